Context: an optimization exercise on an open-source flow, tuned for small area and a short achievable clock period. The choices shown serve that exercise and are no tape-out recipe. At most, simulation tests tie the RTL to the original design; equivalence was not proved. The runs stand in the order in which they began. Some may have run side by side, so a run need not build on the results above it, and the first need not be the original design. Not every run is shown, and edits may drop behaviour that the tests do not exercise. No functional check of the RTL was part of runs 3 to 8, 18, 19 and 21.

==> flow/design.v <==
module usim_dispatch (
    input  wire         clk,
    input  wire         rst_n,
    input  wire         cfg_we,
    input  wire [2:0]   cfg_idx,
    input  wire [16:0]  cfg_base,
    input  wire [16:0]  cfg_size,
    input  wire [3:0]   cfg_count,
    input  wire         build_start,
    output reg  [1:0]   phase,
    output reg  [1:0]   fault_code,
    output reg  [2:0]   fault_i,
    output reg  [2:0]   fault_j,
    input  wire         c_req,
    input  wire         c_we,
    input  wire [15:0]  c_addr,
    input  wire [7:0]   c_wdata,
    output reg          c_ack,
    output reg  [7:0]   c_rdata,
    output reg          m_req,
    output wire         m_we,
    output wire [15:0]  m_addr,
    output wire [7:0]   m_wdata,
    input  wire         m_ack,
    input  wire [7:0]   m_rdata,
    output reg  [7:0]   d_req,
    output wire         d_we,
    output reg  [127:0] d_off,
    output wire [7:0]   d_wdata,
    input  wire [7:0]   d_ack,
    input  wire [63:0]  d_rdata
);
    localparam NB = 8;
    localparam PH_EMPTY    = 2'd0;
    localparam PH_BUILDING = 2'd1;
    localparam PH_RUNNING  = 2'd2;
    localparam PH_DEFECT   = 2'd3;
    localparam F_RANGE   = 2'd1;
    localparam F_OVERLAP = 2'd2;
    localparam F_ZERO    = 2'd3;
    localparam ST_IDLE   = 3'd0;    
    localparam ST_CHECK1 = 3'd1;    
    localparam ST_SORT   = 3'd2;    
    localparam ST_CHECK2 = 3'd3;    
    localparam ST_RUN    = 3'd4;
    reg [16:0] base_r [0:NB-1];
    reg [16:0] size_r [0:NB-1];
    reg [3:0]  n_r;
    reg [2:0]  pi_r   [0:NB-1];
    reg [2:0]  st;
    reg [3:0]  k;
    integer i, j;
    reg [2:0] rank [0:NB-1];
    reg [3:0] cnt;
    always @* begin
        for (i = 0; i < NB; i = i + 1) begin
            cnt = 4'd0;
            for (j = 0; j < NB; j = j + 1) begin
                if (j != i && j < n_r) begin
                    if (base_r[j] < base_r[i] || (base_r[j] == base_r[i] && j < i))
                        cnt = cnt + 4'd1;
                end
            end
            rank[i] = cnt[2:0];
        end
    end
    wire [16:0] chk_base = base_r[k[2:0]];
    wire [16:0] chk_size = size_r[k[2:0]];
    wire [17:0] chk_end  = {1'b0, chk_base} + {1'b0, chk_size};
    wire        chk_zero  = (chk_size == 17'd0);
    wire        chk_range = chk_base[16] || (chk_end > 18'h10000);
    wire [2:0]  ov_a   = pi_r[k[2:0]];
    wire [2:0]  ov_b   = pi_r[k[2:0] + 3'd1];
    wire [17:0] ov_end = {1'b0, base_r[ov_a]} + {1'b0, size_r[ov_a]};
    wire        ov_hit = ov_end > {1'b0, base_r[ov_b]};
    always @(posedge clk) begin
        if (!rst_n) begin
            st         <= ST_IDLE;
            phase      <= PH_EMPTY;
            fault_code <= 2'd0;
            fault_i    <= 3'd0;
            fault_j    <= 3'd0;
            k          <= 4'd0;
            n_r        <= 4'd0;
        end else begin
            case (st)
            ST_IDLE: begin
                if (cfg_we) begin
                    base_r[cfg_idx] <= cfg_base;
                    size_r[cfg_idx] <= cfg_size;
                end
                if (build_start) begin
                    n_r   <= cfg_count;
                    k     <= 4'd0;
                    st    <= ST_CHECK1;
                    phase <= PH_BUILDING;
                end
            end
            ST_CHECK1: begin
                if (k >= n_r) begin
                    st <= ST_SORT;
                end else if (chk_zero) begin
                    st         <= ST_IDLE;
                    phase      <= PH_DEFECT;
                    fault_code <= F_ZERO;
                    fault_i    <= k[2:0];
                    fault_j    <= 3'd0;
                end else if (chk_range) begin
                    st         <= ST_IDLE;
                    phase      <= PH_DEFECT;
                    fault_code <= F_RANGE;
                    fault_i    <= k[2:0];
                    fault_j    <= 3'd0;
                end else begin
                    k <= k + 4'd1;
                end
            end
            ST_SORT: begin
                for (i = 0; i < NB; i = i + 1)
                    if (i < n_r)
                        pi_r[rank[i]] <= i[2:0];
                k  <= 4'd0;
                st <= ST_CHECK2;
            end
            ST_CHECK2: begin
                if (k + 4'd1 >= n_r) begin
                    st         <= ST_RUN;
                    phase      <= PH_RUNNING;
                    fault_code <= 2'd0;
                end else if (ov_hit) begin
                    st         <= ST_IDLE;
                    phase      <= PH_DEFECT;
                    fault_code <= F_OVERLAP;
                    fault_i    <= ov_a;
                    fault_j    <= ov_b;
                end else begin
                    k <= k + 4'd1;
                end
            end
            ST_RUN: begin
            end
            default: begin
                st    <= ST_IDLE;
                phase <= PH_EMPTY;
            end
            endcase
        end
    end
    reg [16:0] off  [0:NB-1];
    reg [NB-1:0] hit;
    reg        found;
    reg [2:0]  sel;
    always @* begin
        for (i = 0; i < NB; i = i + 1) begin
            off[i] = {1'b0, c_addr} - base_r[i];
            hit[i] = (i < n_r) && ({1'b0, c_addr} >= base_r[i]) && (off[i] < size_r[i]);
            d_off[i*16 +: 16] = off[i][15:0];
        end
        found = 1'b0;
        sel   = 3'd0;
        for (i = 0; i < NB; i = i + 1) begin
            if (hit[i] && !found) begin
                found = 1'b1;
                sel   = i[2:0];
            end
        end
        d_req   = 8'd0;
        m_req   = 1'b0;
        c_ack   = 1'b0;
        c_rdata = 8'd0;
        if (phase == PH_RUNNING && c_req) begin
            if (found) begin
                d_req[sel] = 1'b1;
                c_ack      = d_ack[sel];
                c_rdata    = d_rdata[sel*8 +: 8];
            end else begin
                m_req   = 1'b1;
                c_ack   = m_ack;
                c_rdata = m_rdata;
            end
        end
    end
    assign m_we    = c_we;
    assign m_addr  = c_addr;
    assign m_wdata = c_wdata;
    assign d_we    = c_we;
    assign d_wdata = c_wdata;
endmodule
==> flow/run.sh <==
#!/bin/bash
# synth_recipe.tcl (not shown) runs the flow's synth.tcl, then flattens the netlist and writes it again
# the make line also repeats each setting of config.mk as NAME=value (left out here)
make -C /OpenROAD-flow-scripts/flow DESIGN_CONFIG=/design/flow/config.mk WORK_HOME=/design/flow/orfs CLKGATE_MAP_FILE= SYNTH_SCRIPT=/design/flow/synth_recipe.tcl finish
==> flow/config.mk <==
export PLATFORM = sky130hd
export DESIGN_NAME = usim_dispatch
export DESIGN_NICKNAME = usim_dispatch
export VERILOG_FILES = /design/flow/design.v
export SDC_FILE = /design/flow/constraint.sdc
export NUM_CORES = 4
export LEC_CHECK = 0
export CAP_MARGIN = 20
export CORE_MARGIN = 2
export CORE_UTILIZATION = 40
export SLEW_MARGIN = 20
==> flow/constraint.sdc <==
create_clock -name core_clock -period 12.0 [get_ports {clk}]
set_input_delay 2.4000 -clock core_clock [delete_from_list [all_inputs] [get_ports {clk}]]
set_output_delay 2.4000 -clock core_clock [all_outputs]
set_load 0.01 [all_outputs]
==> impl_metrics.py, run 1 <==
metrics = {
    "clock_network": {
        "clk_pin_slew_worst_paths_ps": 60,
        "cts_inserted_buffers": 45,
        "cts_max_path_buffers": 3,
        "clk_latency_ps": 650,
        "h-tree-depth": 2,
        "root_buffer": "clkbuf_16",
        "cts_tree": "done",
        "cts_setup_buffers": 0,
        "ctsHoldBuffers": 0,
        "clock-sinks": 320,
        "cts_repair_resize_count": 0,
    },
    "worst_setup_path": {
        "path_max_fanout": 7,
        "end_kind": "output port",
        "worst-path-stages": 34,
        "reg2regPathDepth": 40,
        "cpMaxStageDelayCell": "clkdlybuf4s50_1",
        "slowest_delay_ps": 530,
        "critical-path-top-delay-family": "compound AO/OA/AOI/OAI gates",
        "crit_buf_inv": 10,
        "startpoint": "c_addr[0]",
        "cp.required_ps": 9600,
        "cp-start-kind": "input pin",
        "critPathKind": "input pin to output port",
        "critPathMostFrequentCell": "buf_4",
        "rr_startpoint": "base_r[2][1]",
        "cp.arrival_ps": 9190,
    },
    "floorplanning": {
        "start_util_pct": 40.25,
        "die_y_um": 332.0,
        "ioPinCount": 342,
        "die_w_um": 332.0,
        "dieArea_um2": 110200,
        "core_um2": 106900,
        "row_count": 120,
    },
    "route": {
        "drtIter0Drc": 5417,
        "drc": 0,
        "drt_wl_total_um": 207000,
        "viasPerCell": 6.479,
        "route.vias.total": 43250,
        "dr.pass1.iters": 6,
        "final_antenna_net_count": 0,
        "wl_per_cell_um": 31.02,
    },
    "place": {
        "dp_hpwl_um": 165900,
        "placed_area_um2": 48360,
        "dp.cells": 6591,
        "gp_congestion": 1.035,
        "io_buffers": 314,
    },
    "grt": {
        "antenna_found_initial": 9,
        "gr-max-usage-layer": "met2",
        "grt_use_met3_pct": 6.428,
        "grt_pass1_wl_um": 290900,
        "grt_use_met1_pct": 46.99,
        "grt_overflow": 0,
        "gr-usage-met2_pct": 56.41,
        "grt_pass1_vias": 40950,
        "grtUsageTotal_pct": 36.36,
        "grt_max_degree": 94,
    },
    "layout": {
        "fin_nets": 6241,
        "final_common_cell": "ha_1",
        "mostFrequentLayoutCells": "ha_1, nand2_1, inv_1",
        "areaGrowthSynthToFinish_pct": 16.20,
        "regArea_um2": 9138,
        "multiInputGateArea_um2": 31910,
        "n_fill_cell": 10450,
        "design_area_um2": 50000,
        "drive_above_1_share_pct": 7.647,
        "instances_no_fill": 6675,
    },
    "synth": {
        "synthCells": 4908,
        "synth_area_um2": 43030,
        "async_flop_share_pct": 0,
        "yosysTopAreaCell": "ha_1",
        "synth_ff_type": "edfxtp_1",
        "ys_types": 87,
        "ys_ff_latch": 320,
        "yosys-top-cells-area": "ha_1, edfxtp_1, a21oi_1, mux4_2, nand2_1",
        "yosysSeqAreaShare_pct": 21.21,
        "synth_edf_count": 272,
        "synth_top_area_share_pct": 24.54,
        "syn_nets": 5914,
        "syn_area_per_cell_um2": 8.767,
        "yosysWarnings": 3,
    },
    "timing": {
        "whs_ps": 451.4,
        "hold_viol": 0,
        "finalClockSkew_ps": 36.31,
        "tightest_slew_ps": 1205,
        "relSlewSlack_pct": 18.59,
        "max_freq_mhz": 86.30,
        "final.setup.tns_ps": 0,
        "final.period_utilization_pct": 96.57,
        "rsz0062_at_grt": "no",
        "final_max_slew_viol_count": 0,
        "min_period_ps": 11590,
        "setup_violations": 0,
    },
    "worst_hold_path": {
        "worst_hold_path.num_cells": 2,
        "hold_class": "flop to flop",
        "hp-start": "fault_i[2]",
    },
    "job": {
        "cap_violations": 0,
    },
    "run_status": {
        "status": "complete, no violations",
    },
}
-- final timing paths --
kind | end | slack (ps)
min reg2reg | fault_i[2] | 450
max reg2reg | pi_r[4][2] | 3060
max | c_rdata[6] | 410
min | fault_i[2] | 450
-- registers in the layout (all words and copies together) (netlist names), named ones only --
name        flops
n_r             4
size_r        136
phase           2
k               4
st              3
fault_code      2
fault_j         3
base_r        136
fault_i         3
pi_r           24
-- worst min-delay path, stage by stage (launching register included) --
cell and delay, ps:
dfxtp_1 300, nand2_1 50, mux2i_1 50
-- final cells by class --
type	instances	area share, %
well taps	1403	3.511
flip-flops and latches	320	18.27
clock inverters	28	0.6206
diodes	2	0.01001
clock buffers	54	2.425
repair buffers	444	8.350
multi-input cells	4026	63.82
inverters	398	2.988
-- synthesized netlist by cell type (77+ instances only) --
library cell	n
nand4_1	106
nand3_1	130
mux4_2	80
nand2_1	453
edfxtp_1	272
xnor2_1	122
a211oi_1	77
nor2_1	301
inv_1	398
ha_1	844
o211ai_1	113
a21oi_1	364
a21o_1	167
clkbuf_1	106
o21ai_0	279
-- through the flow --
stage	utilization, %	setup slack (ps)
2_1_floorplan	-	1510
3_3_place_gp	45.23	129.4
3_5_place_dp	45.23	38.04
4_1_cts	46.66	10.02
5_1_grt	46.77	13.83
6_report	46.77	412.2
-- cell families after synthesis --
kind of cell,synth area share [%]
XOR/XNOR,4.850
adder cells (fa/ha/maj),25.01
multiplexers,6.141
AND/OR/NAND/NOR,15.32
flip-flops,21.21
AO/OA/AOI/OAI,22.25
buffers and inverters,5.219
-- layer usage --
| metal | vias to the layer above | part of all wire [%] |
|---|---|---|
| met3 | 557 | 10 |
| met5 | - | 0.027 |
| met1 | 20830 | 39 |
| li1 | 19230 | - |
| met2 | 2627 | 43 |
| met4 | 8 | 7.2 |
Power of run 1 is not shown: the default activity estimate is doubtful for this run.
==> run 2: changes to the inputs <==
==> flow/design.v (replaced) <==
module usim_dispatch (
    input  wire         clk,
    input  wire         rst_n,
    input  wire         cfg_we,
    input  wire [2:0]   cfg_idx,
    input  wire [16:0]  cfg_base,
    input  wire [16:0]  cfg_size,
    input  wire [3:0]   cfg_count,
    input  wire         build_start,
    output reg  [1:0]   phase,
    output reg  [1:0]   fault_code,
    output reg  [2:0]   fault_i,
    output reg  [2:0]   fault_j,
    input  wire         c_req,
    input  wire         c_we,
    input  wire [15:0]  c_addr,
    input  wire [7:0]   c_wdata,
    output reg          c_ack,
    output reg  [7:0]   c_rdata,
    output reg          m_req,
    output wire         m_we,
    output wire [15:0]  m_addr,
    output wire [7:0]   m_wdata,
    input  wire         m_ack,
    input  wire [7:0]   m_rdata,
    output reg  [7:0]   d_req,
    output wire         d_we,
    output reg  [127:0] d_off,
    output wire [7:0]   d_wdata,
    input  wire [7:0]   d_ack,
    input  wire [63:0]  d_rdata
);
    localparam NB = 8;
    localparam PH_EMPTY    = 2'd0;
    localparam PH_BUILDING = 2'd1;
    localparam PH_RUNNING  = 2'd2;
    localparam PH_DEFECT   = 2'd3;
    localparam F_RANGE   = 2'd1;
    localparam F_OVERLAP = 2'd2;
    localparam F_ZERO    = 2'd3;
    reg [15:0] base_r [0:NB-1];
    reg [15:0] last_r [0:NB-1];
    reg [3:0]  n_r;
    reg [3:0]  c;           
    reg        bvalid;      
    reg [2:0]  bb;          
    reg [2:0]  ba;          
    integer i;
    wire idle    = phase[0] == phase[1];       
    wire bld     = phase == PH_BUILDING;
    wire running = phase == PH_RUNNING;
    wire [17:0] w_last = {1'b0, cfg_base} + {1'b0, cfg_size} + 18'h3FFFF;
    wire        w_zero = cfg_size == 17'd0;
    wire        w_rng  = cfg_base[16] | w_last[17] | w_last[16];
    wire        w_bad  = w_zero | w_rng;
    wire [15:0] w_b    = {cfg_base[15:1] | {15{w_bad}}, w_zero | (~w_rng & cfg_base[0])};
    wire [15:0] w_l    = w_last[15:0] & {16{~w_bad}};
    always @(posedge clk) begin
        if (rst_n && idle && cfg_we) begin
            base_r[cfg_idx] <= w_b;
            last_r[cfg_idx] <= w_l;
        end
    end
    wire [15:0] qx = base_r[c[2:0]];
    wire [15:0] x  = bld ? qx : c_addr;
    reg [16:0]   off [0:NB-1];
    reg [NB-1:0] ge, le, eq, en, hq;
    always @* begin
        for (i = 0; i < NB; i = i + 1) begin
            off[i] = {1'b0, x} - {1'b0, base_r[i]};
            ge[i]  = ~off[i][16];
            le[i]  = x <= last_r[i];
            eq[i]  = x == base_r[i];
            en[i]  = i < n_r;
            hq[i]  = ge[i] & le[i];
            d_off[i*16 +: 16] = off[i][15:0];
        end
    end
    reg [NB-1:0] below;
    always @*
        for (i = 0; i < NB; i = i + 1)
            below[i] = hq[i] & en[i] & (~eq[i] | (i < c));
    wire       c_bad   = ~hq[c[2:0]];
    wire       c_cand  = |below;
    wire [2:0] c_a     = {|below[7:4], |{below[7:6], below[3:2]},
                          |{below[7], below[5], below[3], below[1]}};
    always @(posedge clk) begin
        if (!rst_n) begin
            phase <= PH_EMPTY;
        end else if (idle) begin
            if (build_start) begin
                n_r    <= cfg_count;
                c      <= 4'd0;
                bvalid <= 1'b0;
                phase  <= PH_BUILDING;
            end
        end else if (bld) begin
            if (c == n_r) begin
                if (bvalid) begin
                    phase      <= PH_DEFECT;
                    fault_code <= F_OVERLAP;
                    fault_i    <= ba;
                    fault_j    <= bb;
                end else begin
                    phase      <= PH_RUNNING;
                end
            end else if (c_bad) begin
                phase      <= PH_DEFECT;
                fault_code <= qx[0] ? F_ZERO : F_RANGE;
                fault_i    <= c[2:0];
            end else begin
                c <= c + 4'd1;
                if (c_cand && !(bvalid && ge[bb])) begin
                    bvalid <= 1'b1;
                    bb     <= c[2:0];
                    ba     <= c_a;
                end
            end
        end
    end
    wire [NB-1:0] hit   = hq & en;
    wire          found = |hit;
    wire          go    = running & c_req;
    always @* begin
        d_req   = hit & {NB{go}};
        m_req   = go & ~found;
        c_ack   = go & (|(hit & d_ack) | (~found & m_ack));
        c_rdata = m_rdata & {8{~found}};
        for (i = 0; i < NB; i = i + 1)
            c_rdata = c_rdata | (d_rdata[i*8 +: 8] & {8{hit[i]}});
    end
    assign m_we    = c_we;
    assign m_addr  = c_addr;
    assign m_wdata = c_wdata;
    assign d_we    = c_we;
    assign d_wdata = c_wdata;
endmodule
==> run 2 against run 1 <==
Compared with the run above: fmax up 14%; via count down 58%; critical path depth down 20; first-iteration DRC count down 75%; setup slack better by 1400 ps; non-clock buffer count down 90; sequential share of layout area up 13 points; worst hold slack better by 54 ps; critical path type unchanged; critical endpoint is now c_ack.
==> impl_metrics.py, run 2 <==
metrics = {
    "synth": {
        "synth_edf_count": 279,
        "synth_top_area_share_pct": 38.38,
        "synth_ff_type": "edfxtp_1",
        "syn_nets": 2665,
        "yosysTopAreaCell": "edfxtp_1",
        "synthCells": 2210,
        "async_flop_share_pct": 0,
        "synth_most_common_cell": "inv_1",
        "ys_types": 78,
        "ys_ff_latch": 284,
        "synth_area_um2": 21830,
        "yosysWarnings": 2,
        "syn_area_per_cell_um2": 9.877,
        "yosys-top-cells-area": "edfxtp_1, ha_1, inv_1, a21oi_1, xnor2_1",
        "yosysSeqAreaShare_pct": 38.84,
        "synthTopCellsByCount": "inv_1, ha_1, edfxtp_1",
    },
    "floorplanning": {
        "dieArea_um2": 56460,
        "die_y_um": 237.6,
        "core_um2": 53920,
        "die_w_um": 237.6,
        "start_util_pct": 40.48,
        "row_count": 85,
        "ioPinCount": 342,
    },
    "timing": {
        "setup_violations": 0,
        "hold_viol": 0,
        "rsz0062_at_grt": "no",
        "min_period_ps": 10150,
        "max_freq_mhz": 98.55,
        "finalClockSkew_ps": 13.08,
        "final.period_utilization_pct": 84.56,
        "tightest_slew_ps": 1024,
        "final_max_slew_viol_count": 0,
        "final.setup.tns_ps": 0,
        "relSlewSlack_pct": 30.81,
    },
    "clock_network": {
        "clk_pin_slew_worst_paths_ps": 70,
        "cts_setup_buffers": 0,
        "cts_repair_resize_count": 0,
        "clk_latency_ps": 570,
        "clock-sinks": 284,
        "h-tree-depth": 1,
        "root_buffer": "clkbuf_16",
        "ctsHoldBuffers": 0,
        "cts_inserted_buffers": 28,
        "cts_max_path_buffers": 3,
        "cts_tree": "done",
    },
    "worst_setup_path": {
        "path_cells": "clkdlybuf4s50_1, nor2_1, a21oi_1, buf_4, ha_1, nand4_1, or4_1, o221a_1, o221a_1, or4_4, nor4b_4, nand2_2, a41oi_2, clkdlybuf4s50_1",
        "path_max_fanout": 12,
        "cp.arrival_ps": 7750,
        "cp-start-kind": "input pin",
        "cp.required_ps": 9600,
        "critical-path-top-delay-family": "simple AND/OR/NAND/NOR gates",
        "critPathKind": "input pin to output port",
        "crit_buf_inv": 3,
        "cpMaxStageDelayCell": "a21oi_1",
        "end_kind": "output port",
        "slowest_delay_ps": 670,
    },
    "route": {
        "viasPerCell": 5.596,
        "drc": 0,
        "drtIter0Drc": 1370,
        "wl_per_cell_um": 24.11,
        "dr.pass1.iters": 5,
        "final_antenna_net_count": 0,
        "route.vias.total": 18130,
        "drt_wl_total_um": 78130,
    },
    "layout": {
        "areaGrowthSynthToFinish_pct": 22.80,
        "fin_nets": 2977,
        "antenna_cells": 0,
        "drive_above_1_share_pct": 6.250,
        "final_common_cell": "inv_1",
        "mostFrequentLayoutCells": "inv_1, clkdlybuf4s50_1, ha_1",
    },
    "grt": {
        "antenna_found_initial": 0,
        "grt_pass1_vias": 18670,
        "grt_pass1_wl_um": 114600,
        "grt_overflow": 0,
        "grtUsageTotal_pct": 27.38,
        "grt_max_degree": 34,
    },
    "place": {
        "io_buffers": 314,
        "dp_hpwl_um": 63430,
        "gp_congestion": 0.9031,
    },
    "worst_hold_path": {
        "hold_class": "flop to flop",
    },
    "job": {
        "cap_violations": 0,
    },
    "run_status": {
        "status": "complete, no violations",
    },
}
==> run 2: cell type report <==
cell class,instances,area (µm²)
clock inverters,19,244.0
clock buffers,33,760.7
inverters,373,1400
well taps,696,870.8
repair buffers,354,3441
multi-input cells,1481,11610
flip-flops and latches,284,8481
fillers,4927,27120
==> run 2: per-layer routing <==
layer	up-vias	global-route usage, %	part of all wire (%)
met5	-	0	0
met1	8782	32.21	39
met4	0	12.62	5.0
li1	8524	-	-
met2	676	49.81	50
met3	148	3.205	5.9
==> run 2: final timing paths <==
path,start,end,slack (ps),cells past startpoint
worst min register to register,bb[0],fault_j[0],510,0
worst max-delay path,c_addr[12],c_ack,1850,14
worst max register to register,flop,bb[2],5430,14
worst min-delay path,bb[0],fault_j[0],510,0
==> run 2: kinds of logic (layout without fill, tap and decap cells) <==
kind of cell / after synthesis / in the layout / share of synthesized area [%]
adder cells (fa/ha/maj): 303 / 303 / 17.68
flip-flops: 284 / 284 / 38.84
AND/OR/NAND/NOR: 561 / 561 / 12.87
multiplexers: 57 / 57 / 4.758
AO/OA/AOI/OAI: 440 / 440 / 12.78
XOR/XNOR: 120 / 120 / 4.815
buffers and inverters: 445 / 779 / 8.265
==> run 2: stage by stage <==
stage | cell area [µm²] | utilization (%) | cells | hold WS (ps) | setup slack [ps]
floorplan | 21830 | - | 2210 | 424.4 | 3583
global placement | 25790 | 47.82 | 3187 | 471.0 | 1909
detailed placement | 25790 | 47.82 | 3187 | 495.8 | 1843
CTS | 26790 | 49.69 | 3239 | 502.9 | 1832
global route | 26800 | 49.71 | 3240 | 526.5 | 1381
finish | 26800 | 49.71 | 3240 | 505.2 | 1853
Power of run 2 is not shown: the default activity estimate is doubtful for this run.
==> run 3: changes to the inputs <==
--- a/flow/design.v
+++ b/flow/design.v
@@ -38,8 +38,8 @@
     localparam F_RANGE   = 2'd1;
     localparam F_OVERLAP = 2'd2;
     localparam F_ZERO    = 2'd3;
-    reg [15:0] base_r [0:NB-1];
-    reg [15:0] last_r [0:NB-1];
+    reg [15:0] nbase_r [0:NB-1];    
+    reg [15:0] last_r  [0:NB-1];
     reg [3:0]  n_r;
     reg [3:0]  c;           
     reg        bvalid;      
@@ -49,37 +49,54 @@
     wire idle    = phase[0] == phase[1];       
     wire bld     = phase == PH_BUILDING;
     wire running = phase == PH_RUNNING;
-    wire [17:0] w_last = {1'b0, cfg_base} + {1'b0, cfg_size} + 18'h3FFFF;
+    wire [17:0] w_s    = {1'b1, ~(cfg_base ^ cfg_size)};
+    wire [17:0] w_c    = {cfg_base | cfg_size, 1'b0};
+    wire [17:0] w_last = w_s + w_c;
     wire        w_zero = cfg_size == 17'd0;
     wire        w_rng  = cfg_base[16] | w_last[17] | w_last[16];
     wire        w_bad  = w_zero | w_rng;
-    wire [15:0] w_b    = {cfg_base[15:1] | {15{w_bad}}, w_zero | (~w_rng & cfg_base[0])};
+    wire [15:0] w_nb   = {~cfg_base[15:1] & {15{~w_bad}}, ~w_zero & (w_rng | ~cfg_base[0])};
     wire [15:0] w_l    = w_last[15:0] & {16{~w_bad}};
     always @(posedge clk) begin
         if (rst_n && idle && cfg_we) begin
-            base_r[cfg_idx] <= w_b;
-            last_r[cfg_idx] <= w_l;
+            nbase_r[cfg_idx] <= w_nb;
+            last_r[cfg_idx]  <= w_l;
         end
     end
-    wire [15:0] qx = base_r[c[2:0]];
+    function automatic [1:0] cout16(input [15:0] a, input [15:0] b);
+        reg [15:0] g, p;
+        integer s, k;
+        begin
+            g = a & b;
+            p = a | b;
+            for (s = 1; s < 16; s = s * 2)
+                for (k = 0; k + s < 16; k = k + 2 * s) begin
+                    g[k] = g[k + s] | (p[k + s] & g[k]);
+                    p[k] = p[k + s] & p[k];
+                end
+            cout16 = {g[0], g[0] | p[0]};
+        end
+    endfunction
+    wire [15:0] qx = ~nbase_r[c[2:0]];
     wire [15:0] x  = bld ? qx : c_addr;
-    reg [16:0]   off [0:NB-1];
-    reg [NB-1:0] ge, le, eq, en, hq;
+    reg [NB-1:0] ge, gt, le, en, hq;
+    reg [1:0]    r;
     always @* begin
         for (i = 0; i < NB; i = i + 1) begin
-            off[i] = {1'b0, x} - {1'b0, base_r[i]};
-            ge[i]  = ~off[i][16];
-            le[i]  = x <= last_r[i];
-            eq[i]  = x == base_r[i];
-            en[i]  = i < n_r;
+            r      = cout16(x, nbase_r[i]);
+            gt[i]  = r[1];
+            ge[i]  = r[0];
+            r      = cout16(last_r[i], ~x);
+            le[i]  = r[0];
+            en[i]  = n_r[3] | (i < n_r[2:0]);
             hq[i]  = ge[i] & le[i];
-            d_off[i*16 +: 16] = off[i][15:0];
+            d_off[i*16 +: 16] = x - ~nbase_r[i];
         end
     end
     reg [NB-1:0] below;
     always @*
         for (i = 0; i < NB; i = i + 1)
-            below[i] = hq[i] & en[i] & (~eq[i] | (i < c));
+            below[i] = hq[i] & en[i] & (gt[i] | (i < c));
     wire       c_bad   = ~hq[c[2:0]];
     wire       c_cand  = |below;
     wire [2:0] c_a     = {|below[7:4], |{below[7:6], below[3:2]},
==> flow/flow/run.sh (new file) <==
#!/bin/bash
# Layout: the standard flow, with small fast port buffers and ABC left to
# map the adders itself (no ripple half/full-adder cells).
set -euo pipefail
bash standard.sh \
    "BUFFER_PORTS_ARGS=-buffer_cell sky130_fd_sc_hd__buf_1" \
    ADDER_MAP_FILE= \
    finish > standard_flow.log 2>&1
==> flow/standard.sh (new file) <==
#!/bin/bash
# synth_recipe.tcl (not shown) runs the flow's synth.tcl, then flattens the netlist and writes it again
# the make line also repeats each setting of config.mk as NAME=value (left out here)
make -C /OpenROAD-flow-scripts/flow DESIGN_CONFIG=/design/flow/config.mk WORK_HOME=/design/flow/orfs CLKGATE_MAP_FILE= SYNTH_SCRIPT=/design/flow/synth_recipe.tcl "${@:-finish}"
removed: flow/run.sh
==> run 3 against run 2 <==
Compared with the run above: still clean; worst hold slack got worse by 36 ps; critical path depth increased by 1; cell count decreased by 4.0%; register-to-register slack got worse by 810 ps; first-iteration DRC count increased by 51%; area after synthesis decreased by 3.5%; via count increased by 5.0%; critical endpoint is now c_rdata[5]; highest routed layer is now met5.
==> impl_metrics.py, run 3 <==
metrics = {
    "run_status": {
        "status": "complete, no violations",
    },
    "route": {
        "wl_per_cell_um": 24.31,
        "drtIter0Drc": 2068,
        "maxUsedRoutingLayer": "met5",
        "route.vias.total": 19030,
        "wl_met3_um": 6267,
        "final_antenna_net_count": 0,
        "dr.pass1.iters": 10,
        "drc": 0,
        "drt_wl_total_um": 75670,
        "met2_length_um": 34830,
        "viasPerCell": 6.114,
        "wl_met1_um": 31510,
    },
    "layout": {
        "multiInputGateArea_um2": 11490,
        "antenna_cells": 0,
        "instances_no_fill": 3112,
        "final_common_cell": "buf_1",
        "mostFrequentLayoutCells": "buf_1, edfxtp_1, nor2_1",
        "drive_above_1_share_pct": 8.663,
        "n_fill_cell": 5032,
        "regArea_um2": 8479,
        "areaGrowthSynthToFinish_pct": 12.38,
        "fin_nets": 2553,
    },
    "worst_setup_path": {
        "end_kind": "output port",
        "critPathKind": "flop to output port",
        "cp.required_ps": 9600,
        "reg2regPathDepth": 14,
        "cp.arrival_ps": 7530,
        "reg2reg_slack_ps": 4620,
        "cp-start-kind": "flop",
        "r2r-end": "bb[1]",
        "path_max_fanout": 36,
    },
    "worst_hold_path": {
        "hold_class": "flop to flop",
        "holdPathEnd": "fault_j[2]",
        "hp-start": "bb[2]",
        "worst_hold_path.num_cells": 0,
    },
    "grt": {
        "grt_overflow": 0,
        "grtUsageTotal_pct": 26.64,
        "grt_pass1_wl_um": 109000,
        "grt_pass1_vias": 17270,
        "grt_max_degree": 42,
        "antenna_found_initial": 2,
    },
    "clock_network": {
        "clock-sinks": 284,
        "h-tree-depth": 1,
        "root_buffer": "clkbuf_16",
        "ctsHoldBuffers": 0,
        "clk_pin_slew_worst_paths_ps": 60,
        "clk_latency_ps": 580,
        "cts_inserted_buffers": 31,
        "cts_max_path_buffers": 3,
        "cts_repair_resize_count": 0,
        "cts_setup_buffers": 0,
        "cts_tree": "done",
    },
    "timing": {
        "rsz0062_at_grt": "no",
        "final.period_utilization_pct": 82.77,
        "hold_viol": 0,
        "relSlewSlack_pct": 26.73,
        "min_period_ps": 9933,
        "max_freq_mhz": 100.7,
        "final_max_slew_viol_count": 0,
        "final.setup.tns_ps": 0,
        "tightest_slew_ps": 1095,
        "finalClockSkew_ps": 13.66,
        "setup_violations": 0,
    },
    "synth": {
        "yosysTopAreaCell": "edfxtp_1",
        "synthTopCellsByCount": "edfxtp_1, nor2_1, xnor2_1",
        "synth_ff_type": "edfxtp_1",
        "syn_nets": 2338,
        "ys_ff_latch": 284,
        "yosys.area_share.xor_xnor_pct": 10.69,
        "async_flop_share_pct": 0,
        "synthCells": 2186,
        "synth_top_area_share_pct": 39.78,
        "synthMuxAreaShare_pct": 4.260,
        "ys_types": 96,
        "yosysSeqAreaShare_pct": 40.26,
        "syn_area_per_cell_um2": 9.634,
        "yosys.area_share.simple_pct": 13.37,
        "yosys-top-cells-area": "edfxtp_1, xnor2_1, nor2_1, maj3_1, a21oi_1",
        "synth_fa_ha_area_share_pct": 4.640,
        "synth_area_um2": 21060,
        "yosysWarnings": 1,
        "synth_comb_area_leader": "compound AO/OA/AOI/OAI gates",
        "synth_edf_count": 279,
        "synth_compound_area_share_pct": 20.99,
        "synth_most_common_cell": "edfxtp_1",
    },
    "floorplanning": {
        "die_y_um": 233.5,
        "core_um2": 52340,
        "start_util_pct": 40.23,
        "dieArea_um2": 54500,
        "ioPinCount": 342,
        "die_w_um": 233.5,
        "row_count": 84,
    },
    "place": {
        "io_buffers": 314,
        "dp_hpwl_um": 57050,
        "gp_congestion": 0.9410,
        "dp.cells": 3054,
    },
    "job": {
        "cap_violations": 0,
    },
}
==> run 3: cell types whose count changed after synthesis, sizes merged, moves of 33 or more <==
cell / previous run / this run
a21oi: 183 / 116
a22oi: 10 / 52
a31oi: 9 / 44
buf: 39 / 109
clkbuf: 32 / 65
ha: 294 / 0
inv: 372 / 78
maj3: 0 / 95
nand4: 56 / 5
nor2: 162 / 256
o22ai: 1 / 50
xnor2: 99 / 234
==> run 3: worst max path at each step <==
stage / from / to
floorplan: c_addr[0] / d_off[7]
global placement: c_addr[1] / c_rdata[0]
detailed placement: c_addr[1] / c_rdata[5]
CTS: flop / c_rdata[5]
global route: flop / c_rdata[4]
finish: flop / c_rdata[5]
==> run 3: per-layer routing <==
layer / GRT usage [%] / vias to the layer above
met3: 3.735 / 146
met2: 42.57 / 946
met4: 10.68 / 2
met1: 36.38 / 9334
met5: 0 / -
li1: - / 8600
==> run 3: through the flow <==
step	cell area, µm²	util [%]	hold WS (ps)	worst slack [ps]
detailed placement	22600	43.18	457.4	2536
CTS	23630	45.14	475.8	2284
finish	23670	45.22	469.2	2067
floorplan	21060	-	424.4	4100
global placement	22590	43.16	473.3	2628
global route	23670	45.22	501.1	1730
==> run 3: kinds of logic after synthesis <==
kind of cell,count (synthesis)
AO/OA/AOI/OAI,614
multiplexers,62
AND/OR/NAND/NOR,622
adder cells (fa/ha/maj),95
XOR/XNOR,257
buffers and inverters,252
flip-flops,284
==> run 3: layout make-up <==
| class | instances | area share [%] |
|---|---|---|
| clock buffer | 34 | 3.325 |
| clock inverter | 22 | 1.026 |
| inverter | 78 | 1.237 |
| multi-input combinational | 1650 | 48.55 |
| sequential | 284 | 35.83 |
| tap | 688 | 3.637 |
| timing repair buffer | 356 | 6.397 |
==> run 3: worst max-delay path: stages, from the launching register on <==
cell      delay, ps
dfxtp_1         850
buf_4           390
nor2b_1         710
a22oi_2         240
a31oi_4         910
o31ai_2         180
a31oi_1         400
o21ai_2         190
a211oi_1        840
o22ai_1         290
nor2_1          790
or4_1           220
or4_1           410
nor2_1          100
a211o_1         290
buf_1           130
Power of run 3 is not shown: the default activity estimate is doubtful for this run.
==> run 4: changes to the inputs <==
--- a/flow/design.v
+++ b/flow/design.v
@@ -90,7 +90,6 @@
             le[i]  = r[0];
             en[i]  = n_r[3] | (i < n_r[2:0]);
             hq[i]  = ge[i] & le[i];
-            d_off[i*16 +: 16] = x - ~nbase_r[i];
         end
     end
     reg [NB-1:0] below;
@@ -138,6 +137,14 @@
     wire [NB-1:0] hit   = hq & en;
     wire          found = |hit;
     wire          go    = running & c_req;
+    reg [15:0] nbsel;
+    always @* begin
+        nbsel = 16'd0;
+        for (i = 0; i < NB; i = i + 1)
+            nbsel = nbsel | (nbase_r[i] & {16{hit[i]}});
+        for (i = 0; i < NB; i = i + 1)
+            d_off[i*16 +: 16] = c_addr - ~nbsel;
+    end
     always @* begin
         d_req   = hit & {NB{go}};
         m_req   = go & ~found;
==> run 4 against run 3 <==
Compared with the run above: via count down 5.6%; highest routed layer unchanged; die area down 4.5%; largest cell class unchanged; area after synthesis down 4.6%; critical path type is now input pin to output port; still clean; routed wire length up 5.4%; first-iteration DRC count up 20%; global-route usage up 3.0 points; flip-flop and latch count unchanged; clock skew up 8.1 ps; non-clock buffer count up 6; synthesized cell count down 11%.
==> impl_metrics.py, run 4 <==
metrics = {
    "run_status": {
        "status": "complete, no violations",
    },
    "timing": {
        "max_freq_mhz": 90.87,
        "finalClockSkew_ps": 21.80,
        "setup_violations": 0,
        "final.period_utilization_pct": 91.70,
        "final_max_slew_viol_count": 0,
        "min_period_ps": 11000,
        "hold_viol": 0,
        "rsz0062_at_grt": "no",
        "final.setup.tns_ps": 0,
        "relSlewSlack_pct": 19.42,
        "tightest_slew_ps": 1209,
    },
    "route": {
        "final_antenna_net_count": 0,
        "route.vias.total": 17960,
        "wl_per_cell_um": 28.65,
        "drt_wl_total_um": 79780,
        "drc": 0,
        "viasPerCell": 6.447,
        "drtIter0Drc": 2472,
        "dr.pass1.iters": 7,
    },
    "worst_setup_path": {
        "cp.arrival_ps": 8600,
        "critPathKind": "input pin to output port",
        "end_kind": "output port",
        "cp-start-kind": "input pin",
        "path_max_fanout": 19,
        "cp.required_ps": 9600,
    },
    "synth": {
        "synth_area_um2": 20090,
        "async_flop_share_pct": 0,
        "ys_types": 122,
        "syn_area_per_cell_um2": 10.34,
        "synthCells": 1943,
        "ys_ff_latch": 284,
        "yosysWarnings": 1,
        "syn_nets": 2095,
        "yosys-top-cells-area": "edfxtp_1, buf_4, nor2_1, a21oi_1, nand2_1",
        "synth_ff_type": "edfxtp_1",
        "yosysSeqAreaShare_pct": 42.20,
        "synth_most_common_cell": "edfxtp_1",
        "synthTopCellsByCount": "edfxtp_1, nor2_1, buf_4",
        "synth_edf_count": 279,
        "synth_top_area_share_pct": 41.70,
        "yosysTopAreaCell": "edfxtp_1",
    },
    "place": {
        "gp_congestion": 0.9883,
        "dp_hpwl_um": 59040,
        "io_buffers": 314,
    },
    "clock_network": {
        "clock-sinks": 284,
        "clk_latency_ps": 560,
        "cts_max_path_buffers": 3,
        "cts_setup_buffers": 0,
        "cts_repair_resize_count": 0,
        "clk_pin_slew_worst_paths_ps": 60,
        "cts_inserted_buffers": 34,
        "root_buffer": "clkbuf_16",
        "ctsHoldBuffers": 0,
        "h-tree-depth": 2,
        "cts_tree": "done",
    },
    "floorplanning": {
        "ioPinCount": 342,
        "die_y_um": 228.1,
        "row_count": 82,
        "core_um2": 49860,
        "dieArea_um2": 52030,
        "die_w_um": 228.1,
        "start_util_pct": 40.29,
    },
    "job": {
        "cap_violations": 0,
    },
    "layout": {
        "drive_above_1_share_pct": 10.70,
        "mostFrequentLayoutCells": "buf_1, edfxtp_1, nor2_1",
        "antenna_cells": 0,
        "fin_nets": 2240,
        "final_common_cell": "buf_1",
        "areaGrowthSynthToFinish_pct": 8.626,
        "fin_util_pct": 43.76,
    },
    "grt": {
        "grt_pass1_wl_um": 114800,
        "grt_max_degree": 45,
        "grtUsageTotal_pct": 29.64,
        "grt_pass1_vias": 16890,
        "antenna_found_initial": 2,
        "grt_overflow": 0,
    },
    "worst_hold_path": {
        "hold_class": "flop to flop",
    },
}
[run 4: changes by cell type in the layout (fill, tap and decap cells not counted), sizes merged, moves of 20 or more]
cell    previous run  this run
o22ai             50        75
maj3              95        28
xnor2            234        50
a221oi            13        33
inv               78        53
o21ai             79        55
a222oi            17        41
nand2            147       124
nor2             256       164
[run 4: area by class of cell]
cell class / count / area (µm²)
Multi-Input combinational cell: 1353 / 9713
Clock inverter: 17 / 128.9
Sequential cell: 284 / 8482
Fill cell: 4858 / 28040
Inverter: 53 / 198.9
Clock buffer: 44 / 919.6
Tap cell: 672 / 840.8
Timing Repair Buffer: 362 / 1539
[run 4: critical path, stage by stage]
cell       delay, ps
buf_1            720
o22ai_1          190
nand2_1          110
o41ai_1           70
a221oi_1         290
o21ai_0          150
nor3_1           560
o311ai_4         280
a211oi_4         590
buf_4            430
a222oi_1         180
nand4_1          250
o2111ai_2        180
a21oi_4          190
o31ai_4          140
o221a_4          290
a2111oi_4        430
a311oi_1         110
nor3_1           250
xor2_1           550
buf_1            220
[run 4: per-stage QoR]
stage                     setup slack [ps]  instance area (µm²)  std cells  hold slack (ps)
after floorplan                       2577                20090       1943            444.2
after global placement                1309                20770       2724            584.4
after detailed placement              1149                20770       2724            577.9
after CTS                             1124                21820       2785            603.3
after global routing                 667.3                21820       2785            614.3
final                                995.4                21820       2785            609.5
[run 4: worst paths after layout]
path	startpoint	slack, ps	cells past startpoint	to
setup / recovery	c_addr[9]	1000	21	d_off[30]
hold / removal	bvalid	610	2	phase[0]
setup reg to reg	flop	5530	17	bb[1]
hold reg to reg	bvalid	610	2	phase[0]
[run 4: routing by layer]
metal	wire length, µm	GRT usage, %
met5	18	0
met4	3028	10.97
met3	7518	5.838
met2	37130	48.02
met1	32090	39.32
[run 4: logic make-up after synthesis]
logic type               after synthesis  synth area share (%)
AO/OA/AOI/OAI                        693                 27.72
AND/OR/NAND/NOR                      496                 11.96
buffers and inverters                306                 9.859
flip-flops                           284                 42.20
XOR/XNOR                              71                 3.164
multiplexers                          65                 3.643
adder cells (fa/ha/maj)               28                 1.445
Power of run 4 is not shown: the default activity estimate is doubtful for this run.
==> run 5: changes to the inputs <==
--- a/flow/design.v
+++ b/flow/design.v
@@ -90,6 +90,7 @@
             le[i]  = r[0];
             en[i]  = n_r[3] | (i < n_r[2:0]);
             hq[i]  = ge[i] & le[i];
+            d_off[i*16 +: 16] = x - ~nbase_r[i];
         end
     end
     reg [NB-1:0] below;
@@ -137,14 +138,6 @@
     wire [NB-1:0] hit   = hq & en;
     wire          found = |hit;
     wire          go    = running & c_req;
-    reg [15:0] nbsel;
-    always @* begin
-        nbsel = 16'd0;
-        for (i = 0; i < NB; i = i + 1)
-            nbsel = nbsel | (nbase_r[i] & {16{hit[i]}});
-        for (i = 0; i < NB; i = i + 1)
-            d_off[i*16 +: 16] = c_addr - ~nbsel;
-    end
     always @* begin
         d_req   = hit & {NB{go}};
         m_req   = go & ~found;
--- a/flow/config.mk
+++ b/flow/config.mk
@@ -8,4 +8,5 @@
 export CAP_MARGIN = 20
 export CORE_MARGIN = 2
 export CORE_UTILIZATION = 40
+export SETUP_SLACK_MARGIN = 3
 export SLEW_MARGIN = 20
==> run 5 against run 4 <==
Compared with the run above: global-route usage decreased by 2.8 points; die area increased by 4.7%; count of clock-buffer cells in the layout decreased by 10; flip-flop and latch count unchanged; routed wire length decreased by 4.6%; fmax increased by 23%; non-clock buffer count decreased by 6; critical path type unchanged; worst hold slack got worse by 140 ps.
==> impl_metrics.py, run 5 <==
metrics = {
    "synth": {
        "synthCells": 2186,
        "yosysSeqAreaShare_pct": 40.26,
        "syn_nets": 2338,
        "yosys-top-cells-area": "edfxtp_1, xnor2_1, nor2_1, maj3_1, a21oi_1",
        "async_flop_share_pct": 0,
        "synth_area_um2": 21060,
        "syn_area_per_cell_um2": 9.634,
        "ys_ff_latch": 284,
        "yosysTopAreaCell": "edfxtp_1",
        "yosysWarnings": 1,
        "synth_edf_count": 279,
        "ys_types": 96,
        "synth_ff_type": "edfxtp_1",
        "synth_top_area_share_pct": 39.78,
        "synth_most_common_cell": "edfxtp_1",
        "synthTopCellsByCount": "edfxtp_1, nor2_1, xnor2_1",
    },
    "clock_network": {
        "clk_latency_ps": 580,
        "ctsHoldBuffers": 0,
        "cts_inserted_buffers": 31,
        "clock-sinks": 284,
        "cts_tree": "done",
        "h-tree-depth": 1,
        "cts_max_path_buffers": 3,
        "root_buffer": "clkbuf_16",
        "clk_pin_slew_worst_paths_ps": 60,
    },
    "route": {
        "final_antenna_net_count": 0,
        "dr.pass1.iters": 10,
        "viasPerCell": 6.129,
        "drt_wl_total_um": 76100,
        "route.vias.total": 19090,
        "wl_per_cell_um": 24.44,
        "drc": 0,
        "drtIter0Drc": 2060,
    },
    "layout": {
        "areaGrowthSynthToFinish_pct": 12.88,
        "drive_above_1_share_pct": 9.439,
        "final_common_cell": "buf_1",
        "fin_nets": 2555,
        "antenna_cells": 0,
        "mostFrequentLayoutCells": "buf_1, edfxtp_1, nor2_1",
    },
    "grt": {
        "grtUsageTotal_pct": 26.82,
        "antenna_found_initial": 2,
        "grt_max_degree": 42,
        "grt_pass1_wl_um": 109700,
        "grt_pass1_vias": 17340,
        "grt_overflow": 0,
    },
    "place": {
        "io_buffers": 314,
        "dp_hpwl_um": 57050,
        "gp_congestion": 0.9410,
    },
    "worst_setup_path": {
        "r2r-end": "bb[1]",
        "path_max_fanout": 35,
        "reg2regPathDepth": 15,
        "cp.arrival_ps": 6530,
        "end_kind": "output port",
        "reg2reg_slack_ps": 5510,
        "cp-start-kind": "input pin",
        "cp.required_ps": 9600,
        "critPathKind": "input pin to output port",
    },
    "timing": {
        "max_freq_mhz": 111.9,
        "min_period_ps": 8933,
        "tightest_slew_ps": 1152,
        "relSlewSlack_pct": 22.92,
        "hold_viol": 0,
        "final.setup.tns_ps": 0,
        "final.period_utilization_pct": 74.44,
        "rsz0062_at_grt": "yes",
        "setup_violations": 0,
        "final_max_slew_viol_count": 0,
        "finalClockSkew_ps": 17.39,
    },
    "worst_hold_path": {
        "hold_class": "flop to flop",
        "worst_hold_path.num_cells": 0,
        "hp-start": "bb[2]",
        "holdPathEnd": "fault_j[2]",
    },
    "run_status": {
        "status": "complete, no violations",
    },
    "floorplanning": {
        "row_count": 84,
        "die_w_um": 233.5,
        "start_util_pct": 40.23,
        "ioPinCount": 342,
        "dieArea_um2": 54500,
        "die_y_um": 233.5,
        "core_um2": 52340,
    },
    "job": {
        "cap_violations": 0,
    },
}
run 5: cell count changes after synthesis, sizes merged, moves of 67 or more:
cell   delta
buf     -104
maj3     +67
nor2     +92
xnor2   +184
run 5: area by class of cell:
type	count	area (µm²)
clock inverters	22	242.7
repair buffers	356	1518
flip-flops and latches	284	8481
inverters	78	292.8
clock buffers	34	787.0
well taps	688	860.8
multi-input cells	1652	11590
fillers	5035	28570
run 5: critical path, stage by stage:
cell      delay (ps)
buf_1            110
nor2_2           370
a31oi_4           40
buf_4            280
o31ai_1          370
a221oi_1         220
o21a_1           270
maj3_2           400
a21o_1           200
and3_1           340
or4_1            460
or4_4            620
nor2_1           150
a211o_1          120
buf_1            150
run 5: stage by stage:
| stage | hold WS (ps) | cell area [µm²] | utilization, % | setup WS (ps) | std cells |
|---|---|---|---|---|---|
| 2_1_floorplan | 424.4 | 21060 | - | 4100 | 2186 |
| 3_3_place_gp | 473.3 | 22590 | 43.16 | 2628 | 3053 |
| 3_5_place_dp | 457.4 | 22600 | 43.18 | 2536 | 3054 |
| 4_1_cts | 475.8 | 23690 | 45.27 | 3021 | 3112 |
| 5_1_grt | 501.1 | 23770 | 45.42 | 2928 | 3114 |
| 6_report | 467.4 | 23770 | 45.42 | 3067 | 3114 |
run 5: cells by family (layout without fill, tap and decap cells):
kind of cell | count (synthesis) | after routing | share of synthesized area, %
and+or+nand+nor | 622 | 622 | 13.37
AOI/OAI and AO/OA | 614 | 616 | 20.99
DFF | 284 | 284 | 40.26
xor gates and xnor gates | 257 | 257 | 10.69
buffers and inverters | 252 | 490 | 5.787
adders and majority gates | 95 | 95 | 4.640
muxes | 62 | 62 | 4.260
run 5: worst max path at each step:
stage          slack (ps)        from          to  depth (start not counted)
3_3_place_gp         2630   c_addr[1]  c_rdata[0]                         14
5_1_grt              2930   c_addr[0]  c_rdata[4]                         15
4_1_cts              3020  c_addr[13]       c_ack                         16
6_report             3070   c_addr[0]  c_rdata[0]                         15
3_5_place_dp         2540   c_addr[1]  c_rdata[5]                         14
2_1_floorplan        4100   c_addr[0]    d_off[7]                         12
run 5: routing by layer:
| metal | up-vias | track usage [%] | share of wire [%] |
|---|---|---|---|
| met5 | - | 0 | 0.017 |
| met4 | 2 | 11.08 | 4.1 |
| met3 | 154 | 3.650 | 8.7 |
| met2 | 948 | 42.55 | 46 |
| met1 | 9369 | 36.83 | 41 |
| li1 | 8612 | - | - |
run 5: repair_timing:
item | 4_1_cts | 5_1_grt
resized for setup | 10 | 10
endpoints found under the hold margin | 0 | 0
cloned | 2 | 0
setup endpoints to repair | 15 | 15
setup buffers | 0 | 0
pin swaps | 2 | 0
Power of run 5 is not shown: the default activity estimate is doubtful for this run.
==> run 6: changes to the inputs <==
--- a/flow/config.mk
+++ b/flow/config.mk
@@ -8,5 +8,5 @@
 export CAP_MARGIN = 20
 export CORE_MARGIN = 2
 export CORE_UTILIZATION = 40
-export SETUP_SLACK_MARGIN = 3
+export SETUP_SLACK_MARGIN = 5
 export SLEW_MARGIN = 20
==> run 6 against run 5 <==
Compared with the run above: final area grew 25%; still clean on timing, DRC and antenna; area after synthesis unchanged; first-iteration DRC count is 21% higher; count of clock-buffer cells in the layout fell by 1; via count increased by 12%; setup slack improved by 780 ps; highest routed layer is now met4.
==> impl_metrics.py, run 6 <==
metrics = {
    "route": {
        "drc": 0,
        "wl_per_cell_um": 25.86,
        "final_antenna_net_count": 0,
        "dr.pass1.iters": 10,
        "drt_wl_total_um": 87860,
        "route.vias.total": 21360,
        "drtIter0Drc": 2486,
        "viasPerCell": 6.287,
    },
    "synth": {
        "yosysTopAreaCell": "edfxtp_1",
        "yosys.area_share.xor_xnor_pct": 10.69,
        "yosysWarnings": 1,
        "syn_area_per_cell_um2": 9.634,
        "ys_types": 96,
        "synth_most_common_cell": "edfxtp_1",
        "synth_comb_area_leader": "compound AO/OA/AOI/OAI gates",
        "synth_fa_ha_area_share_pct": 4.640,
        "ys_ff_latch": 284,
        "yosysSeqAreaShare_pct": 40.26,
        "synthMuxAreaShare_pct": 4.260,
        "synthCells": 2186,
        "yosys.area_share.simple_pct": 13.37,
        "synth_ff_type": "edfxtp_1",
        "synth_area_um2": 21060,
        "synthTopCellsByCount": "edfxtp_1, nor2_1, xnor2_1",
        "yosys-top-cells-area": "edfxtp_1, xnor2_1, nor2_1, maj3_1, a21oi_1",
        "synth_edf_count": 279,
        "synth_compound_area_share_pct": 20.99,
        "async_flop_share_pct": 0,
        "syn_nets": 2338,
        "synth_top_area_share_pct": 39.78,
    },
    "timing": {
        "tightest_slew_ps": 1012,
        "final.setup.tns_ps": 0,
        "setup_violations": 0,
        "max_freq_mhz": 122.6,
        "finalClockSkew_ps": 24.41,
        "final_max_slew_viol_count": 0,
        "min_period_ps": 8154,
        "rsz0062_at_grt": "yes",
        "hold_viol": 0,
        "relSlewSlack_pct": 31.59,
        "final.period_utilization_pct": 67.95,
    },
    "floorplanning": {
        "die_w_um": 233.5,
        "dieArea_um2": 54500,
        "start_util_pct": 40.23,
        "ioPinCount": 342,
        "die_y_um": 233.5,
        "core_um2": 52340,
        "row_count": 84,
    },
    "worst_setup_path": {
        "end_kind": "output port",
        "critical-path-top-delay-family": "simple AND/OR/NAND/NOR gates",
        "critPathKind": "input pin to output port",
        "cp.required_ps": 9600,
        "reg2reg_slack_ps": 6180,
        "cpMaxStageDelayCell": "or4_4",
        "slowest_delay_ps": 600,
        "path_max_fanout": 5,
        "crit_buf_inv": 6,
        "cp-start-kind": "input pin",
        "cp.arrival_ps": 5750,
        "path_cells": "buf_8, nor2_4, a31oi_4, clkbuf_16, o211ai_1, nand2_2, a221oi_4, buf_4, buf_6, a21oi_4, o32ai_4, nor2_4, or4_4, or4_4, buf_6, nor2_2, buf_2",
    },
    "grt": {
        "grt_overflow": 0,
        "grtUsageTotal_pct": 29.82,
        "antenna_found_initial": 0,
        "grt_max_degree": 37,
        "grt_pass1_vias": 19230,
        "grt_pass1_wl_um": 121600,
    },
    "layout": {
        "drive_above_1_share_pct": 34.64,
        "areaGrowthSynthToFinish_pct": 41.15,
        "n_fill_cell": 4426,
        "instances_no_fill": 3397,
        "mostFrequentLayoutCells": "edfxtp_1, buf_1, nor2_1",
        "fin_util_pct": 56.79,
        "final_common_cell": "edfxtp_1",
        "fin_nets": 2835,
    },
    "worst_hold_path": {
        "hold_class": "flop to flop",
    },
    "clock_network": {
        "clk_pin_slew_worst_paths_ps": 60,
        "cts_inserted_buffers": 31,
        "h-tree-depth": 1,
        "cts_max_path_buffers": 3,
        "cts_tree": "done",
        "clock-sinks": 284,
        "clk_latency_ps": 610,
        "ctsHoldBuffers": 0,
        "root_buffer": "clkbuf_16",
    },
    "run_status": {
        "status": "complete, no violations",
    },
    "place": {
        "dp_hpwl_um": 57950,
        "gp_congestion": 0.9883,
        "dp.cells": 3050,
        "io_buffers": 314,
    },
    "job": {
        "cap_violations": 0,
    },
}
## run 6: cell families (layout without fill, tap and decap cells)
logic type / Yosys count / count (layout)
flops: 284 / 284
other cells: 0 / 1
fa+ha+maj: 95 / 95
xor+xnor: 257 / 257
mux: 62 / 63
simple gates: 622 / 623
buf+inv: 252 / 766
compound gates: 614 / 620
## run 6: timing repair
item | in CTS | in global routing
setup buffers | 156 | 111
pin swaps | 122 | 149
setup endpoints to repair | 122 | 111
gates cloned | 17 | 4
gates resized for setup | 386 | 325
## run 6: worst paths after layout
path                            depth (start not counted)          to  startpoint
worst max-delay path                                   17       m_req   c_addr[5]
worst min-delay path                                    0  fault_j[2]       bb[2]
worst max register to register                         22       bb[0]        flop
worst min register to register                          0  fault_j[2]       bb[2]
## run 6: stage by stage
step	hold slack [ps]	worst slack (ps)	area [µm²]
finish	476.8	3846	29720
global route	497.9	3774	29720
CTS	485.5	3885	27420
detailed placement	470.3	2629	23070
global placement	474.3	2767	23040
floorplan	424.4	4368	21620
## run 6: area by class of cell
| class | count | area, µm² | area share [%] |
|---|---|---|---|
| well taps | 688 | 860.8 | 2.896 |
| diodes | 1 | 2.502 | 0.008419 |
| clock buffers | 33 | 783.3 | 2.635 |
| repair buffers | 630 | 4761 | 16.02 |
| flip-flops and latches | 284 | 8481 | 28.53 |
| inverters | 78 | 292.8 | 0.9850 |
| clock inverters | 25 | 340.3 | 1.145 |
| multi-input cells | 1658 | 14200 | 47.78 |
## run 6: layer usage
layer	share of wire [%]	global-route usage, %	vias up	wire length (µm)
li1	-	-	9226	-
met1	38	40.22	10370	33530
met2	45	46.93	1467	39710
met3	11	5.005	295	9667
met4	5.6	13.51	0	4949
met5	0	0	-	0
Power of run 6 is not shown: the default activity estimate is doubtful for this run.
==> run 7: changes to the inputs <==
==> flow/flow/run.sh (replaced) <==
#!/bin/bash
# Layout: the standard flow (standard.sh), with
#  - ABC mapping with flow/abc_map.script (delay-oriented) instead of ORFS's,
#  - ABC left to map the adders itself (no half/full-adder cells),
#  - small fast port buffers (buf_1) instead of clkdlybuf4s50_1.
# Everything else, the registers included, is the standard synthesis and flow.
set -euo pipefail
export MY_ABC_SCRIPT="$PWD/flow/abc_map.script"
bash standard.sh \
    "SYNTH_SCRIPT=$PWD/flow/synth.tcl" \
    "BUFFER_PORTS_ARGS=-buffer_cell sky130_fd_sc_hd__buf_1" \
    ADDER_MAP_FILE= \
    finish > standard_flow.log 2>&1
==> flow/flow/abc_map.script (new file) <==
strash
&get -n
&st
&dch
&nf
&st
&syn2
&if -g -K 6
&synch2
&nf
&put
strash
dch
map {D}
buffer
upsize {D}
dnsize {D}
stime -p
==> flow/flow/synth.tcl (new file) <==
# The standard flow's synthesis script (synth_recipe.tcl), with ORFS's ABC script replaced
# by flow/abc_map.script (delay-oriented mapping).
proc synth {args} { yosys synth -nofsm -noshare {*}$args }
proc fix_abc_script {n1 n2 op} { set ::abc_script $::env(MY_ABC_SCRIPT) }
trace add variable ::abc_script write fix_abc_script
source $::env(SCRIPTS_DIR)/synth.tcl
# left out here: clear keep_hierarchy, flatten, clean up, hide names made inside functions, write 1_2_yosys.v
--- a/flow/config.mk
+++ b/flow/config.mk
@@ -8,5 +8,4 @@
 export CAP_MARGIN = 20
 export CORE_MARGIN = 2
 export CORE_UTILIZATION = 40
-export SETUP_SLACK_MARGIN = 5
 export SLEW_MARGIN = 20
==> run 7 against run 6 <==
Compared with the run above: count of clock-buffer cells in the layout increased by 7; global-route usage shrank 0.93 points; area after synthesis grew 0.18%; first-iteration DRC count decreased by 25%; worst hold slack better by 24 ps; non-clock buffer count decreased by 287; die area is 0.18% higher; clock skew shrank 8.4 ps; routed wire length shrank 7.4%; critical path type is now flop to output port; largest cell class unchanged.
==> impl_metrics.py, run 7 <==
metrics = {
    "run_status": {
        "status": "complete, no violations",
    },
    "timing": {
        "max_freq_mhz": 114.2,
        "hold_viol": 0,
        "min_period_ps": 8759,
        "rsz0062_at_grt": "no",
        "tightest_slew_ps": 1102,
        "final.setup.tns_ps": 0,
        "relSlewSlack_pct": 26.10,
        "final_max_slew_viol_count": 0,
        "setup_violations": 0,
        "finalClockSkew_ps": 16.01,
        "final.period_utilization_pct": 72.99,
    },
    "clock_network": {
        "clk_latency_ps": 560,
        "clock-sinks": 284,
        "cts_inserted_buffers": 35,
        "clk_pin_slew_worst_paths_ps": 60,
        "cts_setup_buffers": 0,
        "cts_tree": "done",
        "h-tree-depth": 2,
        "cts_max_path_buffers": 3,
        "ctsHoldBuffers": 0,
        "cts_repair_resize_count": 0,
        "root_buffer": "clkbuf_16",
    },
    "synth": {
        "async_flop_share_pct": 0,
        "synth_area_um2": 21100,
        "ys_ff_latch": 284,
        "synth_edf_count": 279,
        "yosysTopAreaCell": "edfxtp_1",
        "synthTopCellsByCount": "nand2_1, inv_1, nor2_1",
        "ys_types": 87,
        "yosysSeqAreaShare_pct": 40.19,
        "synthCells": 2643,
        "synth_top_area_share_pct": 39.71,
        "yosysWarnings": 1,
        "synth_most_common_cell": "nand2_1",
        "synth_ff_type": "edfxtp_1",
        "yosys-top-cells-area": "edfxtp_1, nand2_1, inv_1, nor2_1, xor2_1",
        "syn_nets": 2795,
        "syn_area_per_cell_um2": 7.982,
    },
    "layout": {
        "final_common_cell": "nand2_1",
        "antenna_cells": 0,
        "fin_nets": 3055,
        "areaGrowthSynthToFinish_pct": 12.25,
        "drive_above_1_share_pct": 7.816,
        "design_area_um2": 23680,
        "fin_util_pct": 45.25,
        "mostFrequentLayoutCells": "nand2_1, inv_1, nor2_1",
    },
    "floorplanning": {
        "core_um2": 52340,
        "dieArea_um2": 54590,
        "die_w_um": 233.7,
        "die_y_um": 233.7,
        "ioPinCount": 342,
        "row_count": 84,
        "start_util_pct": 40.31,
    },
    "grt": {
        "grt_max_degree": 57,
        "grtUsageTotal_pct": 28.89,
        "grt_pass1_wl_um": 116900,
        "grt_pass1_vias": 19340,
        "antenna_found_initial": 1,
        "grt_overflow": 0,
    },
    "place": {
        "dp_hpwl_um": 62890,
        "gp_congestion": 0.9749,
        "io_buffers": 314,
        "placed_area_um2": 22510,
    },
    "route": {
        "route.vias.total": 20500,
        "wl_per_cell_um": 22.49,
        "drtIter0Drc": 1858,
        "drc": 0,
        "final_antenna_net_count": 0,
        "viasPerCell": 5.665,
        "drt_wl_total_um": 81380,
        "dr.pass1.iters": 8,
    },
    "worst_setup_path": {
        "crit_buf_inv": 3,
        "critPathKind": "flop to output port",
        "path_cells": "buf_4, inv_4, nor2_1, o211ai_2, a31oi_1, nand2_1, o221ai_1, o21bai_1, a21oi_1, o21ai_1, nand3_1, and3_1, nand4_1, nand4_1, buf_1",
        "cp-start-kind": "flop",
        "end_kind": "output port",
        "reg2regPathDepth": 15,
        "reg2reg_slack_ps": 6010,
        "critical-path-top-delay-family": "simple AND/OR/NAND/NOR gates",
        "path_max_fanout": 56,
        "slowest_delay_ps": 910,
        "r2r-end": "ba[0]",
        "cp.required_ps": 9600,
        "cp.arrival_ps": 6360,
        "cpMaxStageDelayCell": "a31oi_1",
        "critPathMostFrequentCell": "nand4_1",
    },
    "worst_hold_path": {
        "worst_hold_path.num_cells": 0,
        "holdPathEnd": "fault_j[2]",
        "hold_class": "flop to flop",
        "hp-start": "bb[2]",
    },
    "job": {
        "cap_violations": 0,
    },
}
## run 7: cell count changes after synthesis, moves of 30 or more
| cell | change |
|---|---|
| xor2_1 | +62 |
| nand4_1 | +51 |
| inv_1 | +249 |
| xnor2_1 | -184 |
| o21ai_1 | +40 |
| mux2i_1 | -30 |
| maj3_1 | -73 |
| clkbuf_1 | -48 |
| nand2_1 | +408 |
| nand3_1 | +74 |
| nor2_1 | +68 |
## run 7: per-stage QoR
stage | hold slack (ps) | worst slack [ps] | instances
2_1_floorplan | 441.3 | 5030 | 2643
3_3_place_gp | 504.6 | 3629 | 3553
3_5_place_dp | 491.9 | 3492 | 3554
4_1_cts | 506.8 | 3494 | 3618
5_1_grt | 524.6 | 2923 | 3618
6_report | 500.9 | 3241 | 3618
## run 7: logic make-up (layout without fill, tap and decap cells)
family,Yosys count,after routing,share of synthesized area [%]
AOI/OAI and AO/OA,601,601,19.83
DFF,284,284,40.19
buffers and inverters,453,740,10.25
and+or+nand+nor,1169,1169,24.08
adders and majority gates,1,1,0.04745
xor gates and xnor gates,135,135,5.605
## run 7: layout make-up
class | count | area (µm²)
timing repair buffer | 343 | 1394
inverter | 333 | 1252
clock buffer | 40 | 915.9
tap | 688 | 860.8
multi-input combinational | 1906 | 10550
sequential | 284 | 8479
clock inverter | 24 | 225.2
fill | 5243 | 28660
## run 7: worst max-delay path by stage
stage	to	slack, ps	depth (start not counted)
floorplan	c_ack	5030	15
global placement	c_ack	3630	12
detailed placement	c_ack	3490	13
CTS	c_ack	3490	13
global route	c_rdata[7]	2920	16
finish	c_rdata[7]	3240	15
## run 7: routing by layer
layer	share of wire [%]	up-vias	GRT usage, %
met4	4.9	2	13.41
met2	46	1066	47.79
met1	40	9646	36.48
met3	8.8	170	5.322
li1	-	9613	-
met5	0.017	-	0
## run 7: worst reg2reg max path, delay by kind of cell, from the launching register on
kind,cells,cell delay [ps]
AO/OA/AOI/OAI,8,2420
flip-flops,1,830
buffers and inverters,2,960
AND/OR/NAND/NOR,5,1450
Power of run 7 is not shown: the default activity estimate is doubtful for this run.
==> run 8: changes to the inputs <==
--- a/flow/config.mk
+++ b/flow/config.mk
@@ -8,4 +8,5 @@
 export CAP_MARGIN = 20
 export CORE_MARGIN = 2
 export CORE_UTILIZATION = 40
+export SETUP_SLACK_MARGIN = 3
 export SLEW_MARGIN = 20
==> run 8 against run 7 <==
Compared with the run above: sequential share of layout area about the same; die area is the same; clock skew shrank 1.1 ps; non-clock buffer count unchanged; count of clock-buffer cells in the layout did not move; flip-flop and latch count is the same; final area hardly changed; fmax is 0.11% higher; setup slack improved by 9.7 ps; via count increased by 0.41%; core utilization about the same; critical endpoint is now c_ack.
==> impl_metrics.py, run 8 <==
metrics = {
    "grt": {
        "grt_pass1_vias": 19340,
        "grt_overflow": 0,
        "grtUsageTotal_pct": 28.89,
        "grt_max_degree": 57,
        "antenna_found_initial": 1,
        "grt_pass1_wl_um": 116900,
    },
    "timing": {
        "worst_slack_ps": 3251,
        "final_max_slew_viol_count": 0,
        "finalClockSkew_ps": 14.94,
        "relSlewSlack_pct": 27.87,
        "min_period_ps": 8749,
        "setup_violations": 0,
        "rsz0062_at_grt": "no",
        "hold_viol": 0,
        "tightest_slew_ps": 1075,
        "final.period_utilization_pct": 72.91,
        "max_freq_mhz": 114.3,
        "final.setup.tns_ps": 0,
        "whs_ps": 501.1,
    },
    "worst_setup_path": {
        "startpoint": "c_addr[11]",
        "cp.arrival_ps": 6350,
        "cpMaxStageDelayCell": "nand2_1",
        "cp.required_ps": 9600,
        "critPathMostFrequentCell": "nand2_1",
        "end_kind": "output port",
        "path_max_fanout": 26,
        "crit_buf_inv": 2,
        "critical-path-top-delay-family": "simple AND/OR/NAND/NOR gates",
        "critPathKind": "input pin to output port",
        "cp-start-kind": "input pin",
        "path_cells": "buf_1, nand2_1, nand2_1, nand2_1, nand4_1, o21ai_1, a211oi_2, o21ai_1, nand3_1, and3_1, nand4_1, a21oi_1, buf_1",
        "slowest_delay_ps": 860,
    },
    "route": {
        "dr.pass1.iters": 6,
        "final_antenna_net_count": 0,
        "drt_wl_total_um": 81330,
        "drc": 0,
        "drtIter0Drc": 1745,
        "route.vias.total": 20580,
        "viasPerCell": 5.687,
        "wl_per_cell_um": 22.47,
    },
    "clock_network": {
        "cts_tree": "done",
        "clk_latency_ps": 560,
        "clock-sinks": 284,
        "clk_pin_slew_worst_paths_ps": 60,
        "h-tree-depth": 2,
        "root_buffer": "clkbuf_16",
        "cts_max_path_buffers": 3,
        "ctsHoldBuffers": 0,
        "cts_inserted_buffers": 35,
    },
    "place": {
        "io_buffers": 314,
        "gp_congestion": 0.9749,
        "dp_hpwl_um": 62890,
        "pre_cts_ws_ps": 3492,
    },
    "synth": {
        "yosysTopAreaCell": "edfxtp_1",
        "synth_edf_count": 279,
        "async_flop_share_pct": 0,
        "synth_ff_type": "edfxtp_1",
        "synth_top_area_share_pct": 39.71,
        "yosys-top-cells-area": "edfxtp_1, nand2_1, inv_1, nor2_1, xor2_1",
        "synthCells": 2643,
        "synthTopCellsByCount": "nand2_1, inv_1, nor2_1",
        "yosysWarnings": 1,
        "synth_comb_area_leader": "simple AND/OR/NAND/NOR gates",
        "synth_fa_ha_area_share_pct": 0.04745,
        "synthMuxAreaShare_pct": 0,
        "ys_types": 87,
        "yosys.area_share.simple_pct": 24.08,
        "syn_area_per_cell_um2": 7.982,
        "yosys.area_share.xor_xnor_pct": 5.605,
        "ys_ff_latch": 284,
        "synth_most_common_cell": "nand2_1",
        "yosysSeqAreaShare_pct": 40.19,
        "syn_nets": 2795,
        "synth_compound_area_share_pct": 19.83,
        "synth_area_um2": 21100,
    },
    "floorplanning": {
        "die_y_um": 233.7,
        "dieArea_um2": 54590,
        "start_util_pct": 40.31,
        "core_um2": 52340,
        "die_w_um": 233.7,
        "ioPinCount": 342,
        "row_count": 84,
    },
    "layout": {
        "fin_util_pct": 45.26,
        "areaGrowthSynthToFinish_pct": 12.28,
        "drive_above_1_share_pct": 7.816,
        "fin_nets": 3055,
        "final_common_cell": "nand2_1",
        "mostFrequentLayoutCells": "nand2_1, inv_1, nor2_1",
    },
    "run_status": {
        "status": "complete, no violations",
    },
    "worst_hold_path": {
        "hold_class": "flop to flop",
        "hp-start": "bb[2]",
    },
    "job": {
        "cap_violations": 0,
    },
}
run 8: through the flow:
stage / std cells / cell area (µm²)
3_3_place_gp: 3553 / 22500
5_1_grt: 3618 / 23690
4_1_cts: 3618 / 23650
3_5_place_dp: 3554 / 22510
2_1_floorplan: 2643 / 21100
6_report: 3619 / 23690
run 8: worst paths after layout:
path | to | slack (ps) | cells after the start
hold / removal | fault_j[2] | 500 | 0
setup reg to reg | ba[1] | 6220 | 15
hold reg to reg | fault_j[2] | 500 | 0
setup / recovery | c_ack | 3250 | 13
run 8: repair_timing:
item	4_1_cts	5_1_grt
gates resized for setup	0	1
setup buffers	0	0
setup endpoints to repair	0	1
run 8: logic make-up after synthesis:
kind of cell,after synthesis
xor gates and xnor gates,135
AOI/OAI and AO/OA,601
buffers and inverters,453
and+or+nand+nor,1169
DFF,284
adders and majority gates,1
run 8: worst register-to-register path: stages, from the launching register on:
cell,delay [ps]
dfxtp_2,830
buf_6,510
inv_4,240
nor2_1,170
o211ai_2,120
a31oi_1,910
nand2_1,230
o221ai_1,160
o21bai_1,190
a21oi_1,160
o21ai_1,280
nand3_1,500
a31o_1,450
nand4_1,130
o211ai_1,150
nor2_1,400
run 8: cell type report:
| cell class | instances | area [µm²] |
|---|---|---|
| diodes | 1 | 2.502 |
| clock buffers | 40 | 915.9 |
| clock inverters | 24 | 225.2 |
| fillers | 5246 | 28650 |
| inverters | 333 | 1252 |
| multi-input cells | 1906 | 10550 |
| flip-flops and latches | 284 | 8479 |
| well taps | 688 | 860.8 |
| repair buffers | 343 | 1398 |
run 8: per-layer routing:
metal  GRT usage, %  vias up  part of all wire [%]
met4          13.41        2                   5.3
met3          5.322      186                   8.9
met1          36.48     9695                    40
li1               -     9621                     -
met5              0        -                 0.017
met2          47.79     1078                    46
Power of run 8 is not shown: the default activity estimate is doubtful for this run.
==> run 9: changes to the inputs <==
--- a/flow/design.v
+++ b/flow/design.v
@@ -38,13 +38,14 @@
     localparam F_RANGE   = 2'd1;
     localparam F_OVERLAP = 2'd2;
     localparam F_ZERO    = 2'd3;
-    reg [15:0] nbase_r [0:NB-1];    
-    reg [15:0] last_r  [0:NB-1];
+    reg [16*NB-1:0] nbase_f;       
+    reg [16*NB-1:0] last_f;        
     reg [3:0]  n_r;
     reg [3:0]  c;           
     reg        bvalid;      
     reg [2:0]  bb;          
     reg [2:0]  ba;          
+    reg        qsel;        
     integer i;
     wire idle    = phase[0] == phase[1];       
     wire bld     = phase == PH_BUILDING;
@@ -57,12 +58,12 @@
     wire        w_bad  = w_zero | w_rng;
     wire [15:0] w_nb   = {~cfg_base[15:1] & {15{~w_bad}}, ~w_zero & (w_rng | ~cfg_base[0])};
     wire [15:0] w_l    = w_last[15:0] & {16{~w_bad}};
-    always @(posedge clk) begin
-        if (rst_n && idle && cfg_we) begin
-            nbase_r[cfg_idx] <= w_nb;
-            last_r[cfg_idx]  <= w_l;
-        end
-    end
+    always @(posedge clk)
+        for (i = 0; i < NB; i = i + 1)
+            if (rst_n && idle && cfg_we && cfg_idx == i) begin
+                nbase_f[16*i +: 16] <= w_nb;
+                last_f[16*i +: 16]  <= w_l;
+            end
     function automatic [1:0] cout16(input [15:0] a, input [15:0] b);
         reg [15:0] g, p;
         integer s, k;
@@ -77,20 +78,26 @@
             cout16 = {g[0], g[0] | p[0]};
         end
     endfunction
-    wire [15:0] qx = ~nbase_r[c[2:0]];
-    wire [15:0] x  = bld ? qx : c_addr;
+    reg [15:0] qx;
+    always @* begin
+        qx = 16'd0;
+        for (i = 0; i < NB; i = i + 1)
+            if (c[2:0] == i)
+                qx = ~nbase_f[16*i +: 16];
+    end
+    wire [15:0] x  = qsel ? qx : c_addr;
     reg [NB-1:0] ge, gt, le, en, hq;
     reg [1:0]    r;
     always @* begin
         for (i = 0; i < NB; i = i + 1) begin
-            r      = cout16(x, nbase_r[i]);
+            r      = cout16(x, nbase_f[16*i +: 16]);
             gt[i]  = r[1];
             ge[i]  = r[0];
-            r      = cout16(last_r[i], ~x);
+            r      = cout16(last_f[16*i +: 16], ~x);
             le[i]  = r[0];
             en[i]  = n_r[3] | (i < n_r[2:0]);
             hq[i]  = ge[i] & le[i];
-            d_off[i*16 +: 16] = x - ~nbase_r[i];
+            d_off[i*16 +: 16] = x - ~nbase_f[16*i +: 16];
         end
     end
     reg [NB-1:0] below;
@@ -104,8 +111,10 @@
     always @(posedge clk) begin
         if (!rst_n) begin
             phase <= PH_EMPTY;
+            qsel  <= 1'b0;
         end else if (idle) begin
             if (build_start) begin
+                qsel   <= 1'b1;
                 n_r    <= cfg_count;
                 c      <= 4'd0;
                 bvalid <= 1'b0;
@@ -113,6 +122,7 @@
             end
         end else if (bld) begin
             if (c == n_r) begin
+                qsel <= 1'b0;
                 if (bvalid) begin
                     phase      <= PH_DEFECT;
                     fault_code <= F_OVERLAP;
@@ -122,6 +132,7 @@
                     phase      <= PH_RUNNING;
                 end
             end else if (c_bad) begin
+                qsel       <= 1'b0;
                 phase      <= PH_DEFECT;
                 fault_code <= qx[0] ? F_ZERO : F_RANGE;
                 fault_i    <= c[2:0];
--- a/flow/config.mk
+++ b/flow/config.mk
@@ -8,5 +8,4 @@
 export CAP_MARGIN = 20
 export CORE_MARGIN = 2
 export CORE_UTILIZATION = 40
-export SETUP_SLACK_MARGIN = 3
 export SLEW_MARGIN = 20
==> run 9 against run 8 <==
Compared with the run above: highest routed layer is now met4; count of clock-buffer cells in the layout up 7; routed wire length up 10%; critical endpoint is now c_rdata[0]; synthesized cell count up 3.8%; global-route usage rose by 2.6 points; fmax down 1.6%; critical path type is now flop to output port; flip-flop and latch count decreased by 2; first-iteration DRC count grew 31%; largest cell class unchanged.
==> impl_metrics.py, run 9 <==
metrics = {
    "synth": {
        "ys_ff_latch": 282,
        "synthTopCellsByCount": "nand2_1, inv_1, nor2_1",
        "synth_top_area_share_pct": 39.53,
        "ys_types": 82,
        "synth_edf_count": 279,
        "synth_area_um2": 21200,
        "syn_area_per_cell_um2": 7.728,
        "yosysWarnings": 1,
        "syn_nets": 2895,
        "async_flop_share_pct": 0,
        "yosys-top-cells-area": "edfxtp_1, nand2_1, inv_1, nor2_1, a21oi_1",
        "yosysSeqAreaShare_pct": 39.81,
        "synth_most_common_cell": "nand2_1",
        "yosysTopAreaCell": "edfxtp_1",
        "synth_ff_type": "edfxtp_1",
        "synthCells": 2743,
    },
    "worst_setup_path": {
        "cp-start-kind": "flop",
        "end_kind": "output port",
        "cp.arrival_ps": 6490,
        "path_max_fanout": 21,
        "cp.required_ps": 9600,
        "critPathKind": "flop to output port",
    },
    "layout": {
        "mostFrequentLayoutCells": "nand2_1, inv_1, buf_1",
        "fin_nets": 3167,
        "areaGrowthSynthToFinish_pct": 12.83,
        "instances_no_fill": 3729,
        "design_area_um2": 23920,
        "final_common_cell": "nand2_1",
        "n_fill_cell": 5215,
        "antenna_cells": 0,
        "drive_above_1_share_pct": 5.656,
    },
    "grt": {
        "grt_overflow": 0,
        "grtUsageTotal_pct": 31.53,
        "antenna_found_initial": 0,
        "grt_max_degree": 50,
        "grt_pass1_vias": 20510,
        "grt_pass1_wl_um": 126200,
    },
    "run_status": {
        "status": "complete, no violations",
    },
    "place": {
        "io_buffers": 314,
        "dp.cells": 3666,
        "dp_hpwl_um": 69630,
        "placed_area_um2": 22780,
        "gp_congestion": 0.9714,
    },
    "clock_network": {
        "cts_inserted_buffers": 35,
        "clk_latency_ps": 560,
        "cts_repair_resize_count": 0,
        "clk_pin_slew_worst_paths_ps": 60,
        "cts_setup_buffers": 0,
        "root_buffer": "clkbuf_16",
        "ctsHoldBuffers": 0,
        "h-tree-depth": 2,
        "cts_max_path_buffers": 3,
        "clock-sinks": 282,
        "cts_tree": "done",
    },
    "timing": {
        "tightest_slew_ps": 1126,
        "rsz0062_at_grt": "no",
        "relSlewSlack_pct": 24.90,
        "max_freq_mhz": 112.4,
        "final.setup.tns_ps": 0,
        "min_period_ps": 8893,
        "final.period_utilization_pct": 74.11,
        "final_max_slew_viol_count": 0,
        "setup_violations": 0,
        "whs_ps": 520.6,
        "finalClockSkew_ps": 26.05,
        "hold_viol": 0,
    },
    "route": {
        "drc": 0,
        "viasPerCell": 5.859,
        "dr.pass1.iters": 6,
        "wl_per_cell_um": 23.98,
        "route.vias.total": 21850,
        "drt_wl_total_um": 89420,
        "drtIter0Drc": 2279,
        "final_antenna_net_count": 0,
    },
    "worst_hold_path": {
        "hold_class": "flop to flop",
    },
    "floorplanning": {
        "core_um2": 52450,
        "dieArea_um2": 54850,
        "start_util_pct": 40.42,
        "die_y_um": 234.2,
        "ioPinCount": 342,
        "die_w_um": 234.2,
        "row_count": 84,
    },
    "job": {
        "cap_violations": 0,
    },
}
run 9: cell types whose count changed after synthesis, sizes merged, moves of 12 or more:
| cell | before | now |
|---|---|---|
| a211oi | 36 | 5 |
| a21oi | 138 | 184 |
| a31oi | 18 | 43 |
| inv | 331 | 344 |
| nand2 | 567 | 590 |
| nand4 | 58 | 86 |
| nor2 | 331 | 319 |
run 9: cells by family (layout without fill, tap and decap cells):
logic type	after synthesis	after routing	share of synthesized area, %
compound gates	658	658	20.35
simple gates	1204	1204	24.38
fa+ha+maj	1	1	0.04722
xor+xnor	134	134	5.537
flops	282	282	39.81
buf+inv	464	762	9.870
run 9: worst paths after layout:
path	startpoint	to	slack, ps	depth (start not counted)
min reg2reg	ba[0]	fault_i[0]	520	2
max reg2reg	c[2]	ba[1]	5400	15
max	c[2]	c_rdata[0]	3110	18
min	ba[0]	fault_i[0]	520	2
run 9: critical path, cell delays in order, from the launching register on:
cell and delay, ps:
edfxtp_1 320, buf_4 370, nor2b_2 800, buf_4 330, o21ai_0 140, nand3_1 190, a21boi_1 110, o21ai_2 710
nor2_1 160, a21oi_1 290, o211ai_1 210, nor4_1 540, nand2_1 170, nand2_1 130, nand3_1 480, o211a_1 450
nand4_1 170, nand3_1 170, buf_1 180
run 9: cell type report:
cell class / instances / area [µm²] / share of cell area, %
inverters: 346 / 1299 / 5.431
clock inverters: 16 / 167.7 / 0.7011
clock buffers: 47 / 962.2 / 4.023
multi-input cells: 1997 / 10720 / 44.81
well taps: 688 / 860.8 / 3.599
flip-flops and latches: 282 / 8438 / 35.28
repair buffers: 353 / 1471 / 6.153
run 9: metal layers:
layer  global-route usage [%]  part of all wire, %
met4                    17.62                  5.8
met2                    53.21                   47
met3                    6.104                  9.7
met5                        0                    0
met1                    37.63                   38
run 9: per-stage QoR:
| step | setup slack, ps | utilization, % |
|---|---|---|
| after detailed placement | 3307 | 43.44 |
| after CTS | 3294 | 45.59 |
| final | 3107 | 45.60 |
| after floorplan | 4892 | - |
| after global placement | 3406 | 43.43 |
| after global routing | 2916 | 45.60 |
Power of run 9 is not shown: the default activity estimate is doubtful for this run.
==> run 10: changes to the inputs <==
--- a/flow/config.mk
+++ b/flow/config.mk
@@ -7,5 +7,6 @@
 export LEC_CHECK = 0
 export CAP_MARGIN = 20
 export CORE_MARGIN = 2
-export CORE_UTILIZATION = 40
+export CORE_UTILIZATION = 65
+export SETUP_SLACK_MARGIN = 4
 export SLEW_MARGIN = 20
==> run 10 against run 9 <==
Compared with the run above: critical path depth is the same; count of clock-buffer cells in the layout down 9; routed wire length decreased by 1.6%; setup slack better by 810 ps; global-route usage up 19 points; core utilization grew 29 points; area after synthesis stayed put; sequential share of layout area shrank 0.11 points; die area down 38%; final area increased by 0.32%; worst hold slack got worse by 49 ps; critical path type unchanged; critical endpoint is now c_ack.
==> impl_metrics.py, run 10 <==
metrics = {
    "grt": {
        "grt_pass1_wl_um": 126700,
        "antenna_found_initial": 12,
        "grt_max_degree": 46,
        "grt_pass1_vias": 21540,
        "grt_overflow": 0,
        "grtUsageTotal_pct": 50.68,
    },
    "place": {
        "placed_area_um2": 22490,
        "dp_hpwl_um": 64740,
        "io_buffers": 314,
        "pre_cts_ws_ps": 3528,
        "gp_congestion": 1.058,
    },
    "worst_setup_path": {
        "path_cells": "buf_4, inv_4, buf_4, nand2_1, a21oi_1, a31oi_2, o21ai_4, o21a_2, nor2_1, o21ai_1, o21ai_0, a21boi_1, nand2_2, nand3_2, o211a_4, nand4_1, a21oi_1, buf_1",
        "cp.required_ps": 9600,
        "path_max_fanout": 32,
        "reg2reg_slack_ps": 6340,
        "cpMaxStageDelayCell": "o21a_2",
        "rr_startpoint": "c[0]",
        "cp-start-kind": "flop",
        "slowest_delay_ps": 490,
        "r2r-end": "bb[2]",
        "crit_buf_inv": 4,
        "critical-path-top-delay-family": "compound AO/OA/AOI/OAI gates",
        "end_kind": "output port",
        "critPathKind": "flop to output port",
        "startpoint": "c[0]",
        "reg2regPathDepth": 17,
        "cp.arrival_ps": 5680,
    },
    "synth": {
        "synth_top_area_share_pct": 39.53,
        "synth_ff_type": "edfxtp_1",
        "synth_most_common_cell": "nand2_1",
        "ys_ff_latch": 282,
        "syn_area_per_cell_um2": 7.728,
        "async_flop_share_pct": 0,
        "synth_edf_count": 279,
        "yosysSeqAreaShare_pct": 39.81,
        "synthCells": 2743,
        "yosysTopAreaCell": "edfxtp_1",
        "yosys-top-cells-area": "edfxtp_1, nand2_1, inv_1, nor2_1, a21oi_1",
        "ys_types": 82,
        "synth_area_um2": 21200,
        "syn_nets": 2895,
        "synthTopCellsByCount": "nand2_1, inv_1, nor2_1",
        "yosysWarnings": 1,
    },
    "route": {
        "viasPerCell": 6.673,
        "wl_per_cell_um": 25.09,
        "drc": 0,
        "drt_wl_total_um": 87980,
        "final_antenna_net_count": 0,
        "dr.pass1.iters": 8,
        "drtIter0Drc": 3649,
        "route.vias.total": 23390,
    },
    "clock_network": {
        "root_buffer": "clkbuf_16",
        "cts_inserted_buffers": 31,
        "h-tree-depth": 1,
        "clk_latency_ps": 620,
        "cts_max_path_buffers": 3,
        "ctsHoldBuffers": 0,
        "cts_tree": "done",
        "clk_pin_slew_worst_paths_ps": 70,
        "clock-sinks": 282,
    },
    "worst_hold_path": {
        "hold_class": "flop to flop",
        "hp-start": "c[1]",
        "holdPathEnd": "bb[1]",
        "worst_hold_path.num_cells": 0,
    },
    "timing": {
        "final.setup.tns_ps": 0,
        "rsz0062_at_grt": "yes",
        "worst_slack_ps": 3915,
        "relSlewSlack_pct": 25.50,
        "min_period_ps": 8085,
        "final_max_slew_viol_count": 0,
        "setup_violations": 0,
        "hold_viol": 0,
        "final.period_utilization_pct": 67.37,
        "tightest_slew_ps": 1117,
        "max_freq_mhz": 123.7,
        "finalClockSkew_ps": 12.65,
    },
    "layout": {
        "drive_above_1_share_pct": 7.798,
        "areaGrowthSynthToFinish_pct": 13.19,
        "regArea_um2": 8438,
        "fin_nets": 3181,
        "mostFrequentLayoutCells": "nand2_1, inv_1, buf_1",
        "design_area_um2": 23990,
        "n_fill_cell": 2475,
        "multiInputGateArea_um2": 11030,
        "final_common_cell": "nand2_1",
    },
    "floorplanning": {
        "row_count": 66,
        "dieArea_um2": 34070,
        "die_w_um": 184.6,
        "start_util_pct": 65.65,
        "core_um2": 32290,
        "die_y_um": 184.6,
        "ioPinCount": 342,
    },
    "job": {
        "cap_violations": 0,
    },
    "run_status": {
        "status": "complete, no violations",
    },
}
==> run 10: cell counts after synthesis <==
No cell type changed its count.
==> run 10: cell families after synthesis <==
logic type	count (synthesis)	share of synthesized area, %
buffers and inverters	464	9.870
adder cells (fa/ha/maj)	1	0.04722
AND/OR/NAND/NOR	1204	24.38
XOR/XNOR	134	5.537
flip-flops	282	39.81
AO/OA/AOI/OAI	658	20.35
==> run 10: cell type report <==
class                   count  area share, %
clock buffers              38          3.343
flip-flops and latches    282          35.17
diodes                     12         0.1252
inverters                 346          5.423
well taps                 442          2.305
multi-input cells        1998          45.96
clock inverters            18         0.7197
repair buffers            370          6.957
==> run 10: metal layers <==
metal | wire, µm | share of wire, % | GRT usage [%] | vias to the layer above
li1 | - | - | - | 10110
met1 | 28110 | 32 | 58.27 | 10570
met4 | 7913 | 9.0 | 37.50 | 12
met5 | 170 | 0.19 | 2.667 | -
met3 | 13780 | 16 | 19.34 | 546
met2 | 38010 | 43 | 76.75 | 2153
==> run 10: worst max path at each step <==
stage	to	slack, ps	cells after the start
6_report	c_ack	3920	18
3_3_place_gp	c_ack	3600	16
2_1_floorplan	c_ack	4890	16
3_5_place_dp	c_ack	3530	16
5_1_grt	c_rdata[7]	3750	18
4_1_cts	c_ack	4000	16
==> run 10: worst reg2reg max path: stages (launching register included) <==
cell and delay, ps:
edfxtp_1 320, buf_4 420, buf_8 370, nand2_2 260, clkinv_1 110, nor3_1 80, o21ai_1 230, a21oi_2 130
o21ai_1 250, buf_4 400, nor2_1 220, nor4_2 480, nand2_1 280, o21ai_0 230, o221ai_1 460, a41oi_1 470
o22ai_1 160, nor2_1 420
==> run 10: repair_timing <==
item	4_1_cts	5_1_grt
hold endpoints to repair	0	0
gates cloned	1	0
setup endpoints to repair	29	30
setup buffers	4	13
pin swaps	2	7
resized for setup	25	50
==> run 10: through the flow <==
step	instances	hold WS (ps)	utilization (%)
after floorplan	2743	442.9	-
after global placement	3420	467.2	69.64
after detailed placement	3420	464.0	69.64
after CTS	3481	469.2	73.06
after global routing	3498	516.6	74.25
final	3506	471.5	74.31
Power of run 10 is not shown: the default activity estimate is doubtful for this run.
==> run 11: changes to the inputs <==
==> flow/flow/abc_map.script (replaced) <==
strash
&get -n
&st
&dch
&nf
&st
&syn2
&if -g -K 6
&synch2
&nf
&put
strash
dc2
map {D}
buffer
upsize {D}
dnsize {D}
stime -p
--- a/flow/config.mk
+++ b/flow/config.mk
@@ -8,5 +8,5 @@
 export CAP_MARGIN = 20
 export CORE_MARGIN = 2
 export CORE_UTILIZATION = 65
-export SETUP_SLACK_MARGIN = 4
+export CTS_BUF_LIST = sky130_fd_sc_hd__clkbuf_4 sky130_fd_sc_hd__clkbuf_8
 export SLEW_MARGIN = 20
==> run 11 against run 10 <==
Compared with the run above: global-route usage is 3.1 points lower; core utilization is 1.7 points lower; final area is 8.1% lower; largest cell class unchanged; highest routed layer unchanged.
==> impl_metrics.py, run 11 <==
metrics = {
    "floorplanning": {
        "row_count": 64,
        "die_y_um": 178.9,
        "dieArea_um2": 32000,
        "core_um2": 30350,
        "die_w_um": 178.9,
        "start_util_pct": 65.51,
        "ioPinCount": 342,
    },
    "route": {
        "drtIter0Drc": 3079,
        "final_antenna_net_count": 0,
        "drt_wl_total_um": 77250,
        "wl_per_cell_um": 24.18,
        "dr.pass1.iters": 10,
        "drc": 0,
        "viasPerCell": 6.536,
        "route.vias.total": 20880,
    },
    "synth": {
        "synth_ff_type": "edfxtp_1",
        "yosysWarnings": 1,
        "yosysTopAreaCell": "edfxtp_1",
        "ys_types": 84,
        "yosysSeqAreaShare_pct": 42.44,
        "ys_ff_latch": 282,
        "synth_top_area_share_pct": 42.14,
        "syn_area_per_cell_um2": 8.016,
        "synth_area_um2": 19880,
        "async_flop_share_pct": 0,
        "yosys-top-cells-area": "edfxtp_1, nand2_1, nor2_1, inv_1, a21oi_1",
        "synthTopCellsByCount": "nand2_1, nor2_1, inv_1",
        "syn_nets": 2632,
        "synth_most_common_cell": "nand2_1",
        "synth_edf_count": 279,
        "synthCells": 2480,
    },
    "grt": {
        "gr-usage-met2_pct": 73.59,
        "grt_max_degree": 45,
        "antenna_found_initial": 10,
        "grtUsageTotal_pct": 47.60,
        "grt_use_met3_pct": 17.51,
        "gr-max-usage-layer": "met2",
        "grt_use_met1_pct": 55.34,
        "grt_pass1_vias": 19460,
        "grt_overflow": 0,
        "grt_pass1_wl_um": 110900,
    },
    "timing": {
        "tightest_slew_ps": 1301,
        "final_max_slew_viol_count": 0,
        "final.period_utilization_pct": 79.47,
        "min_period_ps": 9537,
        "finalClockSkew_ps": 27.84,
        "max_freq_mhz": 104.9,
        "setup_violations": 0,
        "relSlewSlack_pct": 13.26,
        "hold_viol": 0,
        "rsz0062_at_grt": "no",
        "final.setup.tns_ps": 0,
    },
    "clock_network": {
        "cts_setup_buffers": 0,
        "clk_pin_slew_worst_paths_ps": 60,
        "clock-sinks": 282,
        "cts_repair_resize_count": 0,
        "cts_max_path_buffers": 3,
        "clk_latency_ps": 640,
        "cts_inserted_buffers": 47,
        "root_buffer": "clkbuf_8",
        "h-tree-depth": 2,
        "ctsHoldBuffers": 0,
        "cts_tree": "done",
    },
    "layout": {
        "final_common_cell": "nand2_1",
        "n_fill_cell": 2372,
        "drive_above_1_share_pct": 7.488,
        "fin_nets": 2911,
        "mostFrequentLayoutCells": "nand2_1, nor2_1, buf_1",
        "instances_no_fill": 3195,
        "areaGrowthSynthToFinish_pct": 10.86,
    },
    "worst_setup_path": {
        "path_cells": "buf_4, nand2_2, nor2_4, a221oi_1, nand3_1, o21a_1, nor2_1, o21ai_0, o21ai_1, o21ai_2, a21oi_2, a21boi_2, nor2_1, nor2_1, o21ai_2, nand3_2, nand3_2, a21oi_4, nand4_1, a21oi_1, buf_1",
        "critPathMostFrequentCell": "nor2_1",
        "path_max_fanout": 44,
        "rr_startpoint": "c[0]",
        "end_kind": "output port",
        "slowest_delay_ps": 870,
        "reg2reg_slack_ps": 5380,
        "cp.required_ps": 9600,
        "cp.arrival_ps": 7140,
        "cp-start-kind": "flop",
        "reg2regPathDepth": 19,
        "cpMaxStageDelayCell": "edfxtp_1",
        "crit_buf_inv": 2,
        "critPathKind": "flop to output port",
        "r2r-end": "fault_i[2]",
        "critical-path-top-delay-family": "compound AO/OA/AOI/OAI gates",
    },
    "run_status": {
        "status": "complete, no violations",
    },
    "worst_hold_path": {
        "holdPathEnd": "phase[1]",
        "hold_class": "flop to flop",
        "hp-start": "phase[1]",
        "worst_hold_path.num_cells": 2,
    },
    "place": {
        "io_buffers": 314,
        "dp.cells": 3106,
        "dp_hpwl_um": 57490,
        "gp_congestion": 1.059,
    },
    "job": {
        "cap_violations": 0,
    },
}
==> run 11: changes by cell type in the layout (fill, tap and decap cells not counted), sizes merged, moves of 20 or more <==
| cell | change |
|---|---|
| a21oi | -32 |
| a31oi | -20 |
| buf | -30 |
| clkbuf | +27 |
| inv | -29 |
| nand2 | -104 |
| nand3 | -52 |
| nand4 | -32 |
| o211ai | -26 |
==> run 11: cells by family (layout without fill, tap and decap cells) <==
family                 after synthesis  after routing  share of synthesized area (%)
other                                0              8                              0
buffers and inverters              426            737                          9.447
flip-flops                         282            282                          42.44
AND/OR/NAND/NOR                   1064           1064                          22.90
AO/OA/AOI/OAI                      584            584                          19.75
XOR/XNOR                           124            124                          5.463
==> run 11: worst register-to-register path, stage by stage, from the launching register on <==
cell,delay [ps]
edfxtp_1,870
buf_4,550
nand2_2,190
inv_2,180
nand2_1,120
nor2_1,250
a21oi_2,100
o21ai_4,550
a21oi_1,220
o21ai_0,280
o221ai_1,180
a22o_1,220
o221ai_1,120
a22oi_1,130
o21ai_0,620
a311oi_1,210
a31oi_1,230
nand4_1,280
nand3_1,240
nor3b_1,700
==> run 11: worst max path at each step <==
stage,startpoint,endpoint,slack [ps],cells past startpoint
2_1_floorplan,c_addr[1],d_off[30],5020,16
3_3_place_gp,c_addr[14],c_rdata[3],3550,15
3_5_place_dp,c_addr[14],c_rdata[2],3520,15
4_1_cts,c[0],c_ack,3060,21
5_1_grt,c[0],c_ack,2250,21
6_report,c[0],c_ack,2460,21
==> run 11: metrics by stage <==
step | utilization (%) | hold slack [ps] | area, µm² | setup WS [ps]
6_report | 72.62 | 496.4 | 22040 | 2463
4_1_cts | 72.51 | 497.5 | 22010 | 3060
5_1_grt | 72.57 | 520.1 | 22020 | 2253
3_5_place_dp | 69.52 | 490.2 | 21100 | 3524
3_3_place_gp | 69.52 | 487.1 | 21100 | 3552
2_1_floorplan | - | 427.7 | 19880 | 5018
==> run 11: layout make-up <==
type	instances	area [µm²]	share of cell area [%]
Tap cell	396	495.5	2.248
Clock inverter	16	108.9	0.4939
Sequential cell	282	8438	38.29
Clock buffer	65	800.8	3.633
Multi-Input combinational cell	1772	9615	43.63
Antenna cell	8	20.02	0.09084
Inverter	316	1186	5.382
Timing Repair Buffer	340	1374	6.234
==> run 11: metal layers <==
layer	vias up	routed length, µm
li1	9154	-
met1	9557	24970
met2	1761	34410
met3	403	11830
met4	8	5972
met5	-	57
Power of run 11 is not shown: the default activity estimate is doubtful for this run.
==> run 12: changes to the inputs <==
--- a/flow/design.v
+++ b/flow/design.v
@@ -78,13 +78,16 @@
             cout16 = {g[0], g[0] | p[0]};
         end
     endfunction
-    reg [15:0] qx;
+    reg  [3:0]  c_nxt;
+    reg  [15:0] qx_nxt, qx;
     always @* begin
-        qx = 16'd0;
+        qx_nxt = 16'd0;
         for (i = 0; i < NB; i = i + 1)
-            if (c[2:0] == i)
-                qx = ~nbase_f[16*i +: 16];
+            if (c_nxt[2:0] == i)
+                qx_nxt = ~nbase_f[16*i +: 16];
     end
+    always @(posedge clk)
+        qx <= qx_nxt;
     wire [15:0] x  = qsel ? qx : c_addr;
     reg [NB-1:0] ge, gt, le, en, hq;
     reg [1:0]    r;
@@ -100,6 +103,13 @@
             d_off[i*16 +: 16] = x - ~nbase_f[16*i +: 16];
         end
     end
+    always @* begin
+        c_nxt = c;
+        if (idle)
+            c_nxt = 4'd0;
+        else if (bld && c != n_r && !c_bad)
+            c_nxt = c + 4'd1;
+    end
     reg [NB-1:0] below;
     always @*
         for (i = 0; i < NB; i = i + 1)
@@ -108,6 +118,8 @@
     wire       c_cand  = |below;
     wire [2:0] c_a     = {|below[7:4], |{below[7:6], below[3:2]},
                           |{below[7], below[5], below[3], below[1]}};
+    always @(posedge clk)
+        c <= c_nxt;
     always @(posedge clk) begin
         if (!rst_n) begin
             phase <= PH_EMPTY;
@@ -116,7 +128,6 @@
             if (build_start) begin
                 qsel   <= 1'b1;
                 n_r    <= cfg_count;
-                c      <= 4'd0;
                 bvalid <= 1'b0;
                 phase  <= PH_BUILDING;
             end
@@ -137,7 +148,6 @@
                 fault_code <= qx[0] ? F_ZERO : F_RANGE;
                 fault_i    <= c[2:0];
             end else begin
-                c <= c + 4'd1;
                 if (c_cand && !(bvalid && ge[bb])) begin
                     bvalid <= 1'b1;
                     bb     <= c[2:0];
==> run 12 against run 11 <==
Compared with the run above: still clean; count of clock-buffer cells in the layout shrank 10; core utilization grew 1.8 points; first-iteration DRC count shrank 9.9%; cell count grew 0.16%; worst hold slack lost 16 ps; via count shrank 2.1%; largest cell class unchanged; highest routed layer is now met4.
==> impl_metrics.py, run 12 <==
metrics = {
    "floorplanning": {
        "die_y_um": 178.6,
        "start_util_pct": 66.47,
        "core_um2": 29800,
        "dieArea_um2": 31880,
        "row_count": 63,
        "die_w_um": 178.6,
        "ioPinCount": 342,
    },
    "route": {
        "drtIter0Drc": 2773,
        "drt_wl_total_um": 73970,
        "wl_per_cell_um": 23.11,
        "final_antenna_net_count": 0,
        "route.vias.total": 20440,
        "viasPerCell": 6.387,
        "drc": 0,
        "dr.pass1.iters": 10,
    },
    "grt": {
        "grt_pass1_vias": 19030,
        "grt_pass1_wl_um": 107500,
        "grt_max_degree": 33,
        "antenna_found_initial": 2,
        "grtUsageTotal_pct": 45.48,
        "grt_overflow": 0,
    },
    "synth": {
        "synth_most_common_cell": "nand2_1",
        "syn_nets": 2639,
        "ys_ff_latch": 298,
        "yosysSeqAreaShare_pct": 44.02,
        "ys_types": 75,
        "yosysTopAreaCell": "edfxtp_1",
        "synth_area_um2": 19800,
        "synth_ff_type": "edfxtp_1",
        "syn_area_per_cell_um2": 7.963,
        "yosys-top-cells-area": "edfxtp_1, nand2_1, nor2_1, inv_1, xor2_1",
        "yosysWarnings": 1,
        "async_flop_share_pct": 0,
        "synthCells": 2487,
        "synth_top_area_share_pct": 41.70,
        "synth_edf_count": 275,
        "synthTopCellsByCount": "nand2_1, nor2_1, inv_1",
    },
    "clock_network": {
        "cts_repair_resize_count": 0,
        "root_buffer": "clkbuf_8",
        "clk_pin_slew_worst_paths_ps": 60,
        "clock-sinks": 298,
        "cts_inserted_buffers": 49,
        "cts_tree": "done",
        "clk_latency_ps": 610,
        "h-tree-depth": 2,
        "ctsHoldBuffers": 0,
        "cts_max_path_buffers": 3,
        "cts_setup_buffers": 0,
    },
    "timing": {
        "max_freq_mhz": 102.5,
        "rsz0062_at_grt": "no",
        "relSlewSlack_pct": 22.99,
        "final.period_utilization_pct": 81.29,
        "final.setup.tns_ps": 0,
        "hold_viol": 0,
        "final_max_slew_viol_count": 0,
        "setup_violations": 0,
        "finalClockSkew_ps": 25.42,
        "min_period_ps": 9755,
        "tightest_slew_ps": 1155,
    },
    "worst_setup_path": {
        "end_kind": "output port",
        "cp.arrival_ps": 7360,
        "cp-start-kind": "input pin",
        "path_max_fanout": 23,
        "cp.required_ps": 9600,
        "critPathKind": "input pin to output port",
    },
    "layout": {
        "drive_above_1_share_pct": 7.443,
        "final_common_cell": "nand2_1",
        "n_fill_cell": 2157,
        "areaGrowthSynthToFinish_pct": 11.91,
        "fin_nets": 2921,
        "mostFrequentLayoutCells": "nand2_1, nor2_1, buf_1",
    },
    "place": {
        "io_buffers": 314,
        "gp_congestion": 1.006,
        "dp_hpwl_um": 54730,
    },
    "run_status": {
        "status": "complete, no violations",
    },
    "job": {
        "cap_violations": 0,
    },
    "worst_hold_path": {
        "hold_class": "flop to flop",
    },
}
[run 12: critical path: stages]
cell      delay, ps
buf_1           130
nor2_1           80
nor2_2          590
inv_1           580
a22oi_1         320
a21oi_1         120
o22ai_1         170
nand3_1         120
nand3_1          90
nand2_1         100
a31oi_1         510
nor2_1          170
nand2_1         120
clkinv_1        260
nor3_1          220
nand3_1         130
inv_2           180
nand2_1          70
a21oi_1         740
buf_1           220
[run 12: through the flow]
step	area (µm²)	worst slack [ps]	hold slack [ps]	utilization [%]	cells
floorplan	19800	4650	426.4	-	2487
finish	22160	2245	480.2	74.38	3200
global placement	21040	2979	438.6	70.62	3107
detailed placement	21050	2714	455.8	70.65	3108
global route	22160	2127	487.6	74.38	3200
CTS	22140	2656	471.5	74.30	3198
[run 12: cell type report]
class / instances / area (µm²) / area share, %
diodes: 2 / 5.005 / 0.02258
clock buffers: 55 / 719.4 / 3.246
clock inverters: 35 / 369.1 / 1.665
inverters: 320 / 1201 / 5.420
multi-input cells: 1768 / 9348 / 42.18
flip-flops and latches: 298 / 8718 / 39.34
well taps: 390 / 488.0 / 2.202
repair buffers: 332 / 1314 / 5.928
[run 12: kinds of logic (layout without fill, tap and decap cells)]
kind of cell / count (synthesis) / in the layout / share of synthesized area (%)
and+or+nand+nor: 1103 / 1103 / 23.41
AOI/OAI and AO/OA: 524 / 524 / 17.21
buffers and inverters: 421 / 742 / 9.104
DFF: 298 / 298 / 44.02
xor gates and xnor gates: 140 / 140 / 6.192
muxes: 1 / 1 / 0.05686
other: 0 / 2 / 0
[run 12: final timing paths]
| kind | startpoint | to | slack [ps] | cells after the start |
|---|---|---|---|---|
| min reg2reg | bb[0] | fault_j[0] | 480 | 0 |
| max reg2reg | qsel | qx[15] | 5660 | 20 |
| max | c_addr[5] | c_ack | 2240 | 20 |
| min | bb[0] | fault_j[0] | 480 | 0 |
[run 12: layer usage]
layer	track usage (%)	vias to the layer above	part of all wire, %
li1	-	9041	-
met3	11.81	374	15
met1	55.73	9250	33
met4	30.39	0	7.7
met2	70.91	1773	45
met5	0	-	0
Power of run 12 is not shown: the default activity estimate is doubtful for this run.
==> run 13: changes to the inputs <==
--- a/flow/config.mk
+++ b/flow/config.mk
@@ -7,6 +7,7 @@
 export LEC_CHECK = 0
 export CAP_MARGIN = 20
 export CORE_MARGIN = 2
-export CORE_UTILIZATION = 65
+export CORE_UTILIZATION = 50
 export CTS_BUF_LIST = sky130_fd_sc_hd__clkbuf_4 sky130_fd_sc_hd__clkbuf_8
+export SETUP_SLACK_MARGIN = 3
 export SLEW_MARGIN = 20
==> run 13 against run 12 <==
Compared with the run above: flip-flop and latch count unchanged; final area increased by 0.65%; global-route usage decreased by 12 points; die area up 29%; critical endpoint unchanged; synthesized cell count unchanged; non-clock buffer count increased by 4; worst hold slack got worse by 18 ps; area after synthesis is the same; routed wire length fell by 3.8%.
==> impl_metrics.py, run 13 <==
metrics = {
    "synth": {
        "yosys-top-cells-area": "edfxtp_1, nand2_1, nor2_1, inv_1, xor2_1",
        "yosysSeqAreaShare_pct": 44.02,
        "synth_comb_area_leader": "simple AND/OR/NAND/NOR gates",
        "synthTopCellsByCount": "nand2_1, nor2_1, inv_1",
        "syn_area_per_cell_um2": 7.963,
        "synth_fa_ha_area_share_pct": 0,
        "yosysTopAreaCell": "edfxtp_1",
        "synthMuxAreaShare_pct": 0.05686,
        "ys_ff_latch": 298,
        "synth_top_area_share_pct": 41.70,
        "syn_nets": 2639,
        "yosysWarnings": 1,
        "ys_types": 75,
        "synth_most_common_cell": "nand2_1",
        "yosys.area_share.simple_pct": 23.41,
        "synth_compound_area_share_pct": 17.21,
        "synthCells": 2487,
        "synth_edf_count": 275,
        "yosys.area_share.xor_xnor_pct": 6.192,
        "synth_ff_type": "edfxtp_1",
        "synth_area_um2": 19800,
        "async_flop_share_pct": 0,
    },
    "floorplanning": {
        "core_um2": 38830,
        "start_util_pct": 51.01,
        "die_y_um": 203.0,
        "die_w_um": 203.0,
        "row_count": 72,
        "ioPinCount": 342,
        "dieArea_um2": 41220,
    },
    "worst_setup_path": {
        "cp-start-kind": "input pin",
        "critPathMostFrequentCell": "nand3_1",
        "end_kind": "output port",
        "path_cells": "buf_1, nor2_1, a21oi_2, buf_4, clkinvlp_2, nand2_1, nand3_1, nand3_1, a31oi_1, o21ai_0, nand3_1, nand3_1, nand3_1, nand3_1, nor2_2, nor4_1, nand3_1, inv_2, nand2_1, a21oi_1, buf_1",
        "cpMaxStageDelayCell": "clkinvlp_2",
        "slowest_delay_ps": 540,
        "critPathKind": "input pin to output port",
        "path_max_fanout": 15,
        "cp.arrival_ps": 6300,
        "cp.required_ps": 9600,
    },
    "grt": {
        "grt_max_degree": 33,
        "grtUsageTotal_pct": 33.74,
        "grt_pass1_wl_um": 104400,
        "antenna_found_initial": 1,
        "grt_pass1_vias": 18550,
        "grt_overflow": 0,
    },
    "worst_hold_path": {
        "hold_class": "flop to flop",
    },
    "layout": {
        "fin_util_pct": 57.45,
        "mostFrequentLayoutCells": "nand2_1, nor2_1, buf_1",
        "multiInputGateArea_um2": 9382,
        "areaGrowthSynthToFinish_pct": 12.64,
        "regArea_um2": 8718,
        "fin_nets": 2928,
        "drive_above_1_share_pct": 7.744,
        "antenna_cells": 0,
        "instances_no_fill": 3333,
        "n_fill_cell": 3747,
        "final_common_cell": "nand2_1",
    },
    "clock_network": {
        "cts_setup_buffers": 0,
        "ctsHoldBuffers": 0,
        "clock-sinks": 298,
        "root_buffer": "clkbuf_8",
        "cts_tree": "done",
        "clk_latency_ps": 650,
        "clk_pin_slew_worst_paths_ps": 60,
        "h-tree-depth": 2,
        "cts_inserted_buffers": 51,
        "cts_repair_resize_count": 0,
        "cts_max_path_buffers": 3,
    },
    "route": {
        "wl_per_cell_um": 21.34,
        "drc": 0,
        "viasPerCell": 5.796,
        "drtIter0Drc": 2051,
        "dr.pass1.iters": 6,
        "route.vias.total": 19320,
        "final_antenna_net_count": 0,
        "drt_wl_total_um": 71130,
    },
    "timing": {
        "final_max_slew_viol_count": 0,
        "finalClockSkew_ps": 52.17,
        "hold_viol": 0,
        "relSlewSlack_pct": 14.32,
        "final.setup.tns_ps": 0,
        "final.period_utilization_pct": 72.52,
        "rsz0062_at_grt": "no",
        "max_freq_mhz": 114.9,
        "setup_violations": 0,
        "min_period_ps": 8702,
        "tightest_slew_ps": 1285,
        "worst_slack_ps": 3298,
    },
    "run_status": {
        "status": "complete, no violations",
    },
    "job": {
        "cap_violations": 0,
    },
    "place": {
        "dp.cells": 3240,
        "io_buffers": 314,
        "gp_congestion": 0.9933,
        "dp_hpwl_um": 55220,
        "pre_cts_ws_ps": 3085,
    },
}
[run 13: cell counts after synthesis]
No cell type changed its count.
[run 13: path summary, 6_finish.rpt]
path | cells past startpoint | end | start | slack (ps)
worst min register to register | 0 | fault_j[0] | bb[0] | 460
worst min-delay path | 0 | fault_j[0] | bb[0] | 460
worst max register to register | 22 | qx[8] | qsel | 5280
worst max-delay path | 21 | c_ack | c_addr[3] | 3300
[run 13: final cells by class]
class                      count  share of cell area (%)
timing repair inverter         1                 0.02244
clock inverter                24                  0.7124
inverter                     320                   5.418
multi-input combinational   1768                   42.06
timing repair buffer         336                   6.024
clock buffer                  68                   3.775
tap                          518                   2.906
sequential                   298                   39.08
[run 13: logic make-up after synthesis]
logic type | after synthesis
mux | 1
flops | 298
xor+xnor | 140
buf+inv | 421
compound gates | 524
simple gates | 1103
[run 13: layer usage]
layer	global-route usage (%)	wire length, µm
met5	0	12
met4	14.52	2934
met3	5.313	6507
met2	56.60	33150
met1	43.33	28520
[run 13: metrics by stage]
step / instance area [µm²] / hold slack (ps)
floorplan: 19800 / 426.4
global placement: 21240 / 442.7
detailed placement: 21240 / 441.6
CTS: 22240 / 459.3
global route: 22310 / 467.9
finish: 22310 / 462.7
[run 13: worst max-delay path, delay by kind of cell]
| family | cells | cell delay (ps) |
|---|---|---|
| AND/OR/NAND/NOR | 12 | 1800 |
| buffers and inverters | 5 | 1240 |
| AO/OA/AOI/OAI | 4 | 850 |
Power of run 13 is not shown: the default activity estimate is doubtful for this run.
==> run 14: changes to the inputs <==
--- a/flow/config.mk
+++ b/flow/config.mk
@@ -7,7 +7,7 @@
 export LEC_CHECK = 0
 export CAP_MARGIN = 20
 export CORE_MARGIN = 2
-export CORE_UTILIZATION = 50
+export CORE_UTILIZATION = 60
 export CTS_BUF_LIST = sky130_fd_sc_hd__clkbuf_4 sky130_fd_sc_hd__clkbuf_8
-export SETUP_SLACK_MARGIN = 3
+export SETUP_SLACK_MARGIN = 4
 export SLEW_MARGIN = 20
==> run 14 against run 13 <==
Compared with the run above: still clean on timing, DRC and antenna; area after synthesis is the same; first-iteration DRC count rose by 30%; flip-flop and latch count did not move; critical path depth shrank 1; register-to-register slack improved by 1000 ps; worst hold slack improved by 11 ps; highest routed layer is now met4.
==> impl_metrics.py, run 14 <==
metrics = {
    "run_status": {
        "status": "complete, no violations",
    },
    "timing": {
        "tightest_slew_ps": 1171,
        "final_max_slew_viol_count": 0,
        "setup_violations": 0,
        "min_period_ps": 8055,
        "finalClockSkew_ps": 50.09,
        "hold_viol": 0,
        "final.setup.tns_ps": 0,
        "rsz0062_at_grt": "yes",
        "final.period_utilization_pct": 67.12,
        "relSlewSlack_pct": 21.91,
        "max_freq_mhz": 124.2,
        "whs_ps": 473.6,
    },
    "worst_setup_path": {
        "end_kind": "output port",
        "critPathMostFrequentCell": "nand3_1",
        "critPathKind": "input pin to output port",
        "cp.required_ps": 9600,
        "slowest_delay_ps": 300,
        "path_cells": "clkbuf_2, nor2_2, a21oi_4, clkinvlp_4, buf_6, or2_2, nand3_1, a31oi_1, o21ai_1, nand3_1, nand3_1, nand3_1, nand3_2, nor2_4, nor4_4, nand3_2, inv_4, nand2_1, a21oi_4, buf_6",
        "cp-start-kind": "input pin",
        "cpMaxStageDelayCell": "a21oi_4",
        "path_max_fanout": 7,
        "cp.arrival_ps": 5650,
    },
    "floorplanning": {
        "die_y_um": 185.7,
        "row_count": 66,
        "core_um2": 32540,
        "ioPinCount": 342,
        "start_util_pct": 60.87,
        "die_w_um": 185.7,
        "dieArea_um2": 34480,
    },
    "synth": {
        "synth_ff_type": "edfxtp_1",
        "synthCells": 2487,
        "yosys-top-cells-area": "edfxtp_1, nand2_1, nor2_1, inv_1, xor2_1",
        "syn_area_per_cell_um2": 7.963,
        "syn_nets": 2639,
        "synth_most_common_cell": "nand2_1",
        "synth_edf_count": 275,
        "yosysWarnings": 1,
        "async_flop_share_pct": 0,
        "synthTopCellsByCount": "nand2_1, nor2_1, inv_1",
        "yosysTopAreaCell": "edfxtp_1",
        "yosysSeqAreaShare_pct": 44.02,
        "ys_types": 75,
        "ys_ff_latch": 298,
        "synth_top_area_share_pct": 41.70,
        "synth_area_um2": 19800,
    },
    "route": {
        "drc": 0,
        "wl_per_cell_um": 22.22,
        "route.vias.total": 20490,
        "final_antenna_net_count": 0,
        "drtIter0Drc": 2660,
        "dr.pass1.iters": 9,
        "viasPerCell": 6.152,
        "drt_wl_total_um": 73990,
    },
    "place": {
        "placed_area_um2": 21140,
        "gp_congestion": 1.012,
        "io_buffers": 314,
        "dp_hpwl_um": 54790,
        "dp.cells": 3163,
    },
    "clock_network": {
        "h-tree-depth": 2,
        "clock-sinks": 298,
        "clk_latency_ps": 660,
        "cts_inserted_buffers": 50,
        "cts_tree": "done",
        "ctsHoldBuffers": 0,
        "cts_max_path_buffers": 3,
        "clk_pin_slew_worst_paths_ps": 60,
        "root_buffer": "clkbuf_8",
    },
    "layout": {
        "n_fill_cell": 2553,
        "instances_no_fill": 3330,
        "areaGrowthSynthToFinish_pct": 19.12,
        "drive_above_1_share_pct": 13.65,
        "final_common_cell": "nand2_1",
        "mostFrequentLayoutCells": "nand2_1, nor2_1, buf_1",
        "design_area_um2": 23590,
        "fin_nets": 2996,
    },
    "grt": {
        "antenna_found_initial": 1,
        "grt_pass1_vias": 18710,
        "grt_pass1_wl_um": 104700,
        "grt_max_degree": 33,
        "grtUsageTotal_pct": 41.20,
        "grt_overflow": 0,
    },
    "worst_hold_path": {
        "hold_class": "flop to flop",
    },
    "job": {
        "cap_violations": 0,
    },
}
run 14: path summary, 6_finish.rpt:
path	start	to	slack (ps)	depth (start not counted)
worst max register to register	qsel	qx[6]	6310	25
worst min-delay path	bb[0]	fault_j[0]	470	0
worst max-delay path	c_addr[3]	c_ack	3950	20
worst min register to register	bb[0]	fault_j[0]	470	0
run 14: kinds of logic (layout without fill, tap and decap cells):
| group | Yosys count | after routing | share of synthesized area, % |
|---|---|---|---|
| compound gates | 524 | 524 | 17.21 |
| buf+inv | 421 | 820 | 9.104 |
| xor+xnor | 140 | 140 | 6.192 |
| other cells | 0 | 2 | 0 |
| simple gates | 1103 | 1103 | 23.41 |
| mux | 1 | 1 | 0.05686 |
| flops | 298 | 298 | 44.02 |
run 14: critical path: cells and delay by family:
family                 cells  cell delay [ps]
AO/OA/AOI/OAI              4              890
AND/OR/NAND/NOR           11             1600
buffers and inverters      5              780
run 14: metrics by stage:
| step | setup WS [ps] | utilization [%] |
|---|---|---|
| after floorplan | 4650 | - |
| after global placement | 3004 | 64.97 |
| after detailed placement | 2812 | 64.98 |
| final | 3945 | 72.50 |
| after CTS | 3967 | 70.45 |
| after global routing | 3847 | 72.50 |
run 14: layout make-up:
cell class	instances	area [µm²]	area share, %
Timing Repair inverter	3	22.52	0.09547
Clock buffer	68	873.3	3.702
Antenna cell	2	5.005	0.02122
Timing Repair Buffer	403	1963	8.322
Clock inverter	26	324.1	1.374
Inverter	320	1237	5.246
Tap cell	442	553.0	2.344
Sequential cell	298	8718	36.96
Multi-Input combinational cell	1768	9893	41.94
run 14: per-layer routing:
metal | up-vias | GRT usage [%] | wire length, µm
li1 | 9181 | - | -
met1 | 9543 | 52.06 | 26540
met2 | 1501 | 65.42 | 33460
met3 | 261 | 8.531 | 9356
met4 | 0 | 24.82 | 4625
met5 | - | 0 | 0
run 14: timing repair:
action	CTS	global route
setup buffers	33	34
resized for setup	77	103
pin swaps	14	27
gates cloned	3	1
setup endpoints to repair	49	31
Power of run 14 is not shown: the default activity estimate is doubtful for this run.
==> run 15: changes to the inputs <==
--- a/flow/config.mk
+++ b/flow/config.mk
@@ -7,7 +7,7 @@
 export LEC_CHECK = 0
 export CAP_MARGIN = 20
 export CORE_MARGIN = 2
-export CORE_UTILIZATION = 60
+export CORE_UTILIZATION = 50
 export CTS_BUF_LIST = sky130_fd_sc_hd__clkbuf_4 sky130_fd_sc_hd__clkbuf_8
-export SETUP_SLACK_MARGIN = 4
+export SETUP_SLACK_MARGIN = 4.5
 export SLEW_MARGIN = 20
==> run 15 against run 14 <==
Compared with the run above: sequential share of layout area decreased by 2.4 points; setup slack improved by 240 ps; final area up 6.9%; fmax rose by 3.0%; synthesized cell count did not move; largest cell class unchanged; via count is essentially flat; critical path type unchanged; global-route usage fell by 5.7 points; area after synthesis stayed put; critical path depth increased by 3; worst hold slack worse by 9.8 ps; cell count grew 5.3%.
==> impl_metrics.py, run 15 <==
metrics = {
    "timing": {
        "tightest_slew_ps": 1240,
        "min_period_ps": 7817,
        "setup_violations": 0,
        "relSlewSlack_pct": 17.32,
        "max_freq_mhz": 127.9,
        "finalClockSkew_ps": 53.52,
        "rsz0062_at_grt": "yes",
        "worst_slack_ps": 4183,
        "final_max_slew_viol_count": 0,
        "final.period_utilization_pct": 65.14,
        "final.setup.tns_ps": 0,
        "hold_viol": 0,
    },
    "clock_network": {
        "cts_tree": "done",
        "clock-sinks": 298,
        "clk_pin_slew_worst_paths_ps": 60,
        "cts_inserted_buffers": 51,
        "root_buffer": "clkbuf_8",
        "h-tree-depth": 2,
        "clk_latency_ps": 660,
        "cts_max_path_buffers": 3,
    },
    "route": {
        "drt_wl_total_um": 76890,
        "final_antenna_net_count": 0,
        "drc": 0,
        "route.vias.total": 20480,
        "wl_per_cell_um": 21.94,
        "dr.pass1.iters": 6,
        "viasPerCell": 5.843,
        "drtIter0Drc": 2196,
    },
    "grt": {
        "grtUsageTotal_pct": 35.50,
        "grt_overflow": 0,
        "grt_pass1_vias": 19450,
        "antenna_found_initial": 0,
        "grt_pass1_wl_um": 109600,
        "grt_max_degree": 33,
    },
    "worst_setup_path": {
        "path_max_fanout": 7,
        "critPathMostFrequentCell": "nor2_4",
        "path_cells": "buf_8, nor2_4, a21oi_2, buf_6, clkinvlp_4, buf_4, nor2_4, nor2_1, o21ai_1, a31oi_1, nor2_1, nor3_2, nor2_2, nand2_2, nand4_1, nand2_4, nor2_4, nor4_4, nand3_1, inv_2, nand2_1, a21oi_2, buf_2",
        "crit_buf_inv": 6,
        "end_kind": "output port",
        "cp-start-kind": "input pin",
        "critical-path-top-delay-family": "simple AND/OR/NAND/NOR gates",
        "cp.required_ps": 9600,
        "cpMaxStageDelayCell": "nand4_1",
        "slowest_delay_ps": 290,
        "cp.arrival_ps": 5420,
        "critPathKind": "input pin to output port",
    },
    "worst_hold_path": {
        "hold_class": "flop to flop",
    },
    "place": {
        "gp_congestion": 0.9933,
        "io_buffers": 314,
        "dp_hpwl_um": 55220,
        "pre_cts_ws_ps": 3085,
    },
    "synth": {
        "synthTopCellsByCount": "nand2_1, nor2_1, inv_1",
        "synth_comb_area_leader": "simple AND/OR/NAND/NOR gates",
        "ys_ff_latch": 298,
        "yosysSeqAreaShare_pct": 44.02,
        "synth_area_um2": 19800,
        "synth_fa_ha_area_share_pct": 0,
        "synth_edf_count": 275,
        "syn_nets": 2639,
        "synth_most_common_cell": "nand2_1",
        "synthCells": 2487,
        "ys_types": 75,
        "syn_area_per_cell_um2": 7.963,
        "synth_top_area_share_pct": 41.70,
        "synth_ff_type": "edfxtp_1",
        "yosys.area_share.simple_pct": 23.41,
        "yosys.area_share.xor_xnor_pct": 6.192,
        "synth_compound_area_share_pct": 17.21,
        "synthMuxAreaShare_pct": 0.05686,
        "yosysWarnings": 1,
        "yosys-top-cells-area": "edfxtp_1, nand2_1, nor2_1, inv_1, xor2_1",
        "async_flop_share_pct": 0,
        "yosysTopAreaCell": "edfxtp_1",
    },
    "floorplanning": {
        "core_um2": 38830,
        "ioPinCount": 342,
        "die_w_um": 203.0,
        "row_count": 72,
        "start_util_pct": 51.01,
        "die_y_um": 203.0,
        "dieArea_um2": 41220,
    },
    "job": {
        "cap_violations": 0,
    },
    "layout": {
        "mostFrequentLayoutCells": "nand2_1, nor2_1, inv_1",
        "fin_nets": 3100,
        "regArea_um2": 8718,
        "areaGrowthSynthToFinish_pct": 27.29,
        "n_fill_cell": 3394,
        "antenna_cells": 0,
        "multiInputGateArea_um2": 10620,
        "final_common_cell": "nand2_1",
        "drive_above_1_share_pct": 20.92,
    },
    "run_status": {
        "status": "complete, no violations",
    },
}
run 15: cell counts after synthesis:
No cell type changed its count.
run 15: per-stage QoR:
stage / cell area [µm²] / hold WS (ps) / instances / utilization (%)
floorplan: 19800 / 426.4 / 2487 / -
global placement: 21240 / 442.7 / 3240 / 54.70
detailed placement: 21240 / 441.6 / 3240 / 54.70
CTS: 23900 / 459.3 / 3434 / 61.57
global route: 25210 / 467.9 / 3505 / 64.93
finish: 25210 / 463.8 / 3505 / 64.93
run 15: per-layer routing:
metal,part of all wire (%),track usage [%]
met4,4.5,15.80
met5,0,0
met2,46,59.12
met3,10,5.570
met1,39,45.78
run 15: cell type report:
type | count | area share [%]
Clock inverter | 24 | 0.6303
Multi-Input combinational cell | 1768 | 42.12
Sequential cell | 298 | 34.58
Clock buffer | 68 | 3.340
Timing Repair Buffer | 506 | 11.67
Timing Repair inverter | 3 | 0.08934
Inverter | 320 | 4.998
Tap cell | 518 | 2.571
run 15: cells by family after synthesis:
family | after synthesis
buffers and inverters | 421
multiplexers | 1
AO/OA/AOI/OAI | 524
flip-flops | 298
AND/OR/NAND/NOR | 1103
XOR/XNOR | 140
run 15: timing repair:
| action | in CTS | in global routing |
|---|---|---|
| setup endpoints to repair | 75 | 50 |
| resized for setup | 230 | 181 |
| pin swaps | 58 | 93 |
| setup buffers | 95 | 68 |
| hold buffers | 0 | 0 |
| gates cloned | 7 | 3 |
run 15: final timing paths:
kind	from	end	slack [ps]	cells after the start
setup / recovery	c_addr[3]	c_ack	4180	23
hold / removal	bb[0]	fault_j[0]	460	0
setup reg to reg	qsel	qx[8]	5660	27
hold reg to reg	bb[0]	fault_j[0]	460	0
run 15: worst register-to-register path: stages, from the launching register on:
cell	delay, ps
dfxtp_1	820
buf_4	400
nand2_1	280
o21ai_4	140
buf_12	150
buf_4	120
nand2_1	90
nand2_1	80
nand3_1	60
nand3_1	70
a31oi_1	100
o211ai_1	330
a21oi_4	150
o21ai_2	190
o221ai_2	150
buf_4	190
buf_4	120
a21oi_2	160
nand3_1	150
o22ai_4	300
nand2_1	260
a21oi_2	260
nand3_1	480
inv_2	650
nand2_1	200
o2bb2ai_1	170
nand3_1	80
nand2_1	60
Power of run 15 is not shown: the default activity estimate is doubtful for this run.
==> run 16: changes to the inputs <==
--- a/flow/flow/run.sh
+++ b/flow/flow/run.sh
@@ -1,6 +1,6 @@
 #!/bin/bash
 # Layout: the standard flow (standard.sh), with
-#  - ABC mapping with flow/abc_map.script (delay-oriented) instead of ORFS's,
+#  - ABC mapping with flow/abc_map.script (area-oriented, timing left to the repair steps) instead of ORFS's,
 #  - ABC left to map the adders itself (no half/full-adder cells),
 #  - small fast port buffers (buf_1) instead of clkdlybuf4s50_1.
 # Everything else, the registers included, is the standard synthesis and flow.
==> flow/flow/abc_map.script (replaced) <==
strash
&get -n
&st
&dch
&nf
&st
&syn2
&if -g -K 6
&synch2
&nf
&put
strash
dc2
map -a
topo
stime -p
--- a/flow/flow/synth.tcl
+++ b/flow/flow/synth.tcl
@@ -1,5 +1,5 @@
 # The standard flow's synthesis script (synth_recipe.tcl), with ORFS's ABC script replaced
-# by flow/abc_map.script (delay-oriented mapping).
+# by flow/abc_map.script (area-oriented mapping).
 proc synth {args} { yosys synth -nofsm -noshare {*}$args }
 proc fix_abc_script {n1 n2 op} { set ::abc_script $::env(MY_ABC_SCRIPT) }
 trace add variable ::abc_script write fix_abc_script
--- a/flow/config.mk
+++ b/flow/config.mk
@@ -9,5 +9,5 @@
 export CORE_MARGIN = 2
 export CORE_UTILIZATION = 50
 export CTS_BUF_LIST = sky130_fd_sc_hd__clkbuf_4 sky130_fd_sc_hd__clkbuf_8
-export SETUP_SLACK_MARGIN = 4.5
+export SETUP_SLACK_MARGIN = 4
 export SLEW_MARGIN = 20
==> run 16 against run 15 <==
Compared with the run above: routed wire length fell by 12%; die area fell by 5.6%; count of clock-buffer cells in the layout rose by 5.
==> impl_metrics.py, run 16 <==
metrics = {
    "synth": {
        "synth_area_um2": 18670,
        "yosysSeqAreaShare_pct": 46.70,
        "yosysWarnings": 1,
        "synthCells": 2289,
        "synth_most_common_cell": "nor2_1",
        "synth_ff_type": "edfxtp_1",
        "synth_edf_count": 275,
        "synthTopCellsByCount": "nor2_1, nand2_1, clkinv_1",
        "ys_ff_latch": 298,
        "async_flop_share_pct": 0,
        "synth_top_area_share_pct": 44.24,
        "yosys-top-cells-area": "edfxtp_1, nor2_1, nand2_1, clkinv_1, xor2_1",
        "ys_types": 43,
        "syn_nets": 2441,
        "syn_area_per_cell_um2": 8.155,
        "yosysTopAreaCell": "edfxtp_1",
    },
    "worst_setup_path": {
        "rr_startpoint": "qsel",
        "cp-start-kind": "input pin",
        "path_cells": "buf_8, nand2_4, nand2_8, clkinv_8, buf_4, o22ai_2, o211ai_1, o221ai_1, a2bb2oi_1, o21a_1, a221oi_2, o211ai_1, o2111ai_1, o211ai_1, nand2_2, a21oi_2, buf_4, buf_8, a22oi_1, nand3_1, a21oi_2, a21oi_2, buf_2",
        "reg2regPathDepth": 27,
        "end_kind": "output port",
        "startpoint": "c_addr[1]",
        "critical-path-top-delay-family": "compound AO/OA/AOI/OAI gates",
        "slowest_delay_ps": 330,
        "worst-path-stages": 23,
        "path_max_fanout": 10,
        "critPathKind": "input pin to output port",
        "crit_buf_inv": 6,
        "r2r-end": "qx[9]",
        "reg2reg_slack_ps": 5130,
        "cpMaxStageDelayCell": "o211ai_1",
        "critPathCapture": "c_ack",
        "cp.required_ps": 9600,
        "cp.arrival_ps": 5590,
    },
    "layout": {
        "mostFrequentLayoutCells": "nor2_1, nand2_1, buf_1",
        "areaGrowthSynthToFinish_pct": 23.28,
        "final_common_cell": "nor2_1",
        "fin_util_pct": 62.71,
        "design_area_um2": 23010,
        "drive_above_1_share_pct": 14.22,
        "fin_nets": 2891,
    },
    "floorplanning": {
        "dieArea_um2": 38900,
        "row_count": 70,
        "die_w_um": 197.2,
        "core_um2": 36700,
        "start_util_pct": 50.87,
        "die_y_um": 197.2,
        "ioPinCount": 342,
    },
    "route": {
        "drc": 0,
        "route.vias.total": 18870,
        "drtIter0Drc": 1419,
        "drt_wl_total_um": 67790,
        "viasPerCell": 5.811,
        "final_antenna_net_count": 0,
        "wl_per_cell_um": 20.88,
        "dr.pass1.iters": 5,
    },
    "timing": {
        "relSlewSlack_pct": 23.09,
        "final.period_utilization_pct": 66.62,
        "max_freq_mhz": 125.1,
        "rsz0062_at_grt": "yes",
        "whs_ps": 500.5,
        "final.setup.tns_ps": 0,
        "min_period_ps": 7995,
        "finalClockSkew_ps": 30.70,
        "setup_violations": 0,
        "final_max_slew_viol_count": 0,
        "tightest_slew_ps": 1154,
        "hold_viol": 0,
    },
    "clock_network": {
        "root_buffer": "clkbuf_8",
        "clock-sinks": 298,
        "cts_max_path_buffers": 3,
        "h-tree-depth": 2,
        "cts_inserted_buffers": 51,
        "ctsHoldBuffers": 0,
        "cts_tree": "done",
        "clk_pin_slew_worst_paths_ps": 60,
        "clk_latency_ps": 650,
    },
    "worst_hold_path": {
        "worst_hold_path.num_cells": 1,
        "hold_class": "flop to flop",
    },
    "run_status": {
        "status": "complete, no violations",
    },
    "place": {
        "io_buffers": 314,
        "gp_congestion": 0.9640,
        "placed_area_um2": 20480,
        "dp_hpwl_um": 51130,
    },
    "grt": {
        "antenna_found_initial": 2,
        "grt_pass1_wl_um": 97960,
        "grt_pass1_vias": 17570,
        "grt_max_degree": 33,
        "grt_overflow": 0,
        "grtUsageTotal_pct": 33.52,
    },
    "job": {
        "cap_violations": 0,
    },
}
[run 16: changes by cell type after synthesis, moves of 17 or more]
cell,previous run,this run
a21oi_1,142,104
buf_2,31,0
clkbuf_1,24,0
clkinv_1,4,287
inv_1,303,0
nand2_1,490,410
nand3_1,97,48
nor2_1,372,487
o2111ai_1,4,21
or2_2,46,14
[run 16: final cells by class]
cell class	count	area [µm²]
fillers	3258	13680
inverters	287	1180
diodes	1	2.502
flip-flops and latches	298	8718
clock inverters	19	153.9
well taps	468	585.6
repair inverters	6	57.56
clock buffers	73	904.6
repair buffers	423	2110
multi-input cells	1672	9301
[run 16: worst min-delay path by stage]
| stage | end | startpoint | slack, ps |
|---|---|---|---|
| 6_report | qx[11] | nbase_f[123] | 500 |
| 3_5_place_dp | qx[11] | nbase_f[123] | 480 |
| 5_1_grt | qx[8] | nbase_f[120] | 520 |
| 3_3_place_gp | qx[11] | nbase_f[123] | 480 |
| 4_1_cts | qx[11] | nbase_f[123] | 490 |
| 2_1_floorplan | fault_j[0] | bb[0] | 450 |
[run 16: worst register-to-register path, delay by kind of cell (launching register included)]
kind                   cells  cell delay [ps]
and+or+nand+nor           10             2490
DFF                        1              300
buffers and inverters      6             2030
AOI/OAI and AO/OA         11             1920
[run 16: timing repair]
item                       CTS  global route
setup buffers               38            37
gates resized for setup    110           126
pin swaps                   20            51
gates cloned                 4             7
setup endpoints to repair   84            28
[run 16: stage by stage]
| step | std cells | setup slack (ps) |
|---|---|---|
| 2_1_floorplan | 2289 | 4013 |
| 3_3_place_gp | 3068 | 2205 |
| 3_5_place_dp | 3068 | 2052 |
| 4_1_cts | 3202 | 3983 |
| 5_1_grt | 3246 | 3859 |
| 6_report | 3247 | 4005 |
[run 16: logic make-up (layout without fill, tap and decap cells)]
logic type | count (synthesis) | count (layout) | share of synthesized area (%)
AO/OA/AOI/OAI | 495 | 495 | 17.48
multiplexers | 1 | 1 | 0.06032
XOR/XNOR | 140 | 140 | 6.568
buffers and inverters | 321 | 808 | 7.138
other | 0 | 1 | 0
flip-flops | 298 | 298 | 46.70
AND/OR/NAND/NOR | 1034 | 1036 | 22.05
[run 16: metal layers]
metal | wire (µm) | global-route usage [%]
met4 | 3112 | 16.62
met3 | 6245 | 5.122
met2 | 32280 | 57.21
met5 | 17 | 0
met1 | 26140 | 41.49
Power of run 16 is not shown: the default activity estimate is doubtful for this run.
==> run 17: changes to the inputs <==
--- a/flow/flow/run.sh
+++ b/flow/flow/run.sh
@@ -1,6 +1,6 @@
 #!/bin/bash
 # Layout: the standard flow (standard.sh), with
-#  - ABC mapping with flow/abc_map.script (area-oriented, timing left to the repair steps) instead of ORFS's,
+#  - ABC mapping with flow/abc_map.script (delay-oriented) instead of ORFS's,
 #  - ABC left to map the adders itself (no half/full-adder cells),
 #  - small fast port buffers (buf_1) instead of clkdlybuf4s50_1.
 # Everything else, the registers included, is the standard synthesis and flow.
==> flow/flow/abc_map.script (replaced) <==
strash
&get -n
&st
&dch
&nf
&st
&syn2
&if -g -K 6
&synch2
&nf
&put
strash
dc2
map {D}
buffer
upsize {D}
dnsize {D}
stime -p
--- a/flow/flow/synth.tcl
+++ b/flow/flow/synth.tcl
@@ -1,5 +1,5 @@
 # The standard flow's synthesis script (synth_recipe.tcl), with ORFS's ABC script replaced
-# by flow/abc_map.script (area-oriented mapping).
+# by flow/abc_map.script (delay-oriented mapping).
 proc synth {args} { yosys synth -nofsm -noshare {*}$args }
 proc fix_abc_script {n1 n2 op} { set ::abc_script $::env(MY_ABC_SCRIPT) }
 trace add variable ::abc_script write fix_abc_script
--- a/flow/config.mk
+++ b/flow/config.mk
@@ -7,7 +7,7 @@
 export LEC_CHECK = 0
 export CAP_MARGIN = 20
 export CORE_MARGIN = 2
-export CORE_UTILIZATION = 50
+export CORE_UTILIZATION = 70
 export CTS_BUF_LIST = sky130_fd_sc_hd__clkbuf_4 sky130_fd_sc_hd__clkbuf_8
-export SETUP_SLACK_MARGIN = 4
+export SETUP_SLACK_MARGIN = 3.5
 export SLEW_MARGIN = 20
==> run 17 against run 16 <==
Compared with the run above: sequential share of layout area grew 0.62 points; routed wire length up 14%; global-route usage rose by 17 points; still clean on timing, DRC and antenna; core utilization up 19 points; setup slack got worse by 500 ps; first-iteration DRC count increased by 140%; synthesized cell count grew 8.7%; die area down 24%; highest routed layer unchanged.
==> impl_metrics.py, run 17 <==
metrics = {
    "grt": {
        "antenna_found_initial": 6,
        "gr-max-usage-layer": "met2",
        "grtUsageTotal_pct": 50.16,
        "grt_pass1_wl_um": 109600,
        "grt_use_met3_pct": 17.76,
        "grt_max_degree": 33,
        "grt_overflow": 0,
        "grt_pass1_vias": 19610,
        "grt_use_met1_pct": 59.43,
        "gr-usage-met2_pct": 74.91,
    },
    "clock_network": {
        "cts_max_path_buffers": 3,
        "clock-sinks": 298,
        "clk_pin_slew_worst_paths_ps": 60,
        "cts_tree": "done",
        "cts_inserted_buffers": 48,
        "clk_latency_ps": 620,
        "root_buffer": "clkbuf_8",
        "ctsHoldBuffers": 0,
        "h-tree-depth": 2,
    },
    "timing": {
        "worst_slack_ps": 3506,
        "hold_viol": 0,
        "finalClockSkew_ps": 39.02,
        "tightest_slew_ps": 1270,
        "final.setup.tns_ps": 0,
        "final_max_slew_viol_count": 0,
        "max_freq_mhz": 117.7,
        "setup_violations": 0,
        "rsz0062_at_grt": "yes",
        "min_period_ps": 8494,
        "relSlewSlack_pct": 14.83,
        "final.period_utilization_pct": 70.78,
    },
    "place": {
        "gp_congestion": 1.057,
        "io_buffers": 314,
        "pre_cts_ws_ps": 2820,
        "dp_hpwl_um": 54170,
    },
    "synth": {
        "synth_most_common_cell": "nand2_1",
        "yosysSeqAreaShare_pct": 44.02,
        "yosys-top-cells-area": "edfxtp_1, nand2_1, nor2_1, inv_1, xor2_1",
        "syn_area_per_cell_um2": 7.963,
        "synth_fa_ha_area_share_pct": 0,
        "synthCells": 2487,
        "syn_nets": 2639,
        "yosys.area_share.xor_xnor_pct": 6.192,
        "ys_ff_latch": 298,
        "synthMuxAreaShare_pct": 0.05686,
        "synth_edf_count": 275,
        "ys_types": 75,
        "synth_area_um2": 19800,
        "async_flop_share_pct": 0,
        "yosysWarnings": 1,
        "synth_comb_area_leader": "simple AND/OR/NAND/NOR gates",
        "synth_compound_area_share_pct": 17.21,
        "yosys.area_share.simple_pct": 23.41,
        "synth_ff_type": "edfxtp_1",
        "synthTopCellsByCount": "nand2_1, nor2_1, inv_1",
        "yosysTopAreaCell": "edfxtp_1",
        "synth_top_area_share_pct": 41.70,
    },
    "route": {
        "drt_wl_total_um": 77520,
        "dr.pass1.iters": 9,
        "final_antenna_net_count": 0,
        "viasPerCell": 6.668,
        "drc": 0,
        "wl_per_cell_um": 24.02,
        "route.vias.total": 21520,
        "drtIter0Drc": 3425,
    },
    "worst_setup_path": {
        "cp-start-kind": "input pin",
        "path_cells": "clkbuf_2, inv_1, o21ai_4, buf_4, nand2_1, nand3_1, a21oi_1, o22ai_1, a21oi_1, o22ai_1, nand3_1, nand3_1, nand2_1, a31oi_4, nor2_1, nand2_1, clkinvlp_4, nor3_1, nand3_1, inv_2, nand2_1, a21oi_4, buf_1",
        "slowest_delay_ps": 390,
        "end_kind": "output port",
        "cpMaxStageDelayCell": "a21oi_4",
        "critPathKind": "input pin to output port",
        "path_max_fanout": 10,
        "cp.arrival_ps": 6090,
        "cp.required_ps": 9600,
    },
    "layout": {
        "mostFrequentLayoutCells": "nand2_1, nor2_1, buf_1",
        "areaGrowthSynthToFinish_pct": 14.34,
        "regArea_um2": 8718,
        "n_fill_cell": 1731,
        "drive_above_1_share_pct": 9.947,
        "multiInputGateArea_um2": 9539,
        "fin_nets": 2959,
        "final_common_cell": "nand2_1",
    },
    "job": {
        "cap_violations": 0,
    },
    "floorplanning": {
        "row_count": 61,
        "ioPinCount": 342,
        "start_util_pct": 71.09,
        "die_w_um": 172.2,
        "dieArea_um2": 29650,
        "die_y_um": 172.2,
        "core_um2": 27860,
    },
    "worst_hold_path": {
        "hold_class": "flop to flop",
    },
    "run_status": {
        "status": "complete, no violations",
    },
}
==> run 17: metal layers <==
layer | vias to the layer above | wire length (µm)
li1 | 9122 | -
met4 | 4 | 7243
met5 | - | 31
met2 | 2329 | 32840
met3 | 579 | 13420
met1 | 9485 | 23990
==> run 17: through the flow <==
step	cell area (µm²)	instances	hold slack, ps	utilization, %
3_3_place_gp	21020	3094	439.1	75.45
2_1_floorplan	19800	2487	426.4	-
4_1_cts	22240	3192	459.8	79.85
3_5_place_dp	21020	3094	445.7	75.47
5_1_grt	22640	3225	479.9	81.27
6_report	22640	3227	471.5	81.28
==> run 17: path summary, 6_finish.rpt <==
path	startpoint	end	slack, ps	cells past startpoint
worst max-delay path	c_addr[1]	c_ack	3510	23
worst max register to register	qsel	qx[6]	6120	24
worst min-delay path	bb[0]	fault_j[0]	470	0
worst min register to register	bb[0]	fault_j[0]	470	0
==> run 17: cell families after synthesis <==
family	count (synthesis)
xor+xnor	140
flops	298
simple gates	1103
buf+inv	421
mux	1
compound gates	524
==> run 17: repair_timing <==
item                       4_1_cts  5_1_grt
setup endpoints to repair       22       23
resized for setup               16       44
pin swaps                        2        9
cloned                           2        2
setup buffers                    8       29
==> run 17: cell type report <==
class | instances | share of cell area, %
Timing Repair inverter | 3 | 0.08841
Tap cell | 378 | 2.089
Inverter | 320 | 5.421
Clock buffer | 65 | 3.536
Sequential cell | 298 | 38.50
Multi-Input combinational cell | 1769 | 42.13
Antenna cell | 4 | 0.04420
Timing Repair Buffer | 367 | 7.039
Clock inverter | 23 | 1.155
==> run 17: critical path, delay by kind of cell <==
family                 cells  cell delay [ps]
AO/OA/AOI/OAI              7             1470
buffers and inverters      6              970
AND/OR/NAND/NOR           10             1240
Power of run 17 is not shown: the default activity estimate is doubtful for this run.
==> run 18: changes to the inputs <==
--- a/flow/design.v
+++ b/flow/design.v
@@ -43,8 +43,6 @@
     reg [3:0]  n_r;
     reg [3:0]  c;           
     reg        bvalid;      
-    reg [2:0]  bb;          
-    reg [2:0]  ba;          
     reg        qsel;        
     integer i;
     wire idle    = phase[0] == phase[1];       
@@ -137,8 +135,6 @@
                 if (bvalid) begin
                     phase      <= PH_DEFECT;
                     fault_code <= F_OVERLAP;
-                    fault_i    <= ba;
-                    fault_j    <= bb;
                 end else begin
                     phase      <= PH_RUNNING;
                 end
@@ -148,10 +144,10 @@
                 fault_code <= qx[0] ? F_ZERO : F_RANGE;
                 fault_i    <= c[2:0];
             end else begin
-                if (c_cand && !(bvalid && ge[bb])) begin
-                    bvalid <= 1'b1;
-                    bb     <= c[2:0];
-                    ba     <= c_a;
+                if (c_cand && !(bvalid && ge[fault_j])) begin
+                    bvalid  <= 1'b1;
+                    fault_j <= c[2:0];
+                    fault_i <= c_a;
                 end
             end
         end
--- a/flow/flow/run.sh
+++ b/flow/flow/run.sh
@@ -1,6 +1,6 @@
 #!/bin/bash
 # Layout: the standard flow (standard.sh), with
-#  - ABC mapping with flow/abc_map.script (delay-oriented) instead of ORFS's,
+#  - ABC mapping with flow/abc_map.script (area-oriented, timing left to the repair steps) instead of ORFS's,
 #  - ABC left to map the adders itself (no half/full-adder cells),
 #  - small fast port buffers (buf_1) instead of clkdlybuf4s50_1.
 # Everything else, the registers included, is the standard synthesis and flow.
==> flow/flow/abc_map.script (replaced) <==
strash
&get -n
&st
&dch
&nf
&st
&syn2
&if -g -K 6
&synch2
&nf
&put
strash
dc2
map -a
topo
stime -p
--- a/flow/flow/synth.tcl
+++ b/flow/flow/synth.tcl
@@ -1,5 +1,5 @@
 # The standard flow's synthesis script (synth_recipe.tcl), with ORFS's ABC script replaced
-# by flow/abc_map.script (delay-oriented mapping).
+# by flow/abc_map.script (area-oriented mapping).
 proc synth {args} { yosys synth -nofsm -noshare {*}$args }
 proc fix_abc_script {n1 n2 op} { set ::abc_script $::env(MY_ABC_SCRIPT) }
 trace add variable ::abc_script write fix_abc_script
--- a/flow/config.mk
+++ b/flow/config.mk
@@ -7,7 +7,7 @@
 export LEC_CHECK = 0
 export CAP_MARGIN = 20
 export CORE_MARGIN = 2
-export CORE_UTILIZATION = 70
+export CORE_UTILIZATION = 60
 export CTS_BUF_LIST = sky130_fd_sc_hd__clkbuf_4 sky130_fd_sc_hd__clkbuf_8
-export SETUP_SLACK_MARGIN = 3.5
+export SETUP_SLACK_MARGIN = 4
 export SLEW_MARGIN = 20
==> run 18 against run 17 <==
Compared with the run above: core utilization decreased by 7.9 points; via count shrank 10%; routed wire length shrank 13%; non-clock buffer count rose by 8; critical path type unchanged; area after synthesis is 6.3% lower; die area grew 9.1%; first-iteration DRC count down 35%; clock skew shrank 8.0 ps; worst hold slack improved by 47 ps; cell count shrank 2.4%; setup slack improved by 330 ps; still clean; flip-flop and latch count decreased by 6.
==> impl_metrics.py, run 18 <==
metrics = {
    "run_status": {
        "status": "complete, no violations",
    },
    "synth": {
        "yosysSeqAreaShare_pct": 46.00,
        "ys_ff_latch": 292,
        "yosys-top-cells-area": "edfxtp_1, nor2_1, nand2_1, clkinv_1, xor2_1",
        "synth_area_um2": 18560,
        "async_flop_share_pct": 0,
        "synth_edf_count": 269,
        "synthCells": 2323,
        "syn_nets": 2475,
        "synth_ff_type": "edfxtp_1",
        "yosysTopAreaCell": "edfxtp_1",
        "yosysWarnings": 1,
        "synth_most_common_cell": "nor2_1",
        "synthTopCellsByCount": "nor2_1, nand2_1, clkinv_1",
        "synth_top_area_share_pct": 43.52,
        "syn_area_per_cell_um2": 7.990,
        "ys_types": 49,
    },
    "grt": {
        "antenna_found_initial": 3,
        "grt_pass1_wl_um": 99190,
        "grt_max_degree": 33,
        "grt_overflow": 0,
        "grt_pass1_vias": 17990,
        "grtUsageTotal_pct": 39.87,
    },
    "timing": {
        "min_period_ps": 8169,
        "setup_violations": 0,
        "finalClockSkew_ps": 31.01,
        "max_freq_mhz": 122.4,
        "final_max_slew_viol_count": 0,
        "tightest_slew_ps": 1254,
        "final.period_utilization_pct": 68.07,
        "rsz0062_at_grt": "yes",
        "final.setup.tns_ps": 0,
        "hold_viol": 0,
        "relSlewSlack_pct": 16.06,
    },
    "worst_setup_path": {
        "critical-path-top-delay-family": "compound AO/OA/AOI/OAI gates",
        "worst-path-stages": 27,
        "reg2regPathDepth": 28,
        "path_max_fanout": 7,
        "end_kind": "output port",
        "crit_buf_inv": 7,
        "cp-start-kind": "input pin",
        "cpMaxStageDelayCell": "nor4_4",
        "cp.required_ps": 9600,
        "startpoint": "c_addr[1]",
        "reg2reg_slack_ps": 4410,
        "cp.arrival_ps": 5770,
        "slowest_delay_ps": 260,
        "rr_startpoint": "qsel",
        "critPathKind": "input pin to output port",
    },
    "place": {
        "gp_congestion": 1.032,
        "dp_hpwl_um": 50600,
        "io_buffers": 314,
    },
    "floorplanning": {
        "die_w_um": 179.9,
        "ioPinCount": 342,
        "dieArea_um2": 32360,
        "core_um2": 30510,
        "start_util_pct": 60.84,
        "row_count": 64,
        "die_y_um": 179.9,
    },
    "route": {
        "drc": 0,
        "final_antenna_net_count": 0,
        "dr.pass1.iters": 7,
        "drtIter0Drc": 2211,
        "viasPerCell": 6.122,
        "drt_wl_total_um": 67760,
        "wl_per_cell_um": 21.51,
        "route.vias.total": 19290,
    },
    "clock_network": {
        "clk_pin_slew_worst_paths_ps": 60,
        "cts_max_path_buffers": 3,
        "clk_latency_ps": 590,
        "h-tree-depth": 2,
        "root_buffer": "clkbuf_8",
        "ctsHoldBuffers": 0,
        "clock-sinks": 292,
        "cts_tree": "done",
        "cts_inserted_buffers": 48,
    },
    "layout": {
        "drive_above_1_share_pct": 11.81,
        "fin_nets": 2867,
        "areaGrowthSynthToFinish_pct": 20.69,
        "n_fill_cell": 2342,
        "multiInputGateArea_um2": 9370,
        "final_common_cell": "nor2_1",
        "regArea_um2": 8538,
        "mostFrequentLayoutCells": "nor2_1, nand2_1, clkinv_1",
    },
    "worst_hold_path": {
        "worst_hold_path.num_cells": 2,
        "hold_class": "flop to flop",
        "hp-start": "phase[1]",
    },
    "job": {
        "cap_violations": 0,
    },
}
[run 18: path summary, 6_finish.rpt]
path / end
min: phase[1]
min reg2reg: phase[1]
max reg2reg: qx[12]
max: c_rdata[4]
[run 18: worst min-delay path, cell delays in order (launching register included)]
cell,delay (ps)
dfxtp_1,320
clkinv_1,80
o31ai_1,70
[run 18: cell type report]
| type | count | share of cell area [%] |
|---|---|---|
| sequential | 292 | 38.11 |
| tap | 396 | 2.212 |
| multi-input combinational | 1689 | 41.83 |
| timing repair buffer | 375 | 7.953 |
| clock inverter | 27 | 0.8098 |
| antenna | 2 | 0.02234 |
| clock buffer | 61 | 3.468 |
| timing repair inverter | 1 | 0.05027 |
| inverter | 308 | 5.546 |
[run 18: cells by family (layout without fill, tap and decap cells)]
group	count (synthesis)	after routing	synth area share, %
compound gates	489	489	16.75
xor+xnor	148	148	6.983
fa+ha+maj	1	1	0.05393
buf+inv	342	772	7.604
flops	292	292	46.00
other cells	0	2	0
simple gates	1051	1051	22.61
[run 18: what timing repair did]
item	4_1_cts	5_1_grt
resized for setup	126	134
hold endpoints to repair	0	0
pin swaps	16	49
cloned	2	0
setup buffers	22	19
setup endpoints to repair	72	52
[run 18: per-layer routing]
metal | global-route usage, % | wire length [µm] | share of wire [%]
met3 | 6.969 | 7454 | 11
met4 | 25.53 | 4883 | 7.2
met2 | 66.27 | 31590 | 47
met1 | 48.07 | 23830 | 35
met5 | 0 | 0 | 0
[run 18: through the flow]
step	setup WS (ps)	hold WS, ps	instance area (µm²)	std cells	util [%]
after floorplan	4056	491.9	18560	2323	-
after global placement	2382	494.3	20160	3017	66.06
after detailed placement	2242	506.9	20160	3017	66.06
after CTS	3796	517.2	21730	3129	71.24
after global routing	3703	567.4	22400	3151	73.43
final	3831	518.7	22400	3151	73.43
Power of run 18 is not shown: the default activity estimate is doubtful for this run.
==> run 19: changes to the inputs <==
--- a/flow/config.mk
+++ b/flow/config.mk
@@ -9,5 +9,5 @@
 export CORE_MARGIN = 2
 export CORE_UTILIZATION = 60
 export CTS_BUF_LIST = sky130_fd_sc_hd__clkbuf_4 sky130_fd_sc_hd__clkbuf_8
-export SETUP_SLACK_MARGIN = 4
+export SETUP_SLACK_MARGIN = 5
 export SLEW_MARGIN = 20
==> run 19 against run 18 <==
Compared with the run above: die area stayed put; synthesized cell count unchanged; cell count grew 3.8%; sequential share of layout area is 3.8 points lower; core utilization up 8.1 points; critical path depth is 1 lower; first-iteration DRC count up 22%; still clean; final area increased by 11%; worst hold slack improved by 25 ps; via count increased by 8.6%; flip-flop and latch count is the same.
==> impl_metrics.py, run 19 <==
metrics = {
    "run_status": {
        "status": "complete, no violations",
    },
    "timing": {
        "final_max_slew_viol_count": 0,
        "final.period_utilization_pct": 68.86,
        "tightest_slew_ps": 1069,
        "finalClockSkew_ps": 41.98,
        "max_freq_mhz": 121.0,
        "worst_slack_ps": 3737,
        "hold_viol": 0,
        "relSlewSlack_pct": 28.44,
        "final.setup.tns_ps": 0,
        "setup_violations": 0,
        "min_period_ps": 8263,
        "rsz0062_at_grt": "yes",
    },
    "worst_setup_path": {
        "cp.required_ps": 9600,
        "critPathMostFrequentCell": "o21ai_1",
        "cpMaxStageDelayCell": "a221oi_4",
        "end_kind": "output port",
        "cp-start-kind": "input pin",
        "path_max_fanout": 7,
        "slowest_delay_ps": 300,
        "cp.arrival_ps": 5860,
        "critPathKind": "input pin to output port",
    },
    "floorplanning": {
        "core_um2": 30510,
        "dieArea_um2": 32360,
        "die_w_um": 179.9,
        "die_y_um": 179.9,
        "ioPinCount": 342,
        "row_count": 64,
        "start_util_pct": 60.84,
    },
    "synth": {
        "ys_ff_latch": 292,
        "yosysSeqAreaShare_pct": 46.00,
        "async_flop_share_pct": 0,
        "syn_area_per_cell_um2": 7.990,
        "ys_types": 49,
        "yosysTopAreaCell": "edfxtp_1",
        "syn_nets": 2475,
        "yosys-top-cells-area": "edfxtp_1, nor2_1, nand2_1, clkinv_1, xor2_1",
        "synthCells": 2323,
        "synthTopCellsByCount": "nor2_1, nand2_1, clkinv_1",
        "synth_edf_count": 269,
        "synth_area_um2": 18560,
        "synth_ff_type": "edfxtp_1",
        "yosysWarnings": 1,
        "synth_top_area_share_pct": 43.52,
        "synth_most_common_cell": "nor2_1",
    },
    "clock_network": {
        "cts_max_path_buffers": 3,
        "ctsHoldBuffers": 0,
        "cts_inserted_buffers": 48,
        "clk_latency_ps": 610,
        "clock-sinks": 292,
        "root_buffer": "clkbuf_8",
        "clk_pin_slew_worst_paths_ps": 60,
        "cts_tree": "done",
        "h-tree-depth": 2,
    },
    "route": {
        "drc": 0,
        "final_antenna_net_count": 0,
        "route.vias.total": 20950,
        "drt_wl_total_um": 76790,
        "dr.pass1.iters": 8,
        "viasPerCell": 6.406,
        "drtIter0Drc": 2699,
        "wl_per_cell_um": 23.47,
    },
    "layout": {
        "fin_nets": 2986,
        "areaGrowthSynthToFinish_pct": 34.06,
        "mostFrequentLayoutCells": "nor2_1, nand2_1, clkinv_1",
        "drive_above_1_share_pct": 24.25,
        "instances_no_fill": 3271,
        "n_fill_cell": 1820,
        "design_area_um2": 24880,
        "final_common_cell": "nor2_1",
    },
    "place": {
        "io_buffers": 314,
        "dp_hpwl_um": 50140,
        "placed_area_um2": 20440,
        "pre_cts_ws_ps": 3009,
        "gp_congestion": 0.9955,
        "dp.cells": 3012,
    },
    "job": {
        "cap_violations": 0,
    },
    "grt": {
        "grtUsageTotal_pct": 42.34,
        "antenna_found_initial": 3,
        "grt_pass1_wl_um": 105800,
        "grt_max_degree": 33,
        "grt_overflow": 0,
        "grt_pass1_vias": 19060,
    },
    "worst_hold_path": {
        "hold_class": "flop to flop",
    },
}
run 19: worst paths after layout:
path                            startpoint        to  slack, ps  depth (start not counted)
worst max-delay path             c_addr[1]     c_ack       3740                         26
worst min-delay path              phase[1]  phase[1]        540                          2
worst max register to register        qsel     qx[3]       5380                         35
worst min register to register    phase[1]  phase[1]        540                          2
run 19: worst max-delay path: cells and delay by family:
| family | cells | cell delay [ps] |
|---|---|---|
| buf+inv | 4 | 400 |
| simple gates | 8 | 1080 |
| compound gates | 14 | 1950 |
run 19: per-layer routing:
layer	vias up	part of all wire [%]	global-route usage [%]
met4	4	8.0	23.09
li1	9013	-	-
met5	-	0.034	0
met3	481	13	8.934
met2	1847	46	72.25
met1	9608	32	50.08
run 19: kinds of logic (layout without fill, tap and decap cells):
logic type                 Yosys count  after routing  synth area share (%)
AOI/OAI and AO/OA                  489            489                 16.75
buffers and inverters              342            893                 7.604
and+or+nand+nor                   1051           1051                 22.61
adders and majority gates            1              1               0.05393
DFF                                292            292                 46.00
other                                0              1                     0
xor gates and xnor gates           148            148                 6.983
run 19: layout make-up:
type                            instances  area, µm²  share of cell area [%]
Antenna cell                            1      2.502                 0.01006
Clock buffer                           76      927.1                   3.726
Clock inverter                         14      77.57                  0.3117
Inverter                              308       1363                   5.476
Multi-Input combinational cell       1689      10590                   42.55
Sequential cell                       292       8538                   34.31
Tap cell                              396      495.5                   1.991
Timing Repair Buffer                  492       2855                   11.47
Timing Repair inverter                  3      37.54                  0.1508
run 19: metrics by stage:
stage	utilization, %	hold slack [ps]
2_1_floorplan	-	491.9
3_3_place_gp	66.99	500.5
3_5_place_dp	66.99	510.1
4_1_cts	77.17	525.5
5_1_grt	81.56	568.3
6_report	81.56	543.6
run 19: what timing repair did:
action                     in CTS  in global routing
gates cloned                    3                  0
setup buffers                 102                 63
gates resized for setup       346                220
pin swaps                     108                130
setup endpoints to repair     224                350
Power of run 19 is not shown: the default activity estimate is doubtful for this run.
==> run 20: changes to the inputs <==
--- a/flow/design.v
+++ b/flow/design.v
@@ -43,6 +43,8 @@
     reg [3:0]  n_r;
     reg [3:0]  c;           
     reg        bvalid;      
+    reg [2:0]  bb;          
+    reg [2:0]  ba;          
     reg        qsel;        
     integer i;
     wire idle    = phase[0] == phase[1];       
@@ -135,6 +137,8 @@
                 if (bvalid) begin
                     phase      <= PH_DEFECT;
                     fault_code <= F_OVERLAP;
+                    fault_i    <= ba;
+                    fault_j    <= bb;
                 end else begin
                     phase      <= PH_RUNNING;
                 end
@@ -144,10 +148,10 @@
                 fault_code <= qx[0] ? F_ZERO : F_RANGE;
                 fault_i    <= c[2:0];
             end else begin
-                if (c_cand && !(bvalid && ge[fault_j])) begin
-                    bvalid  <= 1'b1;
-                    fault_j <= c[2:0];
-                    fault_i <= c_a;
+                if (c_cand && !(bvalid && ge[bb])) begin
+                    bvalid <= 1'b1;
+                    bb     <= c[2:0];
+                    ba     <= c_a;
                 end
             end
         end
--- a/flow/config.mk
+++ b/flow/config.mk
@@ -9,5 +9,5 @@
 export CORE_MARGIN = 2
 export CORE_UTILIZATION = 60
 export CTS_BUF_LIST = sky130_fd_sc_hd__clkbuf_4 sky130_fd_sc_hd__clkbuf_8
-export SETUP_SLACK_MARGIN = 5
+export SETUP_SLACK_MARGIN = 4
 export SLEW_MARGIN = 20
==> run 20 against run 19 <==
Compared with the run above: non-clock buffer count decreased by 81; first-iteration DRC count decreased by 12%; highest routed layer is now met4; register-to-register slack worse by 990 ps; fmax up 2.0%; area after synthesis increased by 0.57%; critical path type unchanged; still clean on timing, DRC and antenna; synthesized cell count is 1.5% lower.
==> impl_metrics.py, run 20 <==
metrics = {
    "run_status": {
        "status": "complete, no violations",
    },
    "timing": {
        "min_period_ps": 8102,
        "final.period_utilization_pct": 67.52,
        "rsz0062_at_grt": "yes",
        "setup_violations": 0,
        "tightest_slew_ps": 1055,
        "final_max_slew_viol_count": 0,
        "final.setup.tns_ps": 0,
        "finalClockSkew_ps": 36.68,
        "relSlewSlack_pct": 29.29,
        "max_freq_mhz": 123.4,
        "hold_viol": 0,
        "worst_slack_ps": 3898,
    },
    "route": {
        "final_antenna_net_count": 0,
        "route.vias.total": 19620,
        "drt_wl_total_um": 69340,
        "drtIter0Drc": 2378,
        "drc": 0,
        "wl_per_cell_um": 21.96,
        "viasPerCell": 6.213,
        "dr.pass1.iters": 7,
    },
    "floorplanning": {
        "die_y_um": 180.4,
        "start_util_pct": 61.03,
        "core_um2": 30590,
        "die_w_um": 180.4,
        "ioPinCount": 342,
        "dieArea_um2": 32540,
        "row_count": 64,
    },
    "worst_setup_path": {
        "r2r-end": "qx[12]",
        "critical-path-top-delay-family": "compound AO/OA/AOI/OAI gates",
        "cp.required_ps": 9600,
        "cp.arrival_ps": 5700,
        "critPathMostFrequentCell": "nand3_2",
        "end_kind": "output port",
        "slowest_delay_ps": 380,
        "rr_startpoint": "qsel",
        "cp-start-kind": "input pin",
        "path_max_fanout": 12,
        "crit_buf_inv": 5,
        "reg2regPathDepth": 29,
        "critPathCapture": "c_rdata[5]",
        "worst-path-stages": 21,
        "startpoint": "c_addr[1]",
        "cpMaxStageDelayCell": "a221o_2",
        "path_cells": "buf_6, nand2_4, nand2_8, buf_12, clkinv_8, a211oi_1, o211ai_1, o221ai_1, a31o_2, a221o_2, nand3_2, o221ai_2, nand3_2, o211ai_1, nor2_4, nor4_4, nand3_2, clkinv_4, nand2_2, nand4_1, buf_2",
        "critPathKind": "input pin to output port",
        "reg2reg_slack_ps": 4390,
    },
    "place": {
        "gp_congestion": 1.009,
        "pre_cts_ws_ps": 1856,
        "dp.cells": 2994,
        "io_buffers": 314,
        "dp_hpwl_um": 50000,
    },
    "synth": {
        "synthTopCellsByCount": "nor2_1, nand2_1, clkinv_1",
        "ys_types": 43,
        "yosys-top-cells-area": "edfxtp_1, nor2_1, nand2_1, clkinv_1, xor2_1",
        "synth_compound_area_share_pct": 17.48,
        "yosysWarnings": 1,
        "yosysTopAreaCell": "edfxtp_1",
        "yosys.area_share.simple_pct": 22.05,
        "yosysSeqAreaShare_pct": 46.70,
        "syn_nets": 2441,
        "synth_ff_type": "edfxtp_1",
        "synthCells": 2289,
        "synth_area_um2": 18670,
        "ys_ff_latch": 298,
        "synth_comb_area_leader": "simple AND/OR/NAND/NOR gates",
        "yosys.area_share.xor_xnor_pct": 6.568,
        "synthMuxAreaShare_pct": 0.06032,
        "syn_area_per_cell_um2": 8.155,
        "synth_most_common_cell": "nor2_1",
        "async_flop_share_pct": 0,
        "synth_top_area_share_pct": 44.24,
        "synth_fa_ha_area_share_pct": 0,
        "synth_edf_count": 275,
    },
    "grt": {
        "grt_use_met3_pct": 6.386,
        "grt_pass1_wl_um": 98640,
        "grtUsageTotal_pct": 39.59,
        "gr-usage-met2_pct": 67.77,
        "gr-max-usage-layer": "met2",
        "antenna_found_initial": 1,
        "grt_pass1_vias": 17910,
        "grt_overflow": 0,
        "grt_use_met1_pct": 48.29,
        "grt_max_degree": 33,
    },
    "layout": {
        "instances_no_fill": 3158,
        "mostFrequentLayoutCells": "nor2_1, nand2_1, buf_1",
        "fin_util_pct": 74.46,
        "areaGrowthSynthToFinish_pct": 22.00,
        "final_common_cell": "nor2_1",
        "fin_nets": 2875,
        "drive_above_1_share_pct": 13.65,
        "antenna_cells": 0,
    },
    "worst_hold_path": {
        "hp-start": "nbase_f[123]",
        "hold_class": "flop to flop",
    },
    "clock_network": {
        "clk_pin_slew_worst_paths_ps": 60,
        "h-tree-depth": 2,
        "cts_tree": "done",
        "clk_latency_ps": 620,
        "clock-sinks": 298,
        "cts_max_path_buffers": 3,
        "root_buffer": "clkbuf_8",
        "cts_inserted_buffers": 49,
        "ctsHoldBuffers": 0,
    },
    "job": {
        "cap_violations": 0,
    },
}
==> run 20: kinds of logic after synthesis <==
| kind of cell | Yosys count |
|---|---|
| buf+inv | 321 |
| flops | 298 |
| mux | 1 |
| compound gates | 495 |
| simple gates | 1034 |
| xor+xnor | 140 |
==> run 20: per-layer routing <==
metal	vias up	part of all wire (%)
met5	-	0
met4	0	5.9
met3	269	11
met2	1379	48
met1	9086	36
li1	8887	-
==> run 20: worst min path at each step <==
| stage | slack (ps) | depth (start not counted) | to |
|---|---|---|---|
| floorplan | 450 | 0 | fault_j[0] |
| global placement | 470 | 1 | qx[11] |
| detailed placement | 480 | 1 | qx[11] |
| CTS | 490 | 1 | qx[11] |
| global route | 520 | 1 | qx[11] |
| finish | 480 | 1 | qx[11] |
==> run 20: cell type report <==
cell class | instances | area (µm²)
clock buffers | 62 | 790.8
clock inverters | 28 | 191.4
fillers | 2328 | 7814
inverters | 287 | 1177
multi-input cells | 1671 | 9348
flip-flops and latches | 298 | 8718
well taps | 396 | 495.5
repair buffers | 411 | 2007
repair inverters | 5 | 47.55
==> run 20: repair_timing <==
item,4_1_cts,5_1_grt
resized for setup,120,130
setup buffers,33,34
cloned,2,5
setup endpoints to repair,84,35
pin swaps,30,57
==> run 20: worst reg2reg max path, delay by kind of cell, from the launching register on <==
family / cells / cell delay [ps]
compound gates: 11 / 2040
simple gates: 11 / 2710
buf+inv: 7 / 2410
flops: 1 / 310
==> run 20: through the flow <==
stage,hold WS (ps),area [µm²]
floorplan,451.6,18670
global placement,474.0,20370
detailed placement,481.0,20370
CTS,485.5,22010
global route,515.7,22780
finish,481.6,22780
Power of run 20 is not shown: the default activity estimate is doubtful for this run.
==> run 21: changes to the inputs <==
--- a/flow/design.v
+++ b/flow/design.v
@@ -43,8 +43,6 @@
     reg [3:0]  n_r;
     reg [3:0]  c;           
     reg        bvalid;      
-    reg [2:0]  bb;          
-    reg [2:0]  ba;          
     reg        qsel;        
     integer i;
     wire idle    = phase[0] == phase[1];       
@@ -137,8 +135,6 @@
                 if (bvalid) begin
                     phase      <= PH_DEFECT;
                     fault_code <= F_OVERLAP;
-                    fault_i    <= ba;
-                    fault_j    <= bb;
                 end else begin
                     phase      <= PH_RUNNING;
                 end
@@ -148,10 +144,10 @@
                 fault_code <= qx[0] ? F_ZERO : F_RANGE;
                 fault_i    <= c[2:0];
             end else begin
-                if (c_cand && !(bvalid && ge[bb])) begin
-                    bvalid <= 1'b1;
-                    bb     <= c[2:0];
-                    ba     <= c_a;
+                if (c_cand && !(bvalid && ge[fault_j])) begin
+                    bvalid  <= 1'b1;
+                    fault_j <= c[2:0];
+                    fault_i <= c_a;
                 end
             end
         end
--- a/flow/config.mk
+++ b/flow/config.mk
@@ -9,5 +9,5 @@
 export CORE_MARGIN = 2
 export CORE_UTILIZATION = 60
 export CTS_BUF_LIST = sky130_fd_sc_hd__clkbuf_4 sky130_fd_sc_hd__clkbuf_8
-export SETUP_SLACK_MARGIN = 4
+export SETUP_SLACK_MARGIN = 3.5
 export SLEW_MARGIN = 20
==> run 21 against run 20 <==
Compared with the run above: still clean on timing, DRC and antenna; flip-flop and latch count fell by 6; cell count fell by 1.0%; non-clock buffer count fell by 63; highest routed layer unchanged.
==> impl_metrics.py, run 21 <==
metrics = {
    "clock_network": {
        "cts_max_path_buffers": 3,
        "clock-sinks": 292,
        "root_buffer": "clkbuf_8",
        "clk_pin_slew_worst_paths_ps": 60,
        "cts_inserted_buffers": 48,
        "h-tree-depth": 2,
        "clk_latency_ps": 580,
        "cts_tree": "done",
    },
    "worst_setup_path": {
        "rr_startpoint": "qsel",
        "cp-start-kind": "input pin",
        "end_kind": "output port",
        "cp.required_ps": 9600,
        "cp.arrival_ps": 6010,
        "cpMaxStageDelayCell": "nor4b_1",
        "path_cells": "buf_1, nand2_1, nand2_1, nor2_1, nor2_1, clkinv_1, nor4b_1, a21o_2, nand2_1, nor2_2, a22oi_1, nand4_1, a21oi_1, nand3_1, buf_1",
        "critPathKind": "input pin to output port",
        "path_max_fanout": 19,
        "slowest_delay_ps": 670,
        "reg2reg_slack_ps": 4540,
        "startpoint": "c_addr[13]",
        "critPathMostFrequentCell": "nand2_1",
    },
    "grt": {
        "grt_pass1_wl_um": 98210,
        "grt_use_met1_pct": 47.07,
        "gr-max-usage-layer": "met2",
        "antenna_found_initial": 4,
        "grtUsageTotal_pct": 39.42,
        "grt_max_degree": 33,
        "grt_overflow": 0,
        "grt_pass1_vias": 17900,
        "gr-usage-met2_pct": 65.85,
        "grt_use_met3_pct": 6.746,
    },
    "floorplanning": {
        "start_util_pct": 60.84,
        "row_count": 64,
        "ioPinCount": 342,
        "die_w_um": 179.9,
        "core_um2": 30510,
        "die_y_um": 179.9,
        "dieArea_um2": 32360,
    },
    "synth": {
        "synth_fa_ha_area_share_pct": 0.05393,
        "synthCells": 2323,
        "syn_nets": 2475,
        "yosysSeqAreaShare_pct": 46.00,
        "yosys.area_share.simple_pct": 22.61,
        "synth_edf_count": 269,
        "synthMuxAreaShare_pct": 0,
        "ys_types": 49,
        "ys_ff_latch": 292,
        "yosysWarnings": 1,
        "yosys.area_share.xor_xnor_pct": 6.983,
        "synth_comb_area_leader": "simple AND/OR/NAND/NOR gates",
        "async_flop_share_pct": 0,
        "synth_area_um2": 18560,
        "synthTopCellsByCount": "nor2_1, nand2_1, clkinv_1",
        "yosys-top-cells-area": "edfxtp_1, nor2_1, nand2_1, clkinv_1, xor2_1",
        "synth_compound_area_share_pct": 16.75,
        "syn_area_per_cell_um2": 7.990,
        "synth_ff_type": "edfxtp_1",
        "synth_top_area_share_pct": 43.52,
        "yosysTopAreaCell": "edfxtp_1",
        "synth_most_common_cell": "nor2_1",
    },
    "layout": {
        "multiInputGateArea_um2": 8934,
        "n_fill_cell": 2454,
        "fin_nets": 2842,
        "mostFrequentLayoutCells": "nor2_1, nand2_1, buf_1",
        "areaGrowthSynthToFinish_pct": 16.40,
        "final_common_cell": "nor2_1",
        "drive_above_1_share_pct": 7.771,
        "regArea_um2": 8538,
        "design_area_um2": 21610,
    },
    "timing": {
        "final.period_utilization_pct": 70.11,
        "tightest_slew_ps": 1162,
        "hold_viol": 0,
        "final_max_slew_viol_count": 0,
        "setup_violations": 0,
        "min_period_ps": 8413,
        "relSlewSlack_pct": 22.25,
        "rsz0062_at_grt": "yes",
        "finalClockSkew_ps": 31.94,
        "final.setup.tns_ps": 0,
        "max_freq_mhz": 118.9,
    },
    "worst_hold_path": {
        "hp-start": "phase[1]",
        "hold_class": "flop to flop",
    },
    "place": {
        "gp_congestion": 1.032,
        "placed_area_um2": 20160,
        "dp_hpwl_um": 50600,
        "io_buffers": 314,
    },
    "job": {
        "cap_violations": 0,
    },
    "route": {
        "dr.pass1.iters": 8,
        "drtIter0Drc": 2255,
        "viasPerCell": 6.102,
        "final_antenna_net_count": 0,
        "route.vias.total": 19070,
        "drt_wl_total_um": 66490,
        "drc": 0,
        "wl_per_cell_um": 21.27,
    },
    "run_status": {
        "status": "complete, no violations",
    },
}
==> run 21: cell count changes after synthesis, moves of 7 or more <==
cell / change
a21oi_1: +8
nand3_1: +7
o21ai_0: +25
nand2_1: +10
o2111ai_1: -13
clkinv_1: +21
nor3_1: -11
a31oi_1: -10
o211ai_1: -16
a22o_2: -11
xnor2_1: +9
o31ai_1: +7
==> run 21: final timing paths <==
check / to / cells after the start
worst min register to register: phase[1] / 2
worst max register to register: qx[4] / 32
worst min-delay path: phase[1] / 2
worst max-delay path: c_rdata[3] / 15
==> run 21: through the flow <==
stage / util (%) / setup WS [ps] / std cells / hold slack [ps]
2_1_floorplan: - / 4056 / 2323 / 491.9
3_3_place_gp: 66.06 / 2382 / 3017 / 494.3
3_5_place_dp: 66.06 / 2242 / 3017 / 506.9
4_1_cts: 69.91 / 3512 / 3111 / 517.2
5_1_grt: 70.82 / 3412 / 3126 / 567.4
6_report: 70.82 / 3587 / 3126 / 517.0
==> run 21: area by class of cell <==
type / instances / area share, %
antenna: 2 / 0.02316
clock buffer: 61 / 3.596
clock inverter: 27 / 0.8397
inverter: 308 / 5.617
multi-input combinational: 1690 / 41.35
sequential: 292 / 39.52
tap: 396 / 2.293
timing repair buffer: 348 / 6.718
timing repair inverter: 2 / 0.04633
==> run 21: cell families after synthesis <==
logic type	Yosys count
buffers and inverters	342
XOR/XNOR	148
flip-flops	292
adder cells (fa/ha/maj)	1
AO/OA/AOI/OAI	489
AND/OR/NAND/NOR	1051
==> run 21: worst max-delay path: cells and delay by family <==
family / cells / cell delay [ps]
AOI/OAI and AO/OA: 3 / 600
buffers and inverters: 3 / 370
and+or+nand+nor: 9 / 2630
==> run 21: routing by layer <==
layer  vias up  part of all wire (%)
li1       8723                     -
met1      8793                    35
met2      1309                    47
met3       249                    11
met4         0                   7.4
met5         -                     0
==> run 21: what timing repair did <==
action / 4_1_cts / 5_1_grt
hold buffers: 0 / 0
setup buffers: 6 / 9
pin swaps: 3 / 7
endpoints found under the setup margin: 36 / 21
gates cloned: 0 / 3
resized for setup: 58 / 45
hold endpoints to repair: 0 / 0
Power of run 21 is not shown: the default activity estimate is doubtful for this run.
==> run 22: changes to the inputs <==
--- a/flow/design.v
+++ b/flow/design.v
@@ -105,8 +105,8 @@
         c_nxt = c;
         if (idle)
             c_nxt = 4'd0;
-        else if (bld && c != n_r && !c_bad)
-            c_nxt = c + 4'd1;
+        else if (bld && c != n_r)
+            c_nxt = c + 4'd1;        
     end
     reg [NB-1:0] below;
     always @*
--- a/flow/config.mk
+++ b/flow/config.mk
@@ -9,5 +9,5 @@
 export CORE_MARGIN = 2
 export CORE_UTILIZATION = 60
 export CTS_BUF_LIST = sky130_fd_sc_hd__clkbuf_4 sky130_fd_sc_hd__clkbuf_8
-export SETUP_SLACK_MARGIN = 3.5
+export SETUP_SLACK_MARGIN = 4
 export SLEW_MARGIN = 20
==> run 22 against run 21 <==
Compared with the run above: non-clock buffer count increased by 44; worst hold slack got worse by 6.2 ps; die area up 0.22%; critical path depth grew 12; area after synthesis grew 0.23%; first-iteration DRC count is 37% higher; critical endpoint is now c_rdata[4].
==> impl_metrics.py, run 22 <==
metrics = {
    "run_status": {
        "status": "complete, no violations",
    },
    "worst_hold_path": {
        "hold_class": "flop to flop",
        "hp-start": "nbase_f[123]",
        "holdPathEnd": "qx[11]",
        "worst_hold_path.num_cells": 1,
    },
    "worst_setup_path": {
        "critPathMostFrequentCell": "nand2_1",
        "path_max_fanout": 7,
        "reg2regPathDepth": 22,
        "crit_buf_inv": 5,
        "r2r-end": "fault_i[1]",
        "critical-path-top-delay-family": "compound AO/OA/AOI/OAI gates",
        "slowest_delay_ps": 320,
        "startpoint": "c_addr[1]",
        "rr_startpoint": "qsel",
        "cp.required_ps": 9600,
        "reg2reg_slack_ps": 5690,
        "end_kind": "output port",
        "cp-start-kind": "input pin",
        "cpMaxStageDelayCell": "nor4_4",
        "cp.arrival_ps": 5950,
        "critPathKind": "input pin to output port",
    },
    "layout": {
        "fin_nets": 2901,
        "design_area_um2": 22690,
        "n_fill_cell": 2275,
        "fin_util_pct": 74.17,
        "multiInputGateArea_um2": 9525,
        "mostFrequentLayoutCells": "nor2_1, nand2_1, buf_1",
        "final_common_cell": "nor2_1",
        "drive_above_1_share_pct": 12.93,
        "regArea_um2": 8538,
        "areaGrowthSynthToFinish_pct": 21.96,
    },
    "synth": {
        "ys_types": 50,
        "synthCells": 2335,
        "syn_nets": 2487,
        "yosysWarnings": 1,
        "synth_ff_type": "edfxtp_1",
        "syn_area_per_cell_um2": 7.967,
        "synth_top_area_share_pct": 43.42,
        "yosysSeqAreaShare_pct": 45.89,
        "ys_ff_latch": 292,
        "synthTopCellsByCount": "nor2_1, nand2_1, clkinv_1",
        "yosys-top-cells-area": "edfxtp_1, nor2_1, nand2_1, clkinv_1, xor2_1",
        "synth_edf_count": 269,
        "synth_area_um2": 18600,
        "async_flop_share_pct": 0,
        "yosysTopAreaCell": "edfxtp_1",
        "synth_most_common_cell": "nor2_1",
    },
    "timing": {
        "final_max_slew_viol_count": 0,
        "relSlewSlack_pct": 18.82,
        "hold_viol": 0,
        "setup_violations": 0,
        "final.period_utilization_pct": 69.57,
        "whs_ps": 510.8,
        "tightest_slew_ps": 1212,
        "final.setup.tns_ps": 0,
        "min_period_ps": 8348,
        "finalClockSkew_ps": 46.38,
        "max_freq_mhz": 119.8,
        "rsz0062_at_grt": "yes",
    },
    "floorplanning": {
        "core_um2": 30590,
        "start_util_pct": 60.82,
        "die_y_um": 180.1,
        "die_w_um": 180.1,
        "row_count": 64,
        "dieArea_um2": 32430,
        "ioPinCount": 342,
    },
    "grt": {
        "antenna_found_initial": 2,
        "grt_pass1_vias": 18740,
        "grt_pass1_wl_um": 104900,
        "grt_max_degree": 33,
        "grtUsageTotal_pct": 42.10,
        "grt_overflow": 0,
    },
    "route": {
        "wl_per_cell_um": 23.09,
        "final_antenna_net_count": 0,
        "drtIter0Drc": 3095,
        "dr.pass1.iters": 7,
        "drt_wl_total_um": 73470,
        "route.vias.total": 20330,
        "viasPerCell": 6.389,
        "drc": 0,
    },
    "job": {
        "cap_violations": 0,
    },
    "place": {
        "gp_congestion": 1.049,
        "io_buffers": 314,
        "placed_area_um2": 20220,
        "dp_hpwl_um": 52610,
    },
    "clock_network": {
        "clk_pin_slew_worst_paths_ps": 70,
        "root_buffer": "clkbuf_8",
        "clock-sinks": 292,
        "clk_latency_ps": 610,
        "h-tree-depth": 2,
        "cts_max_path_buffers": 3,
        "ctsHoldBuffers": 0,
        "cts_inserted_buffers": 49,
        "cts_tree": "done",
    },
}
run 22: worst max path at each step:
stage                 endpoint  slack, ps  cells after the start
global placement         c_ack       2440                     21
global route        c_rdata[0]       3530                     26
floorplan                c_ack       4040                     21
finish              c_rdata[4]       3650                     27
detailed placement       c_ack       2350                     21
CTS                      c_ack       3940                     28
run 22: timing repair:
item | 4_1_cts | 5_1_grt
pin swaps | 20 | 59
setup buffers | 23 | 35
setup endpoints to repair | 67 | 30
cloned | 4 | 1
resized for setup | 126 | 143
run 22: layout make-up:
cell class                      instances  area share (%)
Sequential cell                       292           37.63
Inverter                              292           5.288
Antenna cell                            1         0.01103
Timing Repair Buffer                  392           8.327
Multi-Input combinational cell       1718           41.98
Tap cell                              396           2.184
Timing Repair inverter                  4          0.1930
Clock inverter                         26          0.9595
Clock buffer                           61           3.424
run 22: through the flow:
stage                     setup slack, ps  instances
after floorplan                      4038       2335
after global placement               2445       3031
final                                3652       3182
after CTS                            3944       3145
after detailed placement             2346       3031
after global routing                 3528       3181
run 22: cell families after synthesis:
logic type / after synthesis / share of synthesized area [%]
flip-flops: 292 / 45.89
buffers and inverters: 326 / 7.263
AO/OA/AOI/OAI: 493 / 17.08
AND/OR/NAND/NOR: 1085 / 23.22
adder cells (fa/ha/maj): 1 / 0.05381
XOR/XNOR: 138 / 6.497
run 22: per-layer routing:
layer	vias to the layer above	global-route usage [%]	routed length, µm
li1	8910	-	-
met1	9304	55.46	25980
met2	1776	67.94	32890
met3	339	9.155	10590
met4	0	17.39	4011
met5	-	0	0
Power of run 22 is not shown: the default activity estimate is doubtful for this run.
==> run 23: changes to the inputs <==
--- a/flow/config.mk
+++ b/flow/config.mk
@@ -9,5 +9,5 @@
 export CORE_MARGIN = 2
 export CORE_UTILIZATION = 60
 export CTS_BUF_LIST = sky130_fd_sc_hd__clkbuf_4 sky130_fd_sc_hd__clkbuf_8
-export SETUP_SLACK_MARGIN = 4
+export SETUP_SLACK_MARGIN = 3.5
 export SLEW_MARGIN = 20
==> run 23 against run 22 <==
Compared with the run above: fmax is 0.40% higher; via count decreased by 3.8%; die area unchanged; critical path depth is 6 lower; first-iteration DRC count shrank 26%; cell count is 1.2% lower; critical endpoint is now c_ack; flip-flop and latch count did not move.
==> impl_metrics.py, run 23 <==
metrics = {
    "synth": {
        "syn_nets": 2487,
        "ys_types": 50,
        "synth_ff_type": "edfxtp_1",
        "synthCells": 2335,
        "async_flop_share_pct": 0,
        "yosys-top-cells-area": "edfxtp_1, nor2_1, nand2_1, clkinv_1, xor2_1",
        "synth_top_area_share_pct": 43.42,
        "yosysSeqAreaShare_pct": 45.89,
        "synth_edf_count": 269,
        "synth_most_common_cell": "nor2_1",
        "synthTopCellsByCount": "nor2_1, nand2_1, clkinv_1",
        "synth_area_um2": 18600,
        "yosysWarnings": 1,
        "yosysTopAreaCell": "edfxtp_1",
        "syn_area_per_cell_um2": 7.967,
        "ys_ff_latch": 292,
    },
    "floorplanning": {
        "start_util_pct": 60.82,
        "dieArea_um2": 32430,
        "row_count": 64,
        "die_y_um": 180.1,
        "ioPinCount": 342,
        "die_w_um": 180.1,
        "core_um2": 30590,
    },
    "clock_network": {
        "root_buffer": "clkbuf_8",
        "h-tree-depth": 2,
        "cts_tree": "done",
        "clock-sinks": 292,
        "clk_pin_slew_worst_paths_ps": 60,
        "cts_inserted_buffers": 49,
        "cts_max_path_buffers": 3,
        "clk_latency_ps": 590,
        "ctsHoldBuffers": 0,
    },
    "route": {
        "final_antenna_net_count": 0,
        "drc": 0,
        "route.vias.total": 19560,
        "viasPerCell": 6.219,
        "drt_wl_total_um": 67950,
        "wl_per_cell_um": 21.60,
        "drtIter0Drc": 2296,
        "dr.pass1.iters": 6,
    },
    "timing": {
        "max_freq_mhz": 120.3,
        "hold_viol": 0,
        "relSlewSlack_pct": 30.86,
        "finalClockSkew_ps": 23.82,
        "tightest_slew_ps": 1033,
        "min_period_ps": 8315,
        "rsz0062_at_grt": "yes",
        "setup_violations": 0,
        "final_max_slew_viol_count": 0,
        "final.period_utilization_pct": 69.29,
        "final.setup.tns_ps": 0,
    },
    "layout": {
        "antenna_cells": 0,
        "final_common_cell": "nor2_1",
        "areaGrowthSynthToFinish_pct": 16.92,
        "drive_above_1_share_pct": 7.676,
        "mostFrequentLayoutCells": "nor2_1, nand2_1, buf_1",
        "instances_no_fill": 3145,
        "fin_nets": 2864,
    },
    "grt": {
        "antenna_found_initial": 0,
        "grt_overflow": 0,
        "grt_max_degree": 33,
        "grt_pass1_wl_um": 101300,
        "grtUsageTotal_pct": 40.62,
        "grt_pass1_vias": 18220,
    },
    "worst_hold_path": {
        "hp-start": "nbase_f[116]",
        "hold_class": "flop to flop",
    },
    "worst_setup_path": {
        "end_kind": "output port",
        "startpoint": "c_addr[1]",
        "cp.arrival_ps": 5920,
        "cp-start-kind": "input pin",
        "critPathKind": "input pin to output port",
        "cp.required_ps": 9600,
        "rr_startpoint": "c[1]",
        "path_max_fanout": 25,
    },
    "job": {
        "cap_violations": 0,
    },
    "run_status": {
        "status": "complete, no violations",
    },
    "place": {
        "io_buffers": 314,
        "gp_congestion": 1.069,
        "dp.cells": 3042,
        "dp_hpwl_um": 51870,
    },
}
==> run 23: final timing paths <==
check	end	slack (ps)	depth (start not counted)
hold reg to reg	qx[4]	500	1
setup / recovery	c_ack	3680	21
setup reg to reg	qx[9]	6280	20
hold / removal	qx[4]	500	1
==> run 23: stage by stage <==
step                hold WS [ps]  setup WS [ps]  utilization, %  cell area [µm²]
floorplan                  445.1           3575               -            18600
global placement           473.1           2419           66.35            20300
detailed placement         481.4           2487           66.35            20300
CTS                        490.1           3497           70.33            21510
global route               521.4           3451           71.11            21750
finish                     499.0           3685           71.11            21750
==> run 23: kinds of logic after synthesis <==
group / Yosys count / synth area share, %
AOI/OAI and AO/OA: 493 / 17.08
xor gates and xnor gates: 138 / 6.497
adders and majority gates: 1 / 0.05381
buffers and inverters: 326 / 7.263
DFF: 292 / 45.89
and+or+nand+nor: 1085 / 23.22
==> run 23: critical path: stages <==
cell and delay, ps:
buf_1 90, nand2_1 90, nand2_4 100, clkinv_2 80, buf_6 190, a211oi_1 330
nor3_1 80, a221oi_1 260, o211ai_1 130, o221ai_1 120, a311oi_1 160, o22ai_1 240
a21oi_1 170, o21ai_2 360, nor2_4 150, nor4_2 300, nand3_2 170, clkinv_2 140
nand2_1 60, a31oi_1 130, buf_2 170
==> run 23: what timing repair did <==
| item | in CTS | in global routing |
|---|---|---|
| gates cloned | 1 | 0 |
| pin swaps | 4 | 7 |
| setup buffers | 2 | 12 |
| gates resized for setup | 44 | 40 |
| setup endpoints to repair | 24 | 19 |
| endpoints found under the hold margin | 0 | 0 |
==> run 23: final cells by class <==
| cell class | count | area, µm² |
|---|---|---|
| clock inverter | 18 | 185.2 |
| clock buffer | 70 | 882.1 |
| timing repair buffer | 359 | 1541 |
| tap | 396 | 495.5 |
| multi-input combinational | 1717 | 8961 |
| sequential | 292 | 8538 |
| timing repair inverter | 1 | 3.754 |
| inverter | 292 | 1145 |
| fill | 2465 | 8837 |
==> run 23: per-layer routing <==
metal / up-vias / routed length, µm / GRT usage (%) / share of wire, %
met4: 0 / 3011 / 16.90 / 4.4
met5: - / 0 / 0 / 0
met1: 9034 / 25670 / 54.86 / 38
met3: 229 / 8451 / 7.538 / 12
li1: 8831 / - / - / -
met2: 1464 / 30820 / 64.95 / 45
Power of run 23 is not shown: the default activity estimate is doubtful for this run.
==> run 24: changes to the inputs <==
--- a/flow/config.mk
+++ b/flow/config.mk
@@ -9,5 +9,5 @@
 export CORE_MARGIN = 2
 export CORE_UTILIZATION = 60
 export CTS_BUF_LIST = sky130_fd_sc_hd__clkbuf_4 sky130_fd_sc_hd__clkbuf_8
-export SETUP_SLACK_MARGIN = 3.5
+export SETUP_SLACK_MARGIN = 3
 export SLEW_MARGIN = 20
==> run 24 against run 23 <==
Compared with the run above: still clean on timing, DRC and antenna; routed wire length about the same; final area is 0.76% lower; setup slack got worse by 440 ps.
==> impl_metrics.py, run 24 <==
metrics = {
    "timing": {
        "max_freq_mhz": 114.2,
        "hold_viol": 0,
        "worst_slack_ps": 3242,
        "tightest_slew_ps": 1031,
        "final_max_slew_viol_count": 0,
        "min_period_ps": 8758,
        "setup_violations": 0,
        "final.period_utilization_pct": 72.99,
        "finalClockSkew_ps": 28.47,
        "final.setup.tns_ps": 0,
        "relSlewSlack_pct": 31.00,
        "rsz0062_at_grt": "no",
    },
    "floorplanning": {
        "dieArea_um2": 32430,
        "start_util_pct": 60.82,
        "die_y_um": 180.1,
        "core_um2": 30590,
        "ioPinCount": 342,
        "row_count": 64,
        "die_w_um": 180.1,
    },
    "synth": {
        "yosys-top-cells-area": "edfxtp_1, nor2_1, nand2_1, clkinv_1, xor2_1",
        "yosysWarnings": 1,
        "ys_types": 50,
        "synth_top_area_share_pct": 43.42,
        "synth_most_common_cell": "nor2_1",
        "synthTopCellsByCount": "nor2_1, nand2_1, clkinv_1",
        "syn_area_per_cell_um2": 7.967,
        "ys_ff_latch": 292,
        "synth_area_um2": 18600,
        "synthCells": 2335,
        "synth_ff_type": "edfxtp_1",
        "yosysSeqAreaShare_pct": 45.89,
        "synth_edf_count": 269,
        "syn_nets": 2487,
        "yosysTopAreaCell": "edfxtp_1",
        "async_flop_share_pct": 0,
    },
    "route": {
        "viasPerCell": 6.239,
        "final_antenna_net_count": 0,
        "drtIter0Drc": 2346,
        "route.vias.total": 19620,
        "dr.pass1.iters": 14,
        "wl_per_cell_um": 21.60,
        "drt_wl_total_um": 67940,
        "drc": 0,
    },
    "layout": {
        "antenna_cells": 0,
        "mostFrequentLayoutCells": "nor2_1, nand2_1, buf_1",
        "final_common_cell": "nor2_1",
        "fin_nets": 2864,
        "drive_above_1_share_pct": 6.802,
        "design_area_um2": 21590,
        "fin_util_pct": 70.57,
        "areaGrowthSynthToFinish_pct": 16.03,
    },
    "worst_setup_path": {
        "cp.required_ps": 9600,
        "crit_buf_inv": 5,
        "path_cells": "buf_1, nand2_1, nand2_4, clkinv_1, buf_6, a211oi_1, nor3_1, a221oi_1, o211ai_1, o221ai_1, a311oi_1, o22ai_1, a21oi_1, o21ai_1, nor2_4, nor4_2, nand3_2, clkinvlp_4, nand2_1, a31oi_1, buf_1",
        "cp-start-kind": "input pin",
        "cpMaxStageDelayCell": "o21ai_1",
        "critPathKind": "input pin to output port",
        "end_kind": "output port",
        "slowest_delay_ps": 500,
        "critical-path-top-delay-family": "compound AO/OA/AOI/OAI gates",
        "cp.arrival_ps": 6360,
        "path_max_fanout": 25,
    },
    "clock_network": {
        "clk_latency_ps": 590,
        "cts_inserted_buffers": 49,
        "clk_pin_slew_worst_paths_ps": 60,
        "h-tree-depth": 2,
        "cts_max_path_buffers": 3,
        "cts_tree": "done",
        "root_buffer": "clkbuf_8",
        "clock-sinks": 292,
    },
    "grt": {
        "grtUsageTotal_pct": 40.48,
        "grt_overflow": 0,
        "grt_max_degree": 33,
        "antenna_found_initial": 0,
        "grt_pass1_vias": 18190,
        "grt_pass1_wl_um": 100900,
    },
    "place": {
        "placed_area_um2": 20300,
        "gp_congestion": 1.069,
        "dp_hpwl_um": 51870,
        "pre_cts_ws_ps": 2487,
        "io_buffers": 314,
    },
    "run_status": {
        "status": "complete, no violations",
    },
    "worst_hold_path": {
        "hold_class": "flop to flop",
    },
    "job": {
        "cap_violations": 0,
    },
}
[run 24: cell counts after synthesis]
Identical to the previous run, type by type.
[run 24: cells by family after synthesis]
logic type	Yosys count	share of synthesized area, %
compound gates	493	17.08
simple gates	1085	23.22
xor+xnor	138	6.497
fa+ha+maj	1	0.05381
buf+inv	326	7.263
flops	292	45.89
[run 24: cell type report]
cell class | count | area (µm²)
timing repair inverter | 1 | 5.005
inverter | 292 | 1124
sequential | 292 | 8538
tap | 396 | 495.5
clock buffer | 70 | 882.1
fill | 2484 | 9004
timing repair buffer | 359 | 1520
multi-input combinational | 1717 | 8836
clock inverter | 18 | 185.2
[run 24: path summary, 6_finish.rpt]
check,from,end,slack (ps),cells past startpoint
max,c_addr[1],c_ack,3240,21
min,nbase_f[116],qx[4],500,1
max reg2reg,c[1],qx[9],6320,20
min reg2reg,nbase_f[116],qx[4],500,1
[run 24: worst reg2reg max path, stage by stage (launching register included)]
cell and delay [ps]:
dfxtp_1 640, clkinv_1 360, or2_2 350, nand4_1 70, nor2_1 80, nor2_1 170
clkinv_1 110, nor2_1 100, clkinv_1 130, o21ai_0 170, nand2_1 100, nor2_1 100
buf_4 240, clkinv_1 480, nor2_1 370, clkinv_1 210, nor2_1 750, clkinv_1 590
o22ai_1 240, a221oi_1 90, a41oi_1 230
[run 24: through the flow]
step                hold slack [ps]  instances
global route                  521.4       3145
floorplan                     445.1       2335
finish                        498.0       3145
global placement              473.1       3042
detailed placement            481.4       3042
CTS                           490.1       3130
[run 24: metal layers]
layer / track usage [%] / part of all wire (%) / vias to the layer above
met2: 64.83 / 45 / 1467
met3: 7.660 / 13 / 237
met4: 16.58 / 4.4 / 0
li1: - / - / 8833
met5: 0 / 0 / -
met1: 54.60 / 37 / 9084
[run 24: what timing repair did]
item                                    CTS  global route
hold buffers                              0             0
pin swaps                                 0             3
resized for setup                        16            21
cloned                                    0             1
setup buffers                             0            14
endpoints found under the setup margin   10            13
Power of run 24 is not shown: the default activity estimate is doubtful for this run.
==> run 25: changes to the inputs <==
--- a/flow/design.v
+++ b/flow/design.v
@@ -41,7 +41,7 @@
     reg [16*NB-1:0] nbase_f;       
     reg [16*NB-1:0] last_f;        
     reg [3:0]  n_r;
-    reg [3:0]  c;           
+    reg [NB-1:0] oh;        
     reg        bvalid;      
     reg        qsel;        
     integer i;
@@ -76,16 +76,12 @@
             cout16 = {g[0], g[0] | p[0]};
         end
     endfunction
-    reg  [3:0]  c_nxt;
-    reg  [15:0] qx_nxt, qx;
+    reg [15:0] qx;
     always @* begin
-        qx_nxt = 16'd0;
+        qx = 16'd0;
         for (i = 0; i < NB; i = i + 1)
-            if (c_nxt[2:0] == i)
-                qx_nxt = ~nbase_f[16*i +: 16];
+            qx = qx | (~nbase_f[16*i +: 16] & {16{oh[i]}});
     end
-    always @(posedge clk)
-        qx <= qx_nxt;
     wire [15:0] x  = qsel ? qx : c_addr;
     reg [NB-1:0] ge, gt, le, en, hq;
     reg [1:0]    r;
@@ -101,23 +97,21 @@
             d_off[i*16 +: 16] = x - ~nbase_f[16*i +: 16];
         end
     end
-    always @* begin
-        c_nxt = c;
-        if (idle)
-            c_nxt = 4'd0;
-        else if (bld && c != n_r)
-            c_nxt = c + 4'd1;        
-    end
+    wire       c_done  = ~|(oh & en);            
+    wire       c_bad   = ~|(oh & hq);            
+    wire [2:0] c_idx   = {|oh[7:4], |{oh[7:6], oh[3:2]}, |{oh[7], oh[5], oh[3], oh[1]}};
     reg [NB-1:0] below;
     always @*
         for (i = 0; i < NB; i = i + 1)
-            below[i] = hq[i] & en[i] & (gt[i] | (i < c));
-    wire       c_bad   = ~hq[c[2:0]];
+            below[i] = hq[i] & en[i] & (gt[i] | (|(oh >> (i + 1))));
     wire       c_cand  = |below;
     wire [2:0] c_a     = {|below[7:4], |{below[7:6], below[3:2]},
                           |{below[7], below[5], below[3], below[1]}};
     always @(posedge clk)
-        c <= c_nxt;
+        if (idle)
+            oh <= {{NB-1{1'b0}}, 1'b1};
+        else if (bld && !c_done)
+            oh <= oh << 1;
     always @(posedge clk) begin
         if (!rst_n) begin
             phase <= PH_EMPTY;
@@ -130,7 +124,7 @@
                 phase  <= PH_BUILDING;
             end
         end else if (bld) begin
-            if (c == n_r) begin
+            if (c_done) begin
                 qsel <= 1'b0;
                 if (bvalid) begin
                     phase      <= PH_DEFECT;
@@ -142,11 +136,11 @@
                 qsel       <= 1'b0;
                 phase      <= PH_DEFECT;
                 fault_code <= qx[0] ? F_ZERO : F_RANGE;
-                fault_i    <= c[2:0];
+                fault_i    <= c_idx;
             end else begin
                 if (c_cand && !(bvalid && ge[fault_j])) begin
                     bvalid  <= 1'b1;
-                    fault_j <= c[2:0];
+                    fault_j <= c_idx;
                     fault_i <= c_a;
                 end
             end
--- a/flow/config.mk
+++ b/flow/config.mk
@@ -9,5 +9,5 @@
 export CORE_MARGIN = 2
 export CORE_UTILIZATION = 60
 export CTS_BUF_LIST = sky130_fd_sc_hd__clkbuf_4 sky130_fd_sc_hd__clkbuf_8
-export SETUP_SLACK_MARGIN = 3
+export SETUP_SLACK_MARGIN = 3.5
 export SLEW_MARGIN = 20
==> run 25 against run 24 <==
Compared with the run above: still clean; worst hold slack better by 15 ps; first-iteration DRC count down 0.13%; die area down 1.9%; highest routed layer unchanged.
==> impl_metrics.py, run 25 <==
metrics = {
    "run_status": {
        "status": "complete, no violations",
    },
    "route": {
        "viasPerCell": 6.145,
        "final_antenna_net_count": 0,
        "dr.pass1.iters": 6,
        "drc": 0,
        "drt_wl_total_um": 67120,
        "drtIter0Drc": 2343,
        "wl_per_cell_um": 21.69,
        "route.vias.total": 19020,
    },
    "synth": {
        "yosys.area_share.simple_pct": 22.29,
        "synthTopCellsByCount": "nor2_1, nand2_1, clkinv_1",
        "synth_ff_type": "edfxtp_1",
        "yosysSeqAreaShare_pct": 45.48,
        "synth_area_um2": 18240,
        "syn_nets": 2453,
        "synth_edf_count": 269,
        "synth_fa_ha_area_share_pct": 0,
        "synthCells": 2301,
        "synthMuxAreaShare_pct": 0,
        "synth_comb_area_leader": "simple AND/OR/NAND/NOR gates",
        "yosys-top-cells-area": "edfxtp_1, nor2_1, nand2_1, clkinv_1, xor2_1",
        "yosysTopAreaCell": "edfxtp_1",
        "ys_ff_latch": 280,
        "async_flop_share_pct": 0,
        "syn_area_per_cell_um2": 7.929,
        "synth_compound_area_share_pct": 17.72,
        "ys_types": 44,
        "synth_most_common_cell": "nor2_1",
        "yosysWarnings": 1,
        "synth_top_area_share_pct": 44.27,
        "yosys.area_share.xor_xnor_pct": 6.241,
    },
    "layout": {
        "n_fill_cell": 2382,
        "drive_above_1_share_pct": 7.431,
        "antenna_cells": 0,
        "fin_nets": 2821,
        "areaGrowthSynthToFinish_pct": 16.27,
        "final_common_cell": "nor2_1",
        "mostFrequentLayoutCells": "nor2_1, nand2_1, clkinv_1",
        "instances_no_fill": 3095,
    },
    "worst_setup_path": {
        "cp.required_ps": 9600,
        "reg2reg_slack_ps": 5530,
        "cp-start-kind": "input pin",
        "end_kind": "output port",
        "critPathKind": "input pin to output port",
        "rr_startpoint": "oh[0]",
        "path_max_fanout": 19,
        "cp.arrival_ps": 6070,
        "r2r-end": "fault_code[1]",
        "reg2regPathDepth": 23,
    },
    "floorplanning": {
        "ioPinCount": 342,
        "die_y_um": 178.4,
        "dieArea_um2": 31820,
        "start_util_pct": 61.23,
        "core_um2": 29800,
        "row_count": 63,
        "die_w_um": 178.4,
    },
    "timing": {
        "setup_violations": 0,
        "finalClockSkew_ps": 18.09,
        "final_max_slew_viol_count": 0,
        "rsz0062_at_grt": "yes",
        "tightest_slew_ps": 1049,
        "relSlewSlack_pct": 29.54,
        "hold_viol": 0,
        "max_freq_mhz": 118.1,
        "min_period_ps": 8470,
        "final.period_utilization_pct": 70.59,
        "final.setup.tns_ps": 0,
    },
    "place": {
        "dp_hpwl_um": 50590,
        "io_buffers": 314,
        "dp.cells": 2999,
        "gp_congestion": 1.028,
    },
    "worst_hold_path": {
        "hp-start": "phase[1]",
        "worst_hold_path.num_cells": 2,
        "holdPathEnd": "phase[1]",
        "hold_class": "flop to flop",
    },
    "clock_network": {
        "cts_inserted_buffers": 48,
        "clk_latency_ps": 600,
        "h-tree-depth": 2,
        "clk_pin_slew_worst_paths_ps": 60,
        "ctsHoldBuffers": 0,
        "root_buffer": "clkbuf_8",
        "cts_max_path_buffers": 3,
        "cts_tree": "done",
        "clock-sinks": 280,
    },
    "grt": {
        "grt_max_degree": 34,
        "grtUsageTotal_pct": 40.74,
        "grt_overflow": 0,
        "antenna_found_initial": 0,
        "grt_pass1_wl_um": 95420,
        "grt_pass1_vias": 17250,
    },
    "job": {
        "cap_violations": 0,
    },
}
==> run 25: critical path: stages <==
cell and delay [ps]:
buf_1 280, nor2_1 100, nor2_1 120, buf_4 270
inv_4 140, nor2_1 160, o21ai_0 120, o31ai_1 410
a211oi_1 140, nor2_1 140, nor3_1 80, o22ai_1 310
o21bai_1 280, nand4_1 230, nand3_1 210, clkinvlp_4 220
buf_4 190, nand2_1 50, o211ai_1 80, buf_1 140
==> run 25: worst max-delay path by stage <==
stage | start | endpoint | slack [ps] | cells past startpoint
2_1_floorplan | c_addr[0] | c_ack | 3610 | 21
3_3_place_gp | c_addr[1] | c_ack | 2450 | 23
3_5_place_dp | c_addr[1] | c_rdata[1] | 2110 | 21
4_1_cts | c_addr[2] | c_rdata[1] | 3500 | 20
5_1_grt | c_addr[2] | c_rdata[4] | 3380 | 26
6_report | c_addr[9] | c_rdata[4] | 3530 | 20
==> run 25: repair_timing <==
item,CTS,global route
setup endpoints to repair,49,24
setup buffers,2,7
endpoints found under the hold margin,0,0
gates cloned,0,1
resized for setup,44,47
pin swaps,2,8
==> run 25: final cells by class <==
type	instances	area, µm²	area share (%)
clock buffer	66	808.3	3.810
clock inverter	20	140.1	0.6606
tap	390	488.0	2.300
multi-input combinational	1653	8666	40.85
timing repair inverter	1	8.758	0.04129
timing repair buffer	351	1469	6.925
inverter	334	1335	6.294
sequential	280	8298	39.12
==> run 25: per-layer routing <==
metal	GRT usage, %	vias up	routed length [µm]
met2	64.70	1381	30020
met3	9.292	241	9226
li1	-	8722	-
met4	20.87	0	3756
met5	0	-	0
met1	52.38	8676	24120
==> run 25: metrics by stage <==
step	worst slack, ps	instance area (µm²)	hold WS [ps]	utilization [%]
floorplan	3611	18250	513.5	-
global placement	2453	19910	492.9	66.83
detailed placement	2113	19910	495.7	66.83
CTS	3500	21000	503.5	70.47
global route	3381	21210	548.1	71.19
finish	3530	21210	512.6	71.19
==> run 25: cells by family (layout without fill, tap and decap cells) <==
kind of cell    Yosys count  in the layout
simple gates           1017           1017
compound gates          506            506
buf+inv                 368            772
flops                   280            280
xor+xnor                130            130
Power of run 25 is not shown: the default activity estimate is doubtful for this run.
==> run 26: changes to the inputs <==
--- a/flow/design.v
+++ b/flow/design.v
@@ -54,8 +54,8 @@
     wire        w_zero = cfg_size == 17'd0;
     wire        w_rng  = cfg_base[16] | w_last[17] | w_last[16];
     wire        w_bad  = w_zero | w_rng;
-    wire [15:0] w_nb   = {~cfg_base[15:1] & {15{~w_bad}}, ~w_zero & (w_rng | ~cfg_base[0])};
-    wire [15:0] w_l    = w_last[15:0] & {16{~w_bad}};
+    wire [15:0] w_nb   = {~(cfg_base[15] | w_bad), w_bad ? ~w_zero : ~cfg_base[14], ~cfg_base[13:0]};
+    wire [15:0] w_l    = {w_last[15] & ~w_bad, w_last[14:0]};
     always @(posedge clk)
         for (i = 0; i < NB; i = i + 1)
             if (rst_n && idle && cfg_we && cfg_idx == i) begin
@@ -135,7 +135,7 @@
             end else if (c_bad) begin
                 qsel       <= 1'b0;
                 phase      <= PH_DEFECT;
-                fault_code <= qx[0] ? F_ZERO : F_RANGE;
+                fault_code <= qx[14] ? F_ZERO : F_RANGE;
                 fault_i    <= c_idx;
             end else begin
                 if (c_cand && !(bvalid && ge[fault_j])) begin
==> run 26 against run 25 <==
Compared with the run above: setup slack gained 7.7 ps; non-clock buffer count rose by 16; clock skew up 15 ps; area after synthesis is 1.2% lower; cell count shrank 1.8%; die area shrank 1.2%; sequential share of layout area hardly changed; global-route usage up 1.4 points; critical path depth is 7 higher; critical path type unchanged; largest cell class unchanged.
==> impl_metrics.py, run 26 <==
metrics = {
    "run_status": {
        "status": "complete, no violations",
    },
    "grt": {
        "grt_overflow": 0,
        "grt_pass1_vias": 17140,
        "antenna_found_initial": 2,
        "grtUsageTotal_pct": 42.10,
        "grt_max_degree": 34,
        "grt_pass1_wl_um": 98220,
    },
    "timing": {
        "rsz0062_at_grt": "yes",
        "tightest_slew_ps": 1093,
        "min_period_ps": 8463,
        "final.period_utilization_pct": 70.52,
        "final_max_slew_viol_count": 0,
        "relSlewSlack_pct": 26.77,
        "setup_violations": 0,
        "hold_viol": 0,
        "whs_ps": 562.0,
        "finalClockSkew_ps": 32.70,
        "final.setup.tns_ps": 0,
        "max_freq_mhz": 118.2,
        "worst_slack_ps": 3537,
    },
    "synth": {
        "async_flop_share_pct": 0,
        "yosysTopAreaCell": "edfxtp_1",
        "synth_edf_count": 269,
        "yosys-top-cells-area": "edfxtp_1, nor2_1, nand2_1, clkinv_1, xor2_1",
        "syn_nets": 2383,
        "ys_ff_latch": 280,
        "synth_area_um2": 18020,
        "synth_ff_type": "edfxtp_1",
        "yosysSeqAreaShare_pct": 46.04,
        "synth_most_common_cell": "nor2_1",
        "ys_types": 46,
        "synthCells": 2231,
        "yosysWarnings": 1,
        "synthTopCellsByCount": "nor2_1, nand2_1, clkinv_1",
        "synth_top_area_share_pct": 44.82,
        "syn_area_per_cell_um2": 8.079,
    },
    "floorplanning": {
        "dieArea_um2": 31440,
        "ioPinCount": 342,
        "row_count": 63,
        "start_util_pct": 60.81,
        "die_y_um": 177.3,
        "die_w_um": 177.3,
        "core_um2": 29640,
    },
    "layout": {
        "fin_nets": 2765,
        "mostFrequentLayoutCells": "nor2_1, nand2_1, buf_1",
        "n_fill_cell": 2381,
        "final_common_cell": "nor2_1",
        "drive_above_1_share_pct": 9.177,
        "areaGrowthSynthToFinish_pct": 17.78,
    },
    "clock_network": {
        "clock-sinks": 280,
        "cts_max_path_buffers": 3,
        "clk_pin_slew_worst_paths_ps": 70,
        "h-tree-depth": 2,
        "ctsHoldBuffers": 0,
        "cts_tree": "done",
        "clk_latency_ps": 590,
        "cts_inserted_buffers": 47,
        "root_buffer": "clkbuf_8",
    },
    "worst_setup_path": {
        "cp.required_ps": 9600,
        "end_kind": "output port",
        "path_max_fanout": 9,
        "cp-start-kind": "input pin",
        "slowest_delay_ps": 320,
        "cpMaxStageDelayCell": "o31ai_2",
        "critPathKind": "input pin to output port",
        "cp.arrival_ps": 6060,
    },
    "route": {
        "route.vias.total": 18900,
        "drc": 0,
        "drt_wl_total_um": 68130,
        "drtIter0Drc": 2760,
        "final_antenna_net_count": 0,
        "viasPerCell": 6.220,
        "wl_per_cell_um": 22.42,
        "dr.pass1.iters": 8,
    },
    "place": {
        "pre_cts_ws_ps": 2098,
        "gp_congestion": 1.047,
        "dp_hpwl_um": 51010,
        "io_buffers": 314,
    },
    "job": {
        "cap_violations": 0,
    },
    "worst_hold_path": {
        "hold_class": "flop to flop",
    },
}
==> run 26: cell types whose count changed in the layout (fill, tap and decap cells not counted), sizes merged, moves of 9 or more <==
cell	delta
xnor2	-11
a22oi	+16
nand2	-18
buf	+13
xor2	+14
clkinv	-36
nor2	-11
o2111ai	-10
o211ai	-9
a31oi	-9
a21oi	-27
==> run 26: area by class of cell <==
cell class | instances | area (µm²) | area share, %
multi-input combinational | 1610 | 8578 | 40.41
antenna | 1 | 2.502 | 0.01179
inverter | 307 | 1252 | 5.900
clock inverter | 17 | 171.4 | 0.8075
timing repair buffer | 367 | 1614 | 7.603
clock buffer | 67 | 822.0 | 3.872
sequential | 280 | 8299 | 39.10
tap | 390 | 488.0 | 2.299
==> run 26: path summary, 6_finish.rpt <==
path	start	to	slack (ps)	cells after the start
worst min register to register	phase[1]	phase[1]	560	2
worst max register to register	oh[0]	fault_i[0]	6030	22
worst min-delay path	phase[1]	phase[1]	560	2
worst max-delay path	c_addr[0]	c_rdata[7]	3540	27
==> run 26: logic make-up (layout without fill, tap and decap cells) <==
| family | count (synthesis) | in the layout | share of synthesized area [%] |
|---|---|---|---|
| adder cells (fa/ha/maj) | 1 | 1 | 0.05554 |
| flip-flops | 280 | 280 | 46.04 |
| other | 0 | 1 | 0 |
| buffers and inverters | 341 | 758 | 7.810 |
| AO/OA/AOI/OAI | 479 | 479 | 17.40 |
| AND/OR/NAND/NOR | 996 | 996 | 22.17 |
| multiplexers | 1 | 1 | 0.06247 |
| XOR/XNOR | 133 | 133 | 6.463 |
==> run 26: per-layer routing <==
layer / up-vias / GRT usage, % / wire (µm)
li1: 8545 / - / -
met1: 8758 / 53.66 / 24320
met2: 1343 / 66.52 / 30820
met3: 254 / 9.490 / 8549
met4: 2 / 23.80 / 4424
met5: - / 0 / 19
==> run 26: critical path, delay by kind of cell <==
kind            cells  cell delay [ps]
compound gates     12             1870
simple gates        9             1090
buf+inv             6              710
==> run 26: stage by stage <==
| stage | cell area (µm²) | util (%) | instances |
|---|---|---|---|
| finish | 21230 | 71.62 | 3039 |
| detailed placement | 19660 | 66.32 | 2925 |
| floorplan | 18020 | - | 2231 |
| CTS | 20860 | 70.37 | 3015 |
| global route | 21230 | 71.62 | 3039 |
| global placement | 19660 | 66.32 | 2925 |
==> run 26: timing repair <==
item                       CTS  global route
gates resized for setup     59            61
pin swaps                    3            18
setup buffers                6            22
cloned                       0             1
setup endpoints to repair   37            17
Power of run 26 is not shown: the default activity estimate is doubtful for this run.

[static timing again, ports no longer ideal]
How much do the figures lean on ideal ports? The routed layouts below were timed once more, with nothing changed but the port constraints.
Step 1 assumes that a clkbuf_16 drives the clock port and a buf_2 every other input.
Step 2 adds t to the input delays and takes it off the output delays; t is the mean of the earliest and latest rising clock arrival at the registers after step 1. Input paths then give back, and output paths get back, about the clock's delay inside the block.
Slacks: no drivers / after step 1 / after step 2; pairs: no drivers / after step 1.
run	t (ns)	setup slack, ns	slew at the worst register clock pin (ns)	cell pins on the clock port's net
run 1	0.722	0.412 / 0.391 / 0.391	0.07 / 0.07	1
run 2	0.611	1.853 / 1.829 / 1.829	0.07 / 0.07	1
run 3	0.631	2.067 / 2.011 / 2.315	0.07 / 0.07	1
run 4	0.604	0.995 / 0.969 / 0.969	0.06 / 0.06	1
run 5	0.631	3.067 / 3.043 / 3.043	0.07 / 0.07	1
run 6	0.661	3.846 / 3.801 / 3.801	0.07 / 0.07	1
run 7	0.600	3.241 / 3.189 / 3.254	0.06 / 0.06	1
run 8	0.599	3.251 / 3.227 / 3.227	0.06 / 0.06	1
run 9	0.603	3.107 / 3.050 / 3.170	0.06 / 0.06	1
run 10	0.665	3.915 / 3.860 / 3.955	0.07 / 0.07	1
run 11	0.677	2.463 / 2.412 / 2.957	0.07 / 0.07	1
run 12	0.645	2.245 / 2.221 / 2.221	0.07 / 0.07	1
run 13	0.678	3.298 / 3.272 / 3.272	0.06 / 0.06	1
run 14	0.684	3.945 / 3.921 / 3.921	0.07 / 0.07	1
run 15	0.682	4.183 / 4.143 / 4.143	0.07 / 0.07	1
run 16	0.676	4.005 / 3.960 / 3.960	0.07 / 0.07	1
run 17	0.656	3.506 / 3.468 / 3.468	0.07 / 0.07	1
run 18	0.625	3.831 / 3.764 / 3.482	0.07 / 0.07	1
run 19	0.643	3.737 / 3.662 / 3.662	0.07 / 0.07	1
run 20	0.641	3.898 / 3.859 / 3.575	0.07 / 0.07	1
run 21	0.615	3.587 / 3.563 / 3.517	0.07 / 0.07	1
run 22	0.633	3.652 / 3.612 / 3.612	0.07 / 0.07	1
run 23	0.630	3.685 / 3.663 / 3.663	0.06 / 0.06	1
run 24	0.633	3.242 / 3.220 / 3.220	0.07 / 0.07	1
run 25	0.635	3.530 / 3.505 / 3.505	0.07 / 0.07	1
run 26	0.623	3.537 / 3.514 / 3.514	0.07 / 0.07	1
After both steps every run listed still meets setup and hold. For run 18, which loses most, drivers alone change the setup slack by -0.067 ns; drivers and shift together by -0.349 ns.
